Background: an optimization exercise with open tools, aiming at small area, a short achievable clock period and few clock cycles. Do not read the settings as production practice.
The RTL was checked by simulation tests, not by an equivalence proof against the original design.
The runs stand in the order in which they began. Some may have run side by side, so a run need not build on the results above it, and the first need not be the original design.
The series may have gaps, and a smaller design here may also do less where the tests do not look.
Power figures rest on the tool's default switching activity, not on a simulated workload.

--- run.sh ---
#!/bin/bash
# synth_recipe.tcl (not shown) runs the flow's synth.tcl, then flattens the netlist and writes it again
# the make line also repeats each setting of config.mk as NAME=value (left out here)
make -C /OpenROAD-flow-scripts/flow DESIGN_CONFIG=/design/flow/config.mk WORK_HOME=/design/flow/orfs CLKGATE_MAP_FILE= SYNTH_SCRIPT=/design/flow/synth_recipe.tcl finish
--- config.mk ---
export PLATFORM = sky130hd
export DESIGN_NAME = pec_temp_core
export DESIGN_NICKNAME = pec_temp_core
export VERILOG_FILES = /design/flow/design.v
export SDC_FILE = /design/flow/constraint.sdc
export NUM_CORES = 4
export LEC_CHECK = 0
export CAP_MARGIN = 20
export CORE_MARGIN = 2
export CORE_UTILIZATION = 30
export SETUP_SLACK_MARGIN = 1.0
export SLEW_MARGIN = 20
--- constraint.sdc ---
create_clock -name core_clock -period 36.0 [get_ports {clk}]
set_input_delay 7.2000 -clock core_clock [delete_from_list [all_inputs] [get_ports {clk}]]
set_output_delay 7.2000 -clock core_clock [all_outputs]
set_load 0.01 [all_outputs]
--- design.v ---
module crc8_step (
    input  wire [7:0] crc_in,
    input  wire [7:0] data,
    output reg  [7:0] crc_out
);
    integer i;
    always @* begin
        crc_out = crc_in ^ data;
        for (i = 0; i < 8; i = i + 1) begin
            if (crc_out[7])
                crc_out = {crc_out[6:0], 1'b0} ^ 8'h07;
            else
                crc_out = {crc_out[6:0], 1'b0};
        end
    end
endmodule
module temp_convert (
    input  wire [15:0] raw,
    output wire [31:0] tcc,
    output wire [63:0] f64
);
    assign tcc = {15'd0, raw, 1'b0} - 32'd27315;
    function [19:0] tab_p;
        input [4:0] x;
        case (x)
            5'd0: tab_p = 20'h0;
            5'd1: tab_p = 20'ha3d7;
            5'd2: tab_p = 20'h147ae;
            5'd3: tab_p = 20'h1eb85;
            5'd4: tab_p = 20'h28f5c;
            5'd5: tab_p = 20'h33333;
            5'd6: tab_p = 20'h3d70a;
            5'd7: tab_p = 20'h47ae1;
            5'd8: tab_p = 20'h51eb8;
            5'd9: tab_p = 20'h5c28f;
            5'd10: tab_p = 20'h66666;
            5'd11: tab_p = 20'h70a3d;
            5'd12: tab_p = 20'h7ae14;
            5'd13: tab_p = 20'h851eb;
            5'd14: tab_p = 20'h8f5c2;
            5'd15: tab_p = 20'h99999;
            5'd16: tab_p = 20'ha3d70;
            5'd17: tab_p = 20'hae147;
            5'd18: tab_p = 20'hb851e;
            5'd19: tab_p = 20'hc28f5;
            5'd20: tab_p = 20'hccccc;
            5'd21: tab_p = 20'hd70a3;
            5'd22: tab_p = 20'he147a;
            5'd23: tab_p = 20'heb851;
            5'd24: tab_p = 20'hf5c28;
            default: tab_p = 20'h0;
        endcase
    endfunction
    function [17:0] tab_pg;
        input [4:0] x;
        case (x)
            5'd0: tab_pg = 18'h0;
            5'd1: tab_pg = 18'h147b;
            5'd2: tab_pg = 18'h28f6;
            5'd3: tab_pg = 18'h3d71;
            5'd4: tab_pg = 18'h51ec;
            5'd5: tab_pg = 18'h6667;
            5'd6: tab_pg = 18'h7ae2;
            5'd7: tab_pg = 18'h8f5d;
            5'd8: tab_pg = 18'ha3d8;
            5'd9: tab_pg = 18'hb853;
            5'd10: tab_pg = 18'hccce;
            5'd11: tab_pg = 18'he149;
            5'd12: tab_pg = 18'hf5c4;
            5'd13: tab_pg = 18'h10a3f;
            5'd14: tab_pg = 18'h11eba;
            5'd15: tab_pg = 18'h13335;
            5'd16: tab_pg = 18'h147b0;
            5'd17: tab_pg = 18'h15c2b;
            5'd18: tab_pg = 18'h170a6;
            5'd19: tab_pg = 18'h18521;
            5'd20: tab_pg = 18'h1999c;
            5'd21: tab_pg = 18'h1ae17;
            5'd22: tab_pg = 18'h1c292;
            5'd23: tab_pg = 18'h1d70d;
            5'd24: tab_pg = 18'h1eb88;
            default: tab_pg = 18'h0;
        endcase
    endfunction
    function [21:0] tab_j;
        input [5:0] x;
        case (x)
            6'd0: tab_j = 22'h68000;
            6'd1: tab_j = 22'h48000;
            6'd2: tab_j = 22'h28000;
            6'd3: tab_j = 22'h8000;
            6'd4: tab_j = 22'he8000;
            6'd5: tab_j = 22'hc8000;
            6'd6: tab_j = 22'ha8000;
            6'd7: tab_j = 22'h88000;
            6'd8: tab_j = 22'h68000;
            6'd9: tab_j = 22'h48000;
            6'd10: tab_j = 22'h28000;
            6'd11: tab_j = 22'h8000;
            6'd12: tab_j = 22'he8000;
            6'd13: tab_j = 22'hc8000;
            6'd14: tab_j = 22'ha8000;
            6'd15: tab_j = 22'h88000;
            6'd16: tab_j = 22'h68000;
            6'd17: tab_j = 22'h48000;
            6'd18: tab_j = 22'h28000;
            6'd19: tab_j = 22'h8000;
            6'd20: tab_j = 22'h3e8000;
            6'd21: tab_j = 22'hc8000;
            6'd22: tab_j = 22'ha8000;
            6'd23: tab_j = 22'h88000;
            6'd24: tab_j = 22'h68000;
            6'd32: tab_j = 22'h98000;
            6'd33: tab_j = 22'hb8000;
            6'd34: tab_j = 22'hd8000;
            6'd35: tab_j = 22'hf8000;
            6'd36: tab_j = 22'h18000;
            6'd37: tab_j = 22'h38000;
            6'd38: tab_j = 22'h58000;
            6'd39: tab_j = 22'h78000;
            6'd40: tab_j = 22'h98000;
            6'd41: tab_j = 22'hb8000;
            6'd42: tab_j = 22'hd8000;
            6'd43: tab_j = 22'hf8000;
            6'd44: tab_j = 22'h18000;
            6'd45: tab_j = 22'h38000;
            6'd46: tab_j = 22'h58000;
            6'd47: tab_j = 22'h78000;
            6'd48: tab_j = 22'h98000;
            6'd49: tab_j = 22'hb8000;
            6'd50: tab_j = 22'hd8000;
            6'd51: tab_j = 22'hf8000;
            6'd52: tab_j = 22'h18000;
            6'd53: tab_j = 22'h38000;
            6'd54: tab_j = 22'h58000;
            6'd55: tab_j = 22'h78000;
            6'd56: tab_j = 22'h98000;
            default: tab_j = 22'h0;
        endcase
    endfunction
    function [1:0] tab_d;
        input [5:0] x;
        case (x)
            6'd0: tab_d = 2'h0;
            6'd1: tab_d = 2'h0;
            6'd2: tab_d = 2'h0;
            6'd3: tab_d = 2'h0;
            6'd4: tab_d = 2'h0;
            6'd5: tab_d = 2'h0;
            6'd6: tab_d = 2'h0;
            6'd7: tab_d = 2'h0;
            6'd8: tab_d = 2'h1;
            6'd9: tab_d = 2'h1;
            6'd10: tab_d = 2'h1;
            6'd11: tab_d = 2'h1;
            6'd12: tab_d = 2'h1;
            6'd13: tab_d = 2'h1;
            6'd14: tab_d = 2'h1;
            6'd15: tab_d = 2'h1;
            6'd16: tab_d = 2'h1;
            6'd17: tab_d = 2'h1;
            6'd18: tab_d = 2'h1;
            6'd19: tab_d = 2'h1;
            6'd20: tab_d = 2'h2;
            6'd21: tab_d = 2'h2;
            6'd22: tab_d = 2'h2;
            6'd23: tab_d = 2'h2;
            6'd24: tab_d = 2'h2;
            6'd32: tab_d = 2'h0;
            6'd33: tab_d = 2'h0;
            6'd34: tab_d = 2'h0;
            6'd35: tab_d = 2'h0;
            6'd36: tab_d = 2'h0;
            6'd37: tab_d = 2'h0;
            6'd38: tab_d = 2'h0;
            6'd39: tab_d = 2'h0;
            6'd40: tab_d = 2'h1;
            6'd41: tab_d = 2'h1;
            6'd42: tab_d = 2'h1;
            6'd43: tab_d = 2'h1;
            6'd44: tab_d = 2'h1;
            6'd45: tab_d = 2'h1;
            6'd46: tab_d = 2'h1;
            6'd47: tab_d = 2'h1;
            6'd48: tab_d = 2'h1;
            6'd49: tab_d = 2'h1;
            6'd50: tab_d = 2'h1;
            6'd51: tab_d = 2'h1;
            6'd52: tab_d = 2'h1;
            6'd53: tab_d = 2'h2;
            6'd54: tab_d = 2'h2;
            6'd55: tab_d = 2'h2;
            6'd56: tab_d = 2'h2;
            default: tab_d = 2'h0;
        endcase
    endfunction
    function [4:0] tab_r3;
        input [5:0] x;
        case (x)
            6'd0: tab_r3 = 5'ha;
            6'd1: tab_r3 = 5'hc;
            6'd2: tab_r3 = 5'he;
            6'd3: tab_r3 = 5'h10;
            6'd4: tab_r3 = 5'h12;
            6'd5: tab_r3 = 5'h14;
            6'd6: tab_r3 = 5'h16;
            6'd7: tab_r3 = 5'h18;
            6'd8: tab_r3 = 5'h1;
            6'd9: tab_r3 = 5'h3;
            6'd10: tab_r3 = 5'h5;
            6'd11: tab_r3 = 5'h7;
            6'd12: tab_r3 = 5'h9;
            6'd13: tab_r3 = 5'hb;
            6'd14: tab_r3 = 5'hd;
            6'd15: tab_r3 = 5'hf;
            6'd16: tab_r3 = 5'h11;
            6'd17: tab_r3 = 5'h13;
            6'd18: tab_r3 = 5'h15;
            6'd19: tab_r3 = 5'h17;
            6'd20: tab_r3 = 5'h0;
            6'd21: tab_r3 = 5'h2;
            6'd22: tab_r3 = 5'h4;
            6'd23: tab_r3 = 5'h6;
            6'd24: tab_r3 = 5'h8;
            6'd32: tab_r3 = 5'hf;
            6'd33: tab_r3 = 5'hd;
            6'd34: tab_r3 = 5'hb;
            6'd35: tab_r3 = 5'h9;
            6'd36: tab_r3 = 5'h7;
            6'd37: tab_r3 = 5'h5;
            6'd38: tab_r3 = 5'h3;
            6'd39: tab_r3 = 5'h1;
            6'd40: tab_r3 = 5'h18;
            6'd41: tab_r3 = 5'h16;
            6'd42: tab_r3 = 5'h14;
            6'd43: tab_r3 = 5'h12;
            6'd44: tab_r3 = 5'h10;
            6'd45: tab_r3 = 5'he;
            6'd46: tab_r3 = 5'hc;
            6'd47: tab_r3 = 5'ha;
            6'd48: tab_r3 = 5'h8;
            6'd49: tab_r3 = 5'h6;
            6'd50: tab_r3 = 5'h4;
            6'd51: tab_r3 = 5'h2;
            6'd52: tab_r3 = 5'h0;
            6'd53: tab_r3 = 5'h17;
            6'd54: tab_r3 = 5'h15;
            6'd55: tab_r3 = 5'h13;
            6'd56: tab_r3 = 5'h11;
            default: tab_r3 = 5'h0;
        endcase
    endfunction
    reg [11:0] q;
    reg [4:0]  r;
    reg [5:0]  rt;
    integer i;
    always @* begin
        r = raw[15:11];
        q = 12'd0;
        if (r >= 5'd25) begin r = r - 5'd25; q[11] = 1'b1; end
        for (i = 10; i >= 0; i = i - 1) begin
            rt = {r, raw[i]};
            if (rt >= 6'd25) begin rt = rt - 6'd25; q[i] = 1'b1; end
            r = rt[4:0];
        end
    end
    wire sgn = (raw <= 16'd13657);           
    wire [13:0] q3x = {2'b0, q} + {1'b0, q, 1'b0};
    wire [17:0] pls = {4'd0, q3x} + tab_pg(r);
    wire        m   = pls[17];
    wire [16:0] pl  = pls[16:0];
    wire [16:0] pre;                        
    assign pre[16] = 1'b0;
    genvar gj;
    generate for (gj = 15; gj >= 0; gj = gj - 1) begin : gpre
        assign pre[gj] = pre[gj+1] | raw[gj];
    end endgenerate
    wire [16:0] adj;                        
    assign adj[0] = 1'b0;
    assign adj[1] = 1'b0;
    assign adj[2] = raw[1] & raw[0];
    assign adj[3] = raw[2] & (raw[1] | raw[0]);
    generate for (gj = 4; gj < 16; gj = gj + 1) begin : gadj
        assign adj[gj] = raw[gj-1] & (raw[gj-2] | raw[gj-3] | raw[gj-4]);
    end endgenerate
    assign adj[16] = 1'b0;
    wire [16:0] lm;
    generate for (gj = 0; gj < 17; gj = gj + 1) begin : glm
        if (gj < 16) begin : a
            assign lm[gj] = pre[gj+1] | (raw[gj] & adj[gj]);
        end else begin : b
            assign lm[gj] = 1'b0;
        end
    end endgenerate
    wire [16:0] onek  = {lm[15:0], 1'b1} & ~lm;
    wire        p_g   = |(pl & lm & ~{1'b0, lm[16:1]});
    wire        p_s   = |(pl & {1'b0, lm[16:1]});
    wire        p_l   = |(pl & onek);
    wire        p_up  = p_g & (p_s | p_l);
    wire [17:0] plr   = {1'b0, pl & ~lm} + (p_up ? {1'b0, onek} : 18'd0);
    wire [18:0] x     = {1'b0, plr} + {m, 17'd0};
    wire [21:0] jv = tab_j({sgn, r});
    wire [21:0] L  = jv + ({3'd0, x} ^ {22{sgn}}) + {21'd0, sgn};
    wire [1:0]  c  = L[21:20];               
    wire [19:0] lw = L[19:0];
    wire [4:0]  r3 = tab_r3({sgn, r});
    wire [1:0]  dq = tab_d({sgn, r});
    wire [12:0] q3 = sgn ? (13'd1092 - {q, 1'b0} - {11'd0, dq})
                         : ({q, 1'b0} - 13'd1093 + {11'd0, dq});
    wire [19:0] pp = tab_p(r3);
    wire        uf0 = (r3 == 5'd0) & (c == 2'b11);
    wire [12:0] q3a = q3 - {12'd0, uf0};
    reg  [6:0]  lead;
    integer b;
    always @* begin
        if (q3 == 13'd0)
            lead = (r3 >= 5'd13) ? 7'd55 : (r3 >= 5'd7) ? 7'd54 :
                   (r3 >= 5'd4)  ? 7'd53 : (r3 >= 5'd2) ? 7'd52 : 7'd51;
        else if (q3a == 13'd0)
            lead = 7'd55;
        else begin
            lead = 7'd56;
            for (b = 0; b < 13; b = b + 1)
                if (q3a[b]) lead = 7'd56 + b[6:0];
        end
    end
    wire [4:0] sh = 7'd68 - lead;           
    wire [5:0] rs = 6'd16 - {1'b0, sh};     
    wire [19:0] lm2;
    generate for (gj = 0; gj < 20; gj = gj + 1) begin : glm2
        assign lm2[gj] = ({1'b0, sh} + gj) < 16;
    end endgenerate
    wire [19:0] onr  = {lm2[18:0], 1'b1} & ~lm2;
    wire        t_g  = |(lw & lm2 & ~{1'b0, lm2[19:1]});
    wire        t_s  = |(lw & {1'b0, lm2[19:1]});
    wire        t_l  = |(lw & onr);
    wire        t_up = t_g & (t_s | t_l);
    wire [20:0] lr   = {1'b0, lw & ~lm2} + (t_up ? {1'b0, onr} : 21'd0);
    wire [1:0]  ct   = c + {1'b0, lr[20]};    
    wire [35:0] mid  = {pp, pp[19:4]} + {{34{ct[1]}}, ct};
    wire        uf   = (r3 == 5'd0) & (ct == 2'b11);
    wire [12:0] q3f  = q3 - {12'd0, uf};
    wire [68:0] ar   = {q3f, mid, lr[19:0]};
    wire [69:0] nrm  = {1'b0, ar} << sh;
    wire        ovf  = nrm[69];                  
    wire [51:0] frac = ovf ? 52'd0 : nrm[67:16];
    wire [10:0] ex   = {4'd0, lead} + 11'd965 + {10'd0, ovf};
    assign f64 = {sgn, ex, frac};
endmodule
module pec_temp_core (
    input  wire        clk,
    input  wire        rst,       
    input  wire        req,
    input  wire        we,
    input  wire [5:0]  addr,      
    input  wire [1:0]  size,      
    input  wire [3:0]  be,        
    input  wire [31:0] wdata,
    output wire        ready,
    output reg  [31:0] rdata,
    output wire        err
);
    localparam [3:0] CODE_NONE = 4'd0, CODE_OK = 4'd1, CODE_PEC = 4'd2,
                     CODE_LEN = 4'd3, CODE_REG = 4'd4, CODE_CMD = 4'd5;
    reg [7:0]  crc_q;
    reg [7:0]  rx0, rx1, rx2;        
    reg [2:0]  rxcnt;
    reg        fbv;                  
    reg [7:0]  fb1, fb3, fb4, fpec;  
    reg        cv;                   
    reg [15:0] raw_q;                
    reg [63:0] tf64_q;               
    reg        pend;                 
    reg        tver;
    reg [3:0]  code;
    reg [7:0]  lastop;
    wire bus_err = (size != 2'd2) || (addr[1:0] != 2'b00) || (we && (be != 4'hF));
    assign err = bus_err;
    wire rd_f64 = !we && (addr[5:3] == 3'b101);        
    assign ready = !(pend && rd_f64);
    wire acc    = req && !bus_err;                      
    wire cmd_wr = acc && we && (addr[5:2] == 4'h1);
    wire rx_wr  = acc && we && (addr[5:2] == 4'h4);
    wire [7:0]  op  = wdata[7:0];
    wire [7:0]  a8  = wdata[15:8];
    wire [15:0] a16 = wdata[31:16];
    wire a8z  = (a8 == 8'd0);
    wire a16z = (a16 == 16'd0);
    wire op_hi0 = (op[7:4] == 4'd0);
    wire is0 = op_hi0 && (op[3:0] == 4'd0);
    wire is1 = op_hi0 && (op[3:0] == 4'd1);
    wire is2 = op_hi0 && (op[3:0] == 4'd2);
    wire is3 = op_hi0 && (op[3:0] == 4'd3);
    wire is4 = op_hi0 && (op[3:0] == 4'd4);
    wire is5 = op_hi0 && (op[3:0] == 4'd5);
    wire is6 = op_hi0 && (op[3:0] == 4'd6);
    wire is7 = op_hi0 && (op[3:0] == 4'd7);
    wire is8 = op_hi0 && (op[3:0] == 4'd8);
    wire legal = ((is0 || is1 || is7 || is8) && a8z && a16z) ||
                 ((is2 || is3 || is4 || is5) && a16z) ||
                 (is6 && a8z);
    wire treg = (a8 == 8'h06) || (a8 == 8'h07) || (a8 == 8'h08);
    wire do_cmd  = cmd_wr && legal;
    wire do_srst = do_cmd && is8;
    wire [7:0] crc_feed;
    crc8_step u_feed (.crc_in(crc_q), .data(a8), .crc_out(crc_feed));
    wire [7:0] c1, c2, c3, c4, crc_frame;
    crc8_step u_f0 (.crc_in(8'h00), .data(8'hB4), .crc_out(c1));
    crc8_step u_f1 (.crc_in(c1),    .data(a8),    .crc_out(c2));
    crc8_step u_f2 (.crc_in(c2),    .data(8'hB5), .crc_out(c3));
    crc8_step u_f3 (.crc_in(c3),    .data(rx0),   .crc_out(c4));
    crc8_step u_f4 (.crc_in(c4),    .data(rx1),   .crc_out(crc_frame));
    wire rx_full  = (rxcnt == 3'd3);
    wire pec_good = (crc_frame == rx2);
    wire [31:0] conv_tcc;
    wire [63:0] conv_f64;
    temp_convert u_conv (.raw(raw_q), .tcc(conv_tcc), .f64(conv_f64));
    wire framecmd  = is3 || is4 || is5;
    wire rd_badreg = is5 && !treg;
    wire fr_ok     = framecmd && !rd_badreg && rx_full;    
    wire conv_rd   = is5 && fr_ok && pec_good;             
    wire conv_clr  = is5 && !(fr_ok && pec_good);          
    wire consume   = framecmd || is7;
    reg [3:0] code_n;
    always @* begin
        if (!legal)                     code_n = CODE_CMD;
        else if (rd_badreg)             code_n = CODE_REG;
        else if (framecmd && !rx_full)  code_n = CODE_LEN;
        else if ((is4 || is5) && !pec_good) code_n = CODE_PEC;
        else                            code_n = CODE_OK;
    end
    always @(posedge clk) begin
        if (rst || do_srst) begin
            crc_q  <= 8'd0;
            rxcnt  <= 3'd0;
            fbv    <= 1'b0;
            cv     <= 1'b0;
            pend   <= 1'b0;
            tver   <= 1'b0;
            code   <= CODE_NONE;
            lastop <= 8'd0;
        end else begin
            pend <= 1'b0;
            if (rx_wr && !rxcnt[2])
                rxcnt <= rxcnt + 3'd1;
            if (cmd_wr) begin
                lastop <= op;
                code   <= code_n;
            end
            if (do_cmd) begin
                if (is1) crc_q <= 8'd0;
                if (is2) crc_q <= crc_feed;
                if (fr_ok) begin
                    crc_q <= crc_frame;
                    fbv   <= 1'b1;
                end
                if (consume) rxcnt <= 3'd0;
                if (conv_clr) begin cv <= 1'b0; tver <= 1'b0; end
                if (conv_rd || is6) begin
                    cv   <= 1'b1;
                    pend <= 1'b1;
                    tver <= is5;
                end
            end
        end
    end
    always @(posedge clk) begin
        if (rx_wr && rxcnt == 3'd0) rx0 <= wdata[7:0];
        if (rx_wr && rxcnt == 3'd1) rx1 <= wdata[7:0];
        if (rx_wr && rxcnt == 3'd2) rx2 <= wdata[7:0];
        if (do_cmd && fr_ok) begin
            fb1  <= a8;
            fb3  <= rx0;
            fb4  <= rx1;
            fpec <= rx2;
        end
        if (do_cmd && (conv_rd || is6))
            raw_q <= is6 ? a16 : {rx1, rx0};
        if (pend)
            tf64_q <= conv_f64;
    end
    wire [3:0] ra = addr[5:2];
    wire v0 = (rxcnt != 3'd0);
    wire v1 = rxcnt[2] || rxcnt[1];
    wire v2 = rxcnt[2] || (rxcnt == 3'd3);
    always @* begin
        rdata = 32'd0;
        case (ra)
            4'h0: rdata = 32'h50454338;
            4'h2: rdata = {16'd0, lastop, 3'd0, tver, code};
            4'h3: rdata = 32'h0000005A;
            4'h5: rdata = {5'd0, rxcnt, rx2 & {8{v2}}, rx1 & {8{v1}}, rx0 & {8{v0}}};
            4'h6: rdata = {24'd0, crc_q};
            4'h7: rdata = fbv ? {fb3, 8'hB5, fb1, 8'hB4} : 32'd0;
            4'h8: rdata = fbv ? {16'd0, fpec, fb4} : 32'd0;
            4'h9: rdata = cv ? conv_tcc : 32'd0;
            4'hA: rdata = cv ? tf64_q[31:0] : 32'd0;
            4'hB: rdata = cv ? tf64_q[63:32] : 32'd0;
            4'hC: rdata = cv ? {16'd0, raw_q} : 32'd0;
            default: rdata = 32'd0;
        endcase
    end
endmodule
==> results of run 1 <==
power breakdown:
part,switching [mW],internal [mW],total (mW),leakage (nW)
clock,0.0828,0.0892,0.172,0.253
sequential,0.0000144,0.201,0.201,1.43
combinational,0.0399,0.0334,0.0733,10.6
total,0.123,0.323,0.446,12.3
cell type report:
type,count,area share
timing repair buffer,373,0.0964
tap,1144,0.0449
sequential,162,0.144
clock inverter,13,0.00334
multi-input combinational,2831,0.676
inverter,153,0.0206
clock buffer,18,0.0135
antenna,2,0.000157
timing repair inverter,2,0.000549
placed cells by master (no fill, tap or decap), types with 97 or more instances in the layout:
master and instances:
buf_4 285, nor2_1 297, edfxtp_1 136, nand2_1 338, o21ai_0 125, inv_1 114
a21oi_1 211, mux2i_1 142, ha_1 120, xnor2_1 185, nand3_1 97
registers in the layout, indices dropped and copies added (netlist names):
register and cells:
tver 1, rx0 8, rx2 8, rxcnt 3, tf64_q 64, fbv 1
fb1 8, rx1 8, fb3 8, cv 1, raw_q 16, fpec 8
code 3, lastop 8, crc_q 8, pend 1, fb4 8
worst paths after layout:
| path | startpoint | end | depth (start not counted) |
|---|---|---|---|
| max | raw_q[12]$_DFFE_PP_ | tf64_q[58]$_DFFE_PP_ | 203 |
| min | code[1]$_SDFFE_PP0P_ | code[1]$_SDFFE_PP0P_ | 2 |
| max reg2reg | raw_q[12]$_DFFE_PP_ | tf64_q[58]$_DFFE_PP_ | 203 |
| min reg2reg | code[1]$_SDFFE_PP0P_ | code[1]$_SDFFE_PP0P_ | 2 |
worst max-delay path: cells and delay by family, from the launching register on:
kind | cells | cell delay [ns]
fa+ha+maj | 26 | 5.81
buf+inv | 28 | 2.29
xor+xnor | 14 | 2.20
mux | 3 | 0.78
compound gates | 93 | 16.34
flops | 1 | 0.41
simple gates | 39 | 6.23
stage by stage:
stage           util  cell area (um2)  setup slack, ns
2_1_floorplan      -            26700            0.951
3_3_place_gp   0.344            29200           -0.233
3_5_place_dp   0.344            29200           -0.650
4_1_cts        0.354            30100             1.01
5_1_grt        0.375            31900          -0.0888
6_report       0.375            31900             1.67
cells by family after synthesis:
kind of cell    synth area share
other cells             0.000146
compound gates             0.282
flops                      0.179
mux                       0.0791
simple gates               0.213
xor+xnor                  0.0978
fa+ha+maj                 0.0950
buf+inv                   0.0535
metal layers:
| layer | share of wire | vias up |
|---|---|---|
| met4 | 0.032 | 0 |
| li1 | - | 12900 |
| met2 | 0.44 | 1316 |
| met5 | 0 | - |
| met1 | 0.44 | 13100 |
| met3 | 0.089 | 182 |
repair_timing:
item / in CTS / in global routing
gates resized for setup: 41 / 169
endpoints found under the setup margin: 63 / 63
pin swaps: 11 / 150
gates cloned: 2 / 5
setup buffers: 20 / 118
==> key figures, run 1 <==
Outcome
  – Status: complete, no violations

Synthesis
  – Commonest cells post-synth: 347 x nand2_1, 315 x nor2_1, 253 x a21oi_1
  – Area leader, netlist: edfxtp_1
  – Synthesis-stage register bit count: 162
  – Fraction of registers with async set/reset: 0
  – Post-synthesis instance area: 25700 um2
  – Synth warn: 3
  – Unique masters post-synth: 140
  – Sequential area share after synthesis: 0.179
  – Post-synth EDFFs: 136
  – Most frequent cell after synthesis: nand2_1
  – Post-synth top area share: 0.159
  – Post-synthesis instance total: 3334
  – Largest cells by area after synthesis: edfxtp_1 16%, ha_1 8.1%, xnor2_1 7.0%
  – Most used DFF post-synth: edfxtp_1
  – Post-Syn Area per Cell: 7.70 um2

Setup path
  – Crit Path Max Fanout: 7
  – R2R Setup Slk: 1.67 ns
  – Slowest cell on crit path: fa_1
  – Critical Path Source Type: register
  – Most used cell, CP: a21oi_2
  – Critical Path Sink Type: register
  – Crit path largest cell delay: 0.55 ns
  – Worst Path Required: 36.20 ns
  – Kind of critical path: reg2reg
  – Worst Path Arrival: 34.53 ns

Final layout
  – Nets: 3771
  – Share of layout cells above drive strength 1: 0.205
  – Reg area: 4610 um2
  – Filler cells: 8677
  – Multi-input gate area: 21600 um2
  – Final std cells w/o fill: 4698
  – Synth-to-Final Area Change: 24.2%

Timing
  – Slew HR: 0.314
  – Min Hold Slack: 0.488 ns
  – Min Tclk post-route: 34.33 ns
  – Crit share post-route: 0.954
  – Clk_skew: 0.0182 ns
  – Final hold violations: 0
  – Final Max Slew Viols: 0
  – RSZ-0062 raised after global routing: true
  – TNS Setup: 0 ns
  – Least-Margin Pin Slew: 1.03 ns
  – # setup viols final: 0
  – Fmax: 29.1 MHz

Global route
  – First-pass GRT wire length: 147000 um
  – GR met3 Demand/Resource: 0.0268
  – Busiest grt layer: met2
  – Total grt overflow: 0
  – Largest net degree at the start of global routing: 66
  – Global Route met1 Usage: 0.312
  – Vias in the first global route: 24.5k
  – GRT Total Usage: 0.213
  – GR Util met2: 0.326
  – Initial antenna violation count: 1

Floorplan
  – Rows: 107
  – Die area: 87900 um2
  – Top Ports: 82
  – Initial Utilization: 0.302
  – Die Wd: 297 um
  – Die H: 297 um
  – Core box area: 85000 um2

Detailed routing
  – Per-cell routed wire length: 21.2 um
  – Pre-antenna DRT Iters: 9
  – Routed Antenna Nets: 0
  – Vias/cell: 5.84
  – DR vias: 27.4k
  – Iteration-0 DRC count of the detailed router: 3335
  – Routed WL: 99500 um
  – DRC: 0

Hold path
  – Hold Crit Class: reg2reg

Clocking
  – Cts bufs inserted: 17
  – Clock Path Buffers: 2
  – CTS Root Cell: clkbuf_16
  – Worst-skew pair later-pin latency: 0.44 ns
  – CTS clk-pin slew, worst paths: 0.07 ns
  – Total clock sinks: 162
  – H-tree depth: 4
  – Cts hold-fix bufs: 0
  – TritonCTS clock tree: built

Power
  – Worst vdd ir: 27.1 uV
  – Pwr/cell area: 14.0 nW/um2
  – Total power: 0.446 mW
  – P_leak: 12.3 nW

Run
  – Max cap viols: 0

Place
  – RePlAce Congestion: 0.970
  – I/O Buffers: 81
  – HPWL after detailed placement: 75800 um
  – Dpl cells: 4520
Testbench counts, summed over its fixed seeds: cycles 30,014.
==> inputs of run 2 (changes only) <==
--- a/config.mk
+++ b/config.mk
@@ -5,6 +5,7 @@
 export SDC_FILE = /design/flow/constraint.sdc
 export NUM_CORES = 4
 export LEC_CHECK = 0
+export ABC_AREA = 1
 export CAP_MARGIN = 20
 export CORE_MARGIN = 2
 export CORE_UTILIZATION = 30
==> run 2 against run 1 <==
Register-to-register slack improved by 2.3 ns. Count of clock-buffer cells in the layout rose by 1. Maximum frequency rose by 7.1%. Sequential power barely moved. Design area fell by 14%. Sequential share of layout area rose by 2.4 points. Clock skew fell by 0.0070 ns. Area after synthesis fell by 3.4%. Wire length fell by 4.8%. Largest power group unchanged.
==> key figures, run 2 <==
Outcome
  – Status: complete, no violations

Synthesis
  – Synth warn: 3 (unchanged)
  – Most frequent cell after synthesis: nand2_1
  – Synthesis-stage register bit count: 162 (unchanged)
  – Area leader, netlist: edfxtp_1
  – Largest cells by area after synthesis: edfxtp_1 16%, nand2_1 13%, nand3_1 10%
  – Post-Syn Area per Cell: 6.45 um2 (-16%)
  – Commonest cells post-synth: 876 x nand2_1, 496 x nand3_1, 462 x inv_1
  – Unique masters post-synth: 76 (-46%)
  – Sequential area share after synthesis: 0.186 (+0.00640)
  – Post-synth EDFFs: 136 (unchanged)
  – Post-synth top area share: 0.165 (+0.00568)
  – Post-synthesis instance total: 3844 (+15%)
  – Most used DFF post-synth: edfxtp_1
  – Post-synthesis instance area: 24800 um2 (-3.4%)
  – Fraction of registers with async set/reset: 0 (unchanged)

Clocking
  – Cts hold-fix bufs: 0 (unchanged)
  – CTS clk-pin slew, worst paths: 0.07 ns (about the same)
  – TritonCTS clock tree: built
  – CTS Root Cell: clkbuf_16
  – Clock Path Buffers: 2 (unchanged)
  – Worst-skew pair later-pin latency: 0.44 ns (about the same)
  – Total clock sinks: 162 (unchanged)
  – Cts bufs inserted: 17 (unchanged)
  – H-tree depth: 4 (unchanged)

Setup path
  – Slowest cell on crit path: nand3_4
  – Cell family with most CP delay: simple AND/OR/NAND/NOR gates
  – Crit Path Max Fanout: 62 (+55)
  – Kind of critical path: reg2reg
  – Critical Path Source Type: register
  – Worst Path Required: 36.21 ns (about the same)
  – Buffer and inverter count on the worst path: 26 (-7.1%)
  – Critical Path Sink Type: register
  – Most used cell, CP: nand2_1
  – Crit path largest cell delay: 0.74 ns (+0.19 ns)
  – Worst Path Arrival: 32.27 ns (-2.26 ns)

Timing
  – Min Tclk post-route: 32.06 ns (-2.27 ns)
  – Clk_skew: 0.0112 ns (-0.00697 ns)
  – Final Max Slew Viols: 0 (unchanged)
  – Crit share post-route: 0.891 (-0.0631)
  – RSZ-0062 raised after global routing: true
  – Final hold violations: 0 (unchanged)
  – # setup viols final: 0 (unchanged)
  – Least-Margin Pin Slew: 1.12 ns (+0.0855 ns)
  – Fmax: 31.2 MHz (+7.1%)
  – TNS Setup: 0 ns (unchanged)
  – Slew HR: 0.254 (-0.0597)

Floorplan
  – Die Wd: 291 um (-1.7%)
  – Die area: 84900 um2 (-3.4%)
  – Initial Utilization: 0.302 (+0.000385)
  – Core box area: 82000 um2 (-3.6%)
  – Rows: 105 (-1.9%)
  – Top Ports: 82 (unchanged)
  – Die H: 291 um (-1.7%)

Global route
  – Initial antenna violation count: 0 (-1)
  – Largest net degree at the start of global routing: 66 (unchanged)
  – Vias in the first global route: 24.3k (-0.79%)
  – Total grt overflow: 0 (unchanged)
  – GRT Total Usage: 0.215 (+0.00135)
  – First-pass GRT wire length: 143000 um (-2.8%)

Detailed routing
  – Per-cell routed wire length: 19.1 um (-9.7%)
  – Routed Antenna Nets: 0 (unchanged)
  – Pre-antenna DRT Iters: 6 (-3)
  – Vias/cell: 5.37 (-8.0%)
  – DRC: 0 (unchanged)
  – DR vias: 26.6k (-3.1%)
  – Routed WL: 94700 um (-4.8%)
  – Iteration-0 DRC count of the detailed router: 2994 (-10%)

Run
  – Max cap viols: 0 (unchanged)

Hold path
  – Hold Crit Class: reg2reg

Final layout
  – Synth-to-Final Area Change: 10.6%
  – Number of antenna diodes: 0 (-2)
  – Nets: 4099 (+8.7%)
  – Share of layout cells above drive strength 1: 0.0959 (-0.109)
  – Most common cell after layout, fill and taps aside: nand2_1
  – Max reg flops: 64 (unchanged)
  – Most frequent cells in the layout: 870 x nand2_1, 496 x nand3_1, 459 x inv_1
  – Biggest register: tf64_q
  – Final std cells w/o fill: 4951 (+5.4%)
  – Design area: 27400 um2 (-14%)
  – Filler cells: 9055 (+4.4%)
  – Final core area utilization: 0.334 (-0.0408)

Place
  – I/O Buffers: 81 (unchanged)
  – HPWL after detailed placement: 76100 um (+0.38%)
  – RePlAce Congestion: 1.00 (+3.4%)
  – Placed instance area: 26400 um2 (-9.6%)
  – Dpl cells: 4889 (+8.2%)

Power
  – P_leak: 12.2 nW (-0.64%)
  – Pwr/cell area: 20.5 nW/um2 (+47%)
  – Worst vdd ir: 35.9 uV (+33%)
run 2: per-layer routing:
| metal | global-route usage | up-vias | wire length, um |
|---|---|---|---|
| li1 | - | 12900 | - |
| met4 | 0.0826 | 0 | 3950 |
| met3 | 0.0234 | 173 | 7440 |
| met1 | 0.301 | 12300 | 41700 |
| met5 | 0 | - | 0 |
| met2 | 0.337 | 1231 | 41600 |
run 2: metrics by stage:
step / hold WS, ns / power, mW / worst slack [ns]
finish: 0.452 / 0.563 / 3.94
global route: 0.455 / 0.585 / 0.847
CTS: 0.452 / 0.561 / 1.63
detailed placement: 0.435 / 0.369 / 1.73
global placement: 0.429 / 0.369 / 2.58
floorplan: 0.426 / 0.335 / 7.20
run 2: logic make-up (layout without fill, tap and decap cells):
kind of cell    count (synthesis)  after routing  synth area share
mux                            10             10           0.00404
fa+ha+maj                     183            183            0.0975
flops                         162            162             0.186
other cells                     1              2          0.000151
xor+xnor                      232            232            0.0830
buf+inv                       635            671             0.106
compound gates                628            628             0.157
simple gates                 1993           1993             0.367
run 2: report_power, final:
group	switching, mW	internal [mW]	leakage [nW]	total [mW]
sequential	0.00000987	0.201	1.43	0.201
combinational	0.103	0.0658	10.5	0.169
clock	0.0825	0.111	0.290	0.193
run 2: area by class of cell:
class | instances | area, um2 | area share
Multi-Input combinational cell | 3048 | 17700 | 0.646
Clock inverter | 13 | 178 | 0.00648
Timing Repair inverter | 1 | 7.51 | 0.000274
Tap cell | 1070 | 1340 | 0.0489
Inverter | 511 | 1950 | 0.0710
Timing Repair Buffer | 127 | 1190 | 0.0435
Sequential cell | 162 | 4610 | 0.168
Clock buffer | 19 | 433 | 0.0158
run 2: worst paths after layout:
| check | start | endpoint | slack [ns] | depth (start not counted) |
|---|---|---|---|---|
| min | rx1[3]$_DFFE_PP_ | fb4[3]$_DFFE_PP_ | 0.45 | 0 |
| max reg2reg | raw_q[12]$_DFFE_PP_ | tf64_q[35]$_SDFFCE_PP0P_ | 3.94 | 211 |
| min reg2reg | rx1[3]$_DFFE_PP_ | fb4[3]$_DFFE_PP_ | 0.45 | 0 |
| max | raw_q[12]$_DFFE_PP_ | tf64_q[35]$_SDFFCE_PP0P_ | 3.94 | 211 |
run 2: what timing repair did:
action / CTS / global route
endpoints found under the hold margin: 0 / 0
gates resized for setup: 0 / 56
setup buffers: 0 / 29
setup endpoints to repair: 0 / 63
==> inputs of run 3 (changes only) <==
--- a/design.v
+++ b/design.v
@@ -15,11 +15,12 @@
     end
 endmodule
 module temp_convert (
-    input  wire [15:0] raw,
+    input  wire        clk,
+    input  wire [15:0] raw_in,    
+    input  wire [15:0] raw,       
     output wire [31:0] tcc,
     output wire [63:0] f64
 );
-    assign tcc = {15'd0, raw, 1'b0} - 32'd27315;
     function [19:0] tab_p;
         input [4:0] x;
         case (x)
@@ -110,88 +111,88 @@
             6'd22: tab_j = 22'ha8000;
             6'd23: tab_j = 22'h88000;
             6'd24: tab_j = 22'h68000;
-            6'd32: tab_j = 22'h98000;
-            6'd33: tab_j = 22'hb8000;
-            6'd34: tab_j = 22'hd8000;
-            6'd35: tab_j = 22'hf8000;
-            6'd36: tab_j = 22'h18000;
-            6'd37: tab_j = 22'h38000;
-            6'd38: tab_j = 22'h58000;
-            6'd39: tab_j = 22'h78000;
-            6'd40: tab_j = 22'h98000;
-            6'd41: tab_j = 22'hb8000;
-            6'd42: tab_j = 22'hd8000;
-            6'd43: tab_j = 22'hf8000;
-            6'd44: tab_j = 22'h18000;
-            6'd45: tab_j = 22'h38000;
-            6'd46: tab_j = 22'h58000;
-            6'd47: tab_j = 22'h78000;
-            6'd48: tab_j = 22'h98000;
-            6'd49: tab_j = 22'hb8000;
-            6'd50: tab_j = 22'hd8000;
-            6'd51: tab_j = 22'hf8000;
-            6'd52: tab_j = 22'h18000;
-            6'd53: tab_j = 22'h38000;
-            6'd54: tab_j = 22'h58000;
-            6'd55: tab_j = 22'h78000;
-            6'd56: tab_j = 22'h98000;
+            6'd32: tab_j = 22'h367fff;
+            6'd33: tab_j = 22'h347fff;
+            6'd34: tab_j = 22'h327fff;
+            6'd35: tab_j = 22'h307fff;
+            6'd36: tab_j = 22'h3e7fff;
+            6'd37: tab_j = 22'h3c7fff;
+            6'd38: tab_j = 22'h3a7fff;
+            6'd39: tab_j = 22'h387fff;
+            6'd40: tab_j = 22'h367fff;
+            6'd41: tab_j = 22'h347fff;
+            6'd42: tab_j = 22'h327fff;
+            6'd43: tab_j = 22'h307fff;
+            6'd44: tab_j = 22'h3e7fff;
+            6'd45: tab_j = 22'h3c7fff;
+            6'd46: tab_j = 22'h3a7fff;
+            6'd47: tab_j = 22'h387fff;
+            6'd48: tab_j = 22'h367fff;
+            6'd49: tab_j = 22'h347fff;
+            6'd50: tab_j = 22'h327fff;
+            6'd51: tab_j = 22'h307fff;
+            6'd52: tab_j = 22'h3e7fff;
+            6'd53: tab_j = 22'h3c7fff;
+            6'd54: tab_j = 22'h3a7fff;
+            6'd55: tab_j = 22'h387fff;
+            6'd56: tab_j = 22'h367fff;
             default: tab_j = 22'h0;
         endcase
     endfunction
-    function [1:0] tab_d;
+    function [12:0] tab_k;
         input [5:0] x;
         case (x)
-            6'd0: tab_d = 2'h0;
-            6'd1: tab_d = 2'h0;
-            6'd2: tab_d = 2'h0;
-            6'd3: tab_d = 2'h0;
-            6'd4: tab_d = 2'h0;
-            6'd5: tab_d = 2'h0;
-            6'd6: tab_d = 2'h0;
-            6'd7: tab_d = 2'h0;
-            6'd8: tab_d = 2'h1;
-            6'd9: tab_d = 2'h1;
-            6'd10: tab_d = 2'h1;
-            6'd11: tab_d = 2'h1;
-            6'd12: tab_d = 2'h1;
-            6'd13: tab_d = 2'h1;
-            6'd14: tab_d = 2'h1;
-            6'd15: tab_d = 2'h1;
-            6'd16: tab_d = 2'h1;
-            6'd17: tab_d = 2'h1;
-            6'd18: tab_d = 2'h1;
-            6'd19: tab_d = 2'h1;
-            6'd20: tab_d = 2'h2;
-            6'd21: tab_d = 2'h2;
-            6'd22: tab_d = 2'h2;
-            6'd23: tab_d = 2'h2;
-            6'd24: tab_d = 2'h2;
-            6'd32: tab_d = 2'h0;
-            6'd33: tab_d = 2'h0;
-            6'd34: tab_d = 2'h0;
-            6'd35: tab_d = 2'h0;
-            6'd36: tab_d = 2'h0;
-            6'd37: tab_d = 2'h0;
-            6'd38: tab_d = 2'h0;
-            6'd39: tab_d = 2'h0;
-            6'd40: tab_d = 2'h1;
-            6'd41: tab_d = 2'h1;
-            6'd42: tab_d = 2'h1;
-            6'd43: tab_d = 2'h1;
-            6'd44: tab_d = 2'h1;
-            6'd45: tab_d = 2'h1;
-            6'd46: tab_d = 2'h1;
-            6'd47: tab_d = 2'h1;
-            6'd48: tab_d = 2'h1;
-            6'd49: tab_d = 2'h1;
-            6'd50: tab_d = 2'h1;
-            6'd51: tab_d = 2'h1;
-            6'd52: tab_d = 2'h1;
-            6'd53: tab_d = 2'h2;
-            6'd54: tab_d = 2'h2;
-            6'd55: tab_d = 2'h2;
-            6'd56: tab_d = 2'h2;
-            default: tab_d = 2'h0;
+            6'd0: tab_k = 13'h1bbb;
+            6'd1: tab_k = 13'h1bbb;
+            6'd2: tab_k = 13'h1bbb;
+            6'd3: tab_k = 13'h1bbb;
+            6'd4: tab_k = 13'h1bbb;
+            6'd5: tab_k = 13'h1bbb;
+            6'd6: tab_k = 13'h1bbb;
+            6'd7: tab_k = 13'h1bbb;
+            6'd8: tab_k = 13'h1bbc;
+            6'd9: tab_k = 13'h1bbc;
+            6'd10: tab_k = 13'h1bbc;
+            6'd11: tab_k = 13'h1bbc;
+            6'd12: tab_k = 13'h1bbc;
+            6'd13: tab_k = 13'h1bbc;
+            6'd14: tab_k = 13'h1bbc;
+            6'd15: tab_k = 13'h1bbc;
+            6'd16: tab_k = 13'h1bbc;
+            6'd17: tab_k = 13'h1bbc;
+            6'd18: tab_k = 13'h1bbc;
+            6'd19: tab_k = 13'h1bbc;
+            6'd20: tab_k = 13'h1bbd;
+            6'd21: tab_k = 13'h1bbd;
+            6'd22: tab_k = 13'h1bbd;
+            6'd23: tab_k = 13'h1bbd;
+            6'd24: tab_k = 13'h1bbd;
+            6'd32: tab_k = 13'h445;
+            6'd33: tab_k = 13'h445;
+            6'd34: tab_k = 13'h445;
+            6'd35: tab_k = 13'h445;
+            6'd36: tab_k = 13'h445;
+            6'd37: tab_k = 13'h445;
+            6'd38: tab_k = 13'h445;
+            6'd39: tab_k = 13'h445;
+            6'd40: tab_k = 13'h444;
+            6'd41: tab_k = 13'h444;
+            6'd42: tab_k = 13'h444;
+            6'd43: tab_k = 13'h444;
+            6'd44: tab_k = 13'h444;
+            6'd45: tab_k = 13'h444;
+            6'd46: tab_k = 13'h444;
+            6'd47: tab_k = 13'h444;
+            6'd48: tab_k = 13'h444;
+            6'd49: tab_k = 13'h444;
+            6'd50: tab_k = 13'h444;
+            6'd51: tab_k = 13'h444;
+            6'd52: tab_k = 13'h444;
+            6'd53: tab_k = 13'h443;
+            6'd54: tab_k = 13'h443;
+            6'd55: tab_k = 13'h443;
+            6'd56: tab_k = 13'h443;
+            default: tab_k = 13'h0;
         endcase
     endfunction
     function [4:0] tab_r3;
@@ -250,28 +251,230 @@
             default: tab_r3 = 5'h0;
         endcase
     endfunction
-    reg [11:0] q;
-    reg [4:0]  r;
-    reg [5:0]  rt;
-    integer i;
-    always @* begin
-        r = raw[15:11];
-        q = 12'd0;
-        if (r >= 5'd25) begin r = r - 5'd25; q[11] = 1'b1; end
-        for (i = 10; i >= 0; i = i - 1) begin
-            rt = {r, raw[i]};
-            if (rt >= 6'd25) begin rt = rt - 6'd25; q[i] = 1'b1; end
-            r = rt[4:0];
+    function [4:0] tab_fm;
+        input [6:0] x;
+        case (x)
+            7'd32: tab_fm = 5'h1;
+            7'd33: tab_fm = 5'h3;
+            7'd34: tab_fm = 5'h1;
+            7'd35: tab_fm = 5'h1;
+            7'd36: tab_fm = 5'h3;
+            7'd37: tab_fm = 5'h7;
+            7'd38: tab_fm = 5'h1;
+            7'd39: tab_fm = 5'h1;
+            7'd40: tab_fm = 5'h7;
+            7'd41: tab_fm = 5'h1;
+            7'd42: tab_fm = 5'h1;
+            7'd43: tab_fm = 5'h7;
+            7'd44: tab_fm = 5'h3;
+            7'd45: tab_fm = 5'h1;
+            7'd46: tab_fm = 5'h1;
+            7'd47: tab_fm = 5'h3;
+            7'd48: tab_fm = 5'hf;
+            7'd49: tab_fm = 5'h1;
+            7'd50: tab_fm = 5'h3;
+            7'd51: tab_fm = 5'h1f;
+            7'd52: tab_fm = 5'h1;
+            7'd53: tab_fm = 5'h1;
+            7'd54: tab_fm = 5'hf;
+            7'd55: tab_fm = 5'h3;
+            7'd56: tab_fm = 5'h1;
+            7'd96: tab_fm = 5'h1f;
+            7'd97: tab_fm = 5'h1;
+            7'd98: tab_fm = 5'h3;
+            7'd99: tab_fm = 5'hf;
+            7'd100: tab_fm = 5'h1;
+            7'd101: tab_fm = 5'h1;
+            7'd102: tab_fm = 5'h1f;
+            7'd103: tab_fm = 5'h3;
+            7'd104: tab_fm = 5'h1;
+            7'd105: tab_fm = 5'hf;
+            7'd106: tab_fm = 5'h3;
+            7'd107: tab_fm = 5'h1;
+            7'd108: tab_fm = 5'h1;
+            7'd109: tab_fm = 5'h3;
+            7'd110: tab_fm = 5'h7;
+            7'd111: tab_fm = 5'h1;
+            7'd112: tab_fm = 5'h1;
+            7'd113: tab_fm = 5'h7;
+            7'd114: tab_fm = 5'h1;
+            7'd115: tab_fm = 5'h1;
+            7'd116: tab_fm = 5'h7;
+            7'd117: tab_fm = 5'h3;
+            7'd118: tab_fm = 5'h1;
+            7'd119: tab_fm = 5'h1;
+            7'd120: tab_fm = 5'h3;
+            default: tab_fm = 5'h0;
+        endcase
+    endfunction
+    function [4:0] tab_shz;
+        input [4:0] x;
+        case (x)
+            5'd0: tab_shz = 5'h11;
+            5'd1: tab_shz = 5'h11;
+            5'd2: tab_shz = 5'h10;
+            5'd3: tab_shz = 5'h10;
+            5'd4: tab_shz = 5'hf;
+            5'd5: tab_shz = 5'hf;
+            5'd6: tab_shz = 5'hf;
+            5'd7: tab_shz = 5'he;
+            5'd8: tab_shz = 5'he;
+            5'd9: tab_shz = 5'he;
+            5'd10: tab_shz = 5'he;
+            5'd11: tab_shz = 5'he;
+            5'd12: tab_shz = 5'he;
+            5'd13: tab_shz = 5'hd;
+            5'd14: tab_shz = 5'hd;
+            5'd15: tab_shz = 5'hd;
+            5'd16: tab_shz = 5'hd;
+            5'd17: tab_shz = 5'hd;
+            5'd18: tab_shz = 5'hd;
+            5'd19: tab_shz = 5'hd;
+            5'd20: tab_shz = 5'hd;
+            5'd21: tab_shz = 5'hd;
+            5'd22: tab_shz = 5'hd;
+            5'd23: tab_shz = 5'hd;
+            5'd24: tab_shz = 5'hd;
+            default: tab_shz = 5'h0;
+        endcase
+    endfunction
+    function [10:0] tab_ex;
+        input [5:0] x;
+        case (x)
+            6'd0: tab_ex = 11'h409;
+            6'd1: tab_ex = 11'h408;
+            6'd2: tab_ex = 11'h407;
+            6'd3: tab_ex = 11'h406;
+            6'd4: tab_ex = 11'h405;
+            6'd5: tab_ex = 11'h404;
+            6'd6: tab_ex = 11'h403;
+            6'd7: tab_ex = 11'h402;
+            6'd8: tab_ex = 11'h401;
+            6'd9: tab_ex = 11'h400;
+            6'd10: tab_ex = 11'h3ff;
+            6'd11: tab_ex = 11'h3fe;
+            6'd12: tab_ex = 11'h3fd;
+            6'd13: tab_ex = 11'h3fc;
+            6'd14: tab_ex = 11'h3fb;
+            6'd15: tab_ex = 11'h3fa;
+            6'd16: tab_ex = 11'h3f9;
+            6'd17: tab_ex = 11'h3f8;
+            6'd32: tab_ex = 11'h40a;
+            6'd33: tab_ex = 11'h409;
+            6'd34: tab_ex = 11'h408;
+            6'd35: tab_ex = 11'h407;
+            6'd36: tab_ex = 11'h406;
+            6'd37: tab_ex = 11'h405;
+            6'd38: tab_ex = 11'h404;
+            6'd39: tab_ex = 11'h403;
+            6'd40: tab_ex = 11'h402;
+            6'd41: tab_ex = 11'h401;
+            6'd42: tab_ex = 11'h400;
+            6'd43: tab_ex = 11'h3ff;
+            6'd44: tab_ex = 11'h3fe;
+            6'd45: tab_ex = 11'h3fd;
+            6'd46: tab_ex = 11'h3fc;
+            6'd47: tab_ex = 11'h3fb;
+            6'd48: tab_ex = 11'h3fa;
+            6'd49: tab_ex = 11'h3f9;
+            default: tab_ex = 11'h0;
+        endcase
+    endfunction
+    function [19:0] tab_lm2;
+        input [4:0] x;
+        case (x)
+            5'd0: tab_lm2 = 20'hffff;
+            5'd1: tab_lm2 = 20'h7fff;
+            5'd2: tab_lm2 = 20'h3fff;
+            5'd3: tab_lm2 = 20'h1fff;
+            5'd4: tab_lm2 = 20'hfff;
+            5'd5: tab_lm2 = 20'h7ff;
+            5'd6: tab_lm2 = 20'h3ff;
+            5'd7: tab_lm2 = 20'h1ff;
+            5'd8: tab_lm2 = 20'hff;
+            5'd9: tab_lm2 = 20'h7f;
+            5'd10: tab_lm2 = 20'h3f;
+            5'd11: tab_lm2 = 20'h1f;
+            5'd12: tab_lm2 = 20'hf;
+            5'd13: tab_lm2 = 20'h7;
+            5'd14: tab_lm2 = 20'h3;
+            5'd15: tab_lm2 = 20'h1;
+            5'd16: tab_lm2 = 20'h0;
+            5'd17: tab_lm2 = 20'h0;
+            default: tab_lm2 = 20'h0;
+        endcase
+    endfunction
+    function [22:0] add22;
+        input [21:0] a, b;
+        input        cin;
+        integer n;
+        reg c;
+        begin
+            c = cin;
+            for (n = 0; n < 22; n = n + 1) begin
+                add22[n] = a[n] ^ b[n] ^ c;
+                c = (a[n] & b[n]) | (a[n] & c) | (b[n] & c);
+            end
+            add22[22] = c;
+        end
+    endfunction
+    wire [22:0] tcs = add22({5'd0, raw, 1'b0}, 22'h3F954D, 1'b0);    
+    assign tcc = {{14{tcs[17]}}, tcs[17:0]};
+    function [5:0] dstep;             
+        input [5:0] v;
+        reg ge;
+        reg [22:0] d;
+        begin
+            ge = v[5] | (v[4] & v[3] & (v[2] | v[1] | v[0]));
+            d  = add22({16'd0, v}, 22'h3FFFE7, 1'b0);             
+            dstep = ge ? {1'b1, d[4:0]} : {1'b0, v[4:0]};
         end
+    endfunction
+    wire [4:0]  rr0 [5:12];
+    wire [11:5] q0;
+    assign rr0[12] = 5'd0;
+    genvar gj;
+    generate for (gj = 11; gj >= 5; gj = gj - 1) begin : gdiv0
+        if (gj == 11) begin : top
+            assign {q0[gj], rr0[gj]} = dstep({1'b0, raw_in[15:11]});
+        end else begin : st
+            assign {q0[gj], rr0[gj]} = dstep({rr0[gj+1], raw_in[gj]});
+        end
+    end endgenerate
+    reg [11:5] s0_q;
+    reg [4:0]  s0_r;
+    always @(posedge clk) begin
+        s0_q <= q0;
+        s0_r <= rr0[5];
+    end
+    wire [4:0]  rr [0:5];
+    wire [4:0]  q1;
+    assign rr[5] = s0_r;
+    generate for (gj = 4; gj >= 0; gj = gj - 1) begin : gdiv1
+        assign {q1[gj], rr[gj]} = dstep({rr[gj+1], raw[gj]});
+    end endgenerate
+    wire [11:0] qa = {s0_q, q1};
+    wire [4:0]  ra = rr[0];
+    wire [22:0] sgc = add22({6'd0, raw}, 22'h3FCAA6, 1'b0);          
+    wire        sgn = sgc[21];
+    wire [17:0] o1 = {6'd0, qa};
+    wire [17:0] o2 = {5'd0, qa, 1'b0};
+    wire [17:0] o3 = tab_pg(ra);
+    wire [17:0] cs_s = o1 ^ o2 ^ o3;
+    wire [17:0] cs_c = (o1 & o2) | (o1 & o3) | (o2 & o3);
+    wire [22:0] pls1 = add22({4'd0, cs_s}, {3'd0, cs_c, 1'b0}, 1'b0);
+    reg  [11:0] q;
+    reg  [4:0]  r;
+    reg  [17:0] pls;
+    always @(posedge clk) begin
+        q   <= qa;
+        r   <= ra;
+        pls <= pls1[17:0];
     end
-    wire sgn = (raw <= 16'd13657);           
-    wire [13:0] q3x = {2'b0, q} + {1'b0, q, 1'b0};
-    wire [17:0] pls = {4'd0, q3x} + tab_pg(r);
     wire        m   = pls[17];
     wire [16:0] pl  = pls[16:0];
     wire [16:0] pre;                        
     assign pre[16] = 1'b0;
-    genvar gj;
     generate for (gj = 15; gj >= 0; gj = gj - 1) begin : gpre
         assign pre[gj] = pre[gj+1] | raw[gj];
     end endgenerate
@@ -297,55 +500,82 @@
     wire        p_s   = |(pl & {1'b0, lm[16:1]});
     wire        p_l   = |(pl & onek);
     wire        p_up  = p_g & (p_s | p_l);
-    wire [17:0] plr   = {1'b0, pl & ~lm} + (p_up ? {1'b0, onek} : 18'd0);
-    wire [18:0] x     = {1'b0, plr} + {m, 17'd0};
+    wire [21:0] av = {4'd0, m, pl & ~lm};
     wire [21:0] jv = tab_j({sgn, r});
-    wire [21:0] L  = jv + ({3'd0, x} ^ {22{sgn}}) + {21'd0, sgn};
+    wire [21:0] inj = {5'd0, onek & {17{p_up}}};
+    reg  [21:0] ls;
+    reg         lc;
+    integer n;
+    always @* begin
+        lc = 1'b0;
+        for (n = 0; n < 22; n = n + 1) begin
+            lc    = lc | inj[n];
+            ls[n] = jv[n] ^ av[n] ^ lc;
+            lc    = (jv[n] & av[n]) | (jv[n] & lc) | (av[n] & lc);
+        end
+    end
+    wire [21:0] L  = ls ^ {22{sgn}};
     wire [1:0]  c  = L[21:20];               
     wire [19:0] lw = L[19:0];
     wire [4:0]  r3 = tab_r3({sgn, r});
-    wire [1:0]  dq = tab_d({sgn, r});
-    wire [12:0] q3 = sgn ? (13'd1092 - {q, 1'b0} - {11'd0, dq})
-                         : ({q, 1'b0} - 13'd1093 + {11'd0, dq});
+    wire [22:0] q3s = add22({9'd0, {q, 1'b0} ^ {13{sgn}}}, {9'd0, tab_k({sgn, r})}, 1'b0);
+    wire [12:0] q3 = q3s[12:0];
     wire [19:0] pp = tab_p(r3);
-    wire        uf0 = (r3 == 5'd0) & (c == 2'b11);
-    wire [12:0] q3a = q3 - {12'd0, uf0};
-    reg  [6:0]  lead;
+    wire        r3z = (r3 == 5'd0);
+    wire        uf0 = r3z & (c == 2'b11);    
+    wire        q3z = (q3 == 13'd0);
+    reg  [4:0]  shq, shq1;
+    reg         q3p2, hi;
     integer b;
     always @* begin
-        if (q3 == 13'd0)
-            lead = (r3 >= 5'd13) ? 7'd55 : (r3 >= 5'd7) ? 7'd54 :
-                   (r3 >= 5'd4)  ? 7'd53 : (r3 >= 5'd2) ? 7'd52 : 7'd51;
-        else if (q3a == 13'd0)
-            lead = 7'd55;
-        else begin
-            lead = 7'd56;
-            for (b = 0; b < 13; b = b + 1)
-                if (q3a[b]) lead = 7'd56 + b[6:0];
+        shq  = 5'd12;
+        shq1 = 5'd13;
+        q3p2 = 1'b1;
+        hi   = 1'b0;
+        for (b = 12; b >= 0; b = b - 1) begin
+            if (q3[b] && hi) q3p2 = 1'b0;    
+            hi = hi | q3[b];
         end
+        for (b = 0; b < 13; b = b + 1)
+            if (q3[b]) begin shq = 12 - b; shq1 = 13 - b; end
     end
-    wire [4:0] sh = 7'd68 - lead;           
-    wire [5:0] rs = 6'd16 - {1'b0, sh};     
-    wire [19:0] lm2;
-    generate for (gj = 0; gj < 20; gj = gj + 1) begin : glm2
-        assign lm2[gj] = ({1'b0, sh} + gj) < 16;
-    end endgenerate
+    wire [4:0]  sh = q3z ? tab_shz(r3) : ((uf0 & q3p2) ? shq1 : shq);
+    wire [19:0] lm2  = tab_lm2(sh);
     wire [19:0] onr  = {lm2[18:0], 1'b1} & ~lm2;
     wire        t_g  = |(lw & lm2 & ~{1'b0, lm2[19:1]});
     wire        t_s  = |(lw & {1'b0, lm2[19:1]});
     wire        t_l  = |(lw & onr);
     wire        t_up = t_g & (t_s | t_l);
-    wire [20:0] lr   = {1'b0, lw & ~lm2} + (t_up ? {1'b0, onr} : 21'd0);
-    wire [1:0]  ct   = c + {1'b0, lr[20]};    
-    wire [35:0] mid  = {pp, pp[19:4]} + {{34{ct[1]}}, ct};
-    wire        uf   = (r3 == 5'd0) & (ct == 2'b11);
-    wire [12:0] q3f  = q3 - {12'd0, uf};
+    reg  [20:0] lr;
+    reg         rc;
+    always @* begin
+        rc = 1'b0;
+        for (n = 0; n < 20; n = n + 1) begin
+            rc    = rc | (t_up & onr[n]);
+            lr[n] = (lw[n] & ~lm2[n]) ^ rc;
+            rc    = lw[n] & ~lm2[n] & rc;
+        end
+        lr[20] = rc;
+    end
+    wire [1:0]  ct = {c[1] & ~lr[20], c[0] ^ lr[20]};
+    wire        uf = r3z & (ct == 2'b11);
+    wire [35:0] base = {pp, pp[19:4]};
+    wire [4:0]  fm = tab_fm({ct, r3});
+    wire [35:0] mid = {base[35:5] | {31{uf}}, base[4:0] ^ fm};
+    reg  [12:0] q3f;
+    reg         bc;
+    always @* begin
+        bc = uf;
+        for (n = 0; n < 13; n = n + 1) begin
+            q3f[n] = q3[n] ^ bc;
+            bc     = ~q3[n] & bc;
+        end
+    end
     wire [68:0] ar   = {q3f, mid, lr[19:0]};
     wire [69:0] nrm  = {1'b0, ar} << sh;
     wire        ovf  = nrm[69];                  
     wire [51:0] frac = ovf ? 52'd0 : nrm[67:16];
-    wire [10:0] ex   = {4'd0, lead} + 11'd965 + {10'd0, ovf};
-    assign f64 = {sgn, ex, frac};
+    assign f64 = {sgn, tab_ex({ovf, sh}), frac};
 endmodule
 module pec_temp_core (
     input  wire        clk,
@@ -370,14 +600,14 @@
     reg        cv;                   
     reg [15:0] raw_q;                
     reg [63:0] tf64_q;               
-    reg        pend;                 
+    reg        pend1, pend2;         
     reg        tver;
     reg [3:0]  code;
     reg [7:0]  lastop;
     wire bus_err = (size != 2'd2) || (addr[1:0] != 2'b00) || (we && (be != 4'hF));
     assign err = bus_err;
     wire rd_f64 = !we && (addr[5:3] == 3'b101);        
-    assign ready = !(pend && rd_f64);
+    assign ready = !((pend1 || pend2) && rd_f64);
     wire acc    = req && !bus_err;                      
     wire cmd_wr = acc && we && (addr[5:2] == 4'h1);
     wire rx_wr  = acc && we && (addr[5:2] == 4'h4);
@@ -414,7 +644,9 @@
     wire pec_good = (crc_frame == rx2);
     wire [31:0] conv_tcc;
     wire [63:0] conv_f64;
-    temp_convert u_conv (.raw(raw_q), .tcc(conv_tcc), .f64(conv_f64));
+    wire [15:0] raw_src = op[1] ? a16 : {rx1, rx0};
+    temp_convert u_conv (.clk(clk), .raw_in(raw_src), .raw(raw_q),
+                         .tcc(conv_tcc), .f64(conv_f64));
     wire framecmd  = is3 || is4 || is5;
     wire rd_badreg = is5 && !treg;
     wire fr_ok     = framecmd && !rd_badreg && rx_full;    
@@ -435,12 +667,14 @@
             rxcnt  <= 3'd0;
             fbv    <= 1'b0;
             cv     <= 1'b0;
-            pend   <= 1'b0;
+            pend1  <= 1'b0;
+            pend2  <= 1'b0;
             tver   <= 1'b0;
             code   <= CODE_NONE;
             lastop <= 8'd0;
         end else begin
-            pend <= 1'b0;
+            pend1 <= 1'b0;
+            pend2 <= pend1;
             if (rx_wr && !rxcnt[2])
                 rxcnt <= rxcnt + 3'd1;
             if (cmd_wr) begin
@@ -458,7 +692,7 @@
                 if (conv_clr) begin cv <= 1'b0; tver <= 1'b0; end
                 if (conv_rd || is6) begin
                     cv   <= 1'b1;
-                    pend <= 1'b1;
+                    pend1 <= 1'b1;
                     tver <= is5;
                 end
             end
@@ -475,8 +709,8 @@
             fpec <= rx2;
         end
         if (do_cmd && (conv_rd || is6))
-            raw_q <= is6 ? a16 : {rx1, rx0};
-        if (pend)
+            raw_q <= raw_src;
+        if (pend2)
             tf64_q <= conv_f64;
     end
     wire [3:0] ra = addr[5:2];
==> run 3 against run 2 <==
Still clean on timing, DRC and antenna. Maximum frequency up 21%. Worst setup slack better by 5.5 ns. Via count down 25%. First-iteration DRC count down 32%. Sequential cell count up 43. Register-to-register slack better by 5.5 ns. Synthesized cell count down 22%. Core utilization up 0.59 points. Cell count down 20%. Critical path type unchanged.
==> key figures, run 3 <==
Synthesis
  – Post-synthesis instance total: 2987 (-22%)
  – Unique masters post-synth: 73 (-3.9%)
  – Synth warn: 3 (unchanged)
  – Post-Syn Area per Cell: 6.97 um2 (+8.1%)
  – Most frequent cell after synthesis: nand2_1
  – Largest cells by area after synthesis: edfxtp_1 19%, nand2_1 13%, inv_1 7.9%
  – Post-synth EDFFs: 131 (-3.7%)
  – Most used DFF post-synth: edfxtp_1
  – Sequential area share after synthesis: 0.260 (+0.0744)
  – Post-synth top area share: 0.189 (+0.0242)
  – Area leader, netlist: edfxtp_1
  – Commonest cells post-synth: 744 x nand2_1, 439 x inv_1, 302 x nand3_1
  – Post-synthesis instance area: 20800 um2 (-16%)
  – Synthesis-stage register bit count: 205 (+27%)
  – Fraction of registers with async set/reset: 0 (unchanged)

Detailed routing
  – DRC: 0 (unchanged)
  – Routed WL: 72000 um (-24%)
  – Iteration-0 DRC count of the detailed router: 2041 (-32%)
  – Vias/cell: 5.06 (-5.9%)
  – DR vias: 20.0k (-25%)
  – Pre-antenna DRT Iters: 8 (+2)
  – Routed Antenna Nets: 0 (unchanged)
  – Per-cell routed wire length: 18.2 um (-5.0%)

Floorplan
  – Rows: 96 (-8.6%)
  – Initial Utilization: 0.303 (+0.00110)
  – Top Ports: 82 (unchanged)
  – Die area: 71500 um2 (-16%)
  – Die H: 267 um (-8.3%)
  – Die Wd: 267 um (-8.3%)
  – Core box area: 68600 um2 (-16%)

Place
  – HPWL after detailed placement: 57500 um (-24%)
  – Dpl cells: 3920 (-20%)
  – RePlAce Congestion: 0.959 (-4.5%)
  – I/O Buffers: 81 (unchanged)

Clocking
  – CTS clk-pin slew, worst paths: 0.06 ns (about the same)
  – CTS Root Cell: clkbuf_16
  – Total clock sinks: 205 (+27%)
  – Clock Path Buffers: 3 (+1)
  – Post-CTS setup buffer count: 0 (unchanged)
  – Cts repair resizes: 0 (unchanged)
  – Worst-skew pair later-pin latency: 0.55 ns (+0.11 ns)
  – Cts hold-fix bufs: 0 (unchanged)
  – Cts bufs inserted: 25 (+8)
  – H-tree depth: 1 (-3)
  – TritonCTS clock tree: built

Hold path
  – Hold path cells: 0 (unchanged)
  – Hold endpoint: u_conv.q[5]$_DFF_P_
  – Hold Crit Class: reg2reg
  – Hold_sp: u_conv.s0_q[5]$_DFF_P_

Setup path
  – R2R Setup Slk: 9.40 ns (+5.46 ns)
  – Most used cell, CP: ha_1
  – Slowest cell on crit path: buf_4
  – Crit Path Max Fanout: 59 (-4.8%)
  – Critical Path Source Type: register
  – Crit path largest cell delay: 0.46 ns (-0.28 ns)
  – R2r startpoint: raw_q[2]$_DFFE_PP_
  – Worst Path Required: 36.29 ns (+0.08 ns)
  – Kind of critical path: reg2reg
  – FF-to-FF End: tf64_q[12]$_SDFFCE_PP0P_
  – Worst Path Arrival: 26.89 ns (-5.38 ns)
  – Path depth of the worst reg2reg path: 178 (-16%)
  – Critical Path Sink Type: register

Timing
  – Least-Margin Pin Slew: 1.14 ns (+0.0251 ns)
  – Final Max Slew Viols: 0 (unchanged)
  – RSZ-0062 raised after global routing: false
  – TNS Setup: 0 ns (unchanged)
  – Min Tclk post-route: 26.60 ns (-5.46 ns)
  – Min Hold Slack: 0.427 ns (-0.0255 ns)
  – Fmax: 37.6 MHz (+21%)
  – Final hold violations: 0 (unchanged)
  – Slew HR: 0.237 (-0.0168)
  – # setup viols final: 0 (unchanged)
  – Clk_skew: 0.0301 ns (+0.0189 ns)
  – Crit share post-route: 0.739 (-0.152)

Global route
  – Largest net degree at the start of global routing: 67 (+1.5%)
  – Initial antenna violation count: 0 (unchanged)
  – Vias in the first global route: 18.9k (-22%)
  – GRT Total Usage: 0.199 (-0.0151)
  – First-pass GRT wire length: 111000 um (-23%)
  – Total grt overflow: 0 (unchanged)

Final layout
  – Final std cells w/o fill: 3966 (-20%)
  – Nets: 3246 (-21%)
  – Number of antenna diodes: 0 (unchanged)
  – Most common cell after layout, fill and taps aside: nand2_1
  – Synth-to-Final Area Change: 12.1%
  – Most frequent cells in the layout: 742 x nand2_1, 439 x inv_1, 302 x nand3_1
  – Final core area utilization: 0.340 (+0.00589)
  – Biggest register: tf64_q
  – Max reg flops: 59 (-7.8%)
  – Share of layout cells above drive strength 1: 0.0748 (-0.0211)

Run
  – Max cap viols: 0 (unchanged)

Outcome
  – Status: complete, no violations
-- run 3: cell types whose count changed after synthesis, moves of 48 or more --
cell     before  now
nand2_1     876  744
nand3_1     496  302
xor2_1      156   86
nor2_1      350  221
a21oi_1     164   80
dfxtp_1      26   74
-- run 3: stage by stage --
stage                     instance area [um2]  worst slack (ns)
after floorplan                         20800             11.48
after global placement                  22500              9.91
after detailed placement                22500              9.51
after CTS                               23300              9.50
after global routing                    23300              6.75
final                                   23300              9.40
-- run 3: final cells by class --
| cell class | count | area, um2 |
|---|---|---|
| inverters | 474 | 1780 |
| flip-flops and latches | 205 | 5420 |
| well taps | 931 | 1160 |
| fillers | 7384 | 45300 |
| repair buffers | 100 | 953 |
| clock inverters | 15 | 138 |
| clock buffers | 31 | 678 |
| multi-input cells | 2210 | 13200 |
-- run 3: layer usage --
| metal | up-vias | track usage | share of wire |
|---|---|---|---|
| met5 | - | 0 | 0 |
| met4 | 0 | 0.0510 | 0.025 |
| met3 | 87 | 0.0227 | 0.067 |
| met2 | 713 | 0.326 | 0.46 |
| met1 | 9424 | 0.279 | 0.45 |
| li1 | 9825 | - | - |
-- run 3: critical path: cells and delay by family (launching register included) --
family | cells | cell delay [ns]
AOI/OAI and AO/OA | 25 | 2.58
xor gates and xnor gates | 1 | 0.18
adders and majority gates | 67 | 14.24
buffers and inverters | 52 | 4.93
DFF | 1 | 0.43
and+or+nand+nor | 33 | 3.92
-- run 3: cells by family (layout without fill, tap and decap cells) --
logic type,count (synthesis),count (layout),synth area share
buffers and inverters,572,620,0.108
adder cells (fa/ha/maj),182,182,0.128
AND/OR/NAND/NOR,1444,1444,0.308
AO/OA/AOI/OAI,429,429,0.127
multiplexers,7,7,0.00337
XOR/XNOR,146,146,0.0654
flip-flops,205,205,0.260
other,2,2,0.000361
-- run 3: worst max path at each step --
stage                             from                       end  slack [ns]
global route        raw_q[2]$_DFFE_PP_  tf64_q[37]$_SDFFCE_PP0P_        6.75
detailed placement  raw_q[2]$_DFFE_PP_  tf64_q[13]$_SDFFCE_PP0P_        9.51
global placement    raw_q[2]$_DFFE_PP_  tf64_q[37]$_SDFFCE_PP0P_        9.91
floorplan           raw_q[2]$_DFFE_PP_  tf64_q[38]$_SDFFCE_PP0P_       11.48
CTS                 raw_q[2]$_DFFE_PP_  tf64_q[12]$_SDFFCE_PP0P_        9.50
finish              raw_q[2]$_DFFE_PP_  tf64_q[12]$_SDFFCE_PP0P_        9.40
Testbench counts for the RTL of run 3, summed over its fixed seeds: cycles 30,641.
Power of run 3 is left out: the tool's default activity adds up to more than one toggle a clock period on the data nets, which glitch-free logic cannot reach.
==> inputs of run 4 (changes only) <==
--- a/design.v
+++ b/design.v
@@ -52,37 +52,6 @@
             default: tab_p = 20'h0;
         endcase
     endfunction
-    function [17:0] tab_pg;
-        input [4:0] x;
-        case (x)
-            5'd0: tab_pg = 18'h0;
-            5'd1: tab_pg = 18'h147b;
-            5'd2: tab_pg = 18'h28f6;
-            5'd3: tab_pg = 18'h3d71;
-            5'd4: tab_pg = 18'h51ec;
-            5'd5: tab_pg = 18'h6667;
-            5'd6: tab_pg = 18'h7ae2;
-            5'd7: tab_pg = 18'h8f5d;
-            5'd8: tab_pg = 18'ha3d8;
-            5'd9: tab_pg = 18'hb853;
-            5'd10: tab_pg = 18'hccce;
-            5'd11: tab_pg = 18'he149;
-            5'd12: tab_pg = 18'hf5c4;
-            5'd13: tab_pg = 18'h10a3f;
-            5'd14: tab_pg = 18'h11eba;
-            5'd15: tab_pg = 18'h13335;
-            5'd16: tab_pg = 18'h147b0;
-            5'd17: tab_pg = 18'h15c2b;
-            5'd18: tab_pg = 18'h170a6;
-            5'd19: tab_pg = 18'h18521;
-            5'd20: tab_pg = 18'h1999c;
-            5'd21: tab_pg = 18'h1ae17;
-            5'd22: tab_pg = 18'h1c292;
-            5'd23: tab_pg = 18'h1d70d;
-            5'd24: tab_pg = 18'h1eb88;
-            default: tab_pg = 18'h0;
-        endcase
-    endfunction
     function [21:0] tab_j;
         input [5:0] x;
         case (x)
@@ -418,27 +387,35 @@
             add22[22] = c;
         end
     endfunction
-    wire [22:0] tcs = add22({5'd0, raw, 1'b0}, 22'h3F954D, 1'b0);    
-    assign tcc = {{14{tcs[17]}}, tcs[17:0]};
-    function [5:0] dstep;             
-        input [5:0] v;
-        reg ge;
-        reg [22:0] d;
+    function [5:0] dstep;
+        input [4:0] ri;
+        input       b;
+        reg qq, c1, c2, c3;
+        reg [3:0] t;                  
         begin
-            ge = v[5] | (v[4] & v[3] & (v[2] | v[1] | v[0]));
-            d  = add22({16'd0, v}, 22'h3FFFE7, 1'b0);             
-            dstep = ge ? {1'b1, d[4:0]} : {1'b0, v[4:0]};
+            qq   = ri[4] | (ri[3] & ri[2] & (ri[1] | ri[0] | b));
+            t[0] = ~(ri[0] ^ b);
+            c1   = ri[0] | b;
+            t[1] = ~(ri[1] ^ c1);
+            c2   = ri[1] | c1;
+            t[2] = ri[2] ^ c2;
+            c3   = ri[2] & c2;
+            t[3] = ri[3] ^ c3;
+            dstep = {qq, (qq ? t : ri[3:0]), b ^ qq};
         end
     endfunction
+    genvar gj;
+    integer n;
+    wire [22:0] tcs = add22({5'd0, raw, 1'b0}, 22'h3F954D, 1'b0);    
+    assign tcc = {{14{tcs[17]}}, tcs[17:0]};
     wire [4:0]  rr0 [5:12];
     wire [11:5] q0;
     assign rr0[12] = 5'd0;
-    genvar gj;
     generate for (gj = 11; gj >= 5; gj = gj - 1) begin : gdiv0
         if (gj == 11) begin : top
-            assign {q0[gj], rr0[gj]} = dstep({1'b0, raw_in[15:11]});
+            assign {q0[gj], rr0[gj]} = dstep({1'b0, raw_in[15:12]}, raw_in[11]);
         end else begin : st
-            assign {q0[gj], rr0[gj]} = dstep({rr0[gj+1], raw_in[gj]});
+            assign {q0[gj], rr0[gj]} = dstep(rr0[gj+1], raw_in[gj]);
         end
     end endgenerate
     reg [11:5] s0_q;
@@ -451,28 +428,29 @@
     wire [4:0]  q1;
     assign rr[5] = s0_r;
     generate for (gj = 4; gj >= 0; gj = gj - 1) begin : gdiv1
-        assign {q1[gj], rr[gj]} = dstep({rr[gj+1], raw[gj]});
+        assign {q1[gj], rr[gj]} = dstep(rr[gj+1], raw[gj]);
     end endgenerate
-    wire [11:0] qa = {s0_q, q1};
-    wire [4:0]  ra = rr[0];
+    wire [11:0] q = {s0_q, q1};
+    wire [4:0]  r = rr[0];
     wire [22:0] sgc = add22({6'd0, raw}, 22'h3FCAA6, 1'b0);          
     wire        sgn = sgc[21];
-    wire [17:0] o1 = {6'd0, qa};
-    wire [17:0] o2 = {5'd0, qa, 1'b0};
-    wire [17:0] o3 = tab_pg(ra);
-    wire [17:0] cs_s = o1 ^ o2 ^ o3;
-    wire [17:0] cs_c = (o1 & o2) | (o1 & o3) | (o2 & o3);
-    wire [22:0] pls1 = add22({4'd0, cs_s}, {3'd0, cs_c, 1'b0}, 1'b0);
-    reg  [11:0] q;
-    reg  [4:0]  r;
-    reg  [17:0] pls;
-    always @(posedge clk) begin
-        q   <= qa;
-        r   <= ra;
-        pls <= pls1[17:0];
-    end
-    wire        m   = pls[17];
-    wire [16:0] pl  = pls[16:0];
+    wire [17:0] m1 = {raw[0], 17'd0};
+    wire [17:0] m2 = {raw[5:0], 12'd0};
+    wire [17:0] m3 = {raw[7:0], 10'd0};
+    wire [17:0] m4 = {raw[10:0], 7'd0};
+    wire [17:0] m5 = ~{raw, 2'b00};
+    wire [17:0] m6 = ~{2'b00, raw};
+    wire [17:0] sa = m1 ^ m2 ^ m3;
+    wire [17:0] ca = {(m1[16:0] & m2[16:0]) | (m1[16:0] & m3[16:0]) | (m2[16:0] & m3[16:0]), 1'b0};
+    wire [17:0] sb = m4 ^ m5 ^ m6;
+    wire [17:0] cb = {(m4[16:0] & m5[16:0]) | (m4[16:0] & m6[16:0]) | (m5[16:0] & m6[16:0]), 1'b0};
+    wire [17:0] sc = sa ^ ca ^ sb;
+    wire [17:0] cc = {(sa[16:0] & ca[16:0]) | (sa[16:0] & sb[16:0]) | (ca[16:0] & sb[16:0]), 1'b0};
+    wire [17:0] sd = sc ^ cc ^ cb;
+    wire [17:0] cd = {(sc[16:0] & cc[16:0]) | (sc[16:0] & cb[16:0]) | (cc[16:0] & cb[16:0]), 1'b1};
+    wire [22:0] p18c = add22({4'd0, sd}, {4'd0, cd}, 1'b1);
+    wire [16:0] pl = p18c[16:0];
+    wire        m  = p18c[17] ^ r[0];      
     wire [16:0] pre;                        
     assign pre[16] = 1'b0;
     generate for (gj = 15; gj >= 0; gj = gj - 1) begin : gpre
@@ -500,30 +478,14 @@
     wire        p_s   = |(pl & {1'b0, lm[16:1]});
     wire        p_l   = |(pl & onek);
     wire        p_up  = p_g & (p_s | p_l);
-    wire [21:0] av = {4'd0, m, pl & ~lm};
-    wire [21:0] jv = tab_j({sgn, r});
-    wire [21:0] inj = {5'd0, onek & {17{p_up}}};
-    reg  [21:0] ls;
-    reg         lc;
-    integer n;
-    always @* begin
-        lc = 1'b0;
-        for (n = 0; n < 22; n = n + 1) begin
-            lc    = lc | inj[n];
-            ls[n] = jv[n] ^ av[n] ^ lc;
-            lc    = (jv[n] & av[n]) | (jv[n] & lc) | (av[n] & lc);
-        end
-    end
-    wire [21:0] L  = ls ^ {22{sgn}};
-    wire [1:0]  c  = L[21:20];               
-    wire [19:0] lw = L[19:0];
-    wire [4:0]  r3 = tab_r3({sgn, r});
+    wire [21:0] jv  = tab_j({sgn, r});
+    wire [21:0] bv  = {4'd0, m, pl & ~lm};
+    wire [22:0] l0  = add22(jv, bv, 1'b0);
+    wire [22:0] l1  = add22(jv, bv | {5'd0, lm}, 1'b1);
+    wire [21:0] ls1 = p_up ? l1[21:0] : l0[21:0];
+    wire [4:0]  r31 = tab_r3({sgn, r});
     wire [22:0] q3s = add22({9'd0, {q, 1'b0} ^ {13{sgn}}}, {9'd0, tab_k({sgn, r})}, 1'b0);
-    wire [12:0] q3 = q3s[12:0];
-    wire [19:0] pp = tab_p(r3);
-    wire        r3z = (r3 == 5'd0);
-    wire        uf0 = r3z & (c == 2'b11);    
-    wire        q3z = (q3 == 13'd0);
+    wire [12:0] q31 = q3s[12:0];
     reg  [4:0]  shq, shq1;
     reg         q3p2, hi;
     integer b;
@@ -533,13 +495,34 @@
         q3p2 = 1'b1;
         hi   = 1'b0;
         for (b = 12; b >= 0; b = b - 1) begin
-            if (q3[b] && hi) q3p2 = 1'b0;    
-            hi = hi | q3[b];
+            if (q31[b] && hi) q3p2 = 1'b0;    
+            hi = hi | q31[b];
         end
         for (b = 0; b < 13; b = b + 1)
-            if (q3[b]) begin shq = 12 - b; shq1 = 13 - b; end
+            if (q31[b]) begin shq = 12 - b; shq1 = 13 - b; end
     end
-    wire [4:0]  sh = q3z ? tab_shz(r3) : ((uf0 & q3p2) ? shq1 : shq);
+    wire        q3z1 = (q31 == 13'd0);
+    reg [21:0] ls;
+    reg        sg;
+    reg [12:0] q3;
+    reg [4:0]  r3;
+    reg [4:0]  shb, shi;
+    reg        shc;
+    always @(posedge clk) begin
+        ls  <= ls1;
+        sg  <= sgn;
+        q3  <= q31;
+        r3  <= r31;
+        shb <= q3z1 ? tab_shz(r31) : shq;
+        shi <= shq1;
+        shc <= !q3z1 && q3p2;
+    end
+    wire [21:0] L  = ls ^ {22{sg}};
+    wire [1:0]  c  = L[21:20];               
+    wire [19:0] lw = L[19:0];
+    wire        r3z = (r3 == 5'd0);
+    wire        uf0 = r3z & (c == 2'b11);
+    wire [4:0]  sh  = (uf0 & shc) ? shi : shb;
     wire [19:0] lm2  = tab_lm2(sh);
     wire [19:0] onr  = {lm2[18:0], 1'b1} & ~lm2;
     wire        t_g  = |(lw & lm2 & ~{1'b0, lm2[19:1]});
@@ -549,33 +532,34 @@
     reg  [20:0] lr;
     reg         rc;
     always @* begin
-        rc = 1'b0;
+        rc = t_up;
         for (n = 0; n < 20; n = n + 1) begin
-            rc    = rc | (t_up & onr[n]);
-            lr[n] = (lw[n] & ~lm2[n]) ^ rc;
-            rc    = lw[n] & ~lm2[n] & rc;
+            lr[n] = (lw[n] & ~lm2[n]) ^ (rc & ~lm2[n]);
+            rc    = (lw[n] | lm2[n]) & rc;
         end
         lr[20] = rc;
     end
     wire [1:0]  ct = {c[1] & ~lr[20], c[0] ^ lr[20]};
     wire        uf = r3z & (ct == 2'b11);
+    wire [19:0] pp = tab_p(r3);
     wire [35:0] base = {pp, pp[19:4]};
     wire [4:0]  fm = tab_fm({ct, r3});
     wire [35:0] mid = {base[35:5] | {31{uf}}, base[4:0] ^ fm};
-    reg  [12:0] q3f;
+    reg  [12:0] q3m;
     reg         bc;
     always @* begin
-        bc = uf;
+        bc = 1'b1;
         for (n = 0; n < 13; n = n + 1) begin
-            q3f[n] = q3[n] ^ bc;
+            q3m[n] = q3[n] ^ bc;
             bc     = ~q3[n] & bc;
         end
     end
+    wire [12:0] q3f  = uf ? q3m : q3;
     wire [68:0] ar   = {q3f, mid, lr[19:0]};
     wire [69:0] nrm  = {1'b0, ar} << sh;
     wire        ovf  = nrm[69];                  
     wire [51:0] frac = ovf ? 52'd0 : nrm[67:16];
-    assign f64 = {sgn, tab_ex({ovf, sh}), frac};
+    assign f64 = {sg, tab_ex({ovf, sh}), frac};
 endmodule
 module pec_temp_core (
     input  wire        clk,
==> run 4 against run 3 <==
Clock skew barely moved. Maximum frequency rose by 52%. Synthesized cell count is 0.64% higher. Critical path depth decreased by 168. Area after synthesis is 3.7% higher. Global-route usage increased by 0.35 points. Worst setup slack better by 9.0 ns. Wire length up 7.2%.
==> key figures, run 4 <==
Setup path
  – Buffer and inverter count on the worst path: 5 (-90%)
  – Crit path largest cell delay: 0.63 ns (+0.17 ns)
  – Worst Path Required: 28.80 ns (-7.49 ns)
  – Path depth of the worst reg2reg path: 53 (-70%)
  – FF-to-FF End: tf64_q[30]$_SDFFCE_PP0P_
  – R2R Setup Slk: 24.43 ns (+15.03 ns)
  – CP Depth: 10 (-94%)
  – CP cell instances: clkdlybuf4s50_1, inv_1, nor2_1, inv_1, nor2_1, inv_1, nor2_1, nand2_1, o2111ai_1, clkdlybuf4s50_1
  – Worst Path Arrival: 10.35 ns (-16.54 ns)
  – Critical Path Source Type: input pin
  – Slowest cell on crit path: clkdlybuf4s50_1
  – Cell family with most CP delay: buffers and inverters
  – Critical Path Sink Type: output pin
  – Origin of the worst setup path: addr[5]
  – R2r startpoint: u_conv.r3[1]$_DFF_P_
  – Crit Path Max Fanout: 11 (-81%)
  – Kind of critical path: in2out

Global route
  – First-pass GRT wire length: 116000 um (+4.4%)
  – GRT Total Usage: 0.203 (+0.00353)
  – Vias in the first global route: 19.1k (+1.0%)
  – Total grt overflow: 0 (unchanged)
  – Initial antenna violation count: 2 (+2)
  – Largest net degree at the start of global routing: 69 (+3.0%)

Timing
  – Crit share post-route: 0.488 (-0.251)
  – Least-Margin Pin Slew: 1.06 ns (-0.0777 ns)
  – TNS Setup: 0 ns (unchanged)
  – Slew HR: 0.289 (+0.0520)
  – Final hold violations: 0 (unchanged)
  – Final Max Slew Viols: 0 (unchanged)
  – Min Tclk post-route: 17.55 ns (-9.05 ns)
  – # setup viols final: 0 (unchanged)
  – Fmax: 57.0 MHz (+52%)
  – Clk_skew: 0.0297 ns (-0.000411 ns)
  – RSZ-0062 raised after global routing: false

Final layout
  – Share of layout cells above drive strength 1: 0.0798 (+0.00501)
  – Synth-to-Final Area Change: 12.8%
  – Filler cells: 7711 (+4.4%)
  – Nets: 3275 (+0.89%)
  – Most common cell after layout, fill and taps aside: nand2_1
  – Max reg flops: 59 (unchanged)
  – Multi-input gate area: 13400 um2 (+1.6%)
  – Reg area: 6140 um2 (+13%)
  – Most frequent cells in the layout: 688 x nand2_1, 402 x inv_1, 244 x o21ai_0
  – Biggest register: tf64_q
  – Number of antenna diodes: 0 (unchanged)

Synthesis
  – Simple-Gate Fraction of Synth Area: 0.260 (-0.0480)
  – Synth warn: 3 (unchanged)
  – Largest cells by area after synthesis: edfxtp_1 18%, nand2_1 12%, dfxtp_1 10%
  – Post-Syn Area per Cell: 7.18 um2 (+3.1%)
  – Most frequent cell after synthesis: nand2_1
  – Unique masters post-synth: 69 (-5.5%)
  – Most used DFF post-synth: edfxtp_1
  – Post-synthesis xor/xnor area fraction: 0.0704 (+0.00494)
  – Post-synthesis instance total: 3006 (+0.64%)
  – Compound-gate portion of the synthesized area: 0.163 (+0.0358)
  – Synthesis-stage register bit count: 241 (+18%)
  – Post-synth EDFFs: 131 (unchanged)
  – Adder-Cell Fraction of Synth Area: 0.118 (-0.00936)
  – Main combinational cell family by area after synthesis: simple AND/OR/NAND/NOR gates
  – Mux cell area share after synthesis: 0.00881 (+0.00544)
  – Area leader, netlist: edfxtp_1
  – Post-synthesis instance area: 21600 um2 (+3.7%)
  – Commonest cells post-synth: 690 x nand2_1, 403 x inv_1, 244 x o21ai_0
  – Sequential area share after synthesis: 0.284 (+0.0240)
  – Fraction of registers with async set/reset: 0 (unchanged)
  – Post-synth top area share: 0.182 (-0.00681)

Floorplan
  – Die Wd: 272 um (+1.8%)
  – Initial Utilization: 0.303 (-0.000905)
  – Die H: 272 um (+1.8%)
  – Rows: 98 (+2.1%)
  – Top Ports: 82 (unchanged)
  – Die area: 74100 um2 (+3.7%)
  – Core box area: 71400 um2 (+4.0%)

Hold path
  – Hold_sp: rx2[6]$_DFFE_PP_
  – Hold Crit Class: reg2reg
  – Hold endpoint: fpec[6]$_DFFE_PP_
  – Hold path cells: 0 (unchanged)

Clocking
  – Post-CTS setup buffer count: 0 (unchanged)
  – Cts repair resizes: 0 (unchanged)
  – CTS clk-pin slew, worst paths: 0.07 ns (about the same)
  – Total clock sinks: 241 (+18%)
  – TritonCTS clock tree: built
  – CTS Root Cell: clkbuf_16
  – Worst-skew pair later-pin latency: 0.59 ns (+0.04 ns)
  – Clock Path Buffers: 3 (unchanged)
  – Cts bufs inserted: 29 (+16%)
  – H-tree depth: 1 (unchanged)
  – Cts hold-fix bufs: 0 (unchanged)

Place
  – RePlAce Congestion: 0.951 (-0.78%)
  – I/O Buffers: 81 (unchanged)
  – HPWL after detailed placement: 61200 um (+6.4%)

Detailed routing
  – Pre-antenna DRT Iters: 6 (-2)
  – DRC: 0 (unchanged)
  – Routed Antenna Nets: 0 (unchanged)
  – Routed WL: 77200 um (+7.2%)
  – DR vias: 20.5k (+2.4%)
  – Per-cell routed wire length: 19.2 um (+5.7%)
  – Iteration-0 DRC count of the detailed router: 1984 (-2.8%)
  – Vias/cell: 5.11 (+1.0%)

Outcome
  – Status: complete, no violations

Run
  – Max cap viols: 0 (unchanged)
-- run 4: changes by cell type after synthesis, moves of 19 or more --
| cell | change |
|---|---|
| a31oi_1 | +21 |
| nand3_1 | -149 |
| nor3_1 | +24 |
| o21ai_0 | +97 |
| buf_2 | -19 |
| clkbuf_1 | +41 |
| nand2_1 | -54 |
| a21oi_1 | +39 |
| inv_1 | -36 |
| xnor2_1 | +29 |
| dfxtp_1 | +36 |
-- run 4: final cells by class --
| type | instances | area share |
|---|---|---|
| Clock buffer | 37 | 0.0319 |
| Clock inverter | 15 | 0.00647 |
| Inverter | 434 | 0.0669 |
| Multi-Input combinational cell | 2228 | 0.550 |
| Sequential cell | 241 | 0.252 |
| Tap cell | 950 | 0.0488 |
| Timing Repair Buffer | 115 | 0.0438 |
-- run 4: worst max-delay path by stage --
stage	to	slack, ns
floorplan	rdata[22]	20.16
detailed placement	rdata[17]	18.45
CTS	rdata[17]	18.43
global placement	rdata[17]	18.30
global route	rdata[17]	18.21
finish	rdata[17]	18.45
-- run 4: per-stage QoR --
| step | utilization | cells | setup WS [ns] | cell area (um2) | hold WS [ns] |
|---|---|---|---|---|---|
| detailed placement | 0.328 | 3968 | 18.45 | 23400 | 0.445 |
| CTS | 0.341 | 4020 | 18.43 | 24400 | 0.453 |
| global route | 0.341 | 4020 | 18.21 | 24400 | 0.470 |
| finish | 0.341 | 4020 | 18.45 | 24400 | 0.457 |
| global placement | 0.328 | 3968 | 18.30 | 23400 | 0.438 |
| floorplan | - | 3006 | 20.16 | 21600 | 0.403 |
-- run 4: cell families (layout without fill, tap and decap cells) --
| kind of cell | after synthesis | after routing |
|---|---|---|
| AO/OA/AOI/OAI | 586 | 586 |
| XOR/XNOR | 167 | 167 |
| adder cells (fa/ha/maj) | 178 | 178 |
| buffers and inverters | 537 | 601 |
| flip-flops | 241 | 241 |
| multiplexers | 19 | 19 |
| AND/OR/NAND/NOR | 1278 | 1278 |
-- run 4: layer usage --
layer  vias to the layer above  share of wire  track usage
li1                      10000              -            -
met1                      9660           0.44        0.277
met2                       716           0.46        0.334
met3                       116          0.063       0.0221
met4                         0          0.034       0.0649
met5                         -              0            0
Testbench counts for the RTL of run 4, summed over its fixed seeds: cycles 30,641.
Power of run 4 is left out for the same reason.
==> inputs of run 5 (changes only) <==
--- a/design.v
+++ b/design.v
@@ -15,11 +15,13 @@
     end
 endmodule
 module temp_convert (
-    input  wire        clk,
     input  wire [15:0] raw_in,    
     input  wire [15:0] raw,       
+    input  wire [63:0] st,        
+    output wire [11:0] s0,        
+    output wire [51:0] s1,        
     output wire [31:0] tcc,
-    output wire [63:0] f64
+    output wire [63:0] f64        
 );
     function [19:0] tab_p;
         input [4:0] x;
@@ -418,12 +420,9 @@
             assign {q0[gj], rr0[gj]} = dstep(rr0[gj+1], raw_in[gj]);
         end
     end endgenerate
-    reg [11:5] s0_q;
-    reg [4:0]  s0_r;
-    always @(posedge clk) begin
-        s0_q <= q0;
-        s0_r <= rr0[5];
-    end
+    assign s0 = {q0, rr0[5]};
+    wire [11:5] s0_q = st[11:5];
+    wire [4:0]  s0_r = st[4:0];
     wire [4:0]  rr [0:5];
     wire [4:0]  q1;
     assign rr[5] = s0_r;
@@ -502,21 +501,14 @@
             if (q31[b]) begin shq = 12 - b; shq1 = 13 - b; end
     end
     wire        q3z1 = (q31 == 13'd0);
-    reg [21:0] ls;
-    reg        sg;
-    reg [12:0] q3;
-    reg [4:0]  r3;
-    reg [4:0]  shb, shi;
-    reg        shc;
-    always @(posedge clk) begin
-        ls  <= ls1;
-        sg  <= sgn;
-        q3  <= q31;
-        r3  <= r31;
-        shb <= q3z1 ? tab_shz(r31) : shq;
-        shi <= shq1;
-        shc <= !q3z1 && q3p2;
-    end
+    assign s1 = {ls1, sgn, q31, r31, (q3z1 ? tab_shz(r31) : shq), shq1, !q3z1 && q3p2};
+    wire [21:0] ls  = st[51:30];
+    wire        sg  = st[29];
+    wire [12:0] q3  = st[28:16];
+    wire [4:0]  r3  = st[15:11];
+    wire [4:0]  shb = st[10:6];
+    wire [4:0]  shi = st[5:1];
+    wire        shc = st[0];
     wire [21:0] L  = ls ^ {22{sg}};
     wire [1:0]  c  = L[21:20];               
     wire [19:0] lw = L[19:0];
@@ -557,8 +549,8 @@
     wire [12:0] q3f  = uf ? q3m : q3;
     wire [68:0] ar   = {q3f, mid, lr[19:0]};
     wire [69:0] nrm  = {1'b0, ar} << sh;
-    wire        ovf  = nrm[69];                  
-    wire [51:0] frac = ovf ? 52'd0 : nrm[67:16];
+    wire        ovf  = nrm[69];    
+    wire [51:0] frac = nrm[67:16];
     assign f64 = {sg, tab_ex({ovf, sh}), frac};
 endmodule
 module pec_temp_core (
@@ -629,14 +621,17 @@
     wire [31:0] conv_tcc;
     wire [63:0] conv_f64;
     wire [15:0] raw_src = op[1] ? a16 : {rx1, rx0};
-    temp_convert u_conv (.clk(clk), .raw_in(raw_src), .raw(raw_q),
-                         .tcc(conv_tcc), .f64(conv_f64));
+    wire [11:0] conv_s0;
+    wire [51:0] conv_s1;
+    temp_convert u_conv (.raw_in(raw_src), .raw(raw_q), .st(tf64_q),
+                         .s0(conv_s0), .s1(conv_s1), .tcc(conv_tcc), .f64(conv_f64));
     wire framecmd  = is3 || is4 || is5;
     wire rd_badreg = is5 && !treg;
     wire fr_ok     = framecmd && !rd_badreg && rx_full;    
     wire conv_rd   = is5 && fr_ok && pec_good;             
     wire conv_clr  = is5 && !(fr_ok && pec_good);          
     wire consume   = framecmd || is7;
+    wire conv_go   = do_cmd && (conv_rd || is6);           
     reg [3:0] code_n;
     always @* begin
         if (!legal)                     code_n = CODE_CMD;
@@ -658,7 +653,7 @@
             lastop <= 8'd0;
         end else begin
             pend1 <= 1'b0;
-            pend2 <= pend1;
+            pend2 <= pend1 && !conv_go;
             if (rx_wr && !rxcnt[2])
                 rxcnt <= rxcnt + 3'd1;
             if (cmd_wr) begin
@@ -692,10 +687,20 @@
             fb4  <= rx1;
             fpec <= rx2;
         end
-        if (do_cmd && (conv_rd || is6))
+        if (conv_go)
             raw_q <= raw_src;
+        if (conv_go)
+            tf64_q[11:0] <= conv_s0;
+        else if (pend1)
+            tf64_q[11:0] <= conv_s1[11:0];
+        else if (pend2)
+            tf64_q[11:0] <= conv_f64[11:0];
+        if (conv_go || pend1)
+            tf64_q[51:12] <= conv_s1[51:12];
+        else if (pend2)
+            tf64_q[51:12] <= conv_f64[51:12];
         if (pend2)
-            tf64_q <= conv_f64;
+            tf64_q[63:52] <= conv_f64[63:52];
     end
     wire [3:0] ra = addr[5:2];
     wire v0 = (rxcnt != 3'd0);
==> flow/run.sh (new file) <==
#!/bin/bash
# Own layout flow: the standard flow (standard.sh, all ORFS steps unchanged) with
#  - the combinational logic mapped by ABC for area (no full-adder extraction),
#  - repair_timing asked for extra setup slack, so that it sizes up the
#    critical paths (the clock period and constraints are the standard flow's, unchanged).
# Each step's full output goes to a log file in this folder.
set -euo pipefail
work=$PWD
rm -rf "$work/scripts_area"
cp -r "$FLOW_HOME/scripts" "$work/scripts_area"
printf 'strash\ndch -f\nmap -a\ntopo\nstime -c\n' > "$work/scripts_area/abc_area.script"
export SCRIPTS_DIR="$work/scripts_area"
export ADDER_MAP_FILE=
export SETUP_SLACK_MARGIN=19.5
bash standard.sh synth > "$work/log_synth.txt" 2>&1
bash standard.sh floorplan > "$work/log_floorplan.txt" 2>&1
bash standard.sh place > "$work/log_place.txt" 2>&1
bash standard.sh cts > "$work/log_cts.txt" 2>&1
bash standard.sh route > "$work/log_route.txt" 2>&1
bash standard.sh finish > "$work/log_finish.txt" 2>&1
==> standard.sh (new file) <==
#!/bin/bash
# synth_recipe.tcl (not shown) runs the flow's synth.tcl, then flattens the netlist and writes it again
# the make line also repeats each setting of config.mk as NAME=value (left out here)
make -C /OpenROAD-flow-scripts/flow DESIGN_CONFIG=/design/flow/config.mk WORK_HOME=/design/flow/orfs CLKGATE_MAP_FILE= SYNTH_SCRIPT=/design/flow/synth_recipe.tcl "${@:-finish}"
--- a/config.mk
+++ b/config.mk
@@ -9,5 +9,4 @@
 export CAP_MARGIN = 20
 export CORE_MARGIN = 2
 export CORE_UTILIZATION = 30
-export SETUP_SLACK_MARGIN = 1.0
 export SLEW_MARGIN = 20
removed: run.sh
==> run 5 against run 4 <==
Still clean on timing, DRC and antenna. Count of clock-buffer cells in the layout down 19. Worst setup slack better by 0.92 ns. Core utilization up 1.2 points. Sequential share of layout area down 3.7 points. Register-to-register slack worse by 3.3 ns. Sequential cell count down 83. Via count up 3.2%. Worst hold slack better by 0.015 ns. First-iteration DRC count up 46%. Design area down 15%. Critical path type unchanged. Largest cell class unchanged.
==> key figures, run 5 <==
Final layout
  – Share of layout cells above drive strength 1: 0.0644 (-0.0154)
  – Biggest register: tf64_q
  – Most frequent cells in the layout: 572 x nand2_1, 533 x nor2_1, 405 x clkinv_1
  – Most common cell after layout, fill and taps aside: nand2_1
  – Max reg flops: 59 (unchanged)
  – Number of antenna diodes: 0 (unchanged)
  – Nets: 3095 (-5.5%)
  – Synth-to-Final Area Change: 16.8%

Setup path
  – Kind of critical path: in2out
  – Cell family with most CP delay: buffers and inverters
  – Slowest cell on crit path: clkdlybuf4s50_1
  – R2R Setup Slk: 21.18 ns (-3.25 ns)
  – Crit Path Max Fanout: 11 (unchanged)
  – Worst Path Required: 28.80 ns (about the same)
  – Critical Path Source Type: input pin
  – Critical Path Sink Type: output pin
  – CP cell instances: clkdlybuf4s50_1, inv_2, nor2_4, nand2_2, nor2_4, buf_6, clkinvlp_4, a21oi_1, a21oi_1, nand4_1, clkdlybuf4s50_1
  – FF-to-FF End: tf64_q[54]$_DFFE_PP_
  – Crit path largest cell delay: 0.55 ns (-0.08 ns)
  – Path depth of the worst reg2reg path: 65 (+23%)
  – Buffer and inverter count on the worst path: 5 (unchanged)
  – R2r startpoint: tf64_q[12]$_DFFE_PP_
  – Worst Path Arrival: 9.43 ns (-0.92 ns)

Timing
  – # setup viols final: 0 (unchanged)
  – Final hold violations: 0 (unchanged)
  – Min Tclk post-route: 16.63 ns (-0.920 ns)
  – Crit share post-route: 0.462 (-0.0255)
  – Slew HR: 0.246 (-0.0429)
  – Fmax: 60.1 MHz (+5.5%)
  – Least-Margin Pin Slew: 1.11 ns (+0.0507 ns)
  – Final Max Slew Viols: 0 (unchanged)
  – PnR worst setup slack: 19.37 ns (+0.920 ns)
  – RSZ-0062 raised after global routing: true
  – TNS Setup: 0 ns (unchanged)
  – Clk_skew: 0.0154 ns (-0.0143 ns)

Power
  – Sw power: 0.192 mW
  – Clock power frac: 0.347
  – P_int: 0.343 mW
  – P_leak: 7.78 nW
  – Combinational share of power: 0.287
  – Register share of total power: 0.366
  – Pwr/cell area: 25.7 nW/um2
  – Worst vdd ir: 30.2 uV
  – Switching Fraction: 0.358

Synthesis
  – Post-synth top area share: 0.221 (+0.0385)
  – Post-synthesis instance area: 17800 um2 (-17%)
  – Fraction of registers with async set/reset: 0 (unchanged)
  – Post-Syn Area per Cell: 6.16 um2 (-14%)
  – Most used DFF post-synth: edfxtp_1
  – Unique masters post-synth: 44 (-36%)
  – Sequential area share after synthesis: 0.251 (-0.0331)
  – Synth warn: 3 (unchanged)
  – Commonest cells post-synth: 579 x nand2_1, 550 x nor2_1, 418 x clkinv_1
  – Post-synth EDFFs: 131 (unchanged)
  – Post-synthesis instance total: 2894 (-3.7%)
  – Area leader, netlist: edfxtp_1
  – Most frequent cell after synthesis: nand2_1
  – Largest cells by area after synthesis: edfxtp_1 22%, nand2_1 12%, nor2_1 12%
  – Synthesis-stage register bit count: 158 (-34%)

Place
  – HPWL after detailed placement: 67300 um (+10%)
  – RePlAce Congestion: 1.03 (+8.1%)
  – Place WS: 17.73 ns (-0.723 ns)
  – I/O Buffers: 81 (unchanged)

Run
  – Max cap viols: 0 (unchanged)

Floorplan
  – Top Ports: 82 (unchanged)
  – Core box area: 58900 um2 (-17%)
  – Die H: 248 um (-9.0%)
  – Die Wd: 248 um (-9.0%)
  – Rows: 89 (-9.2%)
  – Die area: 61400 um2 (-17%)
  – Initial Utilization: 0.302 (about the same)

Hold path
  – Hold_sp: lastop[5]$_SDFFE_PP0P_
  – Hold Crit Class: reg2reg
  – Hold endpoint: lastop[5]$_SDFFE_PP0P_
  – Hold path cells: 2 (+2)

Detailed routing
  – Vias/cell: 5.53 (+8.2%)
  – Per-cell routed wire length: 22.0 um (+15%)
  – DRC: 0 (unchanged)
  – Pre-antenna DRT Iters: 6 (unchanged)
  – Iteration-0 DRC count of the detailed router: 2903 (+46%)
  – Routed WL: 84500 um (+9.4%)
  – DR vias: 21.2k (+3.2%)
  – Routed Antenna Nets: 0 (unchanged)

Global route
  – Largest net degree at the start of global routing: 67 (-2.9%)
  – GRT Total Usage: 0.271 (+0.0684)
  – Initial antenna violation count: 2 (unchanged)
  – Total grt overflow: 0 (unchanged)
  – First-pass GRT wire length: 123000 um (+6.1%)
  – Vias in the first global route: 19.1k (-0.32%)

Clocking
  – TritonCTS clock tree: built
  – CTS clk-pin slew, worst paths: 0.07 ns (about the same)
  – Total clock sinks: 158 (-34%)
  – CTS Root Cell: clkbuf_16
  – Clock Path Buffers: 2 (-1)
  – Worst-skew pair later-pin latency: 0.46 ns (-0.13 ns)
  – Cts bufs inserted: 17 (-41%)
  – H-tree depth: 4 (+3)

Outcome
  – Status: complete, no violations
-- run 5: cell types whose count changed in the layout (fill, tap and decap cells not counted), sizes merged, moves of 30 or more --
cell	change
nand2	-173
nand3	-72
fa	-44
o21ai	+56
a22oi	+30
ha	-134
clkinv	+405
nor2	+305
inv	-416
clkdlybuf4s50	-33
dfxtp	-83
a21oi	+60
-- run 5: logic make-up (layout without fill, tap and decap cells) --
group                  after synthesis  count (layout)  share of synthesized area
AO/OA/AOI/OAI                      761             761                      0.252
XOR/XNOR                           178             178                     0.0875
buffers and inverters              419             584                     0.0883
flip-flops                         158             158                      0.251
multiplexers                        22              22                     0.0124
AND/OR/NAND/NOR                   1356            1357                      0.308
-- run 5: how the worst max path moves through the flow --
stage                  from         to  slack, ns  cells after the start
floorplan           addr[5]  rdata[13]      19.68                      8
global placement    addr[5]  rdata[20]      17.70                      8
detailed placement  addr[5]  rdata[20]      17.73                      8
CTS                 addr[2]   rdata[3]      19.29                     11
global route        addr[2]   rdata[3]      19.29                     11
finish              addr[2]   rdata[3]      19.37                     11
-- run 5: through the flow --
stage                     hold WS [ns]  area, um2  utilization  power, mW  cells
after floorplan                  0.435      17800            -      0.307   2894
after global placement           0.451      19900        0.338      0.349   3782
after detailed placement         0.452      19900        0.338      0.348   3782
after CTS                        0.474      20700        0.352      0.532   3825
after global routing             0.481      20800        0.353      0.556   3833
final                            0.471      20800        0.353      0.535   3833
-- run 5: per-layer routing --
metal  up-vias  routed length [um]  track usage
li1      10200                   -            -
met1      9764               35900        0.374
met2      1046               36300        0.414
met3       159                8170       0.0452
met4         0                4120        0.122
met5         -                   0            0
-- run 5: tightest hold or removal path: stages, from the launching register on --
cell     delay [ns]
dfxtp_1        0.32
nand2_1        0.06
a21oi_1        0.05
-- run 5: power groups by stage --
stage          logic, mW  clock network, mW  registers [mW]
4_1_cts            0.150              0.186           0.196
3_3_place_gp       0.149                  0           0.200
6_report           0.154              0.186           0.196
3_5_place_dp       0.149                  0           0.200
2_1_floorplan      0.107                  0           0.200
5_1_grt            0.168              0.192           0.196
-- run 5: timing repair --
action                                  4_1_cts  5_1_grt
endpoints found under the setup margin       32       27
setup buffers                                10        6
pin swaps                                    10        8
cloned                                        1        2
gates resized for setup                      83       51
hold buffers                                  0        0
-- run 5: final cells by class --
class / count / area, um2
fill: 6457 / 38100
inverter: 418 / 1610
tap: 773 / 967
multi-input combinational: 2318 / 12000
sequential: 158 / 4470
timing repair inverter: 1 / 11.3
clock buffer: 18 / 429
clock inverter: 14 / 149
timing repair buffer: 133 / 1150
Testbench counts for the RTL of run 5, summed over its fixed seeds: cycles 30,641.
==> inputs of run 6 (changes only) <==
--- a/flow/run.sh
+++ b/flow/run.sh
@@ -1,6 +1,8 @@
 #!/bin/bash
 # Own layout flow: the standard flow (standard.sh, all ORFS steps unchanged) with
 #  - the combinational logic mapped by ABC for area (no full-adder extraction),
+#  - every port buffered (as the standard flow does) with buf_2 instead of the
+#    default port buffer cell,
 #  - repair_timing asked for extra setup slack, so that it sizes up the
 #    critical paths (the clock period and constraints are the standard flow's, unchanged).
 # Each step's full output goes to a log file in this folder.
@@ -11,7 +13,8 @@
 printf 'strash\ndch -f\nmap -a\ntopo\nstime -c\n' > "$work/scripts_area/abc_area.script"
 export SCRIPTS_DIR="$work/scripts_area"
 export ADDER_MAP_FILE=
-export SETUP_SLACK_MARGIN=19.5
+export SETUP_SLACK_MARGIN=20.0
+export BUFFER_PORTS_ARGS="-buffer_cell sky130_fd_sc_hd__buf_2"
 bash standard.sh synth > "$work/log_synth.txt" 2>&1
 bash standard.sh floorplan > "$work/log_floorplan.txt" 2>&1
 bash standard.sh place > "$work/log_place.txt" 2>&1
==> run 6 against run 5 <==
Still clean. First-iteration DRC count up 3.1%. Cell count increased by 0.16%. Sequential power hardly changed. Worst hold slack worse by 0.0013 ns.
==> key figures, run 6 <==
Timing
  – Final Max Slew Viols: 0 (unchanged)
  – Final hold violations: 0 (unchanged)
  – Crit share post-route: 0.447 (-0.0147)
  – Min Tclk post-route: 16.10 ns (-0.529 ns)
  – Fmax: 62.1 MHz (+3.3%)
  – Least-Margin Pin Slew: 1.06 ns (-0.0533 ns)
  – Clk_skew: 0.0145 ns (-0.000937 ns)
  – Slew HR: 0.288 (+0.0418)
  – # setup viols final: 0 (unchanged)
  – RSZ-0062 raised after global routing: true
  – TNS Setup: 0 ns (unchanged)

Power
  – P_leak: 7.77 nW (about the same)
  – Worst vdd ir: 26.8 uV (-11%)
  – Pwr/cell area: 25.9 nW/um2 (+0.64%)

Clocking
  – Cts bufs inserted: 17 (unchanged)
  – H-tree depth: 4 (unchanged)
  – CTS Root Cell: clkbuf_16
  – TritonCTS clock tree: built
  – CTS clk-pin slew, worst paths: 0.07 ns (about the same)
  – Clock Path Buffers: 2 (unchanged)
  – Worst-skew pair later-pin latency: 0.45 ns (about the same)
  – Total clock sinks: 158 (unchanged)
  – Cts hold-fix bufs: 0 (unchanged)

Synthesis
  – Most used DFF post-synth: edfxtp_1
  – Most frequent cell after synthesis: nand2_1
  – Post-synthesis instance total: 2894 (unchanged)
  – Fraction of registers with async set/reset: 0 (unchanged)
  – Post-Syn Area per Cell: 6.16 um2 (unchanged)
  – Post-synth top area share: 0.221 (unchanged)
  – Largest cells by area after synthesis: edfxtp_1 22%, nand2_1 12%, nor2_1 12%
  – Synth warn: 3 (unchanged)
  – Commonest cells post-synth: 579 x nand2_1, 550 x nor2_1, 418 x clkinv_1
  – Sequential area share after synthesis: 0.251 (unchanged)
  – Area leader, netlist: edfxtp_1
  – Post-synth EDFFs: 131 (unchanged)
  – Synthesis-stage register bit count: 158 (unchanged)
  – Post-synthesis instance area: 17800 um2 (unchanged)
  – Unique masters post-synth: 44 (unchanged)

Floorplan
  – Core box area: 58900 um2 (unchanged)
  – Die Wd: 248 um (unchanged)
  – Rows: 89 (unchanged)
  – Top Ports: 82 (unchanged)
  – Die H: 248 um (unchanged)
  – Initial Utilization: 0.302 (unchanged)
  – Die area: 61400 um2 (unchanged)

Place
  – HPWL after detailed placement: 64300 um (-4.5%)
  – RePlAce Congestion: 0.998 (-2.9%)
  – I/O Buffers: 81 (unchanged)
  – Placed instance area: 19500 um2 (-2.2%)

Outcome
  – Status: complete, no violations

Setup path
  – Most used cell, CP: buf_2
  – Worst Path Arrival: 8.90 ns (-0.53 ns)
  – Crit Path Max Fanout: 7 (-4)
  – Critical Path Source Type: input pin
  – R2r startpoint: tf64_q[12]$_DFFE_PP_
  – Kind of critical path: in2out
  – Origin of the worst setup path: addr[3]
  – Buffer and inverter count on the worst path: 4 (-1)
  – CP cell instances: buf_2, clkinv_1, nor2_2, nand2_1, clkinvlp_4, a221oi_1, nand4_1, buf_2
  – Critical Path Sink Type: output pin
  – Slowest cell on crit path: a221oi_1
  – Worst Path Required: 28.80 ns (about the same)
  – Crit path largest cell delay: 0.44 ns (-0.11 ns)
  – Cell family with most CP delay: buffers and inverters

Final layout
  – Synth-to-Final Area Change: 16.3%
  – Reg area: 4470 um2 (unchanged)
  – Multi-input gate area: 12200 um2 (+1.3%)
  – Nets: 3100 (+0.16%)
  – Most common cell after layout, fill and taps aside: nand2_1
  – Biggest register: tf64_q
  – Design area: 20700 um2 (-0.36%)
  – Most frequent cells in the layout: 572 x nand2_1, 530 x nor2_1, 405 x clkinv_1
  – Share of layout cells above drive strength 1: 0.0927 (+0.0283)
  – Filler cells: 6447 (-0.15%)
  – Max reg flops: 59 (unchanged)

Global route
  – Largest net degree at the start of global routing: 67 (unchanged)
  – First-pass GRT wire length: 120000 um (-2.7%)
  – Vias in the first global route: 18.9k (-0.65%)
  – GRT Total Usage: 0.260 (-0.0114)
  – Initial antenna violation count: 2 (unchanged)
  – Total grt overflow: 0 (unchanged)

Detailed routing
  – DRC: 0 (unchanged)
  – Per-cell routed wire length: 21.2 um (-3.9%)
  – Iteration-0 DRC count of the detailed router: 2992 (+3.1%)
  – Routed WL: 81300 um (-3.8%)
  – Routed Antenna Nets: 0 (unchanged)
  – DR vias: 21.3k (+0.68%)
  – Pre-antenna DRT Iters: 6 (unchanged)
  – Vias/cell: 5.56 (+0.52%)

Run
  – Max cap viols: 0 (unchanged)

Hold path
  – Hold_sp: rx1[2]$_DFFE_PP_
  – Hold Crit Class: reg2reg
## run 6: timing repair
action                                  CTS  global route
setup buffers                             9            15
pin swaps                                 6            13
endpoints found under the setup margin   32            39
gates cloned                              2             3
resized for setup                        47            48
## run 6: final timing paths
path	to	slack, ns	cells past startpoint
max	rdata[1]	19.90	8
min reg2reg	fb4[2]$_DFFE_PP_	0.47	0
max reg2reg	tf64_q[54]$_DFFE_PP_	21.76	69
min	fb4[2]$_DFFE_PP_	0.47	0
## run 6: cell families (layout without fill, tap and decap cells)
kind of cell    count (synthesis)  after routing  share of synthesized area
compound gates                761            761                      0.252
other cells                     0              1                          0
buf+inv                       419            589                     0.0883
simple gates                 1356           1357                      0.308
xor+xnor                      178            178                     0.0875
mux                            22             22                     0.0124
flops                         158            158                      0.251
## run 6: stage by stage
step | power [mW] | util | hold WS (ns) | std cells | setup slack, ns
after detailed placement | 0.342 | 0.331 | 0.451 | 3777 | 18.99
after global routing | 0.558 | 0.352 | 0.488 | 3838 | 19.83
final | 0.537 | 0.352 | 0.470 | 3839 | 19.90
after global placement | 0.342 | 0.331 | 0.441 | 3776 | 18.94
after floorplan | 0.307 | - | 0.435 | 2894 | 20.01
after CTS | 0.533 | 0.346 | 0.469 | 3820 | 19.97
## run 6: final cells by class
| cell class | count | area share |
|---|---|---|
| multi-input cells | 2318 | 0.587 |
| flip-flops and latches | 158 | 0.216 |
| inverters | 418 | 0.0777 |
| well taps | 773 | 0.0467 |
| repair buffers | 138 | 0.0424 |
| clock buffers | 17 | 0.0205 |
| clock inverters | 15 | 0.00954 |
| repair inverters | 1 | 0.000422 |
| diodes | 1 | 0.000121 |
## run 6: per-layer routing
layer | wire [um] | up-vias | global-route usage
li1 | - | 10200 | -
met1 | 34600 | 9770 | 0.365
met2 | 34200 | 1128 | 0.395
met3 | 8460 | 188 | 0.0444
met4 | 4000 | 0 | 0.102
met5 | 0 | - | 0
## run 6: where the power goes
group | switching (mW) | internal, mW | leakage [nW]
logic | 0.0962 | 0.0522 | 6.08
registers | 0.0000114 | 0.196 | 1.40
clock network | 0.0920 | 0.100 | 0.296
total | 0.188 | 0.348 | 7.77
==> inputs of run 7 (changes only) <==
--- a/design.v
+++ b/design.v
@@ -19,7 +19,7 @@
     input  wire [15:0] raw,       
     input  wire [63:0] st,        
     output wire [11:0] s0,        
-    output wire [51:0] s1,        
+    output wire [46:0] s1,        
     output wire [31:0] tcc,
     output wire [63:0] f64        
 );
@@ -310,44 +310,26 @@
         endcase
     endfunction
     function [10:0] tab_ex;
-        input [5:0] x;
+        input [4:0] x;
         case (x)
-            6'd0: tab_ex = 11'h409;
-            6'd1: tab_ex = 11'h408;
-            6'd2: tab_ex = 11'h407;
-            6'd3: tab_ex = 11'h406;
-            6'd4: tab_ex = 11'h405;
-            6'd5: tab_ex = 11'h404;
-            6'd6: tab_ex = 11'h403;
-            6'd7: tab_ex = 11'h402;
-            6'd8: tab_ex = 11'h401;
-            6'd9: tab_ex = 11'h400;
-            6'd10: tab_ex = 11'h3ff;
-            6'd11: tab_ex = 11'h3fe;
-            6'd12: tab_ex = 11'h3fd;
-            6'd13: tab_ex = 11'h3fc;
-            6'd14: tab_ex = 11'h3fb;
-            6'd15: tab_ex = 11'h3fa;
-            6'd16: tab_ex = 11'h3f9;
-            6'd17: tab_ex = 11'h3f8;
-            6'd32: tab_ex = 11'h40a;
-            6'd33: tab_ex = 11'h409;
-            6'd34: tab_ex = 11'h408;
-            6'd35: tab_ex = 11'h407;
-            6'd36: tab_ex = 11'h406;
-            6'd37: tab_ex = 11'h405;
-            6'd38: tab_ex = 11'h404;
-            6'd39: tab_ex = 11'h403;
-            6'd40: tab_ex = 11'h402;
-            6'd41: tab_ex = 11'h401;
-            6'd42: tab_ex = 11'h400;
-            6'd43: tab_ex = 11'h3ff;
-            6'd44: tab_ex = 11'h3fe;
-            6'd45: tab_ex = 11'h3fd;
-            6'd46: tab_ex = 11'h3fc;
-            6'd47: tab_ex = 11'h3fb;
-            6'd48: tab_ex = 11'h3fa;
-            6'd49: tab_ex = 11'h3f9;
+            5'd0: tab_ex = 11'h409;
+            5'd1: tab_ex = 11'h408;
+            5'd2: tab_ex = 11'h407;
+            5'd3: tab_ex = 11'h406;
+            5'd4: tab_ex = 11'h405;
+            5'd5: tab_ex = 11'h404;
+            5'd6: tab_ex = 11'h403;
+            5'd7: tab_ex = 11'h402;
+            5'd8: tab_ex = 11'h401;
+            5'd9: tab_ex = 11'h400;
+            5'd10: tab_ex = 11'h3ff;
+            5'd11: tab_ex = 11'h3fe;
+            5'd12: tab_ex = 11'h3fd;
+            5'd13: tab_ex = 11'h3fc;
+            5'd14: tab_ex = 11'h3fb;
+            5'd15: tab_ex = 11'h3fa;
+            5'd16: tab_ex = 11'h3f9;
+            5'd17: tab_ex = 11'h3f8;
             default: tab_ex = 11'h0;
         endcase
     endfunction
@@ -431,8 +413,7 @@
     end endgenerate
     wire [11:0] q = {s0_q, q1};
     wire [4:0]  r = rr[0];
-    wire [22:0] sgc = add22({6'd0, raw}, 22'h3FCAA6, 1'b0);          
-    wire        sgn = sgc[21];
+    wire        sgn = tcs[17];
     wire [17:0] m1 = {raw[0], 17'd0};
     wire [17:0] m2 = {raw[5:0], 12'd0};
     wire [17:0] m3 = {raw[7:0], 10'd0};
@@ -485,48 +466,40 @@
     wire [4:0]  r31 = tab_r3({sgn, r});
     wire [22:0] q3s = add22({9'd0, {q, 1'b0} ^ {13{sgn}}}, {9'd0, tab_k({sgn, r})}, 1'b0);
     wire [12:0] q31 = q3s[12:0];
-    reg  [4:0]  shq, shq1;
-    reg         q3p2, hi;
+    reg  [4:0]  shq;
     integer b;
     always @* begin
-        shq  = 5'd12;
-        shq1 = 5'd13;
-        q3p2 = 1'b1;
-        hi   = 1'b0;
-        for (b = 12; b >= 0; b = b - 1) begin
-            if (q31[b] && hi) q3p2 = 1'b0;    
-            hi = hi | q31[b];
-        end
+        shq = 5'd12;
         for (b = 0; b < 13; b = b + 1)
-            if (q31[b]) begin shq = 12 - b; shq1 = 13 - b; end
+            if (q31[b]) shq = 12 - b;
     end
     wire        q3z1 = (q31 == 13'd0);
-    assign s1 = {ls1, sgn, q31, r31, (q3z1 ? tab_shz(r31) : shq), shq1, !q3z1 && q3p2};
-    wire [21:0] ls  = st[51:30];
-    wire        sg  = st[29];
-    wire [12:0] q3  = st[28:16];
-    wire [4:0]  r3  = st[15:11];
-    wire [4:0]  shb = st[10:6];
-    wire [4:0]  shi = st[5:1];
-    wire        shc = st[0];
-    wire [21:0] L  = ls ^ {22{sg}};
+    wire [21:0] L1   = ls1 ^ {22{sgn}};
+    wire [4:0]  sh1  = q3z1 ? tab_shz(r31) : shq;
+    wire [19:0] lw1  = L1[19:0];
+    wire [19:0] lm21 = tab_lm2(sh1);
+    wire [19:0] onr1 = {lm21[18:0], 1'b1} & ~lm21;
+    wire        t_g  = |(lw1 & lm21 & ~{1'b0, lm21[19:1]});
+    wire        t_s  = |(lw1 & {1'b0, lm21[19:1]});
+    wire        t_l  = |(lw1 & onr1);
+    wire        t_up1 = t_g & (t_s | t_l);
+    assign s1 = {sgn, L1, q31, r31, sh1, t_up1};
+    wire        sg   = st[46];
+    wire [21:0] L    = st[45:24];
+    wire [12:0] q3   = st[23:11];
+    wire [4:0]  r3   = st[10:6];
+    wire [4:0]  sh   = st[5:1];
+    wire        t_up = st[0];
     wire [1:0]  c  = L[21:20];               
     wire [19:0] lw = L[19:0];
     wire        r3z = (r3 == 5'd0);
-    wire        uf0 = r3z & (c == 2'b11);
-    wire [4:0]  sh  = (uf0 & shc) ? shi : shb;
     wire [19:0] lm2  = tab_lm2(sh);
-    wire [19:0] onr  = {lm2[18:0], 1'b1} & ~lm2;
-    wire        t_g  = |(lw & lm2 & ~{1'b0, lm2[19:1]});
-    wire        t_s  = |(lw & {1'b0, lm2[19:1]});
-    wire        t_l  = |(lw & onr);
-    wire        t_up = t_g & (t_s | t_l);
     reg  [20:0] lr;
     reg         rc;
     always @* begin
         rc = t_up;
         for (n = 0; n < 20; n = n + 1) begin
-            lr[n] = (lw[n] & ~lm2[n]) ^ (rc & ~lm2[n]);
+            lr[n] = lw[n] ^ rc;       
             rc    = (lw[n] | lm2[n]) & rc;
         end
         lr[20] = rc;
@@ -548,10 +521,9 @@
     end
     wire [12:0] q3f  = uf ? q3m : q3;
     wire [68:0] ar   = {q3f, mid, lr[19:0]};
-    wire [69:0] nrm  = {1'b0, ar} << sh;
-    wire        ovf  = nrm[69];    
+    wire [68:0] nrm  = ar << sh;
     wire [51:0] frac = nrm[67:16];
-    assign f64 = {sg, tab_ex({ovf, sh}), frac};
+    assign f64 = {sg, tab_ex(sh), frac};
 endmodule
 module pec_temp_core (
     input  wire        clk,
@@ -622,7 +594,7 @@
     wire [63:0] conv_f64;
     wire [15:0] raw_src = op[1] ? a16 : {rx1, rx0};
     wire [11:0] conv_s0;
-    wire [51:0] conv_s1;
+    wire [46:0] conv_s1;
     temp_convert u_conv (.raw_in(raw_src), .raw(raw_q), .st(tf64_q),
                          .s0(conv_s0), .s1(conv_s1), .tcc(conv_tcc), .f64(conv_f64));
     wire framecmd  = is3 || is4 || is5;
@@ -696,11 +668,11 @@
         else if (pend2)
             tf64_q[11:0] <= conv_f64[11:0];
         if (conv_go || pend1)
-            tf64_q[51:12] <= conv_s1[51:12];
+            tf64_q[46:12] <= conv_s1[46:12];
         else if (pend2)
-            tf64_q[51:12] <= conv_f64[51:12];
+            tf64_q[46:12] <= conv_f64[46:12];
         if (pend2)
-            tf64_q[63:52] <= conv_f64[63:52];
+            tf64_q[63:47] <= conv_f64[63:47];
     end
     wire [3:0] ra = addr[5:2];
     wire v0 = (rxcnt != 3'd0);
==> run 7 against run 6 <==
Global-route usage down 3.2 points. Wire length is 9.0% lower. Non-clock buffer count shrank 10. Count of clock-buffer cells in the layout stayed put. Synthesized cell count up 0.41%. Worst setup slack improved by 0.089 ns. Total power is 12% higher. Maximum frequency is 0.56% higher. Die area is 2.7% higher. Sequential power grew about 20%. Via count is 2.5% lower. Critical path depth stayed put. Largest power group unchanged.
==> key figures, run 7 <==
Synthesis
  – Synthesis-stage register bit count: 194 (+23%)
  – Post-synth top area share: 0.215 (-0.00587)
  – Post-synth EDFFs: 131 (unchanged)
  – Most used DFF post-synth: edfxtp_1
  – Post-Syn Area per Cell: 6.30 um2 (+2.3%)
  – Commonest cells post-synth: 585 x nand2_1, 541 x nor2_1, 424 x clkinv_1
  – Sequential area share after synthesis: 0.284 (+0.0327)
  – Unique masters post-synth: 44 (unchanged)
  – Largest cells by area after synthesis: edfxtp_1 21%, nand2_1 12%, nor2_1 11%
  – Synth warn: 3 (unchanged)
  – Post-synthesis instance area: 18300 um2 (+2.7%)
  – Area leader, netlist: edfxtp_1
  – Post-synthesis instance total: 2906 (+0.41%)
  – Fraction of registers with async set/reset: 0 (unchanged)
  – Most frequent cell after synthesis: nand2_1

Power
  – Register share of total power: 0.391 (+0.026)
  – Combinational share of power: 0.249 (-0.027)
  – Pwr/cell area: 28.7 nW/um2 (+11%)
  – Sw power: 0.212 mW (+13%)
  – P_int: 0.390 mW (+12%)
  – Switching Fraction: 0.353 (+0.00183)
  – Clock power frac: 0.360 (about the same)
  – Worst vdd ir: 33.7 uV (+25%)
  – P_leak: 7.87 nW (+1.2%)

Setup path
  – Slowest cell on crit path: nor2_2
  – Crit path largest cell delay: 0.27 ns (-0.17 ns)
  – Kind of critical path: in2out
  – Most used cell, CP: buf_2
  – Critical Path Source Type: input pin
  – CP cell instances: buf_2, clkinv_1, nor2_2, nand2_4, nor2_4, nand2_2, o2111ai_1, buf_2
  – Worst Path Arrival: 8.82 ns (-0.08 ns)
  – Worst Path Required: 28.80 ns (about the same)
  – Critical Path Sink Type: output pin
  – Crit Path Max Fanout: 15 (+8)

Final layout
  – Most common cell after layout, fill and taps aside: nand2_1
  – Filler cells: 6659 (+3.3%)
  – Nets: 3101 (+0.032%)
  – Max reg flops: 59 (unchanged)
  – Most frequent cells in the layout: 579 x nand2_1, 526 x nor2_1, 409 x clkinv_1
  – Number of antenna diodes: 0 (-1)
  – Biggest register: tf64_q
  – Synth-to-Final Area Change: 14.5%
  – Share of layout cells above drive strength 1: 0.0812 (-0.0114)
  – Design area: 21000 um2 (+1.1%)

Global route
  – Largest net degree at the start of global routing: 64 (-4.5%)
  – First-pass GRT wire length: 111000 um (-7.2%)
  – Initial antenna violation count: 0 (-2)
  – Vias in the first global route: 18.8k (-0.76%)
  – GRT Total Usage: 0.228 (-0.0321)
  – Total grt overflow: 0 (unchanged)

Timing
  – Slew HR: 0.213 (-0.0744)
  – Final Max Slew Viols: 0 (unchanged)
  – Fmax: 62.4 MHz (+0.56%)
  – Clk_skew: 0.0204 ns (+0.00595 ns)
  – PnR worst setup slack: 19.98 ns (+0.0890 ns)
  – Final hold violations: 0 (unchanged)
  – # setup viols final: 0 (unchanged)
  – TNS Setup: 0 ns (unchanged)
  – Min Tclk post-route: 16.02 ns (-0.0890 ns)
  – RSZ-0062 raised after global routing: true
  – Crit share post-route: 0.445 (-0.00247)
  – Min Hold Slack: 0.464 ns (-0.00572 ns)
  – Least-Margin Pin Slew: 1.17 ns (+0.107 ns)

Floorplan
  – Core box area: 60400 um2 (+2.5%)
  – Rows: 90 (+1.1%)
  – Die Wd: 251 um (+1.3%)
  – Top Ports: 82 (unchanged)
  – Die area: 63000 um2 (+2.7%)
  – Initial Utilization: 0.303 (+0.000796)
  – Die H: 251 um (+1.3%)

Clocking
  – CTS Root Cell: clkbuf_16
  – Total clock sinks: 194 (+23%)
  – Worst-skew pair later-pin latency: 0.48 ns (+0.03 ns)
  – TritonCTS clock tree: built
  – Cts bufs inserted: 17 (unchanged)
  – Clock Path Buffers: 2 (unchanged)
  – H-tree depth: 4 (unchanged)
  – CTS clk-pin slew, worst paths: 0.09 ns (+0.02 ns)

Detailed routing
  – Pre-antenna DRT Iters: 6 (unchanged)
  – Iteration-0 DRC count of the detailed router: 2396 (-20%)
  – Per-cell routed wire length: 19.2 um (-9.2%)
  – DRC: 0 (unchanged)
  – Vias/cell: 5.40 (-2.8%)
  – Routed WL: 74000 um (-9.0%)
  – DR vias: 20.8k (-2.5%)
  – Routed Antenna Nets: 0 (unchanged)

Hold path
  – Hold Crit Class: reg2reg

Run
  – Max cap viols: 0 (unchanged)

Place
  – Place WS: 18.86 ns (-0.127 ns)
  – RePlAce Congestion: 0.987 (-1.1%)
  – HPWL after detailed placement: 58100 um (-9.6%)
  – I/O Buffers: 81 (unchanged)
  – Placed instance area: 19900 um2 (+2.0%)

Outcome
  – Status: complete, no violations
==> run 7: changes by cell type in the layout (fill, tap and decap cells not counted), sizes merged, moves of 11 or more <==
cell,change
inv,+11
dfxtp,+36
xnor2,-13
o21ai,+22
a21oi,-12
a221oi,-14
xor2,+16
==> run 7: kinds of logic (layout without fill, tap and decap cells) <==
| logic type | after synthesis | in the layout | synth area share |
|---|---|---|---|
| buffers and inverters | 425 | 585 | 0.0871 |
| AND/OR/NAND/NOR | 1340 | 1340 | 0.295 |
| multiplexers | 13 | 13 | 0.00711 |
| AO/OA/AOI/OAI | 753 | 753 | 0.240 |
| flip-flops | 194 | 194 | 0.284 |
| XOR/XNOR | 181 | 181 | 0.0866 |
==> run 7: layout make-up <==
class | instances | area, um2 | share of cell area
clock buffer | 17 | 425 | 0.0203
clock inverter | 15 | 231 | 0.0110
inverter | 424 | 1640 | 0.0783
multi-input combinational | 2287 | 11700 | 0.558
sequential | 194 | 5190 | 0.248
tap | 782 | 978 | 0.0467
timing repair buffer | 128 | 790 | 0.0377
timing repair inverter | 1 | 8.76 | 0.000418
==> run 7: final timing paths <==
kind / slack [ns] / start / to / cells after the start
min: 0.46 / rx2[6]$_DFFE_PP_ / fpec[6]$_DFFE_PP_ / 0
min reg2reg: 0.46 / rx2[6]$_DFFE_PP_ / fpec[6]$_DFFE_PP_ / 0
max: 19.98 / addr[2] / rdata[22] / 8
max reg2reg: 22.30 / tf64_q[3]$_DFFE_PN_ / tf64_q[0]$_DFFE_PN_ / 80
==> run 7: power groups by stage <==
stage / Sequential (mW) / Combinational (mW) / Clock, mW
4_1_cts: 0.236 / 0.145 / 0.217
3_3_place_gp: 0.241 / 0.142 / 0
6_report: 0.236 / 0.150 / 0.217
5_1_grt: 0.236 / 0.164 / 0.224
3_5_place_dp: 0.241 / 0.142 / 0
2_1_floorplan: 0.241 / 0.109 / 0
==> run 7: through the flow <==
stage | utilization | instances | power (mW)
final | 0.347 | 3848 | 0.602
after global routing | 0.347 | 3848 | 0.624
after CTS | 0.344 | 3835 | 0.598
after detailed placement | 0.329 | 3789 | 0.383
after global placement | 0.329 | 3789 | 0.382
after floorplan | - | 2906 | 0.350
==> run 7: worst max-delay path, delay by kind of cell <==
kind                   cells  cell delay, ns
buffers and inverters      3            0.45
and+or+nand+nor            4            0.90
AOI/OAI and AO/OA          1            0.25
==> run 7: layer usage <==
| metal | routed length (um) | GRT usage | part of all wire | up-vias |
|---|---|---|---|---|
| met5 | 0 | 0 | 0 | - |
| met4 | 2480 | 0.0828 | 0.034 | 0 |
| met3 | 6410 | 0.0277 | 0.087 | 126 |
| met2 | 32100 | 0.357 | 0.43 | 938 |
| met1 | 33000 | 0.322 | 0.45 | 9548 |
| li1 | - | - | - | 10200 |
==> run 7: repair_timing <==
action | 4_1_cts | 5_1_grt
gates cloned | 0 | 1
setup buffers | 14 | 12
hold buffers | 0 | 0
gates resized for setup | 45 | 28
pin swaps | 8 | 13
setup endpoints to repair | 32 | 43
Testbench counts for the RTL of run 7, summed over its fixed seeds: cycles 30,641.
==> inputs of run 8 (changes only) <==
--- a/config.mk
+++ b/config.mk
@@ -8,5 +8,5 @@
 export ABC_AREA = 1
 export CAP_MARGIN = 20
 export CORE_MARGIN = 2
-export CORE_UTILIZATION = 30
+export CORE_UTILIZATION = 50
 export SLEW_MARGIN = 20
==> run 8 against run 7 <==
Critical path depth is 4 higher. Sequential cell count stayed put. Design area is 2.4% lower. Die area is 39% lower. Sequential share of layout area is 0.60 points higher. Non-clock buffer count is 5 lower. Global-route usage is 16 points higher. Wire length is 0.78% higher. Count of clock-buffer cells in the layout is 3 higher.
==> key figures, run 8 <==
Setup path
  – CP Depth: 12 (+4)
  – Worst Path Arrival: 8.83 ns (about the same)
  – Critical Path Sink Type: output pin
  – Crit Path Max Fanout: 6 (-9)
  – Slowest cell on crit path: a311oi_2
  – R2r startpoint: tf64_q[2]$_DFFE_PN_
  – R2R Setup Slk: 22.20 ns (-0.10 ns)
  – Crit path to: rdata[16]
  – Origin of the worst setup path: addr[3]
  – CP cell instances: buf_2, inv_2, nor2_2, clkinv_2, nor3_2, nand2_2, clkinv_4, nor2_1, clkinv_1, a311oi_2, nand3_1, buf_2
  – Crit path largest cell delay: 0.25 ns (-0.02 ns)
  – Worst Path Required: 28.80 ns (about the same)
  – Kind of critical path: in2out
  – Most used cell, CP: buf_2
  – Buffer and inverter count on the worst path: 6 (+3)
  – FF-to-FF End: u_conv.lm2[1]$_SDFF_PP0_
  – Critical Path Source Type: input pin
  – Path depth of the worst reg2reg path: 83 (+3.8%)
  – Cell family with most CP delay: buffers and inverters

Clocking
  – Clock Path Buffers: 2 (unchanged)
  – TritonCTS clock tree: built
  – Worst-skew pair later-pin latency: 0.45 ns (-0.03 ns)
  – CTS Root Cell: clkbuf_16
  – Cts hold-fix bufs: 0 (unchanged)
  – CTS clk-pin slew, worst paths: 0.09 ns (about the same)
  – Cts bufs inserted: 17 (unchanged)
  – Total clock sinks: 194 (unchanged)
  – H-tree depth: 4 (unchanged)

Synthesis
  – Post-Syn Area per Cell: 6.30 um2 (unchanged)
  – Post-synth EDFFs: 131 (unchanged)
  – Most used DFF post-synth: edfxtp_1
  – Post-synthesis instance area: 18300 um2 (unchanged)
  – Main combinational cell family by area after synthesis: simple AND/OR/NAND/NOR gates
  – Most frequent cell after synthesis: nand2_1
  – Synthesis-stage register bit count: 194 (unchanged)
  – Unique masters post-synth: 44 (unchanged)
  – Largest cells by area after synthesis: edfxtp_1 21%, nand2_1 12%, nor2_1 11%
  – Sequential area share after synthesis: 0.284 (unchanged)
  – Fraction of registers with async set/reset: 0 (unchanged)
  – Compound-gate portion of the synthesized area: 0.240 (unchanged)
  – Commonest cells post-synth: 585 x nand2_1, 541 x nor2_1, 424 x clkinv_1
  – Synth warn: 3 (unchanged)
  – Adder-Cell Fraction of Synth Area: 0 (unchanged)
  – Area leader, netlist: edfxtp_1
  – Simple-Gate Fraction of Synth Area: 0.295 (unchanged)
  – Mux cell area share after synthesis: 0.00711 (unchanged)
  – Post-synthesis xor/xnor area fraction: 0.0866 (unchanged)
  – Post-synth top area share: 0.215 (unchanged)
  – Post-synthesis instance total: 2906 (unchanged)

Floorplan
  – Initial Utilization: 0.504 (+0.200)
  – Die Wd: 195 um (-22%)
  – Die area: 38200 um2 (-39%)
  – Top Ports: 82 (unchanged)
  – Die H: 195 um (-22%)
  – Core box area: 36300 um2 (-40%)
  – Rows: 70 (-22%)

Final layout
  – Biggest register: tf64_q
  – Synth-to-Final Area Change: 11.8%
  – Max reg flops: 59 (unchanged)
  – Filler cells: 3679 (-45%)
  – Share of layout cells above drive strength 1: 0.0817 (+0.000486)
  – Most common cell after layout, fill and taps aside: nand2_1
  – Number of antenna diodes: 0 (unchanged)
  – Nets: 3095 (-0.19%)
  – Most frequent cells in the layout: 575 x nand2_1, 526 x nor2_1, 408 x clkinv_1

Timing
  – Fmax: 62.4 MHz (about the same)
  – Min Tclk post-route: 16.03 ns (+0.0128 ns)
  – Least-Margin Pin Slew: 1.04 ns (-0.131 ns)
  – Final hold violations: 0 (unchanged)
  – RSZ-0062 raised after global routing: true
  – Slew HR: 0.305 (+0.0911)
  – TNS Setup: 0 ns (unchanged)
  – Clk_skew: 0.0186 ns (-0.00182 ns)
  – Final Max Slew Viols: 0 (unchanged)
  – # setup viols final: 0 (unchanged)
  – Crit share post-route: 0.445 (about the same)
  – PnR worst setup slack: 19.97 ns (-0.0128 ns)

Place
  – I/O Buffers: 81 (unchanged)
  – HPWL after detailed placement: 58700 um (+1.1%)
  – Place WS: 18.80 ns (-0.0611 ns)
  – RePlAce Congestion: 1.00 (+1.6%)

Detailed routing
  – DR vias: 21.2k (+1.8%)
  – Routed WL: 74600 um (+0.78%)
  – DRC: 0 (unchanged)
  – Iteration-0 DRC count of the detailed router: 2235 (-6.7%)
  – Per-cell routed wire length: 21.1 um (+9.9%)
  – Routed Antenna Nets: 0 (unchanged)
  – Vias/cell: 6.00 (+11%)
  – Pre-antenna DRT Iters: 8 (+2)

Power
  – Switching Fraction: 0.330 (-0.0224)
  – P_int: 0.392 mW (+0.38%)
  – Sw power: 0.193 mW (-9.1%)
  – P_leak: 7.81 nW (-0.67%)
  – Combinational share of power: 0.256 (+0.007)
  – Pwr/cell area: 28.6 nW/um2 (-0.62%)
  – Register share of total power: 0.403 (+0.012)
  – Worst vdd ir: 31.7 uV (-5.9%)
  – Clock power frac: 0.341 (-0.019)

Global route
  – Initial antenna violation count: 0 (unchanged)
  – GRT Total Usage: 0.389 (+0.161)
  – Largest net degree at the start of global routing: 64 (unchanged)
  – First-pass GRT wire length: 114000 um (+2.5%)
  – Total grt overflow: 0 (unchanged)
  – Vias in the first global route: 19.5k (+3.7%)

Run
  – Max cap viols: 0 (unchanged)

Hold path
  – Hold path cells: 0 (unchanged)
  – Hold Crit Class: reg2reg

Outcome
  – Status: complete, no violations
[run 8: layout make-up]
type / count / area (um2) / share of cell area
flip-flops and latches: 194 / 5190 / 0.254
repair buffers: 123 / 766 / 0.0374
well taps: 468 / 586 / 0.0286
inverters: 424 / 1620 / 0.0792
clock inverters: 12 / 139 / 0.00679
multi-input cells: 2287 / 11700 / 0.572
clock buffers: 20 / 457 / 0.0223
[run 8: worst min path at each step]
stage	from	endpoint	slack [ns]
2_1_floorplan	tf64_q[46]$_DFFE_PP_	tf64_q[63]$_DFFE_PP_	0.43
3_3_place_gp	rx1[4]$_DFFE_PP_	fb4[4]$_DFFE_PP_	0.44
3_5_place_dp	rx1[4]$_DFFE_PP_	fb4[4]$_DFFE_PP_	0.46
4_1_cts	rx1[4]$_DFFE_PP_	fb4[4]$_DFFE_PP_	0.45
5_1_grt	rx1[2]$_DFFE_PP_	fb4[2]$_DFFE_PP_	0.48
6_report	rx1[4]$_DFFE_PP_	fb4[4]$_DFFE_PP_	0.46
[run 8: repair_timing]
item | CTS | global route
endpoints found under the setup margin | 32 | 46
setup buffers | 14 | 3
gates cloned | 0 | 0
pin swaps | 7 | 7
resized for setup | 40 | 37
[run 8: cells by family after synthesis]
kind of cell / after synthesis
simple gates: 1340
compound gates: 753
buf+inv: 425
flops: 194
xor+xnor: 181
mux: 13
[run 8: worst reg2reg max path, delay by kind of cell (launching register included)]
family / cells / cell delay [ns]
simple gates: 41 / 5.75
buf+inv: 25 / 3.86
compound gates: 16 / 3.46
xor+xnor: 1 / 0.19
flops: 1 / 0.36
[run 8: layer usage]
metal  up-vias  GRT usage  part of all wire  wire length, um
met1      9746      0.535              0.42            31300
met5         -          0                 0                0
met4         0      0.191             0.054             4020
met3       175     0.0608             0.098             7330
met2      1090      0.597              0.43            31900
li1      10200          -                 -                -
[run 8: metrics by stage]
step / cells / cell area (um2) / total power [mW] / hold slack, ns / util
finish: 3528 / 20500 / 0.585 / 0.456 / 0.563
global route: 3528 / 20500 / 0.606 / 0.484 / 0.563
CTS: 3525 / 20300 / 0.578 / 0.455 / 0.559
detailed placement: 3479 / 19500 / 0.382 / 0.456 / 0.537
global placement: 3479 / 19500 / 0.378 / 0.441 / 0.537
floorplan: 2906 / 18300 / 0.350 / 0.427 / -
[run 8: power by group through the flow]
stage               Clock [mW]  Sequential (mW)  Combinational (mW)
detailed placement           0            0.241               0.142
global route             0.207            0.235               0.164
floorplan                    0            0.241               0.109
global placement             0            0.241               0.137
CTS                      0.198            0.236               0.144
finish                   0.199            0.236               0.150
==> inputs of run 9 (changes only) <==
--- a/design.v
+++ b/design.v
@@ -51,7 +51,7 @@
             5'd22: tab_p = 20'he147a;
             5'd23: tab_p = 20'heb851;
             5'd24: tab_p = 20'hf5c28;
-            default: tab_p = 20'h0;
+            default: tab_p = {15'd0, x};    
         endcase
     endfunction
     function [21:0] tab_j;
@@ -354,7 +354,7 @@
             5'd15: tab_lm2 = 20'h1;
             5'd16: tab_lm2 = 20'h0;
             5'd17: tab_lm2 = 20'h0;
-            default: tab_lm2 = 20'h0;
+            default: tab_lm2 = {15'd0, x};    
         endcase
     endfunction
     function [22:0] add22;
@@ -580,14 +580,16 @@
     wire treg = (a8 == 8'h06) || (a8 == 8'h07) || (a8 == 8'h08);
     wire do_cmd  = cmd_wr && legal;
     wire do_srst = do_cmd && is8;
-    wire [7:0] crc_feed;
-    crc8_step u_feed (.crc_in(crc_q), .data(a8), .crc_out(crc_feed));
-    wire [7:0] c1, c2, c3, c4, crc_frame;
+    wire [7:0] c1, c2, c3, c4;
     crc8_step u_f0 (.crc_in(8'h00), .data(8'hB4), .crc_out(c1));
     crc8_step u_f1 (.crc_in(c1),    .data(a8),    .crc_out(c2));
     crc8_step u_f2 (.crc_in(c2),    .data(8'hB5), .crc_out(c3));
     crc8_step u_f3 (.crc_in(c3),    .data(rx0),   .crc_out(c4));
-    crc8_step u_f4 (.crc_in(c4),    .data(rx1),   .crc_out(crc_frame));
+    wire [7:0] crc_x = is2 ? (crc_q ^ a8) : (c4 ^ rx1);
+    wire [7:0] crc_m;
+    crc8_step u_m (.crc_in(8'h00), .data(crc_x), .crc_out(crc_m));
+    wire [7:0] crc_feed  = crc_m;        
+    wire [7:0] crc_frame = crc_m;        
     wire rx_full  = (rxcnt == 3'd3);
     wire pec_good = (crc_frame == rx2);
     wire [31:0] conv_tcc;
--- a/flow/run.sh
+++ b/flow/run.sh
@@ -10,7 +10,7 @@
 work=$PWD
 rm -rf "$work/scripts_area"
 cp -r "$FLOW_HOME/scripts" "$work/scripts_area"
-printf 'strash\ndch -f\nmap -a\ntopo\nstime -c\n' > "$work/scripts_area/abc_area.script"
+printf 'strash\ndch -f\namap\ntopo\nstime -c\n' > "$work/scripts_area/abc_area.script"
 export SCRIPTS_DIR="$work/scripts_area"
 export ADDER_MAP_FILE=
 export SETUP_SLACK_MARGIN=20.0
==> run 9 against run 8 <==
Still clean on timing, DRC and antenna. Via count down 1.5%. Design area shrank 8.7%. Worst hold slack improved by 0.0089 ns. Clock power decreased by 8%. Clock skew decreased by 0.0065 ns. Cell count down 14%. Highest routed layer is now met5.
==> key figures, run 9 <==
Place
  – Placed instance area: 17500 um2 (-10%)
  – I/O Buffers: 81 (unchanged)
  – RePlAce Congestion: 1.02 (+1.8%)
  – HPWL after detailed placement: 55300 um (-5.8%)

Power
  – P_int: 0.320 mW (-18%)
  – Clock power frac: 0.400 (+0.059)
  – Combinational share of power: 0.172 (-0.084)
  – P_leak: 6.21 nW (-21%)
  – Sw power: 0.138 mW (-28%)
  – Register share of total power: 0.428 (+0.025)
  – Total power: 0.458 mW (-22%)
  – Switching Fraction: 0.301 (-0.0289)
  – Worst vdd ir: 35.2 uV (+11%)
  – Pwr/cell area: 24.5 nW/um2 (-14%)

Synthesis
  – Compound-gate portion of the synthesized area: 0.398 (+0.158)
  – Synth warn: 3 (unchanged)
  – Post-synth top area share: 0.242 (+0.0270)
  – Post-synthesis instance area: 16300 um2 (-11%)
  – Simple-Gate Fraction of Synth Area: 0.258 (-0.0374)
  – Commonest cells post-synth: 526 x nor2_1, 286 x clkinv_1, 228 x nand2_1
  – Mux cell area share after synthesis: 0 (-0.00711)
  – Fraction of registers with async set/reset: 0 (unchanged)
  – Post-synth EDFFs: 131 (unchanged)
  – Most frequent cell after synthesis: nor2_1
  – Post-synthesis xor/xnor area fraction: 0.00269 (-0.0839)
  – Unique masters post-synth: 56 (+27%)
  – Post-Syn Area per Cell: 6.67 um2 (+5.9%)
  – Synthesis-stage register bit count: 158 (-19%)
  – Most used DFF post-synth: edfxtp_1
  – Largest cells by area after synthesis: edfxtp_1 24%, nor2_1 12%, o22ai_1 7.5%
  – Post-synthesis instance total: 2438 (-16%)
  – Adder-Cell Fraction of Synth Area: 0 (unchanged)
  – Area leader, netlist: edfxtp_1
  – Main combinational cell family by area after synthesis: compound AO/OA/AOI/OAI gates
  – Sequential area share after synthesis: 0.275 (-0.00862)

Clocking
  – H-tree depth: 4 (unchanged)
  – Cts bufs inserted: 17 (unchanged)
  – Total clock sinks: 158 (-19%)
  – Worst-skew pair later-pin latency: 0.45 ns (about the same)
  – CTS Root Cell: clkbuf_16
  – TritonCTS clock tree: built
  – CTS clk-pin slew, worst paths: 0.07 ns (-0.02 ns)
  – Cts hold-fix bufs: 0 (unchanged)
  – Clock Path Buffers: 2 (unchanged)

Setup path
  – Path depth of the worst reg2reg path: 71 (-14%)
  – Critical Path Source Type: input pin
  – Worst Path Arrival: 8.78 ns (-0.05 ns)
  – R2r startpoint: raw_q[4]$_DFFE_PP_
  – Worst Path Required: 28.80 ns (about the same)
  – Origin of the worst setup path: addr[2]
  – Crit path to: rdata[4]
  – Crit Path Max Fanout: 6 (unchanged)
  – Critical Path Sink Type: output pin
  – Kind of critical path: in2out
  – R2R Setup Slk: 21.22 ns (-0.98 ns)
  – FF-to-FF End: tf64_q[0]$_DFFE_PP_

Timing
  – Crit share post-route: 0.444 (-0.00141)
  – Min Tclk post-route: 15.98 ns (-0.0507 ns)
  – Clk_skew: 0.0121 ns (-0.00652 ns)
  – Final hold violations: 0 (unchanged)
  – TNS Setup: 0 ns (unchanged)
  – Fmax: 62.6 MHz (+0.32%)
  – Least-Margin Pin Slew: 0.959 ns (-0.0779 ns)
  – Slew HR: 0.361 (+0.0562)
  – RSZ-0062 raised after global routing: true
  – # setup viols final: 0 (unchanged)
  – Final Max Slew Viols: 0 (unchanged)

Detailed routing
  – Routed WL: 71900 um (-3.6%)
  – Per-cell routed wire length: 23.6 um (+12%)
  – Pre-antenna DRT Iters: 9 (+1)
  – Routed Antenna Nets: 0 (unchanged)
  – Iteration-0 DRC count of the detailed router: 3411 (+53%)
  – DR vias: 20.8k (-1.5%)
  – Vias/cell: 6.84 (+14%)
  – DRC: 0 (unchanged)

Floorplan
  – Die area: 34000 um2 (-11%)
  – Die Wd: 184 um (-5.6%)
  – Die H: 184 um (-5.6%)
  – Core box area: 32300 um2 (-11%)
  – Top Ports: 82 (unchanged)
  – Rows: 66 (-5.7%)
  – Initial Utilization: 0.504 (about the same)

Final layout
  – Synth-to-Final Area Change: 14.9%
  – Final core area utilization: 0.579 (+0.0156)
  – Biggest register: tf64_q
  – Share of layout cells above drive strength 1: 0.0914 (+0.00973)
  – Most frequent cells in the layout: 510 x nor2_1, 272 x clkinv_1, 223 x nand2_1
  – Design area: 18700 um2 (-8.7%)
  – Most common cell after layout, fill and taps aside: nor2_1
  – Max reg flops: 59 (unchanged)
  – Nets: 2638 (-15%)

Global route
  – GRT Total Usage: 0.413 (+0.0237)
  – Total grt overflow: 0 (unchanged)
  – Largest net degree at the start of global routing: 70 (+9.4%)
  – Initial antenna violation count: 4 (+4)
  – First-pass GRT wire length: 106000 um (-6.6%)
  – Vias in the first global route: 18.1k (-7.2%)

Hold path
  – Hold path cells: 0 (unchanged)
  – Hold Crit Class: reg2reg

Run
  – Max cap viols: 0 (unchanged)

Outcome
  – Status: complete, no violations
==> run 9: final cells by class <==
| class | instances | area [um2] |
|---|---|---|
| antenna | 2 | 5.00 |
| fill | 3126 | 13600 |
| clock inverter | 14 | 146 |
| timing repair buffer | 134 | 873 |
| sequential | 158 | 4470 |
| inverter | 286 | 1120 |
| tap | 442 | 553 |
| clock buffer | 18 | 439 |
| multi-input combinational | 1993 | 11100 |
==> run 9: power by group through the flow <==
stage	clock, mW	combinational (mW)	sequential (mW)
2_1_floorplan	0	0.0508	0.200
3_3_place_gp	0	0.0695	0.200
3_5_place_dp	0	0.0710	0.200
4_1_cts	0.183	0.0731	0.196
5_1_grt	0.189	0.0869	0.196
6_report	0.183	0.0789	0.196
==> run 9: kinds of logic after synthesis <==
| kind of cell | count (synthesis) |
|---|---|
| XOR/XNOR | 5 |
| AO/OA/AOI/OAI | 1002 |
| buffers and inverters | 287 |
| flip-flops | 158 |
| AND/OR/NAND/NOR | 986 |
==> run 9: per-layer routing <==
metal | routed length [um] | global-route usage | part of all wire | vias to the layer above
li1 | - | - | - | 9573
met1 | 28800 | 0.566 | 0.40 | 9542
met2 | 30600 | 0.630 | 0.42 | 1495
met3 | 8930 | 0.0826 | 0.12 | 230
met4 | 3630 | 0.182 | 0.050 | 4
met5 | 20 | 0 | 0.00028 | -
==> run 9: worst min path at each step <==
stage | start | endpoint
after floorplan | tf64_q[46]$_DFFE_PP_ | tf64_q[63]$_DFFE_PP_
after global placement | rx2[3]$_DFFE_PP_ | fpec[3]$_DFFE_PP_
after detailed placement | rx2[3]$_DFFE_PP_ | fpec[3]$_DFFE_PP_
after CTS | rx2[3]$_DFFE_PP_ | fpec[3]$_DFFE_PP_
after global routing | tver$_SDFFE_PP0P_ | tver$_SDFFE_PP0P_
final | rx2[3]$_DFFE_PP_ | fpec[3]$_DFFE_PP_
==> run 9: metrics by stage <==
| stage | setup WS [ns] | cells | hold WS, ns |
|---|---|---|---|
| 3_5_place_dp | 18.24 | 2988 | 0.453 |
| 3_3_place_gp | 18.47 | 2988 | 0.439 |
| 2_1_floorplan | 20.03 | 2438 | 0.422 |
| 6_report | 20.02 | 3047 | 0.465 |
| 5_1_grt | 19.93 | 3046 | 0.491 |
| 4_1_cts | 19.96 | 3033 | 0.470 |
==> run 9: critical path, cell delays in order <==
cell and delay [ns]:
buf_2 0.15, or2_4 0.29, nor2_4 0.21, clkinv_2 0.18, o21ai_0 0.24, nor4_1 0.14
o211ai_1 0.17, buf_2 0.20
==> run 9: what timing repair did <==
item | in CTS | in global routing
gates resized for setup | 55 | 58
setup endpoints to repair | 38 | 29
pin swaps | 13 | 18
cloned | 0 | 1
setup buffers | 13 | 11
Testbench counts for the RTL of run 9, summed over its fixed seeds: cycles 30,641.
==> inputs of run 10 (changes only) <==
--- a/flow/run.sh
+++ b/flow/run.sh
@@ -10,7 +10,7 @@
 work=$PWD
 rm -rf "$work/scripts_area"
 cp -r "$FLOW_HOME/scripts" "$work/scripts_area"
-printf 'strash\ndch -f\namap\ntopo\nstime -c\n' > "$work/scripts_area/abc_area.script"
+printf 'strash\ndch -f\nmap -a\ntopo\nstime -c\n' > "$work/scripts_area/abc_area.script"
 export SCRIPTS_DIR="$work/scripts_area"
 export ADDER_MAP_FILE=
 export SETUP_SLACK_MARGIN=20.0
==> run 10 against run 9 <==
Design area is 5.1% higher. Global-route usage is 1.3 points higher. Die area is 7.0% higher. Synthesized cell count is 17% higher. Critical path depth is 3 higher. Maximum frequency is 0.53% lower. Area after synthesis is 7.2% higher. Wire length is 9.5% higher. First-iteration DRC count is 8.2% lower. Combinational power is 140% higher. Register-to-register slack better by 0.68 ns. Worst setup slack worse by 0.085 ns.
==> key figures, run 10 <==
Outcome
  – Status: complete, no violations

Timing
  – Min Tclk post-route: 16.06 ns (+0.0855 ns)
  – RSZ-0062 raised after global routing: true
  – Slew HR: 0.173 (-0.188)
  – TNS Setup: 0 ns (unchanged)
  – # setup viols final: 0 (unchanged)
  – Fmax: 62.3 MHz (-0.53%)
  – Clk_skew: 0.0252 ns (+0.0131 ns)
  – Final Max Slew Viols: 0 (unchanged)
  – Final hold violations: 0 (unchanged)
  – Least-Margin Pin Slew: 1.23 ns (+0.272 ns)
  – Crit share post-route: 0.446 (+0.00237)

Final layout
  – Nets: 3030 (+15%)
  – Biggest register: tf64_q
  – Max reg flops: 59 (unchanged)
  – Most frequent cells in the layout: 544 x nand2_1, 539 x nor2_1, 421 x clkinv_1
  – Synth-to-Final Area Change: 12.6%
  – Share of layout cells above drive strength 1: 0.0828 (-0.00863)
  – Multi-input gate area: 11600 um2 (+4.5%)
  – Filler cells: 3464 (+11%)
  – Reg area: 4470 um2 (unchanged)
  – Most common cell after layout, fill and taps aside: nand2_1

Place
  – HPWL after detailed placement: 61700 um (+12%)
  – RePlAce Congestion: 1.05 (+2.4%)
  – I/O Buffers: 81 (unchanged)

Setup path
  – Kind of critical path: in2out
  – Critical Path Sink Type: output pin
  – FF-to-FF End: tf64_q[0]$_DFFE_PP_
  – Worst Path Required: 28.80 ns (about the same)
  – Critical Path Source Type: input pin
  – Crit Path Max Fanout: 6 (unchanged)
  – R2R Setup Slk: 21.90 ns (+0.68 ns)
  – R2r startpoint: raw_q[4]$_DFFE_PP_
  – Worst Path Arrival: 8.86 ns (+0.08 ns)
  – Path depth of the worst reg2reg path: 73 (+2.8%)

Detailed routing
  – Routed Antenna Nets: 0 (unchanged)
  – DR vias: 21.5k (+3.2%)
  – Pre-antenna DRT Iters: 7 (-2)
  – Iteration-0 DRC count of the detailed router: 3133 (-8.2%)
  – DRC: 0 (unchanged)
  – Routed WL: 78800 um (+9.5%)
  – Vias/cell: 6.23 (-8.9%)
  – Per-cell routed wire length: 22.8 um (-3.3%)

Power
  – Register share of total power: 0.344 (-0.084)
  – P_leak: 7.52 nW (+21%)
  – Switching Fraction: 0.376 (+0.0750)
  – Sw power: 0.214 mW (+55%)
  – Combinational share of power: 0.327 (+0.155)
  – Worst vdd ir: 43.0 uV (+22%)
  – Total power: 0.569 mW (+24%)
  – P_int: 0.355 mW (+11%)
  – Pwr/cell area: 29.0 nW/um2 (+18%)
  – Clock power frac: 0.329 (-0.071)

Synthesis
  – Fraction of registers with async set/reset: 0 (unchanged)
  – Post-synth top area share: 0.226 (-0.0162)
  – Post-synth EDFFs: 131 (unchanged)
  – Area leader, netlist: edfxtp_1
  – Post-synthesis instance total: 2841 (+17%)
  – Synthesis-stage register bit count: 158 (unchanged)
  – Most used DFF post-synth: edfxtp_1
  – Unique masters post-synth: 47 (-16%)
  – Largest cells by area after synthesis: edfxtp_1 23%, nor2_1 12%, nand2_1 12%
  – Sequential area share after synthesis: 0.257 (-0.0185)
  – Post-Syn Area per Cell: 6.14 um2 (-8.0%)
  – Commonest cells post-synth: 556 x nor2_1, 552 x nand2_1, 438 x clkinv_1
  – Synth warn: 3 (unchanged)
  – Most frequent cell after synthesis: nor2_1
  – Post-synthesis instance area: 17400 um2 (+7.2%)

Hold path
  – Hold path cells: 0 (unchanged)
  – Hold_sp: rx1[6]$_DFFE_PP_
  – Hold Crit Class: reg2reg
  – Hold endpoint: fb4[6]$_DFFE_PP_

Floorplan
  – Die Wd: 191 um (+3.5%)
  – Die H: 191 um (+3.5%)
  – Core box area: 34500 um2 (+6.7%)
  – Die area: 36400 um2 (+7.0%)
  – Top Ports: 82 (unchanged)
  – Rows: 68 (+3.0%)
  – Initial Utilization: 0.506 (+0.00224)

Clocking
  – Worst-skew pair later-pin latency: 0.45 ns (about the same)
  – CTS clk-pin slew, worst paths: 0.08 ns (about the same)
  – Total clock sinks: 158 (unchanged)
  – CTS Root Cell: clkbuf_16
  – Cts bufs inserted: 17 (unchanged)
  – Cts hold-fix bufs: 0 (unchanged)
  – H-tree depth: 4 (unchanged)
  – TritonCTS clock tree: built
  – Clock Path Buffers: 2 (unchanged)

Global route
  – First-pass GRT wire length: 115000 um (+8.6%)
  – Vias in the first global route: 19.3k (+6.6%)
  – Largest net degree at the start of global routing: 65 (-7.1%)
  – GRT Total Usage: 0.426 (+0.0129)
  – Initial antenna violation count: 1 (-3)
  – Total grt overflow: 0 (unchanged)

Run
  – Max cap viols: 0 (unchanged)
## run 10: changes by cell type in the layout (fill, tap and decap cells not counted), sizes merged, moves of 22 or more
cell and delta:
a22oi +22, o22ai -160, nand3 +49, clkinv +151, nor2 +30, a21oi -66
o221ai -29, xor2 +115, o21ai +103, o22a -82, xnor2 +43, nand2 +324
## run 10: stage by stage
step                      utilization  cells  hold slack, ns  worst slack [ns]  instance area [um2]
final                           0.570   3451           0.448             19.94                19600
after global placement          0.540   3398           0.437             19.00                18600
after CTS                       0.563   3442           0.452             19.97                19400
after detailed placement        0.540   3398           0.441             19.00                18600
after floorplan                     -   2841           0.427             20.03                17400
after global routing            0.570   3450           0.471             19.91                19600
## run 10: cell families (layout without fill, tap and decap cells)
family,Yosys count,count (layout),share of synthesized area
other,0,1,0
xor gates and xnor gates,163,163,0.0819
and+or+nand+nor,1353,1353,0.317
muxes,12,12,0.00689
buffers and inverters,439,593,0.0945
AOI/OAI and AO/OA,716,716,0.243
DFF,158,158,0.257
## run 10: timing repair
item	CTS	global route
resized for setup	43	46
pin swaps	7	13
setup endpoints to repair	32	34
cloned	1	1
setup buffers	11	7
## run 10: power groups by stage
stage | Sequential (mW) | Combinational, mW | Clock (mW)
after global placement | 0.200 | 0.170 | 0
after detailed placement | 0.200 | 0.177 | 0
final | 0.196 | 0.186 | 0.187
after CTS | 0.196 | 0.178 | 0.186
after floorplan | 0.200 | 0.137 | 0
after global routing | 0.196 | 0.202 | 0.193
## run 10: worst max path at each step
stage / from / to
floorplan: addr[5] / rdata[17]
global placement: addr[5] / rdata[10]
detailed placement: addr[5] / rdata[17]
CTS: addr[4] / rdata[11]
global route: addr[3] / rdata[9]
finish: addr[3] / rdata[9]
## run 10: critical path, stage by stage
cell and delay [ns]:
buf_2 0.15, nor2_4 0.15, inv_4 0.06, nor3_4 0.24
clkinv_2 0.13, nor2_4 0.21, inv_2 0.08, o22ai_2 0.22
a221oi_2 0.08, o311ai_2 0.12, buf_2 0.21
## run 10: layer usage
metal,GRT usage,wire length [um],up-vias
met3,0.0804,8670,313
met4,0.268,6000,0
met2,0.672,34300,1387
met5,0,0,-
met1,0.536,29800,9796
li1,-,-,10000
## run 10: area by class of cell
class / instances / share of cell area
tap: 455 / 0.0290
inverter: 438 / 0.0856
multi-input combinational: 2244 / 0.590
clock buffer: 17 / 0.0217
timing repair buffer: 122 / 0.0375
clock inverter: 15 / 0.00816
sequential: 158 / 0.228
antenna: 1 / 0.000127
timing repair inverter: 1 / 0.000255
==> inputs of run 11 (changes only) <==
--- a/flow/run.sh
+++ b/flow/run.sh
@@ -1,6 +1,7 @@
 #!/bin/bash
 # Own layout flow: the standard flow (standard.sh, all ORFS steps unchanged) with
-#  - the combinational logic mapped by ABC for area (no full-adder extraction),
+#  - the combinational logic optimised and mapped by ABC for area (no full-adder
+#    extraction),
 #  - every port buffered (as the standard flow does) with buf_2 instead of the
 #    default port buffer cell,
 #  - repair_timing asked for extra setup slack, so that it sizes up the
@@ -10,7 +11,7 @@
 work=$PWD
 rm -rf "$work/scripts_area"
 cp -r "$FLOW_HOME/scripts" "$work/scripts_area"
-printf 'strash\ndch -f\nmap -a\ntopo\nstime -c\n' > "$work/scripts_area/abc_area.script"
+printf 'strash\n&get -n\n&deepsyn -T 60\n&put\ndch -f\namap -F 5\ntopo\nstime -c\n' > "$work/scripts_area/abc_area.script"
 export SCRIPTS_DIR="$work/scripts_area"
 export ADDER_MAP_FILE=
 export SETUP_SLACK_MARGIN=20.0
==> run 11 against run 10 <==
Still clean. Core utilization is 2.4 points higher. Via count decreased by 10%. Synthesized cell count decreased by 24%. Clock skew shrank 0.013 ns. Design area decreased by 10%. Clock power increased by 8%. Count of clock-buffer cells in the layout did not move. Non-clock buffer count grew 18. Combinational power fell by 62%. Area after synthesis shrank 14%. Sequential power about the same. Global-route usage rose by 2.8 points. Largest power group is now clock. Highest routed layer is now met5.
==> key figures, run 11 <==
Outcome
  – Status: complete, no violations

Final layout
  – Synth-to-Final Area Change: 17.1%
  – Max reg flops: 59 (unchanged)
  – Biggest register: tf64_q
  – Nets: 2382 (-21%)
  – Most frequent cells in the layout: 391 x nor2_1, 279 x clkinv_1, 218 x o21ai_0
  – Share of layout cells above drive strength 1: 0.104 (+0.0207)
  – Most common cell after layout, fill and taps aside: nor2_1

Clocking
  – H-tree depth: 4 (unchanged)
  – CTS clk-pin slew, worst paths: 0.07 ns (about the same)
  – Clock Path Buffers: 2 (unchanged)
  – Total clock sinks: 158 (unchanged)
  – TritonCTS clock tree: built
  – CTS Root Cell: clkbuf_16
  – Worst-skew pair later-pin latency: 0.45 ns (about the same)
  – Cts bufs inserted: 17 (unchanged)

Setup path
  – R2R Setup Slk: 20.94 ns (-0.96 ns)
  – Worst Path Required: 28.80 ns (about the same)
  – Path depth of the worst reg2reg path: 68 (-6.8%)
  – Crit Path Max Fanout: 11 (+5)
  – FF-to-FF End: tf64_q[0]$_DFFE_PP_
  – Critical Path Sink Type: output pin
  – Worst Path Arrival: 8.84 ns (-0.02 ns)
  – Critical Path Source Type: input pin
  – R2r startpoint: tf64_q[3]$_DFFE_PP_
  – Kind of critical path: in2out

Timing
  – Final hold violations: 0 (unchanged)
  – Slew HR: 0.272 (+0.0991)
  – Fmax: 62.4 MHz (+0.17%)
  – Crit share post-route: 0.445 (-0.000739)
  – # setup viols final: 0 (unchanged)
  – Min Hold Slack: 0.466 ns (+0.0177 ns)
  – TNS Setup: 0 ns (unchanged)
  – Least-Margin Pin Slew: 1.09 ns (-0.141 ns)
  – Final Max Slew Viols: 0 (unchanged)
  – Min Tclk post-route: 16.04 ns (-0.0266 ns)
  – RSZ-0062 raised after global routing: true
  – Clk_skew: 0.0126 ns (-0.0126 ns)

Power
  – Register share of total power: 0.418 (+0.074)
  – Worst vdd ir: 34.7 uV (-19%)
  – Switching Fraction: 0.290 (-0.0866)
  – Combinational share of power: 0.150 (-0.177)
  – P_leak: 5.89 nW (-22%)
  – Clock power frac: 0.431 (+0.102)
  – Sw power: 0.136 mW (-37%)
  – Pwr/cell area: 26.6 nW/um2 (-8.2%)
  – P_int: 0.333 mW (-6.3%)

Synthesis
  – Post-synth top area share: 0.262 (+0.0362)
  – Post-synthesis instance area: 15000 um2 (-14%)
  – Most used DFF post-synth: edfxtp_1
  – Post-synth EDFFs: 131 (unchanged)
  – Sequential area share after synthesis: 0.298 (+0.0412)
  – Largest cells by area after synthesis: edfxtp_1 26%, nor2_1 10%, o22ai_1 8.4%
  – Fraction of registers with async set/reset: 0 (unchanged)
  – Most frequent cell after synthesis: nor2_1
  – Area leader, netlist: edfxtp_1
  – Post-Syn Area per Cell: 6.91 um2 (+13%)
  – Unique masters post-synth: 57 (+21%)
  – Commonest cells post-synth: 408 x nor2_1, 290 x clkinv_1, 228 x o21ai_0
  – Post-synthesis instance total: 2173 (-24%)
  – Synth warn: 3 (unchanged)
  – Synthesis-stage register bit count: 158 (unchanged)

Detailed routing
  – Routed Antenna Nets: 0 (unchanged)
  – Per-cell routed wire length: 26.6 um (+16%)
  – DRC: 0 (unchanged)
  – Vias/cell: 7.07 (+13%)
  – Routed WL: 72700 um (-7.7%)
  – Pre-antenna DRT Iters: 10 (+3)
  – Iteration-0 DRC count of the detailed router: 3330 (+6.3%)
  – DR vias: 19.4k (-10%)

Floorplan
  – Rows: 63 (-7.4%)
  – Core box area: 29600 um2 (-14%)
  – Die H: 177 um (-7.0%)
  – Die Wd: 177 um (-7.0%)
  – Initial Utilization: 0.507 (+0.000993)
  – Die area: 31400 um2 (-14%)
  – Top Ports: 82 (unchanged)

Hold path
  – Hold_sp: rx2[0]$_DFFE_PP_
  – Hold endpoint: fpec[0]$_DFFE_PP_
  – Hold path cells: 0 (unchanged)
  – Hold Crit Class: reg2reg

Place
  – HPWL after detailed placement: 55500 um (-10%)
  – I/O Buffers: 81 (unchanged)
  – RePlAce Congestion: 1.06 (+1.1%)

Global route
  – Total grt overflow: 0 (unchanged)
  – Largest net degree at the start of global routing: 68 (+4.6%)
  – Vias in the first global route: 17.1k (-11%)
  – Initial antenna violation count: 3 (+2)
  – First-pass GRT wire length: 106000 um (-7.8%)
  – GRT Total Usage: 0.454 (+0.0279)

Run
  – Max cap viols: 0 (unchanged)
==> run 11: changes by cell type after synthesis, moves of 56 or more <==
cell,change
clkinv_1,-148
nand2_1,-369
nand3_1,-62
nor2_1,-148
o21ai_0,-92
o22a_1,+56
o22ai_1,+167
xor2_1,-116
==> run 11: what timing repair did <==
action,4_1_cts,5_1_grt
setup buffers,26,10
endpoints found under the setup margin,34,38
resized for setup,77,62
hold endpoints to repair,0,0
hold buffers,0,0
pin swaps,17,18
gates cloned,2,1
==> run 11: how the worst max path moves through the flow <==
stage,slack (ns),endpoint,startpoint,depth (start not counted)
6_report,19.96,rdata[3],addr[4],10
3_3_place_gp,19.17,rdata[4],addr[4],11
5_1_grt,19.84,tf64_q[0]$_DFFE_PP_,tf64_q[2]$_DFFE_PP_,68
4_1_cts,20.00,rdata[18],addr[4],10
3_5_place_dp,19.08,rdata[4],addr[4],11
2_1_floorplan,20.03,rdata[4],addr[4],9
==> run 11: cell type report <==
| class | instances | area, um2 |
|---|---|---|
| inverter | 290 | 1140 |
| tap | 390 | 488 |
| clock buffer | 17 | 425 |
| multi-input combinational | 1727 | 9890 |
| antenna | 2 | 5.00 |
| clock inverter | 15 | 224 |
| fill | 2767 | 12000 |
| timing repair buffer | 140 | 947 |
| sequential | 158 | 4470 |
==> run 11: worst max-delay path, stage by stage <==
cell,delay (ns)
buf_8,0.09
inv_8,0.04
nand2_4,0.13
nor2_4,0.07
nand2_4,0.11
nor2_4,0.06
buf_4,0.18
a222oi_1,0.47
o2111ai_1,0.26
buf_2,0.21
==> run 11: cells by family after synthesis <==
logic type                count (synthesis)  share of synthesized area
DFF                                     158                      0.298
buffers and inverters                   291                     0.0727
and+or+nand+nor                         747                      0.207
xor gates and xnor gates                  3                    0.00175
AOI/OAI and AO/OA                       974                      0.420
==> run 11: routing by layer <==
metal,part of all wire,global-route usage,vias to the layer above
li1,-,-,8672
met1,0.37,0.598,8771
met2,0.42,0.679,1571
met3,0.13,0.0940,342
met4,0.082,0.286,2
met5,0.00014,0,-
==> run 11: power groups by stage <==
stage          clock network, mW  registers [mW]  logic [mW]
2_1_floorplan                  0           0.200      0.0432
6_report                   0.202           0.196      0.0704
5_1_grt                    0.208           0.196      0.0761
3_5_place_dp                   0           0.200      0.0607
4_1_cts                    0.201           0.196      0.0633
3_3_place_gp                   0           0.200      0.0585
==> run 11: metrics by stage <==
stage	area [um2]	utilization	total power, mW	std cells	setup slack [ns]
final	17600	0.594	0.468	2739	19.96
after CTS	17200	0.582	0.460	2726	20.00
after global placement	16100	0.543	0.258	2665	19.17
after detailed placement	16100	0.544	0.261	2666	19.08
after floorplan	15000	-	0.243	2173	20.03
after global routing	17600	0.593	0.480	2737	19.84
==> inputs of run 12 (changes only) <==
--- a/config.mk
+++ b/config.mk
@@ -9,4 +9,5 @@
 export CAP_MARGIN = 20
 export CORE_MARGIN = 2
 export CORE_UTILIZATION = 50
+export CTS_BUF_LIST = sky130_fd_sc_hd__clkbuf_4 sky130_fd_sc_hd__clkbuf_8
 export SLEW_MARGIN = 20
==> run 12 against run 11 <==
Still clean on timing, DRC and antenna. Maximum frequency is 0.35% lower. Sequential power about the same. Synthesized cell count is the same. Area after synthesis is the same. Worst setup slack lost 0.056 ns. Critical path type unchanged. Largest cell class unchanged. Largest power group is now registers. Highest routed layer unchanged.
==> key figures, run 12 <==
Run
  – Max cap viols: 0 (unchanged)

Timing
  – Min Hold Slack: 0.475 ns (+0.00915 ns)
  – Final hold violations: 0 (unchanged)
  – PnR worst setup slack: 19.91 ns (-0.0555 ns)
  – Least-Margin Pin Slew: 1.10 ns (+0.0149 ns)
  – Slew HR: 0.257 (-0.0144)
  – Fmax: 62.1 MHz (-0.35%)
  – RSZ-0062 raised after global routing: true
  – TNS Setup: 0 ns (unchanged)
  – Clk_skew: 0.0173 ns (+0.00472 ns)
  – Final Max Slew Viols: 0 (unchanged)
  – # setup viols final: 0 (unchanged)
  – Min Tclk post-route: 16.09 ns (+0.0555 ns)
  – Crit share post-route: 0.447 (+0.00154)

Detailed routing
  – Vias/cell: 7.10 (+0.43%)
  – Pre-antenna DRT Iters: 10 (unchanged)
  – DR vias: 19.4k (+0.32%)
  – DRC: 0 (unchanged)
  – Per-cell routed wire length: 26.6 um (+0.10%)
  – Routed Antenna Nets: 0 (unchanged)
  – Iteration-0 DRC count of the detailed router: 3505 (+5.3%)
  – Routed WL: 72700 um (about the same)

Global route
  – GR met3 Demand/Resource: 0.0979 (+0.00386)
  – Total grt overflow: 0 (unchanged)
  – Global Route met1 Usage: 0.596 (-0.00151)
  – Busiest grt layer: met2
  – GR Util met2: 0.679 (about the same)
  – Largest net degree at the start of global routing: 68 (unchanged)
  – Initial antenna violation count: 3 (unchanged)
  – First-pass GRT wire length: 106000 um (-0.14%)
  – Vias in the first global route: 17.1k (-0.46%)
  – GRT Total Usage: 0.453 (-0.00128)

Synthesis
  – Post-synth top area share: 0.262 (unchanged)
  – Fraction of registers with async set/reset: 0 (unchanged)
  – Post-Syn Area per Cell: 6.91 um2 (unchanged)
  – Most frequent cell after synthesis: nor2_1
  – Largest cells by area after synthesis: edfxtp_1 26%, nor2_1 10%, o22ai_1 8.4%
  – Sequential area share after synthesis: 0.298 (unchanged)
  – Post-synthesis instance total: 2173 (unchanged)
  – Post-synth EDFFs: 131 (unchanged)
  – Synth warn: 3 (unchanged)
  – Synthesis-stage register bit count: 158 (unchanged)
  – Unique masters post-synth: 57 (unchanged)
  – Most used DFF post-synth: edfxtp_1
  – Area leader, netlist: edfxtp_1
  – Commonest cells post-synth: 408 x nor2_1, 290 x clkinv_1, 228 x o21ai_0
  – Post-synthesis instance area: 15000 um2 (unchanged)

Clocking
  – CTS Root Cell: clkbuf_8
  – H-tree depth: 4 (unchanged)
  – CTS clk-pin slew, worst paths: 0.11 ns (+0.04 ns)
  – Cts bufs inserted: 17 (unchanged)
  – TritonCTS clock tree: built
  – Worst-skew pair later-pin latency: 0.49 ns (+0.04 ns)
  – Total clock sinks: 158 (unchanged)
  – Clock Path Buffers: 2 (unchanged)

Final layout
  – Synth-to-Final Area Change: 15.4%
  – Most common cell after layout, fill and taps aside: nor2_1
  – Nets: 2379 (-0.13%)
  – Final core area utilization: 0.585 (-0.00882)
  – Share of layout cells above drive strength 1: 0.102 (-0.00200)
  – Final std cells w/o fill: 2736 (-0.11%)
  – Design area: 17300 um2 (-1.5%)
  – Biggest register: tf64_q
  – Most frequent cells in the layout: 394 x nor2_1, 278 x clkinv_1, 217 x o21ai_0
  – Max reg flops: 59 (unchanged)

Setup path
  – Worst Path Required: 28.80 ns (about the same)
  – Worst Path Arrival: 8.89 ns (+0.05 ns)
  – Slowest cell on crit path: a222oi_1
  – Critical Path Sink Type: output pin
  – R2R Setup Slk: 21.00 ns (+0.06 ns)
  – FF-to-FF End: tf64_q[0]$_DFFE_PP_
  – Path depth of the worst reg2reg path: 68 (unchanged)
  – Crit Path Max Fanout: 11 (unchanged)
  – CP cell instances: buf_8, inv_8, nand2_4, nor2_4, nand2_4, nor2_4, buf_6, a222oi_1, o2111ai_1, buf_2
  – Critical Path Source Type: input pin
  – Crit path largest cell delay: 0.49 ns (+0.02 ns)
  – R2r startpoint: tf64_q[3]$_DFFE_PP_
  – Kind of critical path: in2out

Floorplan
  – Rows: 63 (unchanged)
  – Die Wd: 177 um (unchanged)
  – Initial Utilization: 0.507 (unchanged)
  – Die area: 31400 um2 (unchanged)
  – Top Ports: 82 (unchanged)
  – Core box area: 29600 um2 (unchanged)
  – Die H: 177 um (unchanged)

Place
  – I/O Buffers: 81 (unchanged)
  – HPWL after detailed placement: 55500 um (unchanged)
  – Placed instance area: 16100 um2 (unchanged)
  – Dpl cells: 2666 (unchanged)
  – RePlAce Congestion: 1.06 (unchanged)
  – Place WS: 19.08 ns (unchanged)

Hold path
  – Hold Crit Class: reg2reg
  – Hold_sp: rx2[0]$_DFFE_PP_
  – Hold endpoint: fpec[0]$_DFFE_PP_
  – Hold path cells: 0 (unchanged)

Power
  – Total power: 0.422 mW (-10%)
  – P_leak: 5.77 nW (-2.1%)
  – Worst vdd ir: 28.5 uV (-18%)
  – Pwr/cell area: 24.3 nW/um2 (-8.6%)

Outcome
  – Status: complete, no violations
[run 12: cell counts after synthesis]
Identical to the previous run, type by type.
[run 12: cell families (layout without fill, tap and decap cells)]
kind of cell,after synthesis,after routing,synth area share
AOI/OAI and AO/OA,974,974,0.420
and+or+nand+nor,747,750,0.207
buffers and inverters,291,459,0.0727
DFF,158,158,0.298
xor gates and xnor gates,3,3,0.00175
other,0,2,0
[run 12: layout make-up]
type,instances,area (um2)
tap,390,488
fill,2816,12300
multi-input combinational,1727,9860
sequential,158,4470
inverter,290,1140
clock inverter,15,224
timing repair inverter,1,5.00
clock buffer,17,234
timing repair buffer,136,898
antenna,2,5.00
[run 12: critical path, delay by kind of cell]
kind                   cells  cell delay (ns)
buffers and inverters      4             0.50
AO/OA/AOI/OAI              2             0.77
AND/OR/NAND/NOR            4             0.40
[run 12: routing by layer]
metal / vias to the layer above / wire length, um
met1: 8773 / 27000
met2: 1633 / 30400
met4: 2 / 5640
met5: - / 10
met3: 334 / 9760
li1: 8678 / -
[run 12: worst max-delay path by stage]
stage	startpoint	endpoint	cells past startpoint
finish	addr[4]	rdata[3]	10
detailed placement	addr[4]	rdata[4]	11
floorplan	addr[4]	rdata[4]	9
global route	wdata[1]	tf64_q[2]$_DFFE_PP_	46
global placement	addr[4]	rdata[4]	11
CTS	addr[3]	rdata[5]	10
[run 12: repair_timing]
action                                  4_1_cts  5_1_grt
cloned                                        2        2
hold buffers                                  0        0
resized for setup                            77       55
pin swaps                                    16       18
setup buffers                                24        8
endpoints found under the setup margin       33       38
[run 12: power by group]
part	switching, mW	internal (mW)	total, mW	leakage, nW
sequential	0.00000985	0.196	0.196	1.40
clock	0.0828	0.0728	0.156	0.228
combinational	0.0471	0.0231	0.0701	4.15
total	0.130	0.292	0.422	5.77
==> inputs of run 13 (changes only) <==
--- a/design.v
+++ b/design.v
@@ -18,8 +18,8 @@
     input  wire [15:0] raw_in,    
     input  wire [15:0] raw,       
     input  wire [63:0] st,        
-    output wire [11:0] s0,        
-    output wire [46:0] s1,        
+    output wire [10:0] s0,        
+    output wire [45:0] s1,        
     output wire [31:0] tcc,
     output wire [63:0] f64        
 );
@@ -392,23 +392,23 @@
     integer n;
     wire [22:0] tcs = add22({5'd0, raw, 1'b0}, 22'h3F954D, 1'b0);    
     assign tcc = {{14{tcs[17]}}, tcs[17:0]};
-    wire [4:0]  rr0 [5:12];
-    wire [11:5] q0;
+    wire [4:0]  rr0 [6:12];
+    wire [11:6] q0;
     assign rr0[12] = 5'd0;
-    generate for (gj = 11; gj >= 5; gj = gj - 1) begin : gdiv0
+    generate for (gj = 11; gj >= 6; gj = gj - 1) begin : gdiv0
         if (gj == 11) begin : top
             assign {q0[gj], rr0[gj]} = dstep({1'b0, raw_in[15:12]}, raw_in[11]);
         end else begin : st
             assign {q0[gj], rr0[gj]} = dstep(rr0[gj+1], raw_in[gj]);
         end
     end endgenerate
-    assign s0 = {q0, rr0[5]};
-    wire [11:5] s0_q = st[11:5];
+    assign s0 = {q0, rr0[6]};
+    wire [11:6] s0_q = st[10:5];
     wire [4:0]  s0_r = st[4:0];
-    wire [4:0]  rr [0:5];
-    wire [4:0]  q1;
-    assign rr[5] = s0_r;
-    generate for (gj = 4; gj >= 0; gj = gj - 1) begin : gdiv1
+    wire [4:0]  rr [0:6];
+    wire [5:0]  q1;
+    assign rr[6] = s0_r;
+    generate for (gj = 5; gj >= 0; gj = gj - 1) begin : gdiv1
         assign {q1[gj], rr[gj]} = dstep(rr[gj+1], raw[gj]);
     end endgenerate
     wire [11:0] q = {s0_q, q1};
@@ -476,24 +476,21 @@
     wire        q3z1 = (q31 == 13'd0);
     wire [21:0] L1   = ls1 ^ {22{sgn}};
     wire [4:0]  sh1  = q3z1 ? tab_shz(r31) : shq;
-    wire [19:0] lw1  = L1[19:0];
-    wire [19:0] lm21 = tab_lm2(sh1);
-    wire [19:0] onr1 = {lm21[18:0], 1'b1} & ~lm21;
-    wire        t_g  = |(lw1 & lm21 & ~{1'b0, lm21[19:1]});
-    wire        t_s  = |(lw1 & {1'b0, lm21[19:1]});
-    wire        t_l  = |(lw1 & onr1);
-    wire        t_up1 = t_g & (t_s | t_l);
-    assign s1 = {sgn, L1, q31, r31, sh1, t_up1};
-    wire        sg   = st[46];
-    wire [21:0] L    = st[45:24];
-    wire [12:0] q3   = st[23:11];
-    wire [4:0]  r3   = st[10:6];
-    wire [4:0]  sh   = st[5:1];
-    wire        t_up = st[0];
+    assign s1 = {sgn, L1, q31, r31, sh1};
+    wire        sg   = st[45];
+    wire [21:0] L    = st[44:23];
+    wire [12:0] q3   = st[22:10];
+    wire [4:0]  r3   = st[9:5];
+    wire [4:0]  sh   = st[4:0];
     wire [1:0]  c  = L[21:20];               
     wire [19:0] lw = L[19:0];
     wire        r3z = (r3 == 5'd0);
     wire [19:0] lm2  = tab_lm2(sh);
+    wire [19:0] onr  = {lm2[18:0], 1'b1} & ~lm2;
+    wire        t_g  = |(lw & lm2 & ~{1'b0, lm2[19:1]});
+    wire        t_s  = |(lw & {1'b0, lm2[19:1]});
+    wire        t_l  = |(lw & onr);
+    wire        t_up = t_g & (t_s | t_l);
     reg  [20:0] lr;
     reg         rc;
     always @* begin
@@ -595,8 +592,8 @@
     wire [31:0] conv_tcc;
     wire [63:0] conv_f64;
     wire [15:0] raw_src = op[1] ? a16 : {rx1, rx0};
-    wire [11:0] conv_s0;
-    wire [46:0] conv_s1;
+    wire [10:0] conv_s0;
+    wire [45:0] conv_s1;
     temp_convert u_conv (.raw_in(raw_src), .raw(raw_q), .st(tf64_q),
                          .s0(conv_s0), .s1(conv_s1), .tcc(conv_tcc), .f64(conv_f64));
     wire framecmd  = is3 || is4 || is5;
@@ -606,6 +603,7 @@
     wire conv_clr  = is5 && !(fr_ok && pec_good);          
     wire consume   = framecmd || is7;
     wire conv_go   = do_cmd && (conv_rd || is6);           
+    wire conv_wr   = do_cmd && (is5 || is6);               
     reg [3:0] code_n;
     always @* begin
         if (!legal)                     code_n = CODE_CMD;
@@ -627,7 +625,7 @@
             lastop <= 8'd0;
         end else begin
             pend1 <= 1'b0;
-            pend2 <= pend1 && !conv_go;
+            pend2 <= pend1 && !conv_wr;
             if (rx_wr && !rxcnt[2])
                 rxcnt <= rxcnt + 3'd1;
             if (cmd_wr) begin
@@ -661,20 +659,20 @@
             fb4  <= rx1;
             fpec <= rx2;
         end
-        if (conv_go)
+        if (conv_wr)
             raw_q <= raw_src;
-        if (conv_go)
-            tf64_q[11:0] <= conv_s0;
+        if (conv_wr)
+            tf64_q[10:0] <= conv_s0;
         else if (pend1)
-            tf64_q[11:0] <= conv_s1[11:0];
+            tf64_q[10:0] <= conv_s1[10:0];
         else if (pend2)
-            tf64_q[11:0] <= conv_f64[11:0];
-        if (conv_go || pend1)
-            tf64_q[46:12] <= conv_s1[46:12];
+            tf64_q[10:0] <= conv_f64[10:0];
+        if (conv_wr || pend1)
+            tf64_q[45:11] <= conv_s1[45:11];
         else if (pend2)
-            tf64_q[46:12] <= conv_f64[46:12];
+            tf64_q[45:11] <= conv_f64[45:11];
         if (pend2)
-            tf64_q[63:47] <= conv_f64[63:47];
+            tf64_q[63:46] <= conv_f64[63:46];
     end
     wire [3:0] ra = addr[5:2];
     wire v0 = (rxcnt != 3'd0);
==> run 13 against run 12 <==
Design area down 1.5%. Core utilization down 0.55 points. Critical endpoint is now rdata[7]. Largest power group unchanged. Worst setup slack better by 0.037 ns. Still clean.
==> key figures, run 13 <==
Global route
  – Total grt overflow: 0 (unchanged)
  – Vias in the first global route: 17.1k (+0.55%)
  – GRT Total Usage: 0.451 (-0.00128)
  – Largest net degree at the start of global routing: 67 (-1.5%)
  – First-pass GRT wire length: 105000 um (-0.53%)
  – Initial antenna violation count: 4 (+1)

Place
  – I/O Buffers: 81 (unchanged)
  – HPWL after detailed placement: 55600 um (+0.11%)
  – Place WS: 19.07 ns (-0.00700 ns)
  – Dpl cells: 2645 (-0.79%)
  – RePlAce Congestion: 1.14 (+7.9%)

Final layout
  – Most common cell after layout, fill and taps aside: nor2_1
  – Final std cells w/o fill: 2713 (-0.84%)
  – Synth-to-Final Area Change: 14.5%
  – Max reg flops: 59 (unchanged)
  – Share of layout cells above drive strength 1: 0.101 (-0.000286)
  – Nets: 2356 (-0.97%)
  – Biggest register: tf64_q
  – Final core area utilization: 0.579 (-0.00553)
  – Most frequent cells in the layout: 387 x nor2_1, 261 x clkinv_1, 208 x a21oi_1

Synthesis
  – Sequential area share after synthesis: 0.300 (+0.00202)
  – Unique masters post-synth: 56 (-1.8%)
  – Area leader, netlist: edfxtp_1
  – Most frequent cell after synthesis: nor2_1
  – Post-synthesis instance total: 2148 (-1.2%)
  – Post-synthesis instance area: 14900 um2 (-0.67%)
  – Commonest cells post-synth: 404 x nor2_1, 276 x clkinv_1, 212 x a21oi_1
  – Post-synth EDFFs: 131 (unchanged)
  – Post-synth top area share: 0.264 (+0.00178)
  – Fraction of registers with async set/reset: 0 (unchanged)
  – Most used DFF post-synth: edfxtp_1
  – Largest cells by area after synthesis: edfxtp_1 26%, nor2_1 10%, o22ai_1 7.8%
  – Synth warn: 3 (unchanged)
  – Post-Syn Area per Cell: 6.95 um2 (+0.48%)
  – Synthesis-stage register bit count: 158 (unchanged)

Setup path
  – Cell family with most CP delay: buffers and inverters
  – Critical Path Sink Type: output pin
  – Worst Path Arrival: 8.86 ns (-0.03 ns)
  – Crit Path Max Fanout: 5 (-6)
  – Critical Path Source Type: input pin
  – Buffer and inverter count on the worst path: 5 (+1)
  – Slowest cell on crit path: nor3_2
  – CP cell instances: buf_6, inv_8, nand2_4, buf_12, nor3_2, clkinv_1, o21ai_1, a2111oi_2, o221ai_1, buf_2
  – Kind of critical path: in2out
  – Crit path largest cell delay: 0.32 ns (-0.17 ns)
  – Worst Path Required: 28.80 ns (about the same)

Clocking
  – Worst-skew pair later-pin latency: 0.50 ns (about the same)
  – Cts bufs inserted: 17 (unchanged)
  – CTS clk-pin slew, worst paths: 0.10 ns (about the same)
  – TritonCTS clock tree: built
  – Cts hold-fix bufs: 0 (unchanged)
  – Clock Path Buffers: 2 (unchanged)
  – H-tree depth: 4 (unchanged)
  – Total clock sinks: 158 (unchanged)
  – CTS Root Cell: clkbuf_8

Floorplan
  – Top Ports: 82 (unchanged)
  – Die area: 31200 um2 (-0.66%)
  – Die H: 177 um (-0.33%)
  – Die Wd: 177 um (-0.33%)
  – Initial Utilization: 0.506 (-0.000727)
  – Core box area: 29500 um2 (-0.53%)
  – Rows: 63 (unchanged)

Timing
  – Crit share post-route: 0.446 (-0.00103)
  – Slew HR: 0.269 (+0.0111)
  – Final hold violations: 0 (unchanged)
  – Final Max Slew Viols: 0 (unchanged)
  – # setup viols final: 0 (unchanged)
  – Least-Margin Pin Slew: 1.09 ns (-0.00984 ns)
  – Min Tclk post-route: 16.06 ns (-0.0370 ns)
  – PnR worst setup slack: 19.94 ns (+0.0370 ns)
  – RSZ-0062 raised after global routing: true
  – Fmax: 62.3 MHz (+0.23%)
  – TNS Setup: 0 ns (unchanged)
  – Clk_skew: 0.0238 ns (+0.00649 ns)

Power
  – Clock power frac: 0.335 (-0.034)
  – P_leak: 5.71 nW (-1.1%)
  – Register share of total power: 0.511 (+0.047)
  – Combinational share of power: 0.154 (-0.012)
  – Total power: 0.383 mW (-9.2%)
  – Switching Fraction: 0.311 (+0.00274)
  – Worst vdd ir: 35.0 uV (+23%)
  – P_int: 0.264 mW (-9.5%)
  – Sw power: 0.119 mW (-8.4%)
  – Pwr/cell area: 22.4 nW/um2 (-7.8%)

Detailed routing
  – WL met3: 9980 um (+2.2%)
  – Met1 WL: 27000 um (about the same)
  – Routed WL: 72000 um (-0.99%)
  – DR vias: 19.4k (+0.067%)
  – Routed Antenna Nets: 0 (unchanged)
  – Per-cell routed wire length: 26.5 um (-0.15%)
  – Met2 wire length: 30000 um (-1.1%)
  – Pre-antenna DRT Iters: 9 (-1)
  – Iteration-0 DRC count of the detailed router: 3434 (-2.0%)
  – DRC: 0 (unchanged)
  – Max Used Layer: met5
  – Vias/cell: 7.16 (+0.92%)

Hold path
  – Hold Crit Class: reg2reg

Outcome
  – Status: complete, no violations

Run
  – Max cap viols: 0 (unchanged)
-- run 13: cell types whose count changed after synthesis, moves of 12 or more --
cell      change
clkinv_1     -14
o21ai_0      -22
o221ai_1     +13
o22a_1       -12
o22ai_1      -15
-- run 13: per-stage QoR --
stage,hold slack (ns),instance area (um2)
global placement,0.441,16100
CTS,0.468,16800
global route,0.493,17100
detailed placement,0.444,16100
finish,0.469,17100
floorplan,0.426,15000
-- run 13: layout make-up --
class | count | area, um2
Clock inverter | 15 | 125
Inverter | 276 | 1100
Clock buffer | 17 | 234
Timing Repair inverter | 4 | 20.0
Sequential cell | 158 | 4470
Fill cell | 2850 | 12400
Timing Repair Buffer | 138 | 928
Tap cell | 390 | 488
Multi-Input combinational cell | 1713 | 9700
Antenna cell | 2 | 5.00
-- run 13: path summary, 6_finish.rpt --
| path | to | slack (ns) | cells after the start | start |
|---|---|---|---|---|
| worst max-delay path | rdata[7] | 19.94 | 10 | addr[5] |
| worst max register to register | tf64_q[2]$_DFFE_PP_ | 21.14 | 65 | tf64_q[0]$_DFFE_PP_ |
| worst min-delay path | fb3[1]$_DFFE_PP_ | 0.47 | 0 | rx0[1]$_DFFE_PP_ |
| worst min register to register | fb3[1]$_DFFE_PP_ | 0.47 | 0 | rx0[1]$_DFFE_PP_ |
-- run 13: routing by layer --
| layer | global-route usage | vias to the layer above |
|---|---|---|
| met3 | 0.104 | 326 |
| met5 | 0 | - |
| met1 | 0.604 | 8866 |
| li1 | - | 8601 |
| met2 | 0.666 | 1634 |
| met4 | 0.265 | 6 |
-- run 13: power by group through the flow --
stage / clock, mW / combinational [mW] / sequential [mW]
2_1_floorplan: 0 / 0.0362 / 0.200
3_3_place_gp: 0 / 0.0519 / 0.200
3_5_place_dp: 0 / 0.0538 / 0.200
4_1_cts: 0.127 / 0.0556 / 0.196
5_1_grt: 0.136 / 0.0647 / 0.196
6_report: 0.128 / 0.0589 / 0.196
-- run 13: timing repair --
action | CTS | global route
setup buffers | 13 | 15
setup endpoints to repair | 32 | 43
endpoints found under the hold margin | 0 | 0
pin swaps | 13 | 17
gates cloned | 1 | 4
gates resized for setup | 68 | 35
-- run 13: cells by family after synthesis --
logic type / share of synthesized area
AOI/OAI and AO/OA: 0.416
buffers and inverters: 0.0697
and+or+nand+nor: 0.211
DFF: 0.300
xor gates and xnor gates: 0.00352
-- run 13: worst reg2reg max path: cells and delay by family, from the launching register on --
family | cells | cell delay [ns]
AO/OA/AOI/OAI | 23 | 5.86
buffers and inverters | 14 | 2.70
flip-flops | 1 | 0.34
AND/OR/NAND/NOR | 28 | 5.71
Testbench counts for the RTL of run 13, summed over its fixed seeds: cycles 30,641.
==> inputs of run 14 (changes only) <==
--- a/config.mk
+++ b/config.mk
@@ -8,6 +8,6 @@
 export ABC_AREA = 1
 export CAP_MARGIN = 20
 export CORE_MARGIN = 2
-export CORE_UTILIZATION = 50
+export CORE_UTILIZATION = 65
 export CTS_BUF_LIST = sky130_fd_sc_hd__clkbuf_4 sky130_fd_sc_hd__clkbuf_8
 export SLEW_MARGIN = 20
==> run 14 against run 13 <==
Area after synthesis unchanged. Clock power up 18%. Non-clock buffer count down 8. Maximum frequency about the same. Sequential power about the same. Count of clock-buffer cells in the layout up 1. Clock skew down 0.0059 ns. Design area down 0.62%. Critical path depth up 3. Synthesized cell count unchanged. Global-route usage up 9.3 points. Largest cell class unchanged. Largest power group unchanged.
==> key figures, run 14 <==
Place
  – HPWL after detailed placement: 49700 um (-11%)
  – Dpl cells: 2538 (-4.0%)
  – Place WS: 19.04 ns (-0.0287 ns)
  – I/O Buffers: 81 (unchanged)
  – RePlAce Congestion: 1.27 (+11%)

Synthesis
  – Post-synthesis instance total: 2148 (unchanged)
  – Sequential area share after synthesis: 0.300 (unchanged)
  – Post-synthesis instance area: 14900 um2 (unchanged)
  – Post-Syn Area per Cell: 6.95 um2 (unchanged)
  – Area leader, netlist: edfxtp_1
  – Unique masters post-synth: 56 (unchanged)
  – Post-synth EDFFs: 131 (unchanged)
  – Fraction of registers with async set/reset: 0 (unchanged)
  – Post-synth top area share: 0.264 (unchanged)
  – Largest cells by area after synthesis: edfxtp_1 26%, nor2_1 10%, o22ai_1 7.8%
  – Synthesis-stage register bit count: 158 (unchanged)
  – Most used DFF post-synth: edfxtp_1
  – Synth warn: 3 (unchanged)
  – Most frequent cell after synthesis: nor2_1
  – Commonest cells post-synth: 404 x nor2_1, 276 x clkinv_1, 212 x a21oi_1

Final layout
  – Final std cells w/o fill: 2597 (-4.3%)
  – Nets: 2347 (-0.38%)
  – Most common cell after layout, fill and taps aside: nor2_1
  – Synth-to-Final Area Change: 13.7%
  – Max reg flops: 59 (unchanged)
  – Share of layout cells above drive strength 1: 0.0990 (-0.00220)
  – Number of antenna diodes: 0 (-2)
  – Biggest register: tf64_q
  – Most frequent cells in the layout: 388 x nor2_1, 261 x clkinv_1, 208 x a21oi_1

Timing
  – RSZ-0062 raised after global routing: true
  – PnR worst setup slack: 19.96 ns (+0.0105 ns)
  – Least-Margin Pin Slew: 1.05 ns (-0.0433 ns)
  – # setup viols final: 0 (unchanged)
  – Clk_skew: 0.0179 ns (-0.00591 ns)
  – Fmax: 62.3 MHz (about the same)
  – Slew HR: 0.290 (+0.0217)
  – Final hold violations: 0 (unchanged)
  – TNS Setup: 0 ns (unchanged)
  – Final Max Slew Viols: 0 (unchanged)
  – Min Tclk post-route: 16.04 ns (-0.0105 ns)
  – Crit share post-route: 0.446 (about the same)

Setup path
  – Slowest cell on crit path: nor2_4
  – Kind of critical path: in2out
  – Critical Path Source Type: input pin
  – Crit Path Max Fanout: 6 (+1)
  – Worst Path Required: 28.80 ns (about the same)
  – Most used cell, CP: nor2_4
  – Crit path largest cell delay: 0.23 ns (-0.09 ns)
  – Critical Path Sink Type: output pin
  – CP cell instances: buf_12, inv_8, nand2_8, nor2_4, inv_4, nor2_4, inv_4, nor2_4, clkinv_4, o22ai_2, a2111oi_1, o221ai_1, buf_2
  – Worst Path Arrival: 8.84 ns (-0.02 ns)

Global route
  – Vias in the first global route: 17.4k (+1.7%)
  – GR Util met2: 0.776 (+0.110)
  – First-pass GRT wire length: 100000 um (-5.0%)
  – Initial antenna violation count: 3 (-1)
  – GR met3 Demand/Resource: 0.216 (+0.113)
  – GRT Total Usage: 0.545 (+0.0934)
  – Global Route met1 Usage: 0.676 (+0.0724)
  – Total grt overflow: 0 (unchanged)
  – Busiest grt layer: met2
  – Largest net degree at the start of global routing: 75 (+12%)

Clocking
  – Total clock sinks: 158 (unchanged)
  – Worst-skew pair later-pin latency: 0.48 ns (-0.02 ns)
  – Clock Path Buffers: 2 (unchanged)
  – Cts bufs inserted: 17 (unchanged)
  – H-tree depth: 4 (unchanged)
  – TritonCTS clock tree: built
  – CTS Root Cell: clkbuf_8
  – CTS clk-pin slew, worst paths: 0.09 ns (about the same)
  – Cts hold-fix bufs: 0 (unchanged)

Power
  – Total power: 0.407 mW (+6.2%)
  – P_leak: 5.71 nW (about the same)
  – Pwr/cell area: 24.0 nW/um2 (+6.9%)
  – Worst vdd ir: 32.4 uV (-7.4%)

Detailed routing
  – Vias/cell: 7.70 (+7.6%)
  – Iteration-0 DRC count of the detailed router: 4694 (+37%)
  – Routed Antenna Nets: 0 (unchanged)
  – DR vias: 20.0k (+3.0%)
  – Routed WL: 68300 um (-5.2%)
  – Pre-antenna DRT Iters: 16 (+7)
  – Per-cell routed wire length: 26.3 um (-0.94%)
  – DRC: 0 (unchanged)

Run
  – Max cap viols: 0 (unchanged)

Floorplan
  – Top Ports: 82 (unchanged)
  – Die area: 24200 um2 (-23%)
  – Core box area: 22600 um2 (-23%)
  – Die H: 156 um (-12%)
  – Die Wd: 156 um (-12%)
  – Initial Utilization: 0.661 (+0.155)
  – Rows: 55 (-13%)

Outcome
  – Status: complete, no violations

Hold path
  – Hold Crit Class: reg2reg
-- run 14: cell families (layout without fill, tap and decap cells) --
logic type,after synthesis,count (layout),share of synthesized area
AO/OA/AOI/OAI,956,956,0.416
AND/OR/NAND/NOR,751,751,0.211
buffers and inverters,277,441,0.0697
flip-flops,158,158,0.300
XOR/XNOR,6,6,0.00352
-- run 14: worst paths after layout --
path	cells past startpoint	to	slack, ns	startpoint
setup / recovery	13	rdata[7]	19.96	addr[4]
hold / removal	0	fb3[7]$_DFFE_PP_	0.49	rx0[7]$_DFFE_PP_
setup reg to reg	66	tf64_q[3]$_DFFE_PP_	21.21	tf64_q[2]$_DFFE_PP_
hold reg to reg	0	fb3[7]$_DFFE_PP_	0.49	rx0[7]$_DFFE_PP_
-- run 14: stage by stage --
| stage | hold slack, ns | area (um2) | utilization |
|---|---|---|---|
| 2_1_floorplan | 0.426 | 15000 | - |
| 3_3_place_gp | 0.442 | 15900 | 0.705 |
| 3_5_place_dp | 0.466 | 15900 | 0.705 |
| 4_1_cts | 0.478 | 16600 | 0.736 |
| 5_1_grt | 0.494 | 17000 | 0.752 |
| 6_report | 0.492 | 17000 | 0.752 |
-- run 14: where the power goes --
part | switching [mW] | internal, mW
registers | 0.0000108 | 0.196
logic | 0.0408 | 0.0189
clock network | 0.0790 | 0.0723
-- run 14: per-layer routing --
metal  wire [um]  up-vias  part of all wire
met1       22400     8702              0.33
met3       12400      650              0.18
met5          72        -            0.0011
li1            -     8578                 -
met2       26300     2071              0.39
met4        7190        6              0.11
-- run 14: critical path, delay by kind of cell --
kind                   cells  cell delay, ns
buffers and inverters      6            0.64
AND/OR/NAND/NOR            4            0.55
AO/OA/AOI/OAI              3            0.43
-- run 14: repair_timing --
action,in CTS,in global routing
endpoints found under the setup margin,32,47
resized for setup,57,54
gates cloned,1,2
setup buffers,9,15
hold endpoints to repair,0,0
pin swaps,11,17
-- run 14: final cells by class --
cell class / instances / area (um2)
clock buffer: 18 / 241
multi-input combinational: 1713 / 9740
fill: 1799 / 5600
tap: 285 / 357
timing repair inverter: 3 / 15.0
inverter: 276 / 1100
sequential: 158 / 4470
timing repair buffer: 130 / 850
clock inverter: 14 / 200
==> inputs of run 15 (changes only) <==
--- a/design.v
+++ b/design.v
@@ -19,7 +19,7 @@
     input  wire [15:0] raw,       
     input  wire [63:0] st,        
     output wire [10:0] s0,        
-    output wire [45:0] s1,        
+    output wire [40:0] s1,        
     output wire [31:0] tcc,
     output wire [63:0] f64        
 );
@@ -306,7 +306,7 @@
             5'd22: tab_shz = 5'hd;
             5'd23: tab_shz = 5'hd;
             5'd24: tab_shz = 5'hd;
-            default: tab_shz = 5'h0;
+            default: tab_shz = x;    
         endcase
     endfunction
     function [10:0] tab_ex;
@@ -466,22 +466,20 @@
     wire [4:0]  r31 = tab_r3({sgn, r});
     wire [22:0] q3s = add22({9'd0, {q, 1'b0} ^ {13{sgn}}}, {9'd0, tab_k({sgn, r})}, 1'b0);
     wire [12:0] q31 = q3s[12:0];
+    wire [21:0] L1   = ls1 ^ {22{sgn}};
+    assign s1 = {sgn, L1, q31, r31};
+    wire        sg   = st[40];
+    wire [21:0] L    = st[39:18];
+    wire [12:0] q3   = st[17:5];
+    wire [4:0]  r3   = st[4:0];
     reg  [4:0]  shq;
     integer b;
     always @* begin
         shq = 5'd12;
         for (b = 0; b < 13; b = b + 1)
-            if (q31[b]) shq = 12 - b;
+            if (q3[b]) shq = 12 - b;
     end
-    wire        q3z1 = (q31 == 13'd0);
-    wire [21:0] L1   = ls1 ^ {22{sgn}};
-    wire [4:0]  sh1  = q3z1 ? tab_shz(r31) : shq;
-    assign s1 = {sgn, L1, q31, r31, sh1};
-    wire        sg   = st[45];
-    wire [21:0] L    = st[44:23];
-    wire [12:0] q3   = st[22:10];
-    wire [4:0]  r3   = st[9:5];
-    wire [4:0]  sh   = st[4:0];
+    wire [4:0]  sh = (q3 == 13'd0) ? tab_shz(r3) : shq;
     wire [1:0]  c  = L[21:20];               
     wire [19:0] lw = L[19:0];
     wire        r3z = (r3 == 5'd0);
@@ -593,7 +591,7 @@
     wire [63:0] conv_f64;
     wire [15:0] raw_src = op[1] ? a16 : {rx1, rx0};
     wire [10:0] conv_s0;
-    wire [45:0] conv_s1;
+    wire [40:0] conv_s1;
     temp_convert u_conv (.raw_in(raw_src), .raw(raw_q), .st(tf64_q),
                          .s0(conv_s0), .s1(conv_s1), .tcc(conv_tcc), .f64(conv_f64));
     wire framecmd  = is3 || is4 || is5;
@@ -668,11 +666,11 @@
         else if (pend2)
             tf64_q[10:0] <= conv_f64[10:0];
         if (conv_wr || pend1)
-            tf64_q[45:11] <= conv_s1[45:11];
+            tf64_q[40:11] <= conv_s1[40:11];
         else if (pend2)
-            tf64_q[45:11] <= conv_f64[45:11];
+            tf64_q[40:11] <= conv_f64[40:11];
         if (pend2)
-            tf64_q[63:46] <= conv_f64[63:46];
+            tf64_q[63:41] <= conv_f64[63:41];
     end
     wire [3:0] ra = addr[5:2];
     wire v0 = (rxcnt != 3'd0);
--- a/config.mk
+++ b/config.mk
@@ -8,6 +8,6 @@
 export ABC_AREA = 1
 export CAP_MARGIN = 20
 export CORE_MARGIN = 2
-export CORE_UTILIZATION = 65
+export CORE_UTILIZATION = 50
 export CTS_BUF_LIST = sky130_fd_sc_hd__clkbuf_4 sky130_fd_sc_hd__clkbuf_8
 export SLEW_MARGIN = 20
==> run 15 against run 14 <==
Critical path depth shrank 3. Sequential share of layout area shrank 0.068 points. Worst setup slack lost 0.017 ns. First-iteration DRC count shrank 28%. Register-to-register slack lost 0.40 ns. Sequential power is essentially flat. Non-clock buffer count grew 11.
==> key figures, run 15 <==
Synthesis
  – Post-synth EDFFs: 131 (unchanged)
  – Commonest cells post-synth: 423 x nor2_1, 302 x clkinv_1, 199 x o21ai_0
  – Unique masters post-synth: 54 (-3.6%)
  – Post-Syn Area per Cell: 6.88 um2 (-1.0%)
  – Fraction of registers with async set/reset: 0 (unchanged)
  – Most frequent cell after synthesis: nor2_1
  – Post-synth top area share: 0.264 (about the same)
  – Post-synthesis instance total: 2169 (+0.98%)
  – Synthesis-stage register bit count: 158 (unchanged)
  – Synth warn: 3 (unchanged)
  – Post-synthesis instance area: 14900 um2 (about the same)
  – Sequential area share after synthesis: 0.300 (about the same)
  – Largest cells by area after synthesis: edfxtp_1 26%, nor2_1 11%, o22ai_1 8.1%
  – Most used DFF post-synth: edfxtp_1
  – Area leader, netlist: edfxtp_1

Detailed routing
  – Pre-antenna DRT Iters: 9 (-7)
  – DR vias: 19.5k (-2.8%)
  – DRC: 0 (unchanged)
  – Per-cell routed wire length: 26.9 um (+2.4%)
  – Routed WL: 73600 um (+7.8%)
  – Routed Antenna Nets: 0 (unchanged)
  – Iteration-0 DRC count of the detailed router: 3382 (-28%)
  – Vias/cell: 7.11 (-7.7%)

Clocking
  – Cts bufs inserted: 17 (unchanged)
  – Total clock sinks: 158 (unchanged)
  – TritonCTS clock tree: built
  – Worst-skew pair later-pin latency: 0.48 ns (about the same)
  – H-tree depth: 4 (unchanged)
  – CTS Root Cell: clkbuf_8
  – Clock Path Buffers: 2 (unchanged)
  – CTS clk-pin slew, worst paths: 0.10 ns (about the same)
  – Cts hold-fix bufs: 0 (unchanged)

Outcome
  – Status: complete, no violations

Timing
  – Final Max Slew Viols: 0 (unchanged)
  – Least-Margin Pin Slew: 1.20 ns (+0.149 ns)
  – RSZ-0062 raised after global routing: true
  – Min Tclk post-route: 16.06 ns (+0.0174 ns)
  – TNS Setup: 0 ns (unchanged)
  – Fmax: 62.3 MHz (-0.11%)
  – Slew HR: 0.192 (-0.0988)
  – Clk_skew: 0.0227 ns (+0.00485 ns)
  – Final hold violations: 0 (unchanged)
  – # setup viols final: 0 (unchanged)
  – Crit share post-route: 0.446 (+0.000483)

Setup path
  – Worst Path Arrival: 8.86 ns (+0.02 ns)
  – Critical Path Source Type: input pin
  – Crit path largest cell delay: 0.25 ns (+0.02 ns)
  – R2R Setup Slk: 20.81 ns (-0.40 ns)
  – Slowest cell on crit path: o2111ai_1
  – Crit Path Max Fanout: 5 (-1)
  – Path depth of the worst reg2reg path: 62 (-6.1%)
  – Critical Path Sink Type: output pin
  – Worst Path Required: 28.80 ns (about the same)
  – Kind of critical path: in2out
  – CP cell instances: buf_12, inv_8, nand4_1, buf_4, buf_4, nor2_4, nor2_4, buf_4, o2111ai_1, buf_2
  – Most used cell, CP: buf_4

Power
  – P_leak: 5.62 nW (-1.5%)
  – Worst vdd ir: 23.2 uV (-28%)
  – Sw power: 0.119 mW (-0.32%)
  – P_int: 0.273 mW (-4.8%)
  – Switching Fraction: 0.304 (+0.00968)
  – Pwr/cell area: 23.1 nW/um2 (-3.7%)
  – Combinational share of power: 0.134 (-0.013)
  – Clock power frac: 0.367 (-0.005)
  – Register share of total power: 0.499 (+0.018)
  – Total power: 0.392 mW (-3.5%)

Floorplan
  – Initial Utilization: 0.506 (-0.155)
  – Top Ports: 82 (unchanged)
  – Die area: 31200 um2 (+29%)
  – Core box area: 29500 um2 (+31%)
  – Die H: 177 um (+14%)
  – Rows: 63 (+15%)
  – Die Wd: 177 um (+14%)

Global route
  – Largest net degree at the start of global routing: 61 (-19%)
  – First-pass GRT wire length: 108000 um (+7.3%)
  – GRT Total Usage: 0.462 (-0.0823)
  – Vias in the first global route: 17.5k (+0.17%)
  – Initial antenna violation count: 5 (+2)
  – Total grt overflow: 0 (unchanged)

Run
  – Max cap viols: 0 (unchanged)

Place
  – RePlAce Congestion: 1.08 (-15%)
  – HPWL after detailed placement: 56600 um (+14%)
  – I/O Buffers: 81 (unchanged)

Hold path
  – Hold path cells: 2 (+2)
  – Hold Crit Class: reg2reg

Final layout
  – Most frequent cells in the layout: 406 x nor2_1, 291 x clkinv_1, 196 x a21oi_1
  – Share of layout cells above drive strength 1: 0.0951 (-0.00391)
  – Most common cell after layout, fill and taps aside: nor2_1
  – Synth-to-Final Area Change: 14.1%
  – Max reg flops: 59 (unchanged)
  – Biggest register: tf64_q
  – Nets: 2379 (+1.4%)
==> run 15: changes by cell type in the layout (fill, tap and decap cells not counted), sizes merged, moves of 8 or more <==
cell / change
clkinv: +31
nor2: +20
o22a: -20
a31oi: +19
a21oi: -15
buf: +12
a221oi: -9
a222oi: -9
or3: -9
o32ai: +8
==> run 15: what timing repair did <==
action                                  CTS  global route
setup buffers                            16            15
gates resized for setup                  33            40
cloned                                    1             2
endpoints found under the setup margin   32            78
pin swaps                                11             6
endpoints found under the hold margin     0             0
==> run 15: cells by family (layout without fill, tap and decap cells) <==
| kind of cell | after synthesis | in the layout | share of synthesized area |
|---|---|---|---|
| AO/OA/AOI/OAI | 938 | 938 | 0.408 |
| XOR/XNOR | 5 | 5 | 0.00294 |
| buffers and inverters | 303 | 476 | 0.0763 |
| flip-flops | 158 | 158 | 0.300 |
| other | 0 | 1 | 0 |
| AND/OR/NAND/NOR | 765 | 767 | 0.213 |
==> run 15: power groups by stage <==
stage          Sequential, mW  Combinational, mW  Clock, mW
2_1_floorplan           0.200             0.0341          0
3_3_place_gp            0.200             0.0465          0
3_5_place_dp            0.200             0.0484          0
4_1_cts                 0.196             0.0495      0.143
5_1_grt                 0.196             0.0580      0.150
6_report                0.196             0.0527      0.144
==> run 15: final cells by class <==
type / count / area, um2
Sequential cell: 158 / 4470
Antenna cell: 1 / 2.50
Timing Repair inverter: 1 / 5.00
Multi-Input combinational cell: 1710 / 9530
Timing Repair Buffer: 141 / 917
Inverter: 302 / 1170
Clock inverter: 15 / 190
Clock buffer: 17 / 234
Tap cell: 390 / 488
Fill cell: 2839 / 12500
==> run 15: metrics by stage <==
stage | utilization | worst slack (ns) | area [um2] | std cells | hold WS [ns]
after floorplan | - | 20.00 | 14900 | 2169 | 0.427
after CTS | 0.569 | 20.03 | 16800 | 2717 | 0.477
after global placement | 0.546 | 19.09 | 16100 | 2668 | 0.456
final | 0.577 | 19.94 | 17000 | 2735 | 0.477
after global routing | 0.577 | 19.97 | 17000 | 2734 | 0.493
after detailed placement | 0.546 | 18.96 | 16100 | 2668 | 0.462
==> run 15: final timing paths <==
| path | from | endpoint |
|---|---|---|
| hold reg to reg | lastop[3]$_SDFFE_PP0P_ | lastop[3]$_SDFFE_PP0P_ |
| setup reg to reg | tf64_q[4]$_DFFE_PP_ | tf64_q[32]$_DFFE_PP_ |
| setup / recovery | addr[5] | rdata[2] |
| hold / removal | lastop[3]$_SDFFE_PP0P_ | lastop[3]$_SDFFE_PP0P_ |
==> run 15: layer usage <==
metal / GRT usage / vias up / routed length (um)
met2: 0.686 / 1713 / 30300
met5: 0 / - / 18
li1: - / 8592 / -
met1: 0.612 / 8781 / 26900
met4: 0.259 / 4 / 5440
met3: 0.120 / 362 / 10900
==> run 15: worst max-delay path: cells and delay by family <==
kind	cells	cell delay, ns
buffers and inverters	6	0.91
AO/OA/AOI/OAI	1	0.25
AND/OR/NAND/NOR	3	0.50
Testbench counts for the RTL of run 15, summed over its fixed seeds: cycles 30,641.

-- what the ideal ports hide --
How much do the figures lean on ideal ports? The routed layouts below were timed once more, with nothing changed but the port constraints.
Step 1: set_driving_cell puts a clkbuf_16 on clk and a buf_2 on each other input, an assumption about the parent block.
Step 2 moves the port delays by t, midway between the first and last clock arrival at a register: inputs arrive t later, outputs are due t later. That takes back most of the time a late clock gives input paths.
Slacks: ideal / step 1 / step 2; pairs: ideal / step 1.
run	t, ns	setup slack, ns	worst data-port slew with drivers (ns)
run 1	0.478	1.667 / 1.667 / 1.667	0.04
run 2	0.487	3.939 / 3.939 / 3.939	0.04
run 3	0.591	9.397 / 9.397 / 9.397	0.04
run 4	0.633	18.446 / 18.415 / 18.415	0.07
run 5	0.500	19.366 / 19.334 / 19.334	0.05
run 6	0.500	19.895 / 19.861 / 19.861	0.05
run 7	0.519	19.984 / 19.953 / 19.953	0.04
run 8	0.496	19.971 / 19.951 / 19.951	0.04
run 9	0.491	20.022 / 19.950 / 19.950	0.08
run 10	0.490	19.937 / 19.910 / 19.910	0.04
run 11	0.494	19.963 / 19.893 / 19.893	0.08
run 12	0.525	19.908 / 19.853 / 19.853	0.07
run 13	0.531	19.945 / 19.885 / 19.885	0.07
run 14	0.514	19.955 / 19.897 / 19.897	0.08
run 15	0.522	19.938 / 19.889 / 19.889	0.07
After both steps every run listed still meets setup and hold. The setup slack of run 9, which loses most, moves by -0.072 ns with the drivers and by -0.072 ns with both steps.
